From an optimization exercise on the open Yosys and OpenROAD flow, aimed at small area, a short achievable clock period and few clock cycles; shortcuts taken in it are not production practice. RTL that was checked went through simulation tests only; none was proved equivalent to the original. Order is by start time. A run may have started before the one above it ended, and the first run may already hold edits. Some runs may be left out. An edit can pass the tests and still lose a function that they never use. For runs 2 and 3, only the layout was checked, not whether the RTL still works. Power and IR drop assume default switching activity.

--- design/flow/run.sh ---
#!/bin/bash
# synth_recipe.tcl (not shown) runs the flow's synth.tcl, then flattens the netlist and writes it again
# the make line also repeats each setting of config.mk as NAME=value (left out here)
make -C /OpenROAD-flow-scripts/flow DESIGN_CONFIG=/design/flow/config.mk WORK_HOME=/design/flow/orfs CLKGATE_MAP_FILE= SYNTH_SCRIPT=/design/flow/synth_recipe.tcl finish
--- design/flow/config.mk ---
export PLATFORM = sky130hd
export DESIGN_NAME = tfps
export DESIGN_NICKNAME = tfps
export VERILOG_FILES = /design/flow/design.v
export SDC_FILE = /design/flow/constraint.sdc
export NUM_CORES = 4
export LEC_CHECK = 0
export CAP_MARGIN = 20
export CORE_MARGIN = 2
export CORE_UTILIZATION = 40
export SLEW_MARGIN = 20
--- design/flow/constraint.sdc ---
create_clock -name core_clock -period 37.0 [get_ports {clk}]
set_input_delay 7.4000 -clock core_clock [delete_from_list [all_inputs] [get_ports {clk}]]
set_output_delay 7.4000 -clock core_clock [all_outputs]
set_load 0.01 [all_outputs]
--- design/flow/design.v ---
module tfps (
    input  wire        clk,
    input  wire        rst,
    input  wire        cmd_valid,
    output wire        cmd_ready,
    input  wire [63:0] cmd,
    output reg         rsp_valid,
    output reg  [39:0] rsp,
    output reg         tx_valid,
    output reg  [7:0]  tx_byte,
    output reg         tx_probe,
    input  wire        tx_ready
);
    localparam [7:0] OP_FBEGIN = 8'h01, OP_FBYTE = 8'h02, OP_FW16 = 8'h03,
                     OP_FW32   = 8'h04, OP_FEND  = 8'h05,
                     OP_PACK   = 8'h10, OP_UNPACK = 8'h11, OP_DSPLIT = 8'h12,
                     OP_TICK   = 8'h20, OP_SETHM  = 8'h21, OP_POLL   = 8'h22,
                     OP_CFGWR  = 8'h30, OP_CFGRD  = 8'h31, OP_INIT   = 8'h32;
    localparam [7:0] ST_OK = 8'h00, ST_NONE = 8'h01, ST_CHUNK = 8'h02,
                     ST_NOTREADY = 8'h03, ST_ABANDONED = 8'h04,
                     ST_INITFAIL = 8'h0D, ST_SEQERR = 8'h0E, ST_ILLEGAL = 8'h0F;
    localparam [1:0] FS_IDLE = 2'd0, FS_OPEN = 2'd1, FS_ABANDONED = 2'd2;
    localparam [2:0] S_IDLE = 3'd0, S_EXEC = 3'd1, S_EMIT = 3'd2,
                     S_DIV = 3'd3, S_DIVEND = 3'd4;
    reg              mode_q;
    reg  [1:0]       fstate_q;
    reg  [15:0]      crc_q;
    reg  [31:0]      now_q;
    reg  [10:0][31:0] last_q;
    reg  [10:0][31:0] interval_q;
    reg  [10:0]      group_en_q;
    reg  [31:0]      health_cur_q;
    reg  [31:0]      health_prev_q;
    reg  [3:0][7:0]  sens_id_q;
    reg  [3:0][7:0]  sens_m_q;
    reg  [3:0][7:0]  rr_q;
    reg  [31:0]      delim_q;
    wire [7:0] d_start = delim_q[7:0];
    wire [7:0] d_stop  = delim_q[15:8];
    wire [7:0] d_esc   = delim_q[23:16];
    wire [7:0] d_mask  = delim_q[31:24];
    reg  [2:0]  state_q;
    reg  [63:0] cmd_q;
    wire [7:0]  opc = cmd_q[63:56];
    wire [7:0]  op_a = cmd_q[55:48];
    wire [15:0] op_b = cmd_q[47:32];
    wire [31:0] op_c = cmd_q[31:0];
    assign cmd_ready = (state_q == S_IDLE);
    function automatic [15:0] crc_fold(input [15:0] c, input [7:0] b);
        integer i;
        reg [15:0] x;
        begin
            x = c ^ {8'h00, b};
            for (i = 0; i < 8; i = i + 1)
                x = x[0] ? ((x >> 1) ^ 16'h8408) : (x >> 1);
            crc_fold = x;
        end
    endfunction
    reg [4:0] f_width;
    reg [4:0] f_offset;
    always @(*) begin
        case (op_a)
            8'd0:    begin f_width = 5'd4;  f_offset = 5'd0;  end
            8'd1:    begin f_width = 5'd2;  f_offset = 5'd4;  end
            8'd2:    begin f_width = 5'd8;  f_offset = 5'd6;  end
            8'd3:    begin f_width = 5'd8;  f_offset = 5'd14; end
            8'd4:    begin f_width = 5'd10; f_offset = 5'd22; end
            8'd5:    begin f_width = 5'd9;  f_offset = 5'd0;  end
            8'd6:    begin f_width = 5'd8;  f_offset = 5'd9;  end
            8'd7:    begin f_width = 5'd15; f_offset = 5'd17; end
            8'd8:    begin f_width = 5'd5;  f_offset = 5'd0;  end
            8'd9:    begin f_width = 5'd2;  f_offset = 5'd5;  end
            8'd10:   begin f_width = 5'd1;  f_offset = 5'd7;  end
            8'd11:   begin f_width = 5'd1;  f_offset = 5'd8;  end
            8'd12:   begin f_width = 5'd1;  f_offset = 5'd9;  end
            8'd13:   begin f_width = 5'd1;  f_offset = 5'd10; end
            8'd14:   begin f_width = 5'd12; f_offset = 5'd12; end
            8'd15:   begin f_width = 5'd7;  f_offset = 5'd25; end
            8'd16:   begin f_width = 5'd9;  f_offset = 5'd0;  end
            8'd17:   begin f_width = 5'd8;  f_offset = 5'd9;  end
            8'd18:   begin f_width = 5'd11; f_offset = 5'd17; end
            8'd19:   begin f_width = 5'd11; f_offset = 5'd0;  end
            8'd20:   begin f_width = 5'd10; f_offset = 5'd11; end
            default: begin f_width = 5'd11; f_offset = 5'd21; end
        endcase
    end
    wire        field_ok = (op_a <= 8'd21);
    wire [31:0] f_limit  = (32'd1 << f_width) - 32'd1;
    wire [31:0] pack_clamped = op_c[31] ? 32'd0 :
                               (op_c > f_limit) ? f_limit : op_c;
    wire [31:0] pack_result   = pack_clamped << f_offset;
    wire [31:0] unpack_result = (op_c >> f_offset) & f_limit;
    localparam [43:0] PRIO = {4'd9, 4'd10, 4'd7, 4'd4, 4'd5, 4'd6,
                              4'd8, 4'd2, 4'd1, 4'd0, 4'd3};
    reg  [31:0] elapsed [0:10];
    reg  [31:0] overrun [0:10];
    reg  [10:0] eligible;
    reg         sel_found;
    reg  [3:0]  sel_group;
    reg  [31:0] sel_over;
    integer gi, pi;
    reg  [3:0]  pg;
    always @(*) begin
        for (gi = 0; gi < 11; gi = gi + 1) begin
            elapsed[gi]  = now_q - last_q[gi];
            eligible[gi] = group_en_q[gi] && (elapsed[gi] >= interval_q[gi]);
            overrun[gi]  = elapsed[gi] - interval_q[gi];
        end
        sel_found = 1'b0;
        sel_group = 4'd0;
        sel_over  = 32'd0;
        for (pi = 0; pi < 11; pi = pi + 1) begin
            pg = PRIO[pi*4 +: 4];
            if (eligible[pg] && (!sel_found || overrun[pg] > sel_over)) begin
                sel_found = 1'b1;
                sel_group = pg;
                sel_over  = overrun[pg];
            end
        end
    end
    wire health_trig = group_en_q[3] && (health_cur_q != health_prev_q);
    reg        poll_hit;
    reg [1:0]  poll_slot;
    integer si;
    always @(*) begin
        poll_hit  = 1'b0;
        poll_slot = 2'd0;
        for (si = 3; si >= 0; si = si - 1) begin
            if (sens_m_q[si] != 8'd0 && sens_id_q[si] == op_a) begin
                poll_hit  = 1'b1;
                poll_slot = si[1:0];
            end
        end
    end
    wire [7:0] rr_cur  = rr_q[poll_slot];
    wire [7:0] rr_next = (rr_cur + 8'd1 >= sens_m_q[poll_slot]) ? 8'd0 : rr_cur + 8'd1;
    reg        reg_ok;
    reg        reg_rw;
    reg [31:0] reg_rdata;
    always @(*) begin
        reg_ok    = 1'b1;
        reg_rw    = 1'b0;
        reg_rdata = 32'd0;
        if (op_a == 8'h00) begin
            reg_rdata = {29'd0, fstate_q, mode_q};
        end else if (op_a == 8'h01) begin
            reg_rdata = delim_q;
            reg_rw    = 1'b1;
        end else if (op_a == 8'h02) begin
            reg_rdata = {21'd0, group_en_q};
            reg_rw    = 1'b1;
        end else if (op_a == 8'h03) begin
            reg_rdata = now_q;
        end else if (op_a == 8'h04) begin
            reg_rdata = health_cur_q;
        end else if (op_a == 8'h05) begin
            reg_rdata = health_prev_q;
        end else if (op_a >= 8'h10 && op_a <= 8'h1A) begin
            reg_rdata = interval_q[op_a[3:0]];
            reg_rw    = 1'b1;
        end else if (op_a >= 8'h20 && op_a <= 8'h2A) begin
            reg_rdata = last_q[op_a[3:0]];
        end else if (op_a >= 8'h30 && op_a <= 8'h33) begin
            reg_rdata = {8'd0, rr_q[op_a[1:0]], sens_m_q[op_a[1:0]], sens_id_q[op_a[1:0]]};
            reg_rw    = 1'b1;
        end else begin
            reg_ok    = 1'b0;
        end
    end
    wire [7:0] x_start = d_start ^ d_mask;
    wire [7:0] x_stop  = d_stop  ^ d_mask;
    wire [7:0] x_esc   = d_esc   ^ d_mask;
    wire delim_valid =
        (d_esc != d_start) && (d_esc != d_stop) && (d_mask != 8'd0) &&
        (x_start != d_start) && (x_start != d_stop) && (x_start != d_esc) &&
        (x_stop  != d_start) && (x_stop  != d_stop) && (x_stop  != d_esc) &&
        (x_esc   != d_start) && (x_esc   != d_stop) && (x_esc   != d_esc);
    reg  [2:0]  em_idx_q;      
    reg  [2:0]  em_last_q;     
    reg         em_esc_q;      
    reg  [4:0]  em_cnt_q;      
    wire [15:0] trailer = crc_q ^ 16'hFFFF;
    reg  [7:0] it_byte;
    reg        it_stuff;
    reg        it_fold;
    always @(*) begin
        it_byte  = 8'd0;
        it_stuff = 1'b1;
        it_fold  = 1'b1;
        case (opc)
            OP_FBEGIN: begin it_byte = d_start; it_stuff = 1'b0; it_fold = 1'b0; end
            OP_FEND: begin
                it_fold = 1'b0;
                case (em_idx_q)
                    3'd0:    it_byte = trailer[7:0];
                    3'd1:    it_byte = trailer[15:8];
                    default: begin it_byte = d_stop; it_stuff = 1'b0; end
                endcase
            end
            default: begin
                case (em_idx_q)
                    3'd0:    it_byte = op_a;
                    3'd1:    it_byte = op_b[7:0];
                    3'd2:    it_byte = op_b[15:8];
                    3'd3:    it_byte = op_c[7:0];
                    3'd4:    it_byte = op_c[15:8];
                    3'd5:    it_byte = op_c[23:16];
                    default: it_byte = op_c[31:24];
                endcase
            end
        endcase
    end
    wire it_reserved = (it_byte == d_start) || (it_byte == d_stop) || (it_byte == d_esc);
    wire it_escape   = it_stuff && it_reserved;
    reg  [31:0] div_q_q;       
    reg  [14:0] div_r_q;       
    reg  [5:0]  div_n_q;       
    reg         div_neg_q;
    reg  [13:0] dsplit_p;
    always @(*) begin
        case (op_a[2:0])
            3'd0:    dsplit_p = 14'd1;
            3'd1:    dsplit_p = 14'd10;
            3'd2:    dsplit_p = 14'd100;
            3'd3:    dsplit_p = 14'd1000;
            default: dsplit_p = 14'd10000;
        endcase
    end
    wire [15:0] div_trial = {div_r_q, div_q_q[31]} - {2'b00, dsplit_p};
    wire        div_ge    = !div_trial[15];
    wire [31:0] op_c_abs  = op_c[31] ? (~op_c + 32'd1) : op_c;
    wire [31:0] dsp_quot = div_neg_q ? (~div_q_q + 32'd1) : div_q_q;
    wire [15:0] dsp_rem  = div_neg_q ? (~{1'b0, div_r_q} + 16'd1) : {1'b0, div_r_q};
    wire [15:0] dsp_bp   = ($signed(dsp_quot) > $signed(32'sd32767))  ? 16'h7FFF :
                           ($signed(dsp_quot) < $signed(-32'sd32768)) ? 16'h8000 :
                           dsp_quot[15:0];
    integer k;
    task automatic respond(input [7:0] st, input [31:0] data);
        begin
            rsp_valid <= 1'b1;
            rsp       <= {st, data};
            state_q   <= S_IDLE;
        end
    endtask
    always @(posedge clk) begin
        if (rst) begin
            state_q       <= S_IDLE;
            cmd_q         <= 64'd0;
            rsp_valid     <= 1'b0;
            rsp           <= 40'd0;
            mode_q        <= 1'b0;
            fstate_q      <= FS_IDLE;
            crc_q         <= 16'h0000;
            now_q         <= 32'd0;
            last_q        <= '0;
            interval_q    <= '0;
            group_en_q    <= 11'd0;
            health_cur_q  <= 32'd0;
            health_prev_q <= 32'd0;
            sens_id_q     <= '0;
            sens_m_q      <= '0;
            rr_q          <= '0;
            delim_q       <= 32'h207D7E7E;
            em_idx_q      <= 3'd0;
            em_last_q     <= 3'd0;
            em_esc_q      <= 1'b0;
            em_cnt_q      <= 5'd0;
            div_q_q       <= 32'd0;
            div_r_q       <= 15'd0;
            div_n_q       <= 6'd0;
            div_neg_q     <= 1'b0;
        end else begin
            rsp_valid <= 1'b0;
            case (state_q)
                S_IDLE: begin
                    if (cmd_valid) begin
                        cmd_q   <= cmd;
                        state_q <= S_EXEC;
                    end
                end
                S_EXEC: begin
                    em_idx_q <= 3'd0;
                    em_esc_q <= 1'b0;
                    em_cnt_q <= 5'd0;
                    case (opc)
                        OP_FBEGIN: begin
                            if (!mode_q) respond(ST_ILLEGAL, 32'd0);
                            else begin
                                crc_q     <= 16'hFFFF;
                                fstate_q  <= FS_OPEN;
                                em_last_q <= 3'd0;
                                state_q   <= S_EMIT;
                            end
                        end
                        OP_FBYTE, OP_FW16, OP_FW32: begin
                            if (!mode_q) respond(ST_ILLEGAL, 32'd0);
                            else if (fstate_q == FS_IDLE) respond(ST_SEQERR, 32'd0);
                            else if (fstate_q == FS_ABANDONED) respond(ST_ABANDONED, 32'd0);
                            else begin
                                em_last_q <= (opc == OP_FBYTE) ? 3'd0 :
                                             (opc == OP_FW16)  ? 3'd4 : 3'd6;
                                state_q   <= S_EMIT;
                            end
                        end
                        OP_FEND: begin
                            if (!mode_q) respond(ST_ILLEGAL, 32'd0);
                            else if (fstate_q == FS_IDLE) respond(ST_SEQERR, 32'd0);
                            else if (fstate_q == FS_ABANDONED) begin
                                fstate_q <= FS_IDLE;
                                respond(ST_ABANDONED, 32'd0);
                            end else begin
                                em_last_q <= 3'd2;
                                state_q   <= S_EMIT;
                            end
                        end
                        OP_PACK: begin
                            if (!field_ok) respond(ST_ILLEGAL, 32'd0);
                            else respond(ST_OK, pack_result);
                        end
                        OP_UNPACK: begin
                            if (!field_ok) respond(ST_ILLEGAL, 32'd0);
                            else respond(ST_OK, unpack_result);
                        end
                        OP_DSPLIT: begin
                            if (op_a > 8'd4) respond(ST_ILLEGAL, 32'd0);
                            else begin
                                div_q_q   <= op_c_abs;
                                div_r_q   <= 15'd0;
                                div_n_q   <= 6'd32;
                                div_neg_q <= op_c[31];
                                state_q   <= S_DIV;
                            end
                        end
                        OP_TICK: begin
                            if (!mode_q) respond(ST_ILLEGAL, 32'd0);
                            else begin
                                now_q <= now_q + 32'd1;
                                if (!tx_ready) respond(ST_NOTREADY, 32'd0);
                                else if (op_a[0]) respond(ST_CHUNK, 32'd0);
                                else if (health_trig) begin
                                    last_q[3]     <= now_q;
                                    health_prev_q <= health_cur_q;
                                    respond(ST_OK, 32'd3);
                                end else if (!sel_found) respond(ST_NONE, 32'd0);
                                else begin
                                    last_q[sel_group] <= now_q;
                                    if (sel_group == 4'd3) health_prev_q <= health_cur_q;
                                    respond(ST_OK, {28'd0, sel_group});
                                end
                            end
                        end
                        OP_SETHM: begin
                            if (!mode_q) respond(ST_ILLEGAL, 32'd0);
                            else begin
                                health_cur_q <= op_c;
                                respond(ST_OK, 32'd0);
                            end
                        end
                        OP_POLL: begin
                            if (!mode_q) respond(ST_ILLEGAL, 32'd0);
                            else if (!poll_hit) respond(ST_NONE, 32'd0);
                            else begin
                                rr_q[poll_slot] <= rr_next;
                                respond(ST_OK, {16'd0, 6'd0, poll_slot, rr_cur});
                            end
                        end
                        OP_CFGWR: begin
                            if (mode_q || !reg_ok || !reg_rw) respond(ST_ILLEGAL, 32'd0);
                            else begin
                                if (op_a == 8'h01) delim_q <= op_c;
                                else if (op_a == 8'h02) group_en_q <= op_c[10:0];
                                else if (op_a[7:4] == 4'h1) interval_q[op_a[3:0]] <= op_c;
                                else begin
                                    sens_id_q[op_a[1:0]] <= op_c[7:0];
                                    sens_m_q[op_a[1:0]]  <= op_c[15:8];
                                end
                                respond(ST_OK, 32'd0);
                            end
                        end
                        OP_CFGRD: begin
                            if (!reg_ok) respond(ST_ILLEGAL, 32'd0);
                            else respond(ST_OK, reg_rdata);
                        end
                        OP_INIT: begin
                            if (mode_q) respond(ST_ILLEGAL, 32'd0);
                            else if (!delim_valid) respond(ST_INITFAIL, 32'd0);
                            else begin
                                mode_q <= 1'b1;
                                respond(ST_OK, 32'd0);
                            end
                        end
                        default: respond(ST_ILLEGAL, 32'd0);
                    endcase
                end
                S_EMIT: begin
                    if (tx_ready) begin
                        em_cnt_q <= em_cnt_q + 5'd1;
                        if (it_escape && !em_esc_q) begin
                            em_esc_q <= 1'b1;
                        end else begin
                            em_esc_q <= 1'b0;
                            if (it_fold) crc_q <= crc_fold(crc_q, it_byte);
                            if (em_idx_q == em_last_q) begin
                                if (opc == OP_FEND) fstate_q <= FS_IDLE;
                                respond(ST_OK, {27'd0, em_cnt_q + 5'd1});
                            end else begin
                                em_idx_q <= em_idx_q + 3'd1;
                            end
                        end
                    end else begin
                        if (it_fold) crc_q <= crc_fold(crc_q, it_byte);
                        fstate_q <= (opc == OP_FEND) ? FS_IDLE : FS_ABANDONED;
                        respond(ST_ABANDONED, {27'd0, em_cnt_q});
                    end
                end
                S_DIV: begin
                    if (div_ge) div_r_q <= div_trial[14:0];
                    else        div_r_q <= {div_r_q[13:0], div_q_q[31]};
                    div_q_q <= {div_q_q[30:0], div_ge};
                    div_n_q <= div_n_q - 6'd1;
                    if (div_n_q == 6'd1) state_q <= S_DIVEND;
                end
                S_DIVEND: begin
                    respond(ST_OK, {dsp_bp, dsp_rem});
                end
                default: state_q <= S_IDLE;
            endcase
        end
    end
    always @(*) begin
        tx_valid = (state_q == S_EMIT);
        tx_byte  = em_esc_q ? (it_byte ^ d_mask) : (it_escape ? d_esc : it_byte);
        tx_probe = (state_q == S_EXEC) && (opc == OP_TICK) && mode_q;
    end
endmodule
==> results.toml, run 1 <==
[timing]
max_freq_mhz = 28.1
worst_clock_skew_ns = 0.131
rsz0062_at_grt = "no"
worstMarginPinSlew_ns = 1.32
final_max_slew_viol_count = 0
slew_headroom_pct = 11.4
fin_tns_setup_ns = 0
hold_ws_ns = 0.464
min_period_over_period_pct = 96.3
setup_viol_count_final = 0
layout_min_cycle_time_ns = 35.63
finalHoldViolations = 0

[global_routing]
grt_overflow = 0
grt_max_degree = 185
grt_pass1_wl_um = 791000
grt_pass1_vias = 103000
grt_usage_pct = 40.3
antenna_found_initial = 54

[die]
fp.dieArea_um2 = 271000
fp.dieH_um = 521
coreArea_um2 = 266000
start_util_pct = 40.3
fp-row-count = 189
io_pins = 120
die_width_um = 521

[synth]
yosysWarnings = 3
postSynthCellCount = 14300
synth_edf_count = 0
netlist_area_um2 = 107000
syn_avg_cell_area_um2 = 7.47
async_flop_share_pct = 0
synth_flop_cell = "dfxtp_1"
synth-seq-cells = 1136
yosysSeqAreaShare_pct = 21.3
synth_cell_types = 114

[outcome]
status = "complete, no violations"

[cts]
clockBufferDepth = 4
clkTransAtPathRegs_ns = 0.06
clock-sinks = 1136
htreeDepth = 4
ctsHoldBuffers = 0
cts_tree = "built"
clock-root-buffer = "clkbuf_16"
clkLatencyLatePin_ns = 0.93
cts_buffers = 156

[final_layout]
final_area_um2 = 118000
final_layout_size_suffix_gt1_share_pct = 6.93
fin_util_pct = 44.2
area_growth_pct = 9.89
final_cell_mix = "nand2_1, a21oi_1, dfxtp_1"
num-nets-final = 15300
layout_commonest_cell = "nand2_1"

[worst_setup_path]
worstPathMaxFanout = 30
r2r-start = "now_q[0]"
worstSetupStartpoint = "now_q[0]"
slowest_stage = "a32oi_1"
rr_worst_depth = 146
crit_arrival_ns = 36.40
r2r_end = "last_q[130]"
cp-start-kind = "register"
r2r_slack_ns = 1.37
crit_type = "reg -> reg"
cpMostUsedCell = "o21ai_0"
end_kind = "register"
worstPathRequired_ns = 37.77
critPathMaxStageDelay_ns = 0.61

[routing]
wl_per_cell_um = 32.1
via_count = 113000
postRouteAntennaNets = 0
dr.pass1.iters = 9
wl_um = 571000
dr.first_iter.drc_count = 15700
via_per_inst = 6.38
drc = 0

[placement]
dp.final_hpwl_um = 450000
place_area_um2 = 112000
port_buffers = 115
routabilityCongestion = 1.09

[worst_hold_path]
hold_depth = 2
hold_end = "rsp[32]"
min-delay-start = "rsp[32]"
hold_class = "reg -> reg"

[job]
maxCapViolations = 0

[power_and_ir_drop]
max-vdd-ir-drop_mv = 0.0367
power_mw = 3.20
p_leak_nw = 47.4
p_per_area_nw_per_um2 = 27.3
## critical path: cells and delay by family, from the launching register on
| kind | cells | cell delay [ns] |
|---|---|---|
| compound gates | 69 | 15.79 |
| xor+xnor | 1 | 0.16 |
| fa+ha+maj | 14 | 4.50 |
| buf+inv | 19 | 4.47 |
| flops | 1 | 0.31 |
| mux | 2 | 0.36 |
| simple gates | 41 | 9.73 |
## per-layer routing
layer | wire, µm | global-route usage [%] | vias to the layer above
met5 | 154 | 0 | -
met4 | 48100 | 28.1 | 22
met3 | 66200 | 10.4 | 1652
met2 | 235000 | 59.4 | 6988
met1 | 221000 | 51.0 | 54200
li1 | - | - | 50500
## cell usage after synthesis (32+ instances only)
cell type / instances / area, µm²
nor3_1: 237 / 1190
o21ai_0: 745 / 3730
a21boi_0: 42 / 315
nand2_1: 2036 / 7640
and2_1: 73 / 457
o211ai_1: 87 / 653
nor4_1: 79 / 494
o2111ai_1: 33 / 289
or2_2: 50 / 313
a211oi_1: 154 / 1160
mux2i_1: 473 / 4730
a21oi_1: 1365 / 6830
dfxtp_1: 1136 / 22700
nor2b_1: 136 / 851
o21bai_1: 94 / 706
nor2_1: 1097 / 4120
a22o_1: 94 / 823
mux4_2: 154 / 3470
o221ai_1: 37 / 324
a2111oi_0: 40 / 350
and3_1: 104 / 651
nand2b_1: 138 / 863
mux2_2: 41 / 462
buf_1: 89 / 334
o21a_1: 212 / 1590
a211o_1: 32 / 280
a21o_1: 346 / 2600
ha_1: 1105 / 13800
clkbuf_1: 641 / 2410
nand4_1: 167 / 1040
inv_1: 1000 / 3750
xor2_1: 347 / 3040
o22ai_1: 41 / 257
buf_2: 38 / 190
o31ai_1: 68 / 510
a221oi_1: 60 / 526
nand3_1: 376 / 1880
a31oi_1: 94 / 588
or3_1: 83 / 519
a22oi_1: 161 / 1210
xnor2_1: 499 / 4370
## worst max path at each step
| stage | to | slack [ns] |
|---|---|---|
| 2_1_floorplan | last_q[104] | 5.53 |
| 3_3_place_gp | last_q[129] | 0.77 |
| 3_5_place_dp | last_q[130] | 0.55 |
| 4_1_cts | last_q[130] | 0.40 |
| 5_1_grt | last_q[14] | 0.03 |
| 6_report | last_q[130] | 1.37 |
## stage by stage
| stage | setup slack [ns] | cells |
|---|---|---|
| after floorplan | 5.53 | 14300 |
| after global placement | 0.772 | 17500 |
| after detailed placement | 0.549 | 17500 |
| after CTS | 0.400 | 17700 |
| after global routing | 0.0341 | 17800 |
| final | 1.37 | 17800 |
## flip-flops by register name, indices dropped and copies added (netlist names), 2 cells and up, named ones only
name	count
cmd_q	64
crc_q	16
delim_q	32
div_n_q	6
div_q_q	32
div_r_q	15
em_cnt_q	5
em_idx_q	3
em_last_q	2
fstate_q	2
group_en_q	11
health_cur_q	32
health_prev_q	32
interval_q	352
last_q	352
now_q	32
rr_q	32
rsp	36
sens_id_q	32
sens_m_q	32
state_q	3
## repair_timing
item                                    CTS  global route
endpoints found under the setup margin    0           388
endpoints found under the hold margin     0             0
resized for setup                         0            31
setup buffers                             0             1
## kinds of logic after synthesis
kind of cell / after synthesis / share of synthesized area [%]
and+or+nand+nor: 4714 / 19.8
muxes: 668 / 8.10
adders and majority gates: 1128 / 13.4
buffers and inverters: 1793 / 6.42
xor gates and xnor gates: 847 / 6.94
other: 2 / 0.00702
AOI/OAI and AO/OA: 4026 / 24.1
DFF: 1136 / 21.3
## where the power goes
part	total, mW	switching (mW)	leakage, nW	internal (mW)
registers	1.25	0.0145	9.17	1.23
clock network	1.56	0.653	2.49	0.905
logic	0.398	0.283	35.7	0.115
total	3.20	0.951	47.4	2.25
## layout make-up
class | instances | area [µm²]
Fill cell | 27100 | 148000
Antenna cell | 25 | 62.6
Multi-Input combinational cell | 11400 | 77900
Clock inverter | 61 | 693
Timing Repair Buffer | 413 | 3480
Clock buffer | 208 | 4390
Tap cell | 3533 | 4420
Inverter | 1004 | 3780
Sequential cell | 1136 | 22800
Testbench counts, summed over its fixed seeds: cycles 145,624.
==> inputs of run 2 (changes only) <==
==> design/flow/design.v (replaced) <==
module tfps (
    input  wire        clk,
    input  wire        rst,
    input  wire        cmd_valid,
    output wire        cmd_ready,
    input  wire [63:0] cmd,
    output reg         rsp_valid,
    output reg  [39:0] rsp,
    output wire        tx_valid,
    output reg  [7:0]  tx_byte,
    output reg         tx_probe,
    input  wire        tx_ready
);
    localparam [7:0] OP_FBEGIN = 8'h01, OP_FBYTE = 8'h02, OP_FW16 = 8'h03,
                     OP_FW32   = 8'h04, OP_FEND  = 8'h05,
                     OP_PACK   = 8'h10, OP_UNPACK = 8'h11, OP_DSPLIT = 8'h12,
                     OP_TICK   = 8'h20, OP_SETHM  = 8'h21, OP_POLL   = 8'h22,
                     OP_CFGWR  = 8'h30, OP_CFGRD  = 8'h31, OP_INIT   = 8'h32;
    localparam [7:0] ST_OK = 8'h00, ST_NONE = 8'h01, ST_CHUNK = 8'h02,
                     ST_NOTREADY = 8'h03, ST_ABANDONED = 8'h04,
                     ST_INITFAIL = 8'h0D, ST_SEQERR = 8'h0E, ST_ILLEGAL = 8'h0F;
    localparam [1:0] FS_IDLE = 2'd0, FS_OPEN = 2'd1, FS_ABANDONED = 2'd2;
    localparam integer DSTEP = 4;             
    localparam [3:0]   DCYC  = 4'(32 / DSTEP);  
    reg              mode_q;
    reg  [1:0]       fstate_q;
    reg  [15:0]      crc_q;
    reg  [31:0]      now_q;
    reg  [10:0]      gen_q;
    reg  [31:0]      hc_q;
    reg  [31:0]      hp_q;
    reg  [3:0][7:0]  sid_q;
    reg  [3:0][7:0]  sm_q;
    reg  [3:0][7:0]  rr_q;
    reg  [31:0]      delim_q;
    reg  [10:0][31:0] lring_q;     
    reg  [10:0][31:0] iring_q;     
    reg  [3:0]       hptr_q;       
    reg  [3:0]       clr_q;        
    reg              pend_q;       
    reg  [3:0]       pend_g_q;
    wire [7:0] d_start = delim_q[7:0];
    wire [7:0] d_stop  = delim_q[15:8];
    wire [7:0] d_esc   = delim_q[23:16];
    wire [7:0] d_mask  = delim_q[31:24];
    reg         q_v;
    reg  [7:0]  q_op;
    reg  [7:0]  q_a;
    reg  [15:0] q_b;
    reg  [31:0] q_c;
    reg         ready_q;       
    reg         txv_q;         
    reg  [2:0]  em_idx;        
    reg         em_esc;        
    reg  [3:0]  em_cnt;        
    reg  [7:0]  it_q;          
    reg         res_q;         
    assign cmd_ready = ready_q;
    assign tx_valid  = txv_q;
    reg  [3:0]  scan_cnt;
    reg         scan_found;
    reg  [31:0] scan_best;
    reg  [3:0]  scan_g;
    function automatic [15:0] crc_fold(input [15:0] c, input [7:0] b);
        integer i;
        reg [15:0] x;
        begin
            x = c ^ {8'h00, b};
            for (i = 0; i < 8; i = i + 1)
                x = x[0] ? ((x >> 1) ^ 16'h8408) : (x >> 1);
            crc_fold = x;
        end
    endfunction
    function automatic resv(input [7:0] x, input [31:0] d);
        resv = (x == d[7:0]) || (x == d[15:8]) || (x == d[23:16]);
    endfunction
    function automatic [3:0] rkey(input [3:0] g);
        case (g)
            4'd3:    rkey = 4'd10;
            4'd0:    rkey = 4'd9;
            4'd1:    rkey = 4'd8;
            4'd2:    rkey = 4'd7;
            4'd8:    rkey = 4'd6;
            4'd6:    rkey = 4'd5;
            4'd5:    rkey = 4'd4;
            4'd4:    rkey = 4'd3;
            4'd7:    rkey = 4'd2;
            4'd10:   rkey = 4'd1;
            default: rkey = 4'd0;
        endcase
    endfunction
    wire op_fbegin = (q_op == OP_FBEGIN);
    wire op_fbyte  = (q_op == OP_FBYTE);
    wire op_fw16   = (q_op == OP_FW16);
    wire op_fw32   = (q_op == OP_FW32);
    wire op_fend   = (q_op == OP_FEND);
    wire op_data   = op_fbyte | op_fw16 | op_fw32;
    wire op_pack   = (q_op == OP_PACK);
    wire op_unpack = (q_op == OP_UNPACK);
    wire op_dsplit = (q_op == OP_DSPLIT);
    wire op_tick   = (q_op == OP_TICK);
    wire op_sethm  = (q_op == OP_SETHM);
    wire op_poll   = (q_op == OP_POLL);
    wire op_cfgwr  = (q_op == OP_CFGWR);
    wire op_cfgrd  = (q_op == OP_CFGRD);
    wire op_init   = (q_op == OP_INIT);
    wire [2:0] em_last = op_fw32 ? 3'd6 : op_fw16 ? 3'd4 : op_fend ? 3'd2 : 3'd0;
    wire        clearing = (clr_q != 4'd0);
    wire        pend_hit = pend_q && (pend_g_q == hptr_q);
    wire [31:0] now_dec  = now_q - 32'd1;
    wire [31:0] head_l   = clearing ? 32'd0 : pend_hit ? now_dec : lring_q[0];
    wire [31:0] head_i   = clearing ? 32'd0 : iring_q[0];
    wire [3:0]  hptr_n   = (hptr_q == 4'd10) ? 4'd0 : hptr_q + 4'd1;
    wire q_a_ring_i = (q_a[7:4] == 4'h1) && (q_a[3:0] <= 4'd10);
    wire q_a_ring_l = (q_a[7:4] == 4'h2) && (q_a[3:0] <= 4'd10);
    wire q_at_head  = (q_a[3:0] == hptr_q);
    wire [31:0] sc_el   = now_q - head_l;
    wire [32:0] sc_ovx  = {1'b0, sc_el} - {1'b0, head_i};
    wire        sc_elig = gen_q[hptr_q] && !sc_ovx[32];
    wire [35:0] sc_key  = {sc_ovx[31:0], rkey(hptr_q)};
    wire [35:0] sc_bkey = {scan_best, rkey(scan_g)};
    wire        sc_take = sc_elig && (!scan_found || (sc_key > sc_bkey));
    wire        scan_rdy = (scan_cnt == 4'd11);
    wire health_trig = gen_q[3] && (hc_q != hp_q);
    reg [4:0] f_width;
    reg [4:0] f_offset;
    always @(*) begin
        case (q_a[4:0])
            5'd0:    begin f_width = 5'd4;  f_offset = 5'd0;  end
            5'd1:    begin f_width = 5'd2;  f_offset = 5'd4;  end
            5'd2:    begin f_width = 5'd8;  f_offset = 5'd6;  end
            5'd3:    begin f_width = 5'd8;  f_offset = 5'd14; end
            5'd4:    begin f_width = 5'd10; f_offset = 5'd22; end
            5'd5:    begin f_width = 5'd9;  f_offset = 5'd0;  end
            5'd6:    begin f_width = 5'd8;  f_offset = 5'd9;  end
            5'd7:    begin f_width = 5'd15; f_offset = 5'd17; end
            5'd8:    begin f_width = 5'd5;  f_offset = 5'd0;  end
            5'd9:    begin f_width = 5'd2;  f_offset = 5'd5;  end
            5'd10:   begin f_width = 5'd1;  f_offset = 5'd7;  end
            5'd11:   begin f_width = 5'd1;  f_offset = 5'd8;  end
            5'd12:   begin f_width = 5'd1;  f_offset = 5'd9;  end
            5'd13:   begin f_width = 5'd1;  f_offset = 5'd10; end
            5'd14:   begin f_width = 5'd12; f_offset = 5'd12; end
            5'd15:   begin f_width = 5'd7;  f_offset = 5'd25; end
            5'd16:   begin f_width = 5'd9;  f_offset = 5'd0;  end
            5'd17:   begin f_width = 5'd8;  f_offset = 5'd9;  end
            5'd18:   begin f_width = 5'd11; f_offset = 5'd17; end
            5'd19:   begin f_width = 5'd11; f_offset = 5'd0;  end
            5'd20:   begin f_width = 5'd10; f_offset = 5'd11; end
            default: begin f_width = 5'd11; f_offset = 5'd21; end
        endcase
    end
    wire        field_ok      = (q_a <= 8'd21);
    wire [31:0] f_limit       = (32'd1 << f_width) - 32'd1;
    wire [31:0] pack_clamped  = q_c[31] ? 32'd0 : (q_c > f_limit) ? f_limit : q_c;
    wire [31:0] pack_result   = pack_clamped << f_offset;
    wire [31:0] unpack_result = (q_c >> f_offset) & f_limit;
    reg [13:0] dsp_p;
    always @(*) begin
        case (q_a[2:0])
            3'd0:    dsp_p = 14'd1;
            3'd1:    dsp_p = 14'd10;
            3'd2:    dsp_p = 14'd100;
            3'd3:    dsp_p = 14'd1000;
            default: dsp_p = 14'd10000;
        endcase
    end
    wire        dsp_first = (em_cnt == 4'd0);
    wire        dsp_neg   = dsp_first ? q_c[31] : q_b[15];
    reg  [13:0] dv_r;
    reg  [31:0] dv_d;
    reg  [14:0] dv_t2;
    reg  [15:0] dv_tr;
    integer di;
    always @(*) begin
        dv_r = dsp_first ? 14'd0 : q_b[13:0];
        dv_d = q_c;
        for (di = 0; di < DSTEP; di = di + 1) begin
            dv_t2 = {dv_r, dv_d[31] ^ dsp_neg};
            dv_tr = {1'b0, dv_t2} - {2'b00, dsp_p};
            if (!dv_tr[15]) dv_r = dv_tr[13:0];
            else            dv_r = dv_t2[13:0];
            dv_d = {dv_d[30:0], !dv_tr[15]};
        end
    end
    wire        fin_neg = q_b[15];
    wire        fin_c   = (q_b[13:0] == dsp_p - 14'd1);
    wire [15:0] fin_rem = !fin_neg ? {2'b00, q_b[13:0]} : fin_c ? 16'd0 : {2'b11, ~q_b[13:0]};
    wire        fin_ovp = (q_c[31:15] != 17'd0);
    wire        fin_ovn = (q_c[31:16] != 16'd0) || (q_c[15] && (fin_c || (q_c[14:0] != 15'd0)));
    wire [15:0] fin_qn  = fin_c ? ~q_c[15:0] : (16'd0 - q_c[15:0]);
    wire [15:0] fin_quo = !fin_neg ? (fin_ovp ? 16'h7FFF : q_c[15:0])
                                   : (fin_ovn ? 16'h8000 : fin_qn);
    reg        poll_hit;
    reg [1:0]  poll_slot;
    integer si;
    always @(*) begin
        poll_hit  = 1'b0;
        poll_slot = 2'd0;
        for (si = 3; si >= 0; si = si - 1) begin
            if (sm_q[si] != 8'd0 && sid_q[si] == q_a) begin
                poll_hit  = 1'b1;
                poll_slot = si[1:0];
            end
        end
    end
    wire [7:0] rr_cur  = rr_q[poll_slot];
    wire [8:0] rr_inc  = {1'b0, rr_cur} + 9'd1;
    wire [7:0] rr_next = (rr_inc >= {1'b0, sm_q[poll_slot]}) ? 8'd0 : rr_inc[7:0];
    reg        reg_ok;
    reg        reg_rw;
    reg [31:0] reg_rdata;
    always @(*) begin
        reg_ok    = 1'b1;
        reg_rw    = 1'b0;
        reg_rdata = 32'd0;
        if (q_a == 8'h00) begin
            reg_rdata = {29'd0, fstate_q, mode_q};
        end else if (q_a == 8'h01) begin
            reg_rdata = delim_q;
            reg_rw    = 1'b1;
        end else if (q_a == 8'h02) begin
            reg_rdata = {21'd0, gen_q};
            reg_rw    = 1'b1;
        end else if (q_a == 8'h03) begin
            reg_rdata = now_q;
        end else if (q_a == 8'h04) begin
            reg_rdata = hc_q;
        end else if (q_a == 8'h05) begin
            reg_rdata = hp_q;
        end else if (q_a_ring_i) begin
            reg_rdata = head_i;
            reg_rw    = 1'b1;
        end else if (q_a_ring_l) begin
            reg_rdata = head_l;
        end else if (q_a >= 8'h30 && q_a <= 8'h33) begin
            reg_rdata = {8'd0, rr_q[q_a[1:0]], sm_q[q_a[1:0]], sid_q[q_a[1:0]]};
            reg_rw    = 1'b1;
        end else begin
            reg_ok    = 1'b0;
        end
    end
    wire [7:0] x_start = d_start ^ d_mask;
    wire [7:0] x_stop  = d_stop  ^ d_mask;
    wire [7:0] x_esc   = d_esc   ^ d_mask;
    wire delim_valid =
        (d_esc != d_start) && (d_esc != d_stop) && (d_mask != 8'd0) &&
        (x_start != d_start) && (x_start != d_stop) && (x_start != d_esc) &&
        (x_stop  != d_start) && (x_stop  != d_stop) && (x_stop  != d_esc) &&
        (x_esc   != d_start) && (x_esc   != d_stop) && (x_esc   != d_esc);
    wire       it_done   = !res_q || em_esc;           
    wire       last_draw = (em_idx == em_last) && it_done;
    wire [2:0] nidx      = em_idx + 3'd1;
    wire [15:0] trailer  = ~crc_q;
    reg  [7:0] nit;
    always @(*) begin
        if (op_fend) nit = (nidx == 3'd1) ? trailer[15:8] : d_stop;
        else begin
            case (nidx)
                3'd1:    nit = q_b[7:0];
                3'd2:    nit = q_b[15:8];
                3'd3:    nit = q_c[7:0];
                3'd4:    nit = q_c[15:8];
                3'd5:    nit = q_c[23:16];
                default: nit = q_c[31:24];
            endcase
        end
    end
    wire       nres      = resv(nit, delim_q) && !(op_fend && nidx == 3'd2);
    wire [7:0] cont_byte = !it_done ? (it_q ^ d_mask) : (nres ? d_esc : nit);
    reg         x_done;
    reg  [7:0]  r_st;
    reg  [31:0] r_data;
    reg         mode_n;
    reg  [1:0]  fstate_n;
    reg  [15:0] crc_n;
    reg         now_inc;
    reg         hc_wr, hp_wr, delim_wr, gen_wr, sens_wr, rr_wr, iring_wr;
    reg         pend_set;
    reg  [3:0]  pend_g_n;
    reg         scan_restart;
    reg         x_cont;        
    reg         x_will_done;   
    reg         em_adv;        
    reg  [3:0]  tick_g;
    always @(*) begin
        x_done       = 1'b0;
        r_st         = ST_ILLEGAL;
        r_data       = 32'd0;
        mode_n       = mode_q;
        fstate_n     = fstate_q;
        crc_n        = crc_q;
        now_inc      = 1'b0;
        hc_wr        = 1'b0;
        hp_wr        = 1'b0;
        delim_wr     = 1'b0;
        gen_wr       = 1'b0;
        sens_wr      = 1'b0;
        rr_wr        = 1'b0;
        iring_wr     = 1'b0;
        pend_set     = 1'b0;
        pend_g_n     = 4'd3;
        scan_restart = 1'b0;
        x_will_done  = 1'b0;
        em_adv       = 1'b0;
        tick_g       = health_trig ? 4'd3 : scan_g;
        if (q_v) begin
            if (txv_q) begin
                if (op_fbegin) crc_n = 16'hFFFF;
                else if (op_data && tx_ready && it_done) crc_n = crc_fold(crc_q, it_q);
                if (!tx_ready) begin
                    x_done   = 1'b1;
                    r_st     = ST_ABANDONED;
                    r_data   = {28'd0, em_cnt};
                    fstate_n = op_fend ? FS_IDLE : FS_ABANDONED;
                end else if (last_draw) begin
                    x_done   = 1'b1;
                    r_st     = ST_OK;
                    r_data   = {28'd0, em_cnt + 4'd1};
                    fstate_n = op_fend ? FS_IDLE : FS_OPEN;
                end else begin
                    em_adv      = 1'b1;
                    x_will_done = !it_done ? (em_idx == em_last)
                                           : ((nidx == em_last) && !nres);
                end
            end else begin
                x_done = 1'b1;
                case (q_op)
                    OP_FBEGIN: r_st = ST_ILLEGAL;
                    OP_FBYTE, OP_FW16, OP_FW32, OP_FEND: begin
                        if (!mode_q) r_st = ST_ILLEGAL;
                        else if (fstate_q == FS_IDLE) r_st = ST_SEQERR;
                        else begin
                            r_st = ST_ABANDONED;
                            if (op_fend) fstate_n = FS_IDLE;
                        end
                    end
                    OP_PACK: begin
                        if (field_ok) begin r_st = ST_OK; r_data = pack_result; end
                    end
                    OP_UNPACK: begin
                        if (field_ok) begin r_st = ST_OK; r_data = unpack_result; end
                    end
                    OP_DSPLIT: begin
                        if (q_a <= 8'd4) begin
                            if (em_cnt != DCYC) begin
                                x_done      = 1'b0;
                                x_will_done = (em_cnt == DCYC - 4'd1);
                            end else begin
                                r_st   = ST_OK;
                                r_data = {fin_quo, fin_rem};
                            end
                        end
                    end
                    OP_TICK: begin
                        if (mode_q) begin
                            if (!tx_probe) begin
                                x_done      = 1'b0;
                                x_will_done = 1'b0;    
                            end else begin
                                now_inc      = 1'b1;
                                scan_restart = 1'b1;
                                if (!tx_ready) r_st = ST_NOTREADY;
                                else if (q_a[0]) r_st = ST_CHUNK;
                                else if (!health_trig && !scan_found) r_st = ST_NONE;
                                else begin
                                    r_st     = ST_OK;
                                    r_data   = {28'd0, tick_g};
                                    pend_set = 1'b1;
                                    pend_g_n = tick_g;
                                    hp_wr    = health_trig;
                                end
                            end
                        end
                    end
                    OP_SETHM: begin
                        if (mode_q) begin r_st = ST_OK; hc_wr = 1'b1; end
                    end
                    OP_POLL: begin
                        if (mode_q) begin
                            if (!poll_hit) r_st = ST_NONE;
                            else begin
                                r_st   = ST_OK;
                                r_data = {22'd0, poll_slot, rr_cur};
                                rr_wr  = 1'b1;
                            end
                        end
                    end
                    OP_CFGWR: begin
                        if (!mode_q && reg_ok && reg_rw) begin
                            if (q_a_ring_i && !q_at_head) begin
                                x_done      = 1'b0;
                                x_will_done = (q_a[3:0] == hptr_n);
                            end else begin
                                r_st = ST_OK;
                                if (q_a == 8'h01) delim_wr = 1'b1;
                                else if (q_a == 8'h02) begin gen_wr = 1'b1; scan_restart = 1'b1; end
                                else if (q_a_ring_i) begin iring_wr = 1'b1; scan_restart = 1'b1; end
                                else sens_wr = 1'b1;
                            end
                        end
                    end
                    OP_CFGRD: begin
                        if (reg_ok) begin
                            if ((q_a_ring_i || q_a_ring_l) && !q_at_head) begin
                                x_done      = 1'b0;
                                x_will_done = (q_a[3:0] == hptr_n);
                            end else begin
                                r_st   = ST_OK;
                                r_data = reg_rdata;
                            end
                        end
                    end
                    OP_INIT: begin
                        if (!mode_q) begin
                            if (!delim_valid) r_st = ST_INITFAIL;
                            else begin r_st = ST_OK; mode_n = 1'b1; end
                        end
                    end
                    default: r_st = ST_ILLEGAL;
                endcase
            end
        end
        x_cont = q_v && !x_done;
    end
    wire [3:0] scan_cnt_n = scan_restart ? 4'd0 : scan_rdy ? scan_cnt : scan_cnt + 4'd1;
    wire       scan_rdy_n = (scan_cnt_n == 4'd11);
    wire probe_wait = x_cont && op_tick && !tx_probe && scan_rdy_n;
    wire        acc   = cmd_valid && ready_q;
    wire [7:0]  y_op  = cmd[63:56];
    wire [7:0]  y_a   = cmd[55:48];
    wire        y_fbegin = (y_op == OP_FBEGIN);
    wire        y_fend   = (y_op == OP_FEND);
    wire        y_data   = (y_op == OP_FBYTE) || (y_op == OP_FW16) || (y_op == OP_FW32);
    wire        y_multi  = (y_op == OP_FW16) || (y_op == OP_FW32) || y_fend || (y_op == OP_FBYTE);
    wire        y_emit   = mode_n && (y_fbegin || ((y_data || y_fend) && fstate_n == FS_OPEN));
    wire        y_tick   = (y_op == OP_TICK);
    wire        y_probe  = y_tick && mode_n && scan_rdy_n;
    wire        y_ring   = ((y_op == OP_CFGRD) && (y_a[7:4] == 4'h1 || y_a[7:4] == 4'h2)) ||
                           ((y_op == OP_CFGWR) && (y_a[7:4] == 4'h1));
    wire        y_wait   = (y_op == OP_DSPLIT) || (y_tick && mode_n && !scan_rdy_n) ||
                           (y_ring && (y_a[3:0] != hptr_n)) || (y_multi && y_emit);
    wire [7:0]  fend0    = ~crc_n[7:0];
    wire        fend0_r  = resv(fend0, delim_q);
    wire        ya_r     = resv(y_a, delim_q);
    wire [7:0]  y_byte   = y_fbegin ? d_start : y_fend ? (fend0_r ? d_esc : fend0)
                                              : (ya_r ? d_esc : y_a);
    wire [7:0]  y_it     = y_fend ? fend0 : y_a;
    wire        y_res    = !y_fbegin && (y_fend ? fend0_r : ya_r);
    always @(posedge clk) begin
        hptr_q  <= hptr_n;
        lring_q <= {(clearing ? 32'd0 : pend_hit ? now_dec : lring_q[0]), lring_q[10:1]};
        iring_q <= {(iring_wr ? q_c : clearing ? 32'd0 : iring_q[0]), iring_q[10:1]};
        if (clearing) clr_q <= clr_q - 4'd1;
        if (pend_hit) pend_q <= 1'b0;
        rsp_valid <= x_done;
        if (x_done) rsp <= {r_st, r_data};
        mode_q   <= mode_n;
        fstate_q <= fstate_n;
        crc_q    <= crc_n;
        if (now_inc)  now_q   <= now_q + 32'd1;
        if (hc_wr)    hc_q    <= q_c;
        if (hp_wr)    hp_q    <= hc_q;
        if (delim_wr) delim_q <= q_c;
        if (gen_wr)   gen_q   <= q_c[10:0];
        if (sens_wr) begin
            sid_q[q_a[1:0]] <= q_c[7:0];
            sm_q[q_a[1:0]]  <= q_c[15:8];
        end
        if (rr_wr) rr_q[poll_slot] <= rr_next;
        if (pend_set) begin
            pend_q   <= 1'b1;
            pend_g_q <= pend_g_n;
        end
        scan_cnt <= scan_cnt_n;
        if (scan_restart) scan_found <= 1'b0;
        else if (!scan_rdy && sc_take) begin
            scan_found <= 1'b1;
            scan_best  <= sc_ovx[31:0];
            scan_g     <= hptr_q;
        end
        if (q_v && !txv_q && op_dsplit && em_cnt != DCYC) begin
            q_c    <= dv_d;
            q_b    <= {dsp_neg, 1'b0, dv_r};
            em_cnt <= em_cnt + 4'd1;
        end
        if (em_adv) begin
            em_cnt  <= em_cnt + 4'd1;
            tx_byte <= cont_byte;
            if (!it_done) em_esc <= 1'b1;
            else begin
                em_esc <= 1'b0;
                em_idx <= nidx;
                it_q   <= nit;
                res_q  <= nres;
            end
        end
        txv_q    <= em_adv;
        tx_probe <= probe_wait;
        ready_q  <= !x_cont || x_will_done || probe_wait;
        if (x_done) q_v <= 1'b0;
        if (acc) begin
            q_v      <= 1'b1;
            q_op     <= y_op;
            q_a      <= y_a;
            q_b      <= cmd[47:32];
            q_c      <= cmd[31:0];
            em_idx   <= 3'd0;
            em_esc   <= 1'b0;
            em_cnt   <= 4'd0;
            it_q     <= y_it;
            res_q    <= y_res;
            tx_byte  <= y_byte;
            txv_q    <= y_emit;
            tx_probe <= y_probe;
            ready_q  <= !y_wait;
        end
        if (rst) begin
            q_v        <= 1'b0;
            ready_q    <= 1'b1;
            txv_q      <= 1'b0;
            tx_probe   <= 1'b0;
            rsp_valid  <= 1'b0;
            mode_q     <= 1'b0;
            fstate_q   <= FS_IDLE;
            now_q      <= 32'd0;
            gen_q      <= 11'd0;
            hc_q       <= 32'd0;
            hp_q       <= 32'd0;
            sid_q      <= '0;
            sm_q       <= '0;
            rr_q       <= '0;
            delim_q    <= 32'h207D7E7E;
            hptr_q     <= 4'd0;
            clr_q      <= 4'd11;
            pend_q     <= 1'b0;
            scan_cnt   <= 4'd0;
            scan_found <= 1'b0;
        end
    end
endmodule
==> run 2 against run 1 <==
  * Die area shrank 49%
  * Critical path type unchanged
  * Register-to-register slack better by 22 ns
  * Final cell count fell by 57%
  * Largest cell class unchanged
  * Setup slack better by 22 ns
  * Maximum frequency rose to 2.6 times the previous value
  * Clock power fell by 24%
  * Synthesized cell count shrank 60%
  * Via count shrank 60%
  * Combinational power down 13%
  * Non-clock buffer count decreased by 199
==> results.toml, run 2 <==
[power_and_ir_drop]
p_leak_nw = 23.8
switching_share_pct = 26.9
p_per_area_nw_per_um2 = 46.7
p_int_mw = 2.07
power_frac_clock_pct = 41.7
max-vdd-ir-drop_mv = 0.0442
p_switching_mw = 0.764
p_comb_share_pct = 12.2
pwr-share-seq_pct = 46.1

[synth]
async_flop_share_pct = 0
syn_avg_cell_area_um2 = 9.32
synth_edf_count = 165
synth_top_cell_by_area = "dfxtp_1"
postSynthCellCount = 5792
synth-seq-cells = 1159
yosysWarnings = 1
synth_top_area_share_pct = 36.9
synth_cell_types = 103
synth_area_leaders = "dfxtp_1, edfxtp_1, ha_1"
synthTopCellsByCount = "dfxtp_1, nand2_1, nor2_1, clkbuf_1, o21ai_0"
synth_flop_cell = "dfxtp_1"
synth.most_common_cell = "dfxtp_1"
netlist_area_um2 = 54000
yosysSeqAreaShare_pct = 46.0

[timing]
max_freq_mhz = 72.6
worst_clock_skew_ns = 0.0966
rsz0062_at_grt = "no"
min_period_over_period_pct = 37.2
fin_tns_setup_ns = 0
layout_min_cycle_time_ns = 13.78
worstMarginPinSlew_ns = 1.19
finalHoldViolations = 0
setup_viol_count_final = 0
slew_headroom_pct = 20.6
final_max_slew_viol_count = 0

[global_routing]
use_met3_pct = 5.81
busiest_layer = "met2"
grt_usage_pct = 26.8
grt_pass1_vias = 41700
use_met1_pct = 35.6
grt_overflow = 0
grt_pass1_wl_um = 276000
use_met2_pct = 40.2
antenna_found_initial = 7
grt_max_degree = 102

[cts]
clock-sinks = 1159
cts_tree = "built"
clkLatencyLatePin_ns = 0.78
cts_resized = 0
clkTransAtPathRegs_ns = 0.06
ctsHoldBuffers = 0
cts_setup_buffers = 0
cts_buffers = 115
clock-root-buffer = "clkbuf_16"
htreeDepth = 3
clockBufferDepth = 3

[worst_setup_path]
worstPathMaxFanout = 39
slowest_stage = "or3_1"
worstPathRequired_ns = 37.47
critPathTopFamily = "compound AO/OA/AOI/OAI gates"
crit_type = "reg -> reg"
crit_buf_inv = 4
critPathMaxStageDelay_ns = 0.60
crit_arrival_ns = 14.25
end_kind = "register"
cp-start-kind = "register"
cpMostUsedCell = "a21oi_1"

[job]
maxCapViolations = 0

[die]
fp.dieArea_um2 = 138000
die_width_um = 371
fp-row-count = 134
io_pins = 120
coreArea_um2 = 134000
start_util_pct = 40.4
fp.dieH_um = 371

[routing]
drc = 0
wl_per_cell_um = 24.8
via_per_inst = 5.91
dr.pass1.iters = 8
dr.first_iter.drc_count = 5660
postRouteAntennaNets = 0
via_count = 45000
wl_um = 189000

[final_layout]
final_cell_mix = "dfxtp_1, nand2_1, nor2_1"
stdcell_count = 7615
num-nets-final = 6049
area_growth_pct = 12.5
reg.largest.list = "iring_q x352, lring_q x352, rsp x36"
layout_commonest_cell = "dfxtp_1"
final_layout_size_suffix_gt1_share_pct = 7.97

[placement]
port_buffers = 115
dp_cells = 7396
routabilityCongestion = 0.983
dp.final_hpwl_um = 135000

[outcome]
status = "complete, no violations"

[worst_hold_path]
hold_class = "reg -> reg"
[run 2: per-stage QoR]
stage | setup slack (ns) | cell area (µm²) | util [%] | total power [mW] | hold WS, ns
5_1_grt | 22.00 | 60700 | 45.4 | 2.93 | 0.265
3_5_place_dp | 23.45 | 56800 | 42.5 | 1.67 | 0.312
4_1_cts | 23.41 | 60700 | 45.4 | 2.85 | 0.255
6_report | 23.22 | 60700 | 45.4 | 2.84 | 0.256
3_3_place_gp | 23.66 | 56800 | 42.5 | 1.67 | 0.310
2_1_floorplan | 24.61 | 54000 | - | 1.55 | 0.310
[run 2: power groups by stage]
stage / clock, mW / combinational (mW) / sequential (mW)
after floorplan: 0 / 0.225 / 1.32
after global placement: 0 / 0.331 / 1.34
after detailed placement: 0 / 0.331 / 1.34
after CTS: 1.21 / 0.332 / 1.31
after global routing: 1.26 / 0.367 / 1.31
final: 1.18 / 0.345 / 1.31
[run 2: cell type report]
class	count	area [µm²]
clock buffer	159	3290
clock inverter	57	623
inverter	199	748
multi-input combinational	4057	27100
tap	1768	2210
timing repair buffer	214	1900
sequential	1159	24900
antenna	2	5.00
fill	12700	72900
[run 2: worst register-to-register path, delay by kind of cell (launching register included)]
kind / cells / cell delay, ns
AO/OA/AOI/OAI: 28 / 6.84
flip-flops: 1 / 0.33
buffers and inverters: 4 / 1.05
adder cells (fa/ha/maj): 5 / 1.72
multiplexers: 2 / 0.82
AND/OR/NAND/NOR: 10 / 2.81
[run 2: cells by family after synthesis]
logic type	Yosys count	share of synthesized area [%]
compound gates	1370	16.8
xor+xnor	390	6.33
fa+ha+maj	235	5.53
buf+inv	589	4.16
flops	1159	46.0
mux	223	5.53
other cells	2	0.0139
simple gates	1824	15.6
[run 2: final timing paths]
check | startpoint | to | slack, ns | depth (start not counted)
worst max-delay path | q_a[1] | q_b[2] | 23.22 | 49
worst min register to register | iring_q[104] | iring_q[72] | 0.26 | 0
worst max register to register | q_a[1] | q_b[2] | 23.22 | 49
worst min-delay path | iring_q[104] | iring_q[72] | 0.26 | 0
[run 2: metal layers]
metal,wire length (µm),vias up
li1,-,20500
met1,77700,21500
met2,80600,2326
met3,18400,586
met4,12000,2
met5,13,-
==> inputs of run 3 (changes only) <==
--- a/design/flow/design.v
+++ b/design/flow/design.v
@@ -22,4 +22,3 @@
     localparam [1:0] FS_IDLE = 2'd0, FS_OPEN = 2'd1, FS_ABANDONED = 2'd2;
-    localparam integer DSTEP = 4;             
-    localparam [3:0]   DCYC  = 4'(32 / DSTEP);  
+    localparam [3:0]   DCYC  = 4'd8;          
     reg              mode_q;
@@ -63,2 +62,5 @@
     reg  [3:0]  scan_g;
+    reg  [3:0]  scan_rk;
+    reg  [31:0] sc_el_q;
+    reg  [3:0]  sc_g_q;
     function automatic [15:0] crc_fold(input [15:0] c, input [7:0] b);
@@ -107,4 +109,4 @@
     wire [2:0] em_last = op_fw32 ? 3'd6 : op_fw16 ? 3'd4 : op_fend ? 3'd2 : 3'd0;
-    wire        clearing = (clr_q != 4'd0);
-    wire        pend_hit = pend_q && (pend_g_q == hptr_q);
+    wire        clearing = clr_q[3] | clr_q[2] | clr_q[1] | clr_q[0];
+    reg         pend_hit;      
     wire [31:0] now_dec  = now_q - 32'd1;
@@ -117,70 +119,65 @@
     wire [31:0] sc_el   = now_q - head_l;
-    wire [32:0] sc_ovx  = {1'b0, sc_el} - {1'b0, head_i};
-    wire        sc_elig = gen_q[hptr_q] && !sc_ovx[32];
-    wire [35:0] sc_key  = {sc_ovx[31:0], rkey(hptr_q)};
-    wire [35:0] sc_bkey = {scan_best, rkey(scan_g)};
-    wire        sc_take = sc_elig && (!scan_found || (sc_key > sc_bkey));
-    wire        scan_rdy = (scan_cnt == 4'd11);
+    wire [32:0] sc_ovx  = {1'b0, sc_el_q} - {1'b0, iring_q[10]};
+    wire        sc_elig = gen_q[sc_g_q] && !sc_ovx[32];
+    wire [35:0] sc_key  = {sc_ovx[31:0], rkey(sc_g_q)};
+    wire [35:0] sc_bkey = {scan_best, scan_rk};
+    wire        sc_b    = (scan_cnt != 4'd0) && (scan_cnt != 4'd12);
+    wire        sc_take = sc_b && sc_elig && (!scan_found || (sc_key > sc_bkey));
+    wire        scan_rdy = (scan_cnt == 4'd12);
     wire health_trig = gen_q[3] && (hc_q != hp_q);
-    reg [4:0] f_width;
-    reg [4:0] f_offset;
+    localparam [109:0] LANE_W = {5'd11, 5'd10, 5'd11, 5'd11, 5'd8, 5'd9, 5'd7,
+                                 5'd12, 5'd1, 5'd1, 5'd1, 5'd1, 5'd2, 5'd5,
+                                 5'd15, 5'd8, 5'd9, 5'd10, 5'd8, 5'd8, 5'd2, 5'd4};
+    localparam [109:0] LANE_O = {5'd21, 5'd11, 5'd0, 5'd17, 5'd9, 5'd0, 5'd25,
+                                 5'd12, 5'd10, 5'd9, 5'd8, 5'd7, 5'd5, 5'd0,
+                                 5'd17, 5'd9, 5'd0, 5'd22, 5'd14, 5'd6, 5'd4, 5'd0};
+    wire        field_ok = (q_a <= 8'd21);
+    reg  [31:0] pack_result;
+    reg  [31:0] unpack_result;
+    integer li;
     always @(*) begin
-        case (q_a[4:0])
-            5'd0:    begin f_width = 5'd4;  f_offset = 5'd0;  end
-            5'd1:    begin f_width = 5'd2;  f_offset = 5'd4;  end
-            5'd2:    begin f_width = 5'd8;  f_offset = 5'd6;  end
-            5'd3:    begin f_width = 5'd8;  f_offset = 5'd14; end
-            5'd4:    begin f_width = 5'd10; f_offset = 5'd22; end
-            5'd5:    begin f_width = 5'd9;  f_offset = 5'd0;  end
-            5'd6:    begin f_width = 5'd8;  f_offset = 5'd9;  end
-            5'd7:    begin f_width = 5'd15; f_offset = 5'd17; end
-            5'd8:    begin f_width = 5'd5;  f_offset = 5'd0;  end
-            5'd9:    begin f_width = 5'd2;  f_offset = 5'd5;  end
-            5'd10:   begin f_width = 5'd1;  f_offset = 5'd7;  end
-            5'd11:   begin f_width = 5'd1;  f_offset = 5'd8;  end
-            5'd12:   begin f_width = 5'd1;  f_offset = 5'd9;  end
-            5'd13:   begin f_width = 5'd1;  f_offset = 5'd10; end
-            5'd14:   begin f_width = 5'd12; f_offset = 5'd12; end
-            5'd15:   begin f_width = 5'd7;  f_offset = 5'd25; end
-            5'd16:   begin f_width = 5'd9;  f_offset = 5'd0;  end
-            5'd17:   begin f_width = 5'd8;  f_offset = 5'd9;  end
-            5'd18:   begin f_width = 5'd11; f_offset = 5'd17; end
-            5'd19:   begin f_width = 5'd11; f_offset = 5'd0;  end
-            5'd20:   begin f_width = 5'd10; f_offset = 5'd11; end
-            default: begin f_width = 5'd11; f_offset = 5'd21; end
-        endcase
-    end
-    wire        field_ok      = (q_a <= 8'd21);
-    wire [31:0] f_limit       = (32'd1 << f_width) - 32'd1;
-    wire [31:0] pack_clamped  = q_c[31] ? 32'd0 : (q_c > f_limit) ? f_limit : q_c;
-    wire [31:0] pack_result   = pack_clamped << f_offset;
-    wire [31:0] unpack_result = (q_c >> f_offset) & f_limit;
-    reg [13:0] dsp_p;
-    always @(*) begin
-        case (q_a[2:0])
-            3'd0:    dsp_p = 14'd1;
-            3'd1:    dsp_p = 14'd10;
-            3'd2:    dsp_p = 14'd100;
-            3'd3:    dsp_p = 14'd1000;
-            default: dsp_p = 14'd10000;
-        endcase
+        pack_result   = 32'd0;
+        unpack_result = 32'd0;
+        for (li = 0; li < 22; li = li + 1) begin
+            if (q_a[4:0] == li[4:0]) begin
+                pack_result = pack_result |
+                    (((q_c[31] ? 32'd0 :
+                       ((q_c >> LANE_W[li*5 +: 5]) != 32'd0) ? ((32'd1 << LANE_W[li*5 +: 5]) - 32'd1) :
+                       q_c)) << LANE_O[li*5 +: 5]);
+                unpack_result = unpack_result |
+                    ((q_c >> LANE_O[li*5 +: 5]) & ((32'd1 << LANE_W[li*5 +: 5]) - 32'd1));
+            end
+        end
     end
+    localparam [111:0] DSP_P1 = {14'd10000, 14'd10000, 14'd10000, 14'd10000,
+                                 14'd1000, 14'd100, 14'd10, 14'd1};
+    localparam [127:0] DSP_P2 = {16'd20000, 16'd20000, 16'd20000, 16'd20000,
+                                 16'd2000, 16'd200, 16'd20, 16'd2};
+    localparam [127:0] DSP_P3 = {16'd30000, 16'd30000, 16'd30000, 16'd30000,
+                                 16'd3000, 16'd300, 16'd30, 16'd3};
+    wire [13:0] dsp_p  = DSP_P1[q_a[2:0]*14 +: 14];
+    wire [15:0] dsp_p2 = DSP_P2[q_a[2:0]*16 +: 16];
+    wire [15:0] dsp_p3 = DSP_P3[q_a[2:0]*16 +: 16];
     wire        dsp_first = (em_cnt == 4'd0);
     wire        dsp_neg   = dsp_first ? q_c[31] : q_b[15];
-    reg  [13:0] dv_r;
-    reg  [31:0] dv_d;
-    reg  [14:0] dv_t2;
-    reg  [15:0] dv_tr;
-    integer di;
-    always @(*) begin
-        dv_r = dsp_first ? 14'd0 : q_b[13:0];
-        dv_d = q_c;
-        for (di = 0; di < DSTEP; di = di + 1) begin
-            dv_t2 = {dv_r, dv_d[31] ^ dsp_neg};
-            dv_tr = {1'b0, dv_t2} - {2'b00, dsp_p};
-            if (!dv_tr[15]) dv_r = dv_tr[13:0];
-            else            dv_r = dv_t2[13:0];
-            dv_d = {dv_d[30:0], !dv_tr[15]};
+    function automatic [15:0] dstep(input [13:0] r, input [1:0] b,
+                                    input [13:0] p1, input [15:0] p2, input [15:0] p3);
+        reg [15:0] r4;
+        reg [16:0] t1, t2, t3;
+        begin
+            r4 = {r, b};
+            t1 = {1'b0, r4} - {3'b000, p1};
+            t2 = {1'b0, r4} - {1'b0, p2};
+            t3 = {1'b0, r4} - {1'b0, p3};
+            if (!t3[16])      dstep = {2'd3, t3[13:0]};
+            else if (!t2[16]) dstep = {2'd2, t2[13:0]};
+            else if (!t1[16]) dstep = {2'd1, t1[13:0]};
+            else              dstep = {2'd0, r4[13:0]};
         end
-    end
+    endfunction
+    wire [13:0] dv_r0 = dsp_first ? 14'd0 : q_b[13:0];
+    wire [15:0] dv_s1 = dstep(dv_r0, q_c[31:30] ^ {2{dsp_neg}}, dsp_p, dsp_p2, dsp_p3);
+    wire [15:0] dv_s2 = dstep(dv_s1[13:0], q_c[29:28] ^ {2{dsp_neg}}, dsp_p, dsp_p2, dsp_p3);
+    wire [13:0] dv_r  = dv_s2[13:0];
+    wire [31:0] dv_d  = {q_c[27:0], dv_s1[15:14], dv_s2[15:14]};
     wire        fin_neg = q_b[15];
@@ -309,3 +306,3 @@
                 if (op_fbegin) crc_n = 16'hFFFF;
-                else if (op_data && tx_ready && it_done) crc_n = crc_fold(crc_q, it_q);
+                else if (op_data && it_done) crc_n = crc_fold(crc_q, it_q);
                 if (!tx_ready) begin
@@ -426,3 +423,3 @@
     wire [3:0] scan_cnt_n = scan_restart ? 4'd0 : scan_rdy ? scan_cnt : scan_cnt + 4'd1;
-    wire       scan_rdy_n = (scan_cnt_n == 4'd11);
+    wire       scan_rdy_n = (scan_cnt_n == 4'd12);
     wire probe_wait = x_cont && op_tick && !tx_probe && scan_rdy_n;
@@ -455,4 +452,6 @@
         if (pend_hit) pend_q <= 1'b0;
+        pend_hit <= pend_set ? (pend_g_n == hptr_n)
+                             : (pend_q && !pend_hit && (pend_g_q == hptr_n));
         rsp_valid <= x_done;
-        if (x_done) rsp <= {r_st, r_data};
+        rsp       <= {r_st, r_data};
         mode_q   <= mode_n;
@@ -470,12 +469,13 @@
         if (rr_wr) rr_q[poll_slot] <= rr_next;
-        if (pend_set) begin
-            pend_q   <= 1'b1;
-            pend_g_q <= pend_g_n;
-        end
+        if (pend_set) pend_q <= 1'b1;
+        if (q_v && op_tick && tx_probe) pend_g_q <= tick_g;
         scan_cnt <= scan_cnt_n;
+        sc_el_q  <= sc_el;
+        sc_g_q   <= hptr_q;
         if (scan_restart) scan_found <= 1'b0;
-        else if (!scan_rdy && sc_take) begin
+        else if (sc_take) begin
             scan_found <= 1'b1;
             scan_best  <= sc_ovx[31:0];
-            scan_g     <= hptr_q;
+            scan_g     <= sc_g_q;
+            scan_rk    <= rkey(sc_g_q);
         end
@@ -484,7 +484,6 @@
             q_b    <= {dsp_neg, 1'b0, dv_r};
-            em_cnt <= em_cnt + 4'd1;
         end
-        if (em_adv) begin
-            em_cnt  <= em_cnt + 4'd1;
-            tx_byte <= cont_byte;
+        if ((q_v && !txv_q && op_dsplit) || txv_q) em_cnt <= em_cnt + 4'd1;
+        tx_byte <= cont_byte;
+        if (txv_q) begin
             if (!it_done) em_esc <= 1'b1;
@@ -536,2 +535,3 @@
             pend_q     <= 1'b0;
+            pend_hit   <= 1'b0;
             scan_cnt   <= 4'd0;
==> run 3 against run 2 <==
  * Count of clock-buffer cells in the layout fell by 4
  * Via count fell by 5.0%
  * Sequential share of layout area rose by 1.4 points
  * Sequential cell count rose by 28
  * Clock power rose by 6%
  * Combinational power fell by 43%
  * Die area fell by 3.4%
  * Final cell count fell by 3.0%
  * Clock skew fell by 0.056 ns
  * First-iteration DRC count fell by 15%
  * Largest cell class unchanged
  * Largest power group unchanged
==> results.toml, run 3 <==
[outcome]
status = "complete, no violations"

[power_and_ir_drop]
power_frac_clock_pct = 45.1
pwr-share-seq_pct = 47.8
switching_share_pct = 24.4
p_int_mw = 2.09
p_per_area_nw_per_um2 = 46.9
p_leak_nw = 23.1
max-vdd-ir-drop_mv = 0.0390
power_mw = 2.77
p_comb_share_pct = 7.1
p_switching_mw = 0.676

[routing]
via_count = 42700
drc = 0
dr.first_iter.drc_count = 4786
via_per_inst = 5.78
wl_um = 182000
wl_per_cell_um = 24.7
postRouteAntennaNets = 0
dr.pass1.iters = 8

[timing]
layout_min_cycle_time_ns = 10.01
worstMarginPinSlew_ns = 1.23
min_period_over_period_pct = 27.0
slew_headroom_pct = 17.5
setup_viol_count_final = 0
finalHoldViolations = 0
fin_tns_setup_ns = 0
worst_clock_skew_ns = 0.0410
rsz0062_at_grt = "no"
final_max_slew_viol_count = 0
max_freq_mhz = 99.9

[synth]
synth-simple-area-share_pct = 15.3
async_flop_share_pct = 0
synth_xor_area_share_pct = 7.22
synth_flop_cell = "dfxtp_1"
yosysSeqAreaShare_pct = 48.0
synth_area_leaders = "dfxtp_1, edfxtp_1, ha_1"
postSynthCellCount = 5578
yosysWarnings = 1
synth_cell_types = 93
synthMuxAreaShare_pct = 3.25
synthTopCellsByCount = "dfxtp_1, nand2_1, nor2_1, a21oi_1, clkbuf_1"
syn_avg_cell_area_um2 = 9.35
synth_comb_area_leader = "compound AO/OA/AOI/OAI gates"
synth_compound_area_share_pct = 16.9
synth_edf_count = 125
synth_fa_ha_area_share_pct = 5.13
synth.most_common_cell = "dfxtp_1"
synth_top_area_share_pct = 40.8
synth_top_cell_by_area = "dfxtp_1"
netlist_area_um2 = 52100
synth-seq-cells = 1187

[cts]
clockBufferDepth = 3
cts_tree = "built"
clock-sinks = 1187
clkTransAtPathRegs_ns = 0.07
cts_buffers = 116
clkLatencyLatePin_ns = 0.74
clock-root-buffer = "clkbuf_16"
cts_resized = 0
ctsHoldBuffers = 0
htreeDepth = 3
cts_setup_buffers = 0

[die]
fp.dieH_um = 365
fp-row-count = 132
io_pins = 120
start_util_pct = 40.3
fp.dieArea_um2 = 133000
die_width_um = 365
coreArea_um2 = 129000

[worst_setup_path]
crit_type = "in -> reg"
cpMostUsedCell = "or4_1"
critPathMaxStageDelay_ns = 0.87
worstPathRequired_ns = 37.67
worstPathMaxFanout = 17
critPathTopFamily = "simple AND/OR/NAND/NOR gates"
r2r_slack_ns = 27.87
crit_chain = "clkdlybuf4s50_1, or4_1, nor3_1, nand2_1, or4_1, nand2_4, nor2_2, o41ai_2, o221a_1"
r2r-start = "q_a[0]"
end_kind = "register"
r2r_end = "q_b[10]"
crit_arrival_ns = 10.68
crit_buf_inv = 1
slowest_stage = "or4_1"
rr_worst_depth = 24
cp-start-kind = "input pin"

[final_layout]
final_cell_mix = "dfxtp_1, nand2_1, nor2_1"
area_growth_pct = 13.3
final_layout_size_suffix_gt1_share_pct = 7.57
layout_commonest_cell = "dfxtp_1"
reg.largest.list = "iring_q x352, lring_q x352, rsp x36"
num-nets-final = 5816

[global_routing]
antenna_found_initial = 4
grt_max_degree = 102
grt_pass1_wl_um = 266000
grt_overflow = 0
grt_pass1_vias = 40000
grt_usage_pct = 26.7

[worst_hold_path]
hold_depth = 0
hold_end = "lring_q[83]"
hold_class = "reg -> reg"
min-delay-start = "lring_q[115]"

[placement]
routabilityCongestion = 0.979
port_buffers = 115
dp.final_hpwl_um = 130000

[job]
maxCapViolations = 0
## run 3: layout make-up
class,instances,area (µm²)
Clock buffer,155,3390
Sequential cell,1187,25000
Clock inverter,63,743
Antenna cell,6,15.0
Tap cell,1742,2180
Timing Repair Buffer,216,1910
Inverter,190,713
Multi-Input combinational cell,3827,25100
Fill cell,12400,70400
## run 3: how the worst max path moves through the flow
stage                       endpoint     from  cells after the start  slack, ns
after detailed placement  tx_byte[4]  cmd[59]                      9      26.29
after global routing      tx_byte[4]  cmd[59]                      9      26.87
after global placement    tx_byte[4]  cmd[59]                      9      26.30
after CTS                 tx_byte[4]  cmd[59]                      9      27.04
after floorplan           tx_byte[4]  cmd[59]                      9      27.44
final                     tx_byte[4]  cmd[59]                      9      26.99
## run 3: stage by stage
stage	util [%]	cell area [µm²]	setup slack (ns)	hold slack (ns)	std cells
after floorplan	-	52200	27.44	0.310	5581
after detailed placement	42.4	54900	26.29	0.312	7162
after CTS	45.6	59000	27.04	0.310	7380
final	45.6	59100	26.99	0.310	7386
after global routing	45.6	59000	26.87	0.313	7380
after global placement	42.4	54900	26.30	0.310	7161
## run 3: routing by layer
layer  vias to the layer above  global-route usage [%]  share of wire, %
met5                         -                       0             0.015
met4                         4                    15.5               6.7
met3                       574                    5.64               8.8
met2                      2160                    40.4                43
met1                     20300                    35.3                42
li1                      19700                       -                 -
## run 3: kinds of logic after synthesis
group	count (synthesis)
compound gates	1342
xor+xnor	430
fa+ha+maj	210
buf+inv	567
flops	1187
mux	135
other cells	1
simple gates	1706
## run 3: power by group through the flow
stage	Sequential, mW	Combinational [mW]	Clock, mW
6_report	1.33	0.196	1.25
5_1_grt	1.33	0.205	1.32
4_1_cts	1.32	0.188	1.27
3_5_place_dp	1.35	0.187	0
3_3_place_gp	1.35	0.187	0
2_1_floorplan	1.35	0.120	0
==> inputs of run 4 (changes only) <==
--- a/design/flow/design.v
+++ b/design/flow/design.v
@@ -22,3 +22,3 @@
     localparam [1:0] FS_IDLE = 2'd0, FS_OPEN = 2'd1, FS_ABANDONED = 2'd2;
-    localparam [3:0]   DCYC  = 4'd8;          
+    localparam [3:0]   DCYC  = 4'd9;          
     reg              mode_q;
@@ -50,3 +50,9 @@
     reg         ready_q;       
+    reg         ld_q;          
+    reg         rst_q;         
     reg         txv_q;         
+    reg         em_act;        
+    reg         probe_q;       
+    reg  [3:0]  kh_q;          
+    reg         tick_ok_q;     
     reg  [2:0]  em_idx;        
@@ -63,2 +69,4 @@
     reg  [3:0]  scan_rk;
+    reg         scan_ones;     
+    reg         scan_kept;     
     reg  [31:0] sc_el_q;
@@ -78,17 +86,2 @@
     endfunction
-    function automatic [3:0] rkey(input [3:0] g);
-        case (g)
-            4'd3:    rkey = 4'd10;
-            4'd0:    rkey = 4'd9;
-            4'd1:    rkey = 4'd8;
-            4'd2:    rkey = 4'd7;
-            4'd8:    rkey = 4'd6;
-            4'd6:    rkey = 4'd5;
-            4'd5:    rkey = 4'd4;
-            4'd4:    rkey = 4'd3;
-            4'd7:    rkey = 4'd2;
-            4'd10:   rkey = 4'd1;
-            default: rkey = 4'd0;
-        endcase
-    endfunction
     wire op_fbegin = (q_op == OP_FBEGIN);
@@ -112,2 +105,12 @@
     wire [31:0] now_dec  = now_q - 32'd1;
+    reg  [31:0] now_p1;
+    reg         now_c;
+    integer ni;
+    always @(*) begin
+        now_c = 1'b1;
+        for (ni = 0; ni < 32; ni = ni + 1) begin
+            now_p1[ni] = now_q[ni] ^ now_c;
+            now_c      = now_c & now_q[ni];
+        end
+    end
     wire [31:0] head_l   = clearing ? 32'd0 : pend_hit ? now_dec : lring_q[0];
@@ -121,3 +124,8 @@
     wire        sc_elig = gen_q[sc_g_q] && !sc_ovx[32];
-    wire [35:0] sc_key  = {sc_ovx[31:0], rkey(sc_g_q)};
+    wire [3:0]  sc_rk   = (sc_g_q == 4'd3) ? 4'd10 : (sc_g_q == 4'd0) ? 4'd9 :
+                          (sc_g_q == 4'd1) ? 4'd8  : (sc_g_q == 4'd2) ? 4'd7 :
+                          (sc_g_q == 4'd8) ? 4'd6  : (sc_g_q == 4'd6) ? 4'd5 :
+                          (sc_g_q == 4'd5) ? 4'd4  : (sc_g_q == 4'd4) ? 4'd3 :
+                          (sc_g_q == 4'd7) ? 4'd2  : (sc_g_q == 4'd10) ? 4'd1 : 4'd0;
+    wire [35:0] sc_key  = {sc_ovx[31:0], sc_rk};
     wire [35:0] sc_bkey = {scan_best, scan_rk};
@@ -151,13 +159,9 @@
     end
-    localparam [111:0] DSP_P1 = {14'd10000, 14'd10000, 14'd10000, 14'd10000,
-                                 14'd1000, 14'd100, 14'd10, 14'd1};
-    localparam [127:0] DSP_P2 = {16'd20000, 16'd20000, 16'd20000, 16'd20000,
-                                 16'd2000, 16'd200, 16'd20, 16'd2};
-    localparam [127:0] DSP_P3 = {16'd30000, 16'd30000, 16'd30000, 16'd30000,
-                                 16'd3000, 16'd300, 16'd30, 16'd3};
-    wire [13:0] dsp_p  = DSP_P1[q_a[2:0]*14 +: 14];
-    wire [15:0] dsp_p2 = DSP_P2[q_a[2:0]*16 +: 16];
-    wire [15:0] dsp_p3 = DSP_P3[q_a[2:0]*16 +: 16];
-    wire        dsp_first = (em_cnt == 4'd0);
-    wire        dsp_neg   = dsp_first ? q_c[31] : q_b[15];
+    wire [2:0]  dsp_k  = q_a[2:0];
+    wire [13:0] dsp_p  = ({14{kh_q[0]}} & 14'd10)   | ({14{kh_q[1]}} & 14'd100) |
+                         ({14{kh_q[2]}} & 14'd1000) | ({14{kh_q[3]}} & 14'd10000);
+    wire [15:0] dsp_p2 = {1'b0, dsp_p, 1'b0};
+    wire [15:0] dsp_p3 = ({16{kh_q[0]}} & 16'd30)   | ({16{kh_q[1]}} & 16'd300) |
+                         ({16{kh_q[2]}} & 16'd3000) | ({16{kh_q[3]}} & 16'd30000);
+    wire        dsp_neg   = q_b[15];
     function automatic [15:0] dstep(input [13:0] r, input [1:0] b,
@@ -177,3 +181,3 @@
     endfunction
-    wire [13:0] dv_r0 = dsp_first ? 14'd0 : q_b[13:0];
+    wire [13:0] dv_r0 = q_b[13:0];
     wire [15:0] dv_s1 = dstep(dv_r0, q_c[31:30] ^ {2{dsp_neg}}, dsp_p, dsp_p2, dsp_p3);
@@ -183,3 +187,5 @@
     wire        fin_neg = q_b[15];
-    wire        fin_c   = (q_b[13:0] == dsp_p - 14'd1);
+    wire [13:0] dsp_pm1 = ({14{kh_q[0]}} & 14'd9)   | ({14{kh_q[1]}} & 14'd99) |
+                          ({14{kh_q[2]}} & 14'd999) | ({14{kh_q[3]}} & 14'd9999);
+    wire        fin_c   = (q_b[13:0] == dsp_pm1);
     wire [15:0] fin_rem = !fin_neg ? {2'b00, q_b[13:0]} : fin_c ? 16'd0 : {2'b11, ~q_b[13:0]};
@@ -190,2 +196,5 @@
                                    : (fin_ovn ? 16'h8000 : fin_qn);
+    wire        dsp_k0  = (q_a == 8'd0);
+    wire [15:0] k0_quo  = q_c[31] ? ((q_c[31:15] == 17'h1FFFF) ? q_c[15:0] : 16'h8000)
+                                  : ((q_c[31:15] == 17'h00000) ? q_c[15:0] : 16'h7FFF);
     reg        poll_hit;
@@ -239,10 +248,6 @@
     end
-    wire [7:0] x_start = d_start ^ d_mask;
-    wire [7:0] x_stop  = d_stop  ^ d_mask;
-    wire [7:0] x_esc   = d_esc   ^ d_mask;
     wire delim_valid =
         (d_esc != d_start) && (d_esc != d_stop) && (d_mask != 8'd0) &&
-        (x_start != d_start) && (x_start != d_stop) && (x_start != d_esc) &&
-        (x_stop  != d_start) && (x_stop  != d_stop) && (x_stop  != d_esc) &&
-        (x_esc   != d_start) && (x_esc   != d_stop) && (x_esc   != d_esc);
+        ((d_start ^ d_stop) != d_mask) && ((d_start ^ d_esc) != d_mask) &&
+        ((d_stop ^ d_esc) != d_mask);
     wire       it_done   = !res_q || em_esc;           
@@ -278,2 +283,4 @@
     reg         scan_restart;
+    reg         scan_keep_try;    
+    reg         tick_wait;        
     reg         x_cont;        
@@ -281,3 +288,2 @@
     reg         em_adv;        
-    reg  [3:0]  tick_g;
     always @(*) begin
@@ -300,7 +306,8 @@
         scan_restart = 1'b0;
+        scan_keep_try = 1'b0;
+        tick_wait     = 1'b0;
         x_will_done  = 1'b0;
         em_adv       = 1'b0;
-        tick_g       = health_trig ? 4'd3 : scan_g;
         if (q_v) begin
-            if (txv_q) begin
+            if (em_act) begin
                 if (op_fbegin) crc_n = 16'hFFFF;
@@ -342,3 +349,6 @@
                         if (q_a <= 8'd4) begin
-                            if (em_cnt != DCYC) begin
+                            if (dsp_k0) begin
+                                r_st   = ST_OK;
+                                r_data = {k0_quo, 16'd0};
+                            end else if (em_cnt != DCYC) begin
                                 x_done      = 1'b0;
@@ -353,5 +363,28 @@
                         if (mode_q) begin
-                            if (!tx_probe) begin
+                            if (!probe_q && !tick_ok_q) begin
+                                x_done = 1'b0;
+                            end else if (probe_q && !tx_ready) begin
+                                now_inc = 1'b1;
+                                r_st    = ST_NOTREADY;
+                                scan_keep_try = 1'b1;
+                            end else if (probe_q && q_a[0]) begin
+                                now_inc = 1'b1;
+                                r_st    = ST_CHUNK;
+                                scan_keep_try = 1'b1;
+                            end else if (probe_q && health_trig) begin
+                                now_inc      = 1'b1;
+                                scan_restart = 1'b1;
+                                r_st         = ST_OK;
+                                r_data       = {28'd0, 4'd3};
+                                pend_set     = 1'b1;
+                                pend_g_n     = 4'd3;
+                                hp_wr        = 1'b1;
+                            end else if (!scan_rdy) begin
                                 x_done      = 1'b0;
-                                x_will_done = 1'b0;    
+                                tick_wait   = 1'b1;
+                                x_will_done = (scan_cnt == 4'd11);
+                            end else if (!scan_found) begin
+                                now_inc      = 1'b1;
+                                scan_restart = 1'b1;
+                                r_st         = ST_NONE;
                             end else begin
@@ -359,12 +392,6 @@
                                 scan_restart = 1'b1;
-                                if (!tx_ready) r_st = ST_NOTREADY;
-                                else if (q_a[0]) r_st = ST_CHUNK;
-                                else if (!health_trig && !scan_found) r_st = ST_NONE;
-                                else begin
-                                    r_st     = ST_OK;
-                                    r_data   = {28'd0, tick_g};
-                                    pend_set = 1'b1;
-                                    pend_g_n = tick_g;
-                                    hp_wr    = health_trig;
-                                end
+                                r_st         = ST_OK;
+                                r_data       = {28'd0, scan_g};
+                                pend_set     = 1'b1;
+                                pend_g_n     = scan_g;
                             end
@@ -422,6 +449,11 @@
     end
-    wire [3:0] scan_cnt_n = scan_restart ? 4'd0 : scan_rdy ? scan_cnt : scan_cnt + 4'd1;
-    wire       scan_rdy_n = (scan_cnt_n == 4'd12);
-    wire probe_wait = x_cont && op_tick && !tx_probe && scan_rdy_n;
-    wire        acc   = cmd_valid && ready_q;
+    wire hp_pre = q_v && !em_act && op_tick && mode_q && probe_q && !q_a[0] && health_trig;
+    wire       tick_now   = q_v && op_tick;
+    wire       pend_left  = pend_q && !pend_hit;
+    wire       pend_n     = pend_left || tick_now;
+    wire       probe_wait = x_cont && op_tick && !probe_q && !tick_ok_q && !pend_left;
+    wire       scan_keep  = scan_keep_try && scan_rdy && scan_found && !scan_ones && !scan_kept;
+    wire       scan_rst   = scan_restart || (scan_keep_try && !scan_keep);
+    wire [3:0] scan_cnt_n = scan_rst ? 4'd0 : scan_rdy ? scan_cnt : scan_cnt + 4'd1;
+    wire        acc   = cmd_valid && ready_q;    
     wire [7:0]  y_op  = cmd[63:56];
@@ -434,6 +466,9 @@
     wire        y_tick   = (y_op == OP_TICK);
-    wire        y_probe  = y_tick && mode_n && scan_rdy_n;
+    wire        scan_rdy_p = !scan_restart && !tick_now && ((scan_cnt == 4'd11) || scan_rdy);
+    wire        y_probe  = y_tick && mode_n && !pend_n;
     wire        y_ring   = ((y_op == OP_CFGRD) && (y_a[7:4] == 4'h1 || y_a[7:4] == 4'h2)) ||
                            ((y_op == OP_CFGWR) && (y_a[7:4] == 4'h1));
-    wire        y_wait   = (y_op == OP_DSPLIT) || (y_tick && mode_n && !scan_rdy_n) ||
+    wire        y_wait   = ((y_op == OP_DSPLIT) && (y_a[7:3] == 5'd0) && (y_a[2:0] != 3'd0) &&
+                            (y_a[2:0] <= 3'd4)) ||
+                           (y_tick && mode_n && (pend_n || (!scan_rdy_p && !y_a[0]))) ||
                            (y_ring && (y_a[3:0] != hptr_n)) || (y_multi && y_emit);
@@ -441,7 +476,9 @@
     wire        fend0_r  = resv(fend0, delim_q);
+    wire [7:0]  fend0_b  = fend0_r ? d_esc : fend0;
     wire        ya_r     = resv(y_a, delim_q);
-    wire [7:0]  y_byte   = y_fbegin ? d_start : y_fend ? (fend0_r ? d_esc : fend0)
-                                              : (ya_r ? d_esc : y_a);
-    wire [7:0]  y_it     = y_fend ? fend0 : y_a;
-    wire        y_res    = !y_fbegin && (y_fend ? fend0_r : ya_r);
+    wire        y_p_fbegin = !y_op[2] && !y_op[1];
+    wire        y_p_fend   = y_op[2] && y_op[0];
+    wire [7:0]  y_byte   = y_p_fbegin ? d_start : y_p_fend ? fend0_b : (ya_r ? d_esc : y_a);
+    wire [7:0]  y_it     = y_p_fend ? fend0 : y_a;
+    wire        y_res    = y_p_fend ? fend0_r : (ya_r && !y_p_fbegin);
     always @(posedge clk) begin
@@ -459,5 +496,5 @@
         crc_q    <= crc_n;
-        if (now_inc)  now_q   <= now_q + 32'd1;
+        if (now_inc)  now_q   <= now_p1;
         if (hc_wr)    hc_q    <= q_c;
-        if (hp_wr)    hp_q    <= hc_q;
+        if (hp_pre && tx_ready) hp_q <= hc_q;
         if (delim_wr) delim_q <= q_c;
@@ -470,3 +507,3 @@
         if (pend_set) pend_q <= 1'b1;
-        if (q_v && op_tick && tx_probe) pend_g_q <= tick_g;
+        if (pend_set) pend_g_q <= pend_g_n;
         scan_cnt <= scan_cnt_n;
@@ -474,10 +511,19 @@
         sc_g_q   <= hptr_q;
-        if (scan_restart) scan_found <= 1'b0;
-        else if (sc_take) begin
-            scan_found <= 1'b1;
+        if (scan_rst) begin
+            scan_found <= 1'b0;
+            scan_kept  <= 1'b0;
+        end else begin
+            if (scan_keep) scan_kept  <= 1'b1;
+            if (sc_take)   scan_found <= 1'b1;
+        end
+        if (sc_take) begin
             scan_best  <= sc_ovx[31:0];
             scan_g     <= sc_g_q;
-            scan_rk    <= rkey(sc_g_q);
+            scan_rk    <= sc_rk;
+            scan_ones  <= (sc_el_q == 32'hFFFFFFFF);
         end
-        if (q_v && !txv_q && op_dsplit && em_cnt != DCYC) begin
+        if (q_v && !em_act && op_dsplit && em_cnt == 4'd0) begin
+            q_b  <= {q_c[31], 15'd0};
+            kh_q <= {dsp_k == 3'd4, dsp_k == 3'd3, dsp_k == 3'd2, dsp_k == 3'd1};
+        end else if (q_v && !em_act && op_dsplit && em_cnt != DCYC) begin
             q_c    <= dv_d;
@@ -485,5 +531,5 @@
         end
-        if ((q_v && !txv_q && op_dsplit) || txv_q) em_cnt <= em_cnt + 4'd1;
+        if ((q_v && !em_act && op_dsplit) || em_act) em_cnt <= em_cnt + 4'd1;
         tx_byte <= cont_byte;
-        if (txv_q) begin
+        if (em_act) begin
             if (!it_done) em_esc <= 1'b1;
@@ -497,7 +543,19 @@
         txv_q    <= em_adv;
+        em_act   <= em_adv;
         tx_probe <= probe_wait;
-        ready_q  <= !x_cont || x_will_done || probe_wait;
+        probe_q  <= probe_wait;
+        tick_ok_q <= tick_wait;
+        ready_q  <= !x_cont || x_will_done;
+        ld_q     <= !x_cont || x_will_done;
         if (x_done) q_v <= 1'b0;
-        if (acc) begin
-            q_v      <= 1'b1;
+        if (ready_q) begin
+            q_v      <= cmd_valid;
+            txv_q    <= cmd_valid && y_emit;
+            em_act   <= cmd_valid && y_emit;
+            tx_probe <= cmd_valid && y_probe;
+            probe_q  <= cmd_valid && y_probe;
+            ready_q  <= !cmd_valid || !y_wait;
+            ld_q     <= !cmd_valid || !y_wait;
+        end
+        if (ld_q) begin
             q_op     <= y_op;
@@ -509,2 +567,3 @@
             em_cnt   <= 4'd0;
+            tick_ok_q <= 1'b0;
             it_q     <= y_it;
@@ -512,9 +571,8 @@
             tx_byte  <= y_byte;
-            txv_q    <= y_emit;
-            tx_probe <= y_probe;
-            ready_q  <= !y_wait;
         end
+        rst_q <= rst;
         if (rst) begin
             q_v        <= 1'b0;
-            ready_q    <= 1'b1;
+            ready_q    <= 1'b0;
+            ld_q       <= 1'b1;
             txv_q      <= 1'b0;
@@ -522,2 +580,4 @@
             rsp_valid  <= 1'b0;
+        end
+        if (rst_q) begin
             mode_q     <= 1'b0;
@@ -538,2 +598,3 @@
             scan_found <= 1'b0;
+            scan_kept  <= 1'b0;
         end
==> design/flow/flow/run.sh (new file) <==
#!/bin/bash
# Layout flow: the standard flow (standard.sh, unchanged synthesis,
# floorplan, placement, CTS and routing) with one difference: the buffers that
# ORFS puts on every input and output port are sky130_fd_sc_hd__buf_4 instead
# of the default smallest buffer, which shortens the paths from the inputs and
# to the outputs. The full output of the flow goes to standard_flow.log; the
# ORFS tools' own logs stay under orfs/logs/.
set -euo pipefail
export BUFFER_PORTS_ARGS="-buffer_cell sky130_fd_sc_hd__buf_4"
bash standard.sh > standard_flow.log 2>&1
==> design/flow/standard.sh (new file) <==
#!/bin/bash
# synth_recipe.tcl (not shown) runs the flow's synth.tcl, then flattens the netlist and writes it again
# the make line also repeats each setting of config.mk as NAME=value (left out here)
make -C /OpenROAD-flow-scripts/flow DESIGN_CONFIG=/design/flow/config.mk WORK_HOME=/design/flow/orfs CLKGATE_MAP_FILE= SYNTH_SCRIPT=/design/flow/synth_recipe.tcl "${@:-finish}"
removed: design/flow/run.sh
==> run 4 against run 3 <==
  * Still clean
  * Synthesized cell count rose by 0.52%
  * Sequential power is essentially flat
  * First-iteration DRC count is 13% higher
  * Core utilization decreased by 0.27 points
  * Critical path type unchanged
  * Largest cell class unchanged
==> results.toml, run 4 <==
[timing]
layout_min_cycle_time_ns = 8.88
min_period_over_period_pct = 24.0
fin_tns_setup_ns = 0
worstMarginPinSlew_ns = 1.22
layout_setup_ws_ns = 28.12
worst_clock_skew_ns = 0.0579
finalHoldViolations = 0
rsz0062_at_grt = "no"
setup_viol_count_final = 0
final_max_slew_viol_count = 0
slew_headroom_pct = 17.9
max_freq_mhz = 113

[placement]
dp.final_hpwl_um = 134000
pre_cts_ws_ns = 27.23
routabilityCongestion = 1.00
port_buffers = 115

[power_and_ir_drop]
p_per_area_nw_per_um2 = 54.2
max-vdd-ir-drop_mv = 0.0473
p_leak_nw = 23.1

[routing]
wl_um = 189000
dr.first_iter.drc_count = 5430
wl_per_cell_um = 25.4
dr.pass1.iters = 6
via_per_inst = 5.90
drc = 0
postRouteAntennaNets = 0
via_count = 43800

[worst_hold_path]
min-delay-start = "iring_q[228]"
hold_end = "iring_q[196]"
hold_class = "reg -> reg"
hold_depth = 0

[synth]
synth-seq-cells = 1194
async_flop_share_pct = 0
yosysSeqAreaShare_pct = 47.9
synth_area_leaders = "dfxtp_1, edfxtp_1, ha_1"
synth_edf_count = 130
synth_top_cell_by_area = "dfxtp_1"
synth.most_common_cell = "dfxtp_1"
postSynthCellCount = 5607
yosysWarnings = 1
synthTopCellsByCount = "dfxtp_1, nand2_1, nor2_1, a21oi_1, o21ai_0"
synth_flop_cell = "dfxtp_1"
netlist_area_um2 = 52700
syn_avg_cell_area_um2 = 9.39
synth_cell_types = 108
synth_top_area_share_pct = 40.4

[die]
fp.dieArea_um2 = 135000
coreArea_um2 = 131000
fp-row-count = 133
fp.dieH_um = 367
die_width_um = 367
io_pins = 120
start_util_pct = 40.2

[global_routing]
grt_overflow = 0
grt_pass1_wl_um = 275000
antenna_found_initial = 7
grt_pass1_vias = 41200
grt_max_degree = 173
grt_usage_pct = 27.1

[cts]
clock-sinks = 1194
cts_tree = "built"
clkTransAtPathRegs_ns = 0.06
ctsHoldBuffers = 0
clock-root-buffer = "clkbuf_16"
cts_buffers = 119
clockBufferDepth = 3
cts_resized = 0
cts_setup_buffers = 0
htreeDepth = 3
clkLatencyLatePin_ns = 0.78

[final_layout]
reg.largest.list = "iring_q x352, lring_q x352, rsp x36"
fillers = 12700
final_layout_size_suffix_gt1_share_pct = 9.98
layout_commonest_cell = "dfxtp_1"
area_growth_pct = 12.9
final_cell_mix = "dfxtp_1, nand2_1, nor2_1"
num-nets-final = 5855

[worst_setup_path]
r2r_slack_ns = 28.46
crit_arrival_ns = 9.51
r2r_end = "q_b[3]"
worstPathMaxFanout = 9
end_kind = "register"
worstPathRequired_ns = 37.64
crit_type = "in -> reg"
cp-start-kind = "input pin"
r2r-start = "kh_q[1]"
rr_worst_depth = 22

[outcome]
status = "complete, no violations"

[job]
maxCapViolations = 0
[run 4: metrics by stage]
stage	hold WS, ns	instance area, µm²	std cells	power [mW]	utilization, %
finish	0.287	59500	7419	3.22	45.3
global route	0.287	59500	7417	3.34	45.3
CTS	0.289	59400	7415	3.23	45.3
detailed placement	0.312	55000	7192	1.93	42.0
global placement	0.310	55000	7192	1.92	42.0
floorplan	0.310	52700	5610	1.75	-
[run 4: worst max path at each step]
| stage | start | end | cells past startpoint |
|---|---|---|---|
| 4_1_cts | cmd[50] | tx_byte[0] | 11 |
| 6_report | tx_ready | ld_q | 10 |
| 3_3_place_gp | cmd[50] | tx_byte[2] | 11 |
| 2_1_floorplan | tx_ready | pend_hit | 11 |
| 3_5_place_dp | cmd[50] | tx_byte[0] | 11 |
| 5_1_grt | tx_ready | ld_q | 10 |
[run 4: per-layer routing]
| metal | share of wire, % | wire [µm] | global-route usage [%] |
|---|---|---|---|
| met3 | 9.4 | 17800 | 6.05 |
| met5 | 0.022 | 42 | 0 |
| met4 | 6.8 | 12800 | 16.3 |
| met1 | 41 | 77400 | 35.6 |
| met2 | 43 | 80700 | 40.6 |
[run 4: final cells by class]
| class | instances | area, µm² | area share [%] |
|---|---|---|---|
| diodes | 2 | 5.00 | 0.00842 |
| clock buffers | 165 | 3520 | 5.92 |
| flip-flops and latches | 1194 | 25200 | 42.4 |
| clock inverters | 58 | 847 | 1.42 |
| well taps | 1755 | 2200 | 3.69 |
| repair buffers | 209 | 1580 | 2.66 |
| inverters | 200 | 751 | 1.26 |
| multi-input cells | 3836 | 25300 | 42.6 |
[run 4: cell families (layout without fill, tap and decap cells)]
group	after synthesis	in the layout	share of synthesized area, %
AO/OA/AOI/OAI	1407	1407	17.7
multiplexers	157	157	3.71
flip-flops	1194	1194	47.9
AND/OR/NAND/NOR	1673	1673	14.8
buffers and inverters	580	632	4.27
other	1	6	0.00712
XOR/XNOR	368	368	6.17
adder cells (fa/ha/maj)	227	227	5.51
[run 4: worst max-delay path, cell delays in order]
cell     delay [ns]
buf_4          0.14
a31oi_1        0.17
or4_1          0.59
nor2_1         0.14
o21ai_0        0.20
a31oi_1        0.26
o21ai_0        0.11
a21o_1         0.18
o211a_1        0.12
or2_1          0.19
[run 4: power by group]
| part | internal, mW | total, mW | switching [mW] | leakage, nW |
|---|---|---|---|---|
| logic | 0.191 | 0.557 | 0.366 | 11.1 |
| clock network | 0.775 | 1.31 | 0.531 | 2.13 |
| registers | 1.32 | 1.36 | 0.0367 | 9.82 |
Testbench counts for the RTL of run 4, summed over its fixed seeds: cycles 84,105.
==> inputs of run 5 (changes only) <==
--- a/design/flow/design.v
+++ b/design/flow/design.v
@@ -22,3 +22,3 @@
     localparam [1:0] FS_IDLE = 2'd0, FS_OPEN = 2'd1, FS_ABANDONED = 2'd2;
-    localparam [3:0]   DCYC  = 4'd9;          
+    localparam [3:0]   DCYC  = 4'd8;          
     reg              mode_q;
@@ -159,3 +159,2 @@
     end
-    wire [2:0]  dsp_k  = q_a[2:0];
     wire [13:0] dsp_p  = ({14{kh_q[0]}} & 14'd10)   | ({14{kh_q[1]}} & 14'd100) |
@@ -185,2 +184,3 @@
     wire [13:0] dv_r  = dv_s2[13:0];
+    wire        dsp_skip = q_v && !em_act && op_dsplit && (em_cnt == 4'd0) && ((q_c[31:16] ^ {16{dsp_neg}}) == 16'd0);
     wire [31:0] dv_d  = {q_c[27:0], dv_s1[15:14], dv_s2[15:14]};
@@ -524,10 +524,11 @@
         end
-        if (q_v && !em_act && op_dsplit && em_cnt == 4'd0) begin
-            q_b  <= {q_c[31], 15'd0};
-            kh_q <= {dsp_k == 3'd4, dsp_k == 3'd3, dsp_k == 3'd2, dsp_k == 3'd1};
-        end else if (q_v && !em_act && op_dsplit && em_cnt != DCYC) begin
-            q_c    <= dv_d;
-            q_b    <= {dsp_neg, 1'b0, dv_r};
+        if (q_v && !em_act && op_dsplit && em_cnt != DCYC) begin
+            if (dsp_skip) begin
+                q_c    <= {q_c[15:0], 16'd0};
+            end else begin
+                q_c    <= dv_d;
+                q_b    <= {dsp_neg, 1'b0, dv_r};
+            end
         end
-        if ((q_v && !em_act && op_dsplit) || em_act) em_cnt <= em_cnt + 4'd1;
+        if ((q_v && !em_act && op_dsplit) || em_act) em_cnt <= em_cnt + (dsp_skip ? 4'd4 : 4'd1);
         tx_byte <= cont_byte;
@@ -562,3 +563,4 @@
             q_a      <= y_a;
-            q_b      <= cmd[47:32];
+            q_b      <= y_op[4] ? {cmd[31], 15'd0} : cmd[47:32];
+            kh_q     <= {y_a[2:0] == 3'd4, y_a[2:0] == 3'd3, y_a[2:0] == 3'd2, y_a[2:0] == 3'd1};
             q_c      <= cmd[31:0];
==> run 5 against run 4 <==
  * Register-to-register slack better by 0.84 ns
  * Synthesized cell count up 1.6%
  * Count of clock-buffer cells in the layout down 2
  * Clock skew down 0.0021 ns
  * Critical endpoint is now pend_hit
==> results.toml, run 5 <==
[placement]
dp_cells = 7300
routabilityCongestion = 0.990
place_area_um2 = 55400
pre_cts_ws_ns = 27.31
dp.final_hpwl_um = 135000
port_buffers = 115

[synth]
async_flop_share_pct = 0
postSynthCellCount = 5699
synth_xor_area_share_pct = 5.90
netlist_area_um2 = 52900
synth_fa_ha_area_share_pct = 5.53
synth.most_common_cell = "dfxtp_1"
yosysWarnings = 1
synth_flop_cell = "dfxtp_1"
synth_cell_types = 107
synth-simple-area-share_pct = 15.0
synth_top_cell_by_area = "dfxtp_1"
synth_compound_area_share_pct = 18.0
synthMuxAreaShare_pct = 3.80
synth_comb_area_leader = "compound AO/OA/AOI/OAI gates"
yosysSeqAreaShare_pct = 47.6
synth_top_area_share_pct = 40.2
syn_avg_cell_area_um2 = 9.29
synth_edf_count = 130
synthTopCellsByCount = "dfxtp_1, nand2_1, nor2_1, a21oi_1, clkbuf_1"
synth_area_leaders = "dfxtp_1, edfxtp_1, ha_1"
synth-seq-cells = 1194

[routing]
wl_um = 189000
postRouteAntennaNets = 0
dr.pass1.iters = 9
via_per_inst = 5.89
dr.first_iter.drc_count = 5094
via_count = 44300
drc = 0
wl_per_cell_um = 25.2

[timing]
finalHoldViolations = 0
min_period_over_period_pct = 23.8
max_freq_mhz = 114
layout_setup_ws_ns = 28.21
final_max_slew_viol_count = 0
layout_min_cycle_time_ns = 8.79
hold_ws_ns = 0.291
setup_viol_count_final = 0
worst_clock_skew_ns = 0.0557
fin_tns_setup_ns = 0
rsz0062_at_grt = "no"
worstMarginPinSlew_ns = 1.23
slew_headroom_pct = 17.8

[power_and_ir_drop]
max-vdd-ir-drop_mv = 0.0399
p_per_area_nw_per_um2 = 48.1
p_leak_nw = 23.1
power_mw = 2.86

[final_layout]
stdcell_count = 7518
num-nets-final = 5961
area_growth_pct = 12.4
layout_commonest_cell = "dfxtp_1"
final_area_um2 = 59500
reg.largest.list = "iring_q x352, lring_q x352, rsp x36"
fin_util_pct = 45.3
final_layout_size_suffix_gt1_share_pct = 9.20
final_cell_mix = "dfxtp_1, nand2_1, nor2_1"

[cts]
cts_setup_buffers = 0
cts_tree = "built"
clock-sinks = 1194
clkLatencyLatePin_ns = 0.78
clock-root-buffer = "clkbuf_16"
htreeDepth = 3
ctsHoldBuffers = 0
clockBufferDepth = 3
cts_resized = 0
clkTransAtPathRegs_ns = 0.07
cts_buffers = 117

[worst_setup_path]
cp-start-kind = "input pin"
end_kind = "register"
worstPathRequired_ns = 37.64
rr_worst_depth = 21
worstPathMaxFanout = 13
crit_arrival_ns = 9.43
crit_type = "in -> reg"

[outcome]
status = "complete, no violations"

[global_routing]
antenna_found_initial = 14
grt_pass1_wl_um = 276000
grt_pass1_vias = 40900
grt_overflow = 0
grt_usage_pct = 27.0
grt_max_degree = 101

[worst_hold_path]
hold_depth = 0
hold_class = "reg -> reg"

[die]
coreArea_um2 = 131000
fp.dieArea_um2 = 135000
start_util_pct = 40.3
fp-row-count = 133
die_width_um = 368
io_pins = 120
fp.dieH_um = 368

[job]
maxCapViolations = 0
==> run 5: where the power goes <==
group	switching, mW	total (mW)	internal, mW
Combinational	0.188	0.296	0.108
Sequential	0.0124	1.33	1.31
Clock	0.524	1.24	0.716
Total	0.725	2.86	2.14
==> run 5: logic make-up (layout without fill, tap and decap cells) <==
logic type	count (synthesis)	after routing
flip-flops	1194	1194
multiplexers	166	166
buffers and inverters	577	635
adder cells (fa/ha/maj)	229	229
XOR/XNOR	354	354
AND/OR/NAND/NOR	1699	1699
AO/OA/AOI/OAI	1479	1479
other	1	7
==> run 5: final cells by class <==
cell class / count / area, µm²
Clock buffer: 163 / 3370
Fill cell: 12600 / 72000
Tap cell: 1755 / 2200
Inverter: 195 / 732
Antenna cell: 3 / 7.51
Multi-Input combinational cell: 3931 / 25600
Clock inverter: 52 / 687
Timing Repair Buffer: 225 / 1690
Sequential cell: 1194 / 25200
==> run 5: path summary, 6_finish.rpt <==
kind / from / end / slack, ns
worst max-delay path: tx_ready / pend_hit / 28.21
worst min-delay path: iring_q[254] / iring_q[222] / 0.29
worst max register to register: kh_q[2] / q_b[5] / 29.30
worst min register to register: iring_q[254] / iring_q[222] / 0.29
==> run 5: per-layer routing <==
layer | global-route usage (%) | wire, µm | vias to the layer above
met1 | 37.5 | 81100 | 21200
met3 | 5.56 | 17500 | 523
li1 | - | - | 20200
met5 | 0 | 200 | -
met4 | 13.2 | 10500 | 8
met2 | 40.0 | 80000 | 2268
==> run 5: critical path, stage by stage <==
cell and delay, ns:
buf_4 0.17, a31oi_1 0.18, nand2b_1 0.22, or2_1 0.29, nor2_1 0.18, nand2_1 0.17, xor2_1 0.19, o31ai_1 0.22
a21oi_1 0.10, o41ai_1 0.29
Testbench counts for the RTL of run 5, summed over its fixed seeds: cycles 82,902.
==> inputs of run 6 (changes only) <==
--- a/design/flow/config.mk
+++ b/design/flow/config.mk
@@ -10,2 +10,4 @@
 export CORE_UTILIZATION = 40
+export CTS_CLUSTER_DIAMETER = 120
+export CTS_CLUSTER_SIZE = 25
 export SLEW_MARGIN = 20
==> run 6 against run 5 <==
  * Die area stayed put
  * Clock power is 44% lower
  * Core utilization is 1.9 points lower
  * Global-route usage is 0.44 points lower
  * Worst hold slack better by 0.033 ns
  * Via count is 1.4% lower
  * Critical endpoint unchanged
  * Still clean on timing, DRC and antenna
  * Critical path type unchanged
  * Sequential share of layout area is 1.8 points higher
  * Final cell count is 1.8% lower
  * Power is 19% lower
==> results.toml, run 6 <==
[global_routing]
antenna_found_initial = 14
grt_pass1_vias = 40000
grt_usage_pct = 26.6
grt_max_degree = 101
grt_overflow = 0
grt_pass1_wl_um = 272000

[worst_setup_path]
r2r_slack_ns = 29.36
crit_type = "in -> reg"
worstSetupStartpoint = "tx_ready"
r2r_end = "q_b[5]"
end_kind = "register"
rr_worst_depth = 21
worstPathRequired_ns = 37.60
crit_arrival_ns = 9.46
cp-start-kind = "input pin"
worstPathMaxFanout = 13
r2r-start = "kh_q[3]"
endpoint = "pend_hit"

[synth]
synth_top_cell_by_area = "dfxtp_1"
synth_flop_cell = "dfxtp_1"
synth-seq-cells = 1194
postSynthCellCount = 5699
synth_cell_types = 107
syn_avg_cell_area_um2 = 9.29
synth.most_common_cell = "dfxtp_1"
synth_top_area_share_pct = 40.2
yosysSeqAreaShare_pct = 47.6
synthTopCellsByCount = "dfxtp_1, nand2_1, nor2_1, a21oi_1, clkbuf_1"
synth_edf_count = 130
synth_area_leaders = "dfxtp_1, edfxtp_1, ha_1"
netlist_area_um2 = 52900
yosysWarnings = 1
async_flop_share_pct = 0

[final_layout]
num-nets-final = 5899
area_growth_pct = 7.79
final_layout_size_suffix_gt1_share_pct = 7.20
fin_util_pct = 43.4
final_area_um2 = 57000
fillers = 12900
layout_commonest_cell = "dfxtp_1"
final_cell_mix = "dfxtp_1, nand2_1, nor2_1"
reg.largest.list = "iring_q x352, lring_q x352, rsp x36"
stdcell_count = 7383

[routing]
via_count = 43700
wl_per_cell_um = 25.3
dr.pass1.iters = 8
wl_um = 187000
postRouteAntennaNets = 0
via_per_inst = 5.91
dr.first_iter.drc_count = 5155
drc = 0

[timing]
min_period_over_period_pct = 23.9
layout_setup_ws_ns = 28.14
hold_ws_ns = 0.324
slew_headroom_pct = 19.1
layout_min_cycle_time_ns = 8.86
final_max_slew_viol_count = 0
finalHoldViolations = 0
fin_tns_setup_ns = 0
worstMarginPinSlew_ns = 1.21
setup_viol_count_final = 0
worst_clock_skew_ns = 0.0394
max_freq_mhz = 113
rsz0062_at_grt = "no"

[power_and_ir_drop]
p_per_area_nw_per_um2 = 40.7
power_mw = 2.32
max-vdd-ir-drop_mv = 0.0409
p_leak_nw = 21.9

[die]
coreArea_um2 = 131000
start_util_pct = 40.3
fp-row-count = 133
fp.dieH_um = 368
io_pins = 120
fp.dieArea_um2 = 135000
die_width_um = 368

[cts]
clock-sinks = 1194
cts_buffers = 55
clock-root-buffer = "clkbuf_16"
cts_setup_buffers = 0
cts_tree = "built"
ctsHoldBuffers = 0
cts_resized = 0
clkTransAtPathRegs_ns = 0.11
clkLatencyLatePin_ns = 0.73
clockBufferDepth = 3
htreeDepth = 2

[placement]
routabilityCongestion = 0.990
dp.final_hpwl_um = 135000
port_buffers = 115
dp_cells = 7300
place_area_um2 = 55400
pre_cts_ws_ns = 27.31

[job]
maxCapViolations = 0

[worst_hold_path]
hold_class = "reg -> reg"

[outcome]
status = "complete, no violations"
run 6: report_power, final:
| group | switching (mW) | internal, mW | total (mW) |
|---|---|---|---|
| Clock | 0.417 | 0.282 | 0.699 |
| Sequential | 0.0125 | 1.31 | 1.32 |
| Combinational | 0.188 | 0.108 | 0.296 |
run 6: worst min-delay path by stage:
stage	start	end	cells after the start
floorplan	iring_q[32]	iring_q[0]	0
global placement	iring_q[178]	iring_q[146]	0
detailed placement	iring_q[32]	iring_q[0]	0
CTS	iring_q[185]	iring_q[153]	0
global route	iring_q[218]	iring_q[186]	0
finish	lring_q[247]	lring_q[215]	0
run 6: area by class of cell:
class | instances | area [µm²] | area share, %
Clock inverter | 10 | 158 | 0.276
Multi-Input combinational cell | 3931 | 25600 | 44.9
Inverter | 195 | 732 | 1.28
Timing Repair Buffer | 225 | 1690 | 2.96
Sequential cell | 1194 | 25200 | 44.2
Tap cell | 1755 | 2200 | 3.85
Clock buffer | 70 | 1440 | 2.53
Antenna cell | 3 | 7.51 | 0.0132
run 6: cell families after synthesis:
family | Yosys count | share of synthesized area, %
adders and majority gates | 229 | 5.53
and+or+nand+nor | 1699 | 15.0
xor gates and xnor gates | 354 | 5.90
muxes | 166 | 3.80
buffers and inverters | 577 | 4.21
other | 1 | 0.00709
DFF | 1194 | 47.6
AOI/OAI and AO/OA | 1479 | 18.0
run 6: layer usage:
metal / track usage (%) / share of wire, % / wire, µm
met4: 12.6 / 5.5 / 10300
met3: 4.40 / 9.3 / 17400
met2: 39.6 / 42 / 78800
met1: 37.4 / 43 / 80500
met5: 0 / 0.014 / 26
run 6: worst max-delay path: stages:
cell	delay, ns
buf_4	0.17
a31oi_1	0.18
nand2b_1	0.22
or2_1	0.29
nor2_1	0.19
nand2_1	0.16
xor2_1	0.19
o31ai_1	0.23
a21oi_1	0.11
o41ai_1	0.33
==> inputs of run 7 (changes only) <==
--- a/design/flow/design.v
+++ b/design/flow/design.v
@@ -22,3 +22,2 @@
     localparam [1:0] FS_IDLE = 2'd0, FS_OPEN = 2'd1, FS_ABANDONED = 2'd2;
-    localparam [3:0]   DCYC  = 4'd8;          
     reg              mode_q;
@@ -56,2 +55,6 @@
     reg  [3:0]  kh_q;          
+    reg  [3:0]  dr_q;          
+    reg  [3:0]  dg_q;          
+    reg  [3:0]  dw_q;          
+    reg  [3:0]  dwn_q;         
     reg         tick_ok_q;     
@@ -159,34 +162,37 @@
     end
-    wire [13:0] dsp_p  = ({14{kh_q[0]}} & 14'd10)   | ({14{kh_q[1]}} & 14'd100) |
-                         ({14{kh_q[2]}} & 14'd1000) | ({14{kh_q[3]}} & 14'd10000);
-    wire [15:0] dsp_p2 = {1'b0, dsp_p, 1'b0};
-    wire [15:0] dsp_p3 = ({16{kh_q[0]}} & 16'd30)   | ({16{kh_q[1]}} & 16'd300) |
-                         ({16{kh_q[2]}} & 16'd3000) | ({16{kh_q[3]}} & 16'd30000);
-    wire        dsp_neg   = q_b[15];
-    function automatic [15:0] dstep(input [13:0] r, input [1:0] b,
-                                    input [13:0] p1, input [15:0] p2, input [15:0] p3);
-        reg [15:0] r4;
-        reg [16:0] t1, t2, t3;
+    function automatic [4:0] d10(input [3:0] r, input b);
+        reg       q;
+        reg [2:0] m;
         begin
-            r4 = {r, b};
-            t1 = {1'b0, r4} - {3'b000, p1};
-            t2 = {1'b0, r4} - {1'b0, p2};
-            t3 = {1'b0, r4} - {1'b0, p3};
-            if (!t3[16])      dstep = {2'd3, t3[13:0]};
-            else if (!t2[16]) dstep = {2'd2, t2[13:0]};
-            else if (!t1[16]) dstep = {2'd1, t1[13:0]};
-            else              dstep = {2'd0, r4[13:0]};
+            q = r[3] | (r[2] & (r[1] | r[0]));
+            m = {r[3] & r[0], (r[2] & r[1] & r[0]) | (r[3] & !r[0]), (r[2] & r[1] & !r[0]) | (r[3] & !r[0])};
+            d10 = {q, (q ? m : r[2:0]), b};
         end
     endfunction
-    wire [13:0] dv_r0 = q_b[13:0];
-    wire [15:0] dv_s1 = dstep(dv_r0, q_c[31:30] ^ {2{dsp_neg}}, dsp_p, dsp_p2, dsp_p3);
-    wire [15:0] dv_s2 = dstep(dv_s1[13:0], q_c[29:28] ^ {2{dsp_neg}}, dsp_p, dsp_p2, dsp_p3);
-    wire [13:0] dv_r  = dv_s2[13:0];
-    wire        dsp_skip = q_v && !em_act && op_dsplit && (em_cnt == 4'd0) && ((q_c[31:16] ^ {16{dsp_neg}}) == 16'd0);
-    wire [31:0] dv_d  = {q_c[27:0], dv_s1[15:14], dv_s2[15:14]};
+    wire        dsp_neg  = q_b[15];
+    wire        dsp_half = em_cnt[0];
+    wire        dsp_skip = !dsp_half && (dr_q == 4'd0) && (q_c[31:16] == 16'd0);
+    wire [15:0] dv_in    = dsp_skip ? q_c[15:0] : q_c[31:16];
+    reg  [15:0] dv_q;
+    reg  [3:0]  dv_r;
+    reg  [4:0]  dv_t;
+    integer dj;
+    always @(*) begin
+        dv_r = dr_q;
+        for (dj = 15; dj >= 0; dj = dj - 1) begin
+            dv_t      = d10(dv_r, dv_in[dj]);
+            dv_q[dj]  = dv_t[4];
+            dv_r      = dv_t[3:0];
+        end
+    end
+    wire        dsp_pend = dsp_half || dsp_skip;       
+    wire [13:0] dg_w = ({14{dw_q[0]}} & {10'd0, dg_q}) |
+                       ({14{dw_q[1]}} & ({7'd0, dg_q, 3'd0} + {9'd0, dg_q, 1'd0})) |
+                       ({14{dw_q[2]}} & ({4'd0, dg_q, 6'd0} + {5'd0, dg_q, 5'd0} + {8'd0, dg_q, 2'd0})) |
+                       ({14{dw_q[3]}} & ({1'd0, dg_q, 9'd0} + {2'd0, dg_q, 8'd0} + {3'd0, dg_q, 7'd0} +
+                                         {4'd0, dg_q, 6'd0} + {5'd0, dg_q, 5'd0} + {7'd0, dg_q, 3'd0}));
+    wire [13:0] dsp_rem = q_b[13:0] + dg_w;
     wire        fin_neg = q_b[15];
-    wire [13:0] dsp_pm1 = ({14{kh_q[0]}} & 14'd9)   | ({14{kh_q[1]}} & 14'd99) |
-                          ({14{kh_q[2]}} & 14'd999) | ({14{kh_q[3]}} & 14'd9999);
-    wire        fin_c   = (q_b[13:0] == dsp_pm1);
-    wire [15:0] fin_rem = !fin_neg ? {2'b00, q_b[13:0]} : fin_c ? 16'd0 : {2'b11, ~q_b[13:0]};
+    wire        fin_c   = q_b[14];
+    wire [15:0] fin_rem = !fin_neg ? {2'b00, dsp_rem} : fin_c ? 16'd0 : {2'b11, ~dsp_rem};
     wire        fin_ovp = (q_c[31:15] != 17'd0);
@@ -197,4 +203,4 @@
     wire        dsp_k0  = (q_a == 8'd0);
-    wire [15:0] k0_quo  = q_c[31] ? ((q_c[31:15] == 17'h1FFFF) ? q_c[15:0] : 16'h8000)
-                                  : ((q_c[31:15] == 17'h00000) ? q_c[15:0] : 16'h7FFF);
+    wire [15:0] k0_quo  = (q_c[31:15] != 17'd0) ? (fin_neg ? 16'h8000 : 16'h7FFF)
+                                                : (fin_neg ? ~q_c[15:0] : q_c[15:0]);
     reg        poll_hit;
@@ -352,5 +358,5 @@
                                 r_data = {k0_quo, 16'd0};
-                            end else if (em_cnt != DCYC) begin
+                            end else if (kh_q != 4'd0) begin
                                 x_done      = 1'b0;
-                                x_will_done = (em_cnt == DCYC - 4'd1);
+                                x_will_done = (kh_q == 4'd1) && dsp_pend;
                             end else begin
@@ -449,2 +455,6 @@
     end
+    wire       ps_tick  = q_v && !em_act && op_tick && mode_q;
+    wire       ps_probe = ps_tick && probe_q && !q_a[0] && (health_trig || (scan_rdy && scan_found));
+    wire       ps_wait  = ps_tick && !probe_q && tick_ok_q && scan_rdy && scan_found;
+    wire [3:0] ps_g     = (probe_q && health_trig) ? 4'd3 : scan_g;
     wire hp_pre = q_v && !em_act && op_tick && mode_q && probe_q && !q_a[0] && health_trig;
@@ -453,3 +463,17 @@
     wire       pend_n     = pend_left || tick_now;
-    wire       probe_wait = x_cont && op_tick && !probe_q && !tick_ok_q && !pend_left;
+    wire       probe_wait = q_v && !em_act && op_tick && mode_q && !probe_q && !tick_ok_q && !pend_left;
+    wire       will_last = !it_done ? (em_idx == em_last) : ((nidx == em_last) && !nres);
+    wire       tick_w    = !q_a[0] && !health_trig && !scan_rdy;
+    wire       ndw_dsp   = op_dsplit && (q_a <= 8'd4) && !dsp_k0 && (kh_q != 4'd0);
+    wire       ndw_tpw   = op_tick && mode_q && !probe_q && !tick_ok_q;
+    wire       ndw_tok   = op_tick && mode_q && !probe_q && tick_ok_q && !scan_rdy;
+    wire       ndw_ring  = ((op_cfgrd && (q_a_ring_i || q_a_ring_l)) ||
+                            (op_cfgwr && !mode_q && q_a_ring_i)) && !q_at_head;
+    wire       nd_rdy    = ndw_dsp  ? ((kh_q == 4'd1) && dsp_pend) :
+                           ndw_tpw  ? 1'b0 :
+                           ndw_tok  ? (scan_cnt == 4'd11) :
+                           ndw_ring ? (q_a[3:0] == hptr_n) : 1'b1;
+    wire       tick_pr   = op_tick && mode_q && probe_q;
+    wire       rdy_cont  = !q_v || (em_act ? (!tx_ready || will_last) :
+                                    tick_pr ? (!(tx_ready && tick_w) || (scan_cnt == 4'd11)) : nd_rdy);
     wire       scan_keep  = scan_keep_try && scan_rdy && scan_found && !scan_ones && !scan_kept;
@@ -465,2 +489,5 @@
     wire        y_emit   = mode_n && (y_fbegin || ((y_data || y_fend) && fstate_n == FS_OPEN));
+    wire [1:0]  fstate_ok = (q_v && em_act) ? (last_draw ? (op_fend ? FS_IDLE : FS_OPEN) : fstate_q)
+                                            : fstate_n;
+    wire        y_emit_ok = mode_n && (y_fbegin || ((y_data || y_fend) && fstate_ok == FS_OPEN));
     wire        y_tick   = (y_op == OP_TICK);
@@ -470,6 +497,9 @@
                            ((y_op == OP_CFGWR) && (y_a[7:4] == 4'h1));
-    wire        y_wait   = ((y_op == OP_DSPLIT) && (y_a[7:3] == 5'd0) && (y_a[2:0] != 3'd0) &&
-                            (y_a[2:0] <= 3'd4)) ||
-                           (y_tick && mode_n && (pend_n || (!scan_rdy_p && !y_a[0]))) ||
-                           (y_ring && (y_a[3:0] != hptr_n)) || (y_multi && y_emit);
+    wire        y_wait   = (y_op[4] && y_op[1] && !y_op[0] && (y_a[2:0] != 3'd0)) ||
+                           (y_op[5] && !y_op[4] && !y_op[1] && !y_op[0] &&
+                            (pend_n || (!scan_rdy_p && !y_a[0]))) ||
+                           (y_op[5] && y_op[4] && !y_op[1] && !y_a[7] && !y_a[6] &&
+                            (y_a[5] ^ y_a[4]) && (y_a[3:0] != hptr_n)) ||
+                           ((y_op[7:3] == 5'd0) && (y_op[2] || y_op[1]) && mode_n &&
+                            (fstate_ok == FS_OPEN));
     wire [7:0]  fend0    = ~crc_n[7:0];
@@ -489,4 +519,4 @@
         if (pend_hit) pend_q <= 1'b0;
-        pend_hit <= pend_set ? (pend_g_n == hptr_n)
-                             : (pend_q && !pend_hit && (pend_g_q == hptr_n));
+        pend_hit <= (ps_wait || (ps_probe && tx_ready)) ? (ps_g == hptr_n)
+                                                      : (pend_q && !pend_hit && (pend_g_q == hptr_n));
         rsp_valid <= x_done;
@@ -507,3 +537,3 @@
         if (pend_set) pend_q <= 1'b1;
-        if (pend_set) pend_g_q <= pend_g_n;
+        if (ps_wait || ps_probe) pend_g_q <= ps_g;
         scan_cnt <= scan_cnt_n;
@@ -524,11 +554,22 @@
         end
-        if (q_v && !em_act && op_dsplit && em_cnt != DCYC) begin
-            if (dsp_skip) begin
-                q_c    <= {q_c[15:0], 16'd0};
-            end else begin
-                q_c    <= dv_d;
-                q_b    <= {dsp_neg, 1'b0, dv_r};
+        if (q_v && !em_act && op_dsplit) begin
+            if (dw_q != 4'd0) q_b[13:0] <= dsp_rem;
+            dw_q <= 4'd0;
+            if (kh_q != 4'd0) begin
+                q_c <= dsp_skip ? {16'd0, dv_q} : {q_c[15:0], dv_q};
+                if (dsp_pend) begin
+                    dr_q   <= 4'd0;
+                    dg_q   <= dv_r;
+                    dw_q   <= dwn_q;
+                    dwn_q  <= {dwn_q[2:0], 1'b0};
+                    kh_q   <= {1'b0, kh_q[3:1]};
+                    q_b[14] <= q_b[14] && (dv_r == 4'd9);
+                    em_cnt[0] <= 1'b0;
+                end else begin
+                    dr_q   <= dv_r;
+                    em_cnt[0] <= 1'b1;
+                end
             end
         end
-        if ((q_v && !em_act && op_dsplit) || em_act) em_cnt <= em_cnt + (dsp_skip ? 4'd4 : 4'd1);
+        if (em_act) em_cnt <= em_cnt + 4'd1;
         tx_byte <= cont_byte;
@@ -548,4 +589,4 @@
         tick_ok_q <= tick_wait;
-        ready_q  <= !x_cont || x_will_done;
-        ld_q     <= !x_cont || x_will_done;
+        ready_q  <= rdy_cont;
+        ld_q     <= rdy_cont;
         if (x_done) q_v <= 1'b0;
@@ -563,5 +604,8 @@
             q_a      <= y_a;
-            q_b      <= y_op[4] ? {cmd[31], 15'd0} : cmd[47:32];
+            q_b      <= y_op[4] ? {cmd[31], 1'b1, 14'd0} : cmd[47:32];
             kh_q     <= {y_a[2:0] == 3'd4, y_a[2:0] == 3'd3, y_a[2:0] == 3'd2, y_a[2:0] == 3'd1};
-            q_c      <= cmd[31:0];
+            q_c      <= (y_op[4] && y_op[1]) ? (cmd[31:0] ^ {32{cmd[31]}}) : cmd[31:0];
+            dr_q     <= 4'd0;
+            dw_q     <= 4'd0;
+            dwn_q    <= 4'd1;
             em_idx   <= 3'd0;
==> design/flow/flow/run.sh (replaced) <==
#!/bin/bash
set -euo pipefail
export BUFFER_PORTS_ARGS="-buffer_cell sky130_fd_sc_hd__buf_4"
bash standard.sh > standard_flow.log 2>&1
==> run 7 against run 6 <==
  * Clock power rose by 5.2%
  * Largest power group unchanged
  * Still clean on timing, DRC and antenna
  * Sequential cell count increased by 16
  * Die area fell by 1.4%
  * Setup slack got worse by 0.029 ns
==> results.toml, run 7 <==
[synth]
synth_top_area_share_pct = 41.3
synthTopCellsByCount = "dfxtp_1, nand2_1, nor2_1, a21oi_1, o21ai_0"
synth-seq-cells = 1210
synth_area_leaders = "dfxtp_1, edfxtp_1, nand2_1"
synth_cell_types = 100
postSynthCellCount = 5667
async_flop_share_pct = 0
synth.most_common_cell = "dfxtp_1"
synth_top_cell_by_area = "dfxtp_1"
yosysSeqAreaShare_pct = 49.0
synth_flop_cell = "dfxtp_1"
syn_avg_cell_area_um2 = 9.21
synth_edf_count = 134
yosysWarnings = 1
netlist_area_um2 = 52200

[cts]
cts_tree = "built"
clock-sinks = 1210
clockBufferDepth = 3
htreeDepth = 2
clock-root-buffer = "clkbuf_16"
clkLatencyLatePin_ns = 0.73
cts_resized = 0
cts_setup_buffers = 0
cts_buffers = 57
ctsHoldBuffers = 0
clkTransAtPathRegs_ns = 0.11

[global_routing]
grt_pass1_wl_um = 267000
grt_max_degree = 102
antenna_found_initial = 5
grt_usage_pct = 26.9
grt_pass1_vias = 39800
grt_overflow = 0

[power_and_ir_drop]
p_leak_nw = 21.2
power_mw = 2.41
p_per_area_nw_per_um2 = 42.8
max-vdd-ir-drop_mv = 0.0384

[die]
coreArea_um2 = 129000
fp-row-count = 132
io_pins = 120
die_width_um = 365
fp.dieArea_um2 = 133000
start_util_pct = 40.3
fp.dieH_um = 365

[final_layout]
sequential_cell_area_um2 = 25600
reg.largest.list = "iring_q x352, lring_q x352, rsp x36"
num-nets-final = 5847
area_growth_pct = 8.16
final_layout_size_suffix_gt1_share_pct = 7.12
final_cell_mix = "dfxtp_1, nand2_1, nor2_1"
stdcell_count = 7347
layout_commonest_cell = "dfxtp_1"
multi_input_area_um2 = 24500
fillers = 12800

[routing]
drc = 0
postRouteAntennaNets = 0
dr.first_iter.drc_count = 5471
via_per_inst = 5.84
wl_per_cell_um = 25.2
via_count = 42900
wl_um = 185000
dr.pass1.iters = 9

[placement]
routabilityCongestion = 0.986
dp.final_hpwl_um = 131000
port_buffers = 115
dp_cells = 7258

[worst_setup_path]
crit_buf_inv = 1
crit_type = "reg -> out"
end_kind = "output pin"
worstPathRequired_ns = 29.60
critPathTopFamily = "flip-flops"
critPathMaxStageDelay_ns = 0.55
crit_arrival_ns = 1.49
cp-start-kind = "register"
slowest_stage = "dfxtp_1"
crit_chain = "buf_4"
worstPathMaxFanout = 5

[timing]
worstMarginPinSlew_ns = 1.21
worst_clock_skew_ns = 0.0341
final_max_slew_viol_count = 0
max_freq_mhz = 113
rsz0062_at_grt = "no"
finalHoldViolations = 0
slew_headroom_pct = 19.5
layout_min_cycle_time_ns = 8.89
setup_viol_count_final = 0
min_period_over_period_pct = 24.0
fin_tns_setup_ns = 0

[worst_hold_path]
hold_class = "reg -> reg"

[job]
maxCapViolations = 0

[outcome]
status = "complete, no violations"
run 7: changes by cell type after synthesis, sizes merged, moves of 20 or more:
| cell | delta |
|---|---|
| a221oi | +40 |
| nand2 | +110 |
| nor2 | +43 |
| ha | -29 |
| a31oi | -27 |
| mux2i | -52 |
| o21a | -32 |
| a21oi | +20 |
| o21ai | -39 |
run 7: per-stage QoR:
stage | worst slack (ns) | hold WS, ns | utilization [%] | instance area, µm²
2_1_floorplan | 27.85 | 0.310 | - | 52200
6_report | 28.11 | 0.322 | 43.6 | 56400
4_1_cts | 28.10 | 0.322 | 43.6 | 56400
5_1_grt | 27.98 | 0.327 | 43.6 | 56400
3_3_place_gp | 27.48 | 0.310 | 42.3 | 54700
3_5_place_dp | 27.47 | 0.312 | 42.3 | 54700
run 7: final timing paths:
check                     from          end  slack [ns]  cells after the start
setup / recovery       ready_q    cmd_ready       28.11                      1
hold / removal    iring_q[126]  iring_q[94]        0.32                      0
setup reg to reg       q_c[21]      dg_q[2]       28.56                     18
hold reg to reg   iring_q[126]  iring_q[94]        0.32                      0
run 7: cell type report:
class	count	area share [%]
clock buffers	76	2.73
inverters	198	1.32
repair buffers	232	3.09
multi-input cells	3877	43.4
flip-flops and latches	1210	45.3
well taps	1742	3.86
diodes	3	0.0133
clock inverters	9	0.284
run 7: cells by family (layout without fill, tap and decap cells):
group,Yosys count,count (layout),synth area share (%)
multiplexers,100,100,2.59
AO/OA/AOI/OAI,1379,1379,17.1
buffers and inverters,583,515,4.27
other,1,7,0.00719
AND/OR/NAND/NOR,1807,1807,15.6
adder cells (fa/ha/maj),203,203,5.03
XOR/XNOR,384,384,6.44
flip-flops,1210,1210,49.0
run 7: metal layers:
layer,wire length (µm),global-route usage (%)
met1,78100,36.7
met2,78000,40.1
met3,16800,4.88
met4,11800,15.0
met5,30,0
run 7: power by group:
part | switching [mW] | total [mW] | leakage (nW) | internal [mW]
Clock | 0.434 | 0.735 | 0.818 | 0.301
Combinational | 0.230 | 0.322 | 10.4 | 0.0920
Sequential | 0.0160 | 1.36 | 10.0 | 1.34
Testbench counts for the RTL of run 7, summed over its fixed seeds: cycles 82,089.
==> inputs of run 8 (changes only) <==
--- a/design/flow/design.v
+++ b/design/flow/design.v
@@ -503,3 +503,3 @@
                            ((y_op[7:3] == 5'd0) && (y_op[2] || y_op[1]) && mode_n &&
-                            (fstate_ok == FS_OPEN));
+                            (fstate_ok == FS_OPEN) && (tx_ready || !(q_v && em_act)));
     wire [7:0]  fend0    = ~crc_n[7:0];
@@ -526,3 +526,5 @@
         crc_q    <= crc_n;
-        if (now_inc)  now_q   <= now_p1;
+        if (ps_tick && ((probe_q && (!tx_ready || q_a[0] || health_trig || scan_rdy)) ||
+                        (!probe_q && tick_ok_q && scan_rdy)))
+            now_q <= now_p1;
         if (hc_wr)    hc_q    <= q_c;
--- a/design/flow/config.mk
+++ b/design/flow/config.mk
@@ -10,4 +10,4 @@
 export CORE_UTILIZATION = 40
-export CTS_CLUSTER_DIAMETER = 120
-export CTS_CLUSTER_SIZE = 25
+export CTS_CLUSTER_DIAMETER = 100
+export CTS_CLUSTER_SIZE = 22
 export SLEW_MARGIN = 20
==> run 8 against run 7 <==
  * Sequential share of layout area up 0.13 points
  * Maximum frequency down 0.68%
  * Still clean on timing, DRC and antenna
  * Final cell count down 0.64%
  * Design area down 0.29%
  * Worst hold slack worse by 0.010 ns
  * Highest routed layer is now met4
  * Power up 1.8%
  * First-iteration DRC count down 18%
  * Sequential power about the same
  * Critical path depth up 12
  * Sequential cell count unchanged
==> results.toml, run 8 <==
[cts]
clock-root-buffer = "clkbuf_16"
clockBufferDepth = 3
clkTransAtPathRegs_ns = 0.09
cts_resized = 0
ctsHoldBuffers = 0
cts_buffers = 68
cts_tree = "built"
cts_setup_buffers = 0
clock-sinks = 1210
clkLatencyLatePin_ns = 0.69
htreeDepth = 3

[die]
fp-row-count = 132
io_pins = 120
die_width_um = 364
fp.dieArea_um2 = 133000
fp.dieH_um = 364
coreArea_um2 = 129000
start_util_pct = 40.2

[timing]
worst_clock_skew_ns = 0.0397
layout_min_cycle_time_ns = 8.95
setup_viol_count_final = 0
rsz0062_at_grt = "no"
finalHoldViolations = 0
min_period_over_period_pct = 24.2
fin_tns_setup_ns = 0
final_max_slew_viol_count = 0
slew_headroom_pct = 15.9
max_freq_mhz = 112
worstMarginPinSlew_ns = 1.26

[power_and_ir_drop]
power_mw = 2.46
max-vdd-ir-drop_mv = 0.0348
p_per_area_nw_per_um2 = 43.7
p_leak_nw = 21.5

[final_layout]
final_cell_mix = "dfxtp_1, nand2_1, nor2_1"
multi_input_area_um2 = 24100
area_growth_pct = 8.46
sequential_cell_area_um2 = 25600
fin_util_pct = 43.6
reg.largest.list = "iring_q x352, lring_q x352, rsp x36"
fillers = 12700
num-nets-final = 5796
final_layout_size_suffix_gt1_share_pct = 7.23
layout_commonest_cell = "dfxtp_1"
final_area_um2 = 56300

[worst_setup_path]
crit_arrival_ns = 9.58
worstPathRequired_ns = 37.63
r2r_end = "scan_best[20]"
crit_type = "in -> reg"
rr_worst_depth = 29
r2r-start = "iring_q[321]"
end_kind = "register"
worstPathMaxFanout = 7
r2r_slack_ns = 28.87
cp-start-kind = "input pin"

[synth]
synth_flop_cell = "dfxtp_1"
synth_xor_area_share_pct = 6.36
synth_compound_area_share_pct = 16.8
synth_fa_ha_area_share_pct = 5.07
async_flop_share_pct = 0
synth-seq-cells = 1210
yosysSeqAreaShare_pct = 49.3
synth_cell_types = 101
yosysWarnings = 1
syn_avg_cell_area_um2 = 9.23
synthMuxAreaShare_pct = 2.46
synth_top_cell_by_area = "dfxtp_1"
synth_edf_count = 134
synth_area_leaders = "dfxtp_1, edfxtp_1, nand2_1"
synthTopCellsByCount = "dfxtp_1, nand2_1, nor2_1, a21oi_1, o21ai_0"
postSynthCellCount = 5619
synth-simple-area-share_pct = 15.6
netlist_area_um2 = 51900
synth_top_area_share_pct = 41.5
synth.most_common_cell = "dfxtp_1"
synth_comb_area_leader = "compound AO/OA/AOI/OAI gates"

[worst_hold_path]
hold_depth = 0
hold_class = "reg -> reg"
min-delay-start = "iring_q[275]"
hold_end = "iring_q[243]"

[routing]
via_count = 41400
dr.first_iter.drc_count = 4501
drc = 0
postRouteAntennaNets = 0
dr.pass1.iters = 10
wl_per_cell_um = 23.6
via_per_inst = 5.67
wl_um = 172000

[global_routing]
grt_pass1_wl_um = 253000
grt_max_degree = 99
grt_pass1_vias = 39000
grt_usage_pct = 25.3
antenna_found_initial = 1
grt_overflow = 0

[outcome]
status = "complete, no violations"

[placement]
port_buffers = 115
routabilityCongestion = 0.965
dp.final_hpwl_um = 123000
place_area_um2 = 54300

[job]
maxCapViolations = 0
-- run 8: cell count changes after synthesis, sizes merged, moves of 14 or more --
| cell | before | now |
|---|---|---|
| nand3 | 129 | 104 |
| o221ai | 12 | 28 |
| a221oi | 84 | 62 |
| a22oi | 124 | 109 |
| nor2 | 505 | 464 |
| and3 | 20 | 34 |
| nand2 | 697 | 756 |
| nand4 | 73 | 55 |
-- run 8: logic make-up after synthesis --
family / after synthesis
AO/OA/AOI/OAI: 1347
adder cells (fa/ha/maj): 204
multiplexers: 93
AND/OR/NAND/NOR: 1797
XOR/XNOR: 377
other: 1
buffers and inverters: 590
flip-flops: 1210
-- run 8: worst max-delay path by stage --
stage | end | slack [ns] | startpoint
final | ld_q | 28.05 | tx_ready
after global routing | ld_q | 27.86 | tx_ready
after CTS | ld_q | 28.10 | tx_ready
after detailed placement | ld_q | 27.37 | tx_ready
after global placement | ld_q | 27.45 | tx_ready
after floorplan | tx_byte[1] | 27.96 | cmd[51]
-- run 8: critical path, cell delays in order --
cell and delay (ns):
buf_4 0.14, nor2b_1 0.18, a21oi_1 0.18, nor2_1 0.07
nand2_1 0.15, nor2_1 0.05, a21oi_1 0.32, a21o_1 0.16
nand2_1 0.05, a2111oi_0 0.50, nor2_1 0.07, nor3_1 0.17
or2_2 0.13
-- run 8: routing by layer --
layer	vias up	global-route usage, %	routed length, µm
li1	19400	-	-
met1	19900	33.6	72700
met2	1785	39.8	76300
met5	-	0	0
met3	395	4.03	13700
met4	0	13.2	9510
-- run 8: final cells by class --
cell class | instances | share of cell area (%)
Timing Repair Buffer | 213 | 2.83
Tap cell | 1742 | 3.87
Multi-Input combinational cell | 3822 | 42.9
Antenna cell | 1 | 0.00445
Clock buffer | 87 | 3.19
Inverter | 210 | 1.40
Clock inverter | 15 | 0.378
Sequential cell | 1210 | 45.4
-- run 8: where the power goes --
group	internal, mW	switching (mW)	leakage [nW]	total [mW]
logic	0.0908	0.211	10.6	0.302
clock network	0.354	0.448	0.965	0.802
registers	1.34	0.0141	9.95	1.35
-- run 8: per-stage QoR --
| stage | hold slack (ns) | setup slack [ns] | cells |
|---|---|---|---|
| finish | 0.311 | 28.05 | 7300 |
| detailed placement | 0.312 | 27.37 | 7196 |
| global route | 0.328 | 27.86 | 7299 |
| global placement | 0.310 | 27.45 | 7194 |
| CTS | 0.319 | 28.10 | 7298 |
| floorplan | 0.310 | 27.96 | 5622 |
Testbench counts for the RTL of run 8, summed over its fixed seeds: cycles 81,682.
==> inputs of run 9 (changes only) <==
--- a/design/flow/design.v
+++ b/design/flow/design.v
@@ -137,2 +137,5 @@
     wire        scan_rdy = (scan_cnt == 4'd12);
+    wire        scan_wrdy    = scan_rdy || (scan_cnt == 4'd11);
+    wire        scan_found_x = scan_found || sc_take;
+    wire [3:0]  scan_g_x     = sc_take ? sc_g_q : scan_g;
     wire health_trig = gen_q[3] && (hc_q != hp_q);
@@ -387,7 +390,7 @@
                                 hp_wr        = 1'b1;
-                            end else if (!scan_rdy) begin
+                            end else if (probe_q ? !scan_rdy : !scan_wrdy) begin
                                 x_done      = 1'b0;
                                 tick_wait   = 1'b1;
-                                x_will_done = (scan_cnt == 4'd11);
-                            end else if (!scan_found) begin
+                                x_will_done = (scan_cnt == 4'd10) || (scan_cnt == 4'd11);
+                            end else if (!scan_found_x) begin
                                 now_inc      = 1'b1;
@@ -399,5 +402,5 @@
                                 r_st         = ST_OK;
-                                r_data       = {28'd0, scan_g};
+                                r_data       = {28'd0, scan_g_x};
                                 pend_set     = 1'b1;
-                                pend_g_n     = scan_g;
+                                pend_g_n     = scan_g_x;
                             end
@@ -457,4 +460,4 @@
     wire       ps_probe = ps_tick && probe_q && !q_a[0] && (health_trig || (scan_rdy && scan_found));
-    wire       ps_wait  = ps_tick && !probe_q && tick_ok_q && scan_rdy && scan_found;
-    wire [3:0] ps_g     = (probe_q && health_trig) ? 4'd3 : scan_g;
+    wire       ps_wait  = ps_tick && !probe_q && tick_ok_q && scan_wrdy && scan_found_x;
+    wire [3:0] ps_g     = !probe_q ? scan_g_x : health_trig ? 4'd3 : scan_g;
     wire hp_pre = q_v && !em_act && op_tick && mode_q && probe_q && !q_a[0] && health_trig;
@@ -468,3 +471,3 @@
     wire       ndw_tpw   = op_tick && mode_q && !probe_q && !tick_ok_q;
-    wire       ndw_tok   = op_tick && mode_q && !probe_q && tick_ok_q && !scan_rdy;
+    wire       ndw_tok   = op_tick && mode_q && !probe_q && tick_ok_q && !scan_wrdy;
     wire       ndw_ring  = ((op_cfgrd && (q_a_ring_i || q_a_ring_l)) ||
@@ -473,3 +476,3 @@
                            ndw_tpw  ? 1'b0 :
-                           ndw_tok  ? (scan_cnt == 4'd11) :
+                           ndw_tok  ? (scan_cnt == 4'd10) :
                            ndw_ring ? (q_a[3:0] == hptr_n) : 1'b1;
@@ -477,3 +480,4 @@
     wire       rdy_cont  = !q_v || (em_act ? (!tx_ready || will_last) :
-                                    tick_pr ? (!(tx_ready && tick_w) || (scan_cnt == 4'd11)) : nd_rdy);
+                                    tick_pr ? (!(tx_ready && tick_w) || (scan_cnt == 4'd10) ||
+                                               (scan_cnt == 4'd11)) : nd_rdy);
     wire       scan_keep  = scan_keep_try && scan_rdy && scan_found && !scan_ones && !scan_kept;
@@ -527,3 +531,3 @@
         if (ps_tick && ((probe_q && (!tx_ready || q_a[0] || health_trig || scan_rdy)) ||
-                        (!probe_q && tick_ok_q && scan_rdy)))
+                        (!probe_q && tick_ok_q && scan_wrdy)))
             now_q <= now_p1;
==> run 9 against run 8 <==
  * Critical path type unchanged
  * Largest power group unchanged
  * Synthesized cell count is 1.2% higher
  * Clock skew is 0.016 ns higher
  * Register-to-register slack worse by 0.50 ns
  * Critical endpoint is now now_q[14]
  * Still clean
==> results.toml, run 9 <==
[outcome]
status = "complete, no violations"

[final_layout]
area_growth_pct = 8.43
num-nets-final = 5856
layout_commonest_cell = "dfxtp_1"
final_cell_mix = "dfxtp_1, nand2_1, nor2_1"
final_layout_size_suffix_gt1_share_pct = 7.62
stdcell_count = 7358
sequential_cell_area_um2 = 25500
reg.largest.list = "iring_q x352, lring_q x352, rsp x36"
multi_input_area_um2 = 24400
fillers = 12600

[timing]
fin_tns_setup_ns = 0
hold_ws_ns = 0.319
rsz0062_at_grt = "no"
layout_min_cycle_time_ns = 8.92
slew_headroom_pct = 16.5
max_freq_mhz = 112
worstMarginPinSlew_ns = 1.24
finalHoldViolations = 0
final_max_slew_viol_count = 0
min_period_over_period_pct = 24.1
setup_viol_count_final = 0
worst_clock_skew_ns = 0.0555

[synth]
synth_cell_types = 116
synth_top_cell_by_area = "dfxtp_1"
synth_flop_cell = "dfxtp_1"
synthTopCellsByCount = "dfxtp_1, nand2_1, nor2_1, a21oi_1, o21ai_0"
netlist_area_um2 = 52200
syn_avg_cell_area_um2 = 9.18
yosysWarnings = 1
postSynthCellCount = 5688
async_flop_share_pct = 0
synth_edf_count = 130
yosysSeqAreaShare_pct = 48.9
synth-seq-cells = 1210
synth_top_area_share_pct = 41.4
synth_area_leaders = "dfxtp_1, edfxtp_1, nand2_1"
synth.most_common_cell = "dfxtp_1"

[power_and_ir_drop]
max-vdd-ir-drop_mv = 0.0307
p_per_area_nw_per_um2 = 43.8
p_leak_nw = 21.1

[job]
maxCapViolations = 0

[cts]
clkTransAtPathRegs_ns = 0.10
ctsHoldBuffers = 0
cts_tree = "built"
clkLatencyLatePin_ns = 0.73
clock-root-buffer = "clkbuf_16"
cts_resized = 0
cts_setup_buffers = 0
cts_buffers = 68
clock-sinks = 1210
htreeDepth = 3
clockBufferDepth = 3

[die]
fp-row-count = 132
die_width_um = 365
start_util_pct = 40.3
io_pins = 120
coreArea_um2 = 129000
fp.dieH_um = 365
fp.dieArea_um2 = 133000

[worst_setup_path]
r2r-start = "iring_q[321]"
cp-start-kind = "input pin"
r2r_slack_ns = 28.37
crit_chain = "buf_4, nor2b_1, a31oi_1, nand2_1, nand2_1, a21oi_1"
critPathTopFamily = "simple AND/OR/NAND/NOR gates"
crit_buf_inv = 1
r2r_end = "pend_hit"
crit_type = "in -> reg"
slowest_stage = "nand2_1"
rr_worst_depth = 32
worstPathRequired_ns = 37.56
end_kind = "register"
critPathMaxStageDelay_ns = 0.80
worstPathMaxFanout = 30
cpMostUsedCell = "nand2_1"
crit_arrival_ns = 9.48

[routing]
via_per_inst = 5.80
wl_um = 178000
dr.pass1.iters = 13
wl_per_cell_um = 24.1
dr.first_iter.drc_count = 5323
postRouteAntennaNets = 0
drc = 0
via_count = 42700

[worst_hold_path]
min-delay-start = "lring_q[202]"
hold_class = "reg -> reg"
hold_end = "lring_q[170]"
hold_depth = 0

[global_routing]
grt_pass1_vias = 39600
grt_usage_pct = 26.0
antenna_found_initial = 6
grt_pass1_wl_um = 260000
grt_max_degree = 203
grt_overflow = 0

[placement]
port_buffers = 115
dp.final_hpwl_um = 125000
dp_cells = 7255
routabilityCongestion = 0.971
==> run 9: how the worst max path moves through the flow <==
stage                            to          from  slack [ns]  cells past startpoint
after CTS                 cmd_ready       ready_q       28.16                      1
final                     now_q[14]      tx_ready       28.08                      6
after detailed placement  now_q[10]      tx_ready       27.45                      6
after global routing       pend_hit  iring_q[321]       27.56                     32
after floorplan                ld_q       cmd[59]       27.85                      6
after global placement    now_q[29]      tx_ready       27.50                      6
==> run 9: power breakdown <==
group          internal [mW]  leakage [nW]  switching, mW  total [mW]
Sequential              1.34          10.0         0.0133        1.35
Clock                  0.357         0.983          0.451       0.809
Combinational         0.0937          10.1          0.223       0.317
==> run 9: layout make-up <==
cell class                      instances  area share [%]
Antenna cell                            2         0.00884
Clock inverter                         15           0.369
Clock buffer                           85            3.19
Sequential cell                      1210            45.1
Tap cell                             1742            3.85
Multi-Input combinational cell       3878            43.2
Inverter                              213            1.41
Timing Repair Buffer                  213            2.84
==> run 9: per-layer routing <==
layer / vias to the layer above / routed length [µm] / part of all wire (%) / track usage, %
met5: - / 151 / 0.085 / 0.617
met4: 10 / 11300 / 6.4 / 14.8
met1: 20400 / 75000 / 42 / 34.7
met3: 507 / 15700 / 8.8 / 5.36
met2: 2078 / 75400 / 42 / 39.0
li1: 19700 / - / - / -
==> run 9: per-stage QoR <==
| stage | util [%] | cell area, µm² | total power [mW] | setup WS, ns |
|---|---|---|---|---|
| after global placement | 42.1 | 54500 | 1.68 | 27.50 |
| after floorplan | - | 52200 | 1.58 | 27.85 |
| final | 43.7 | 56600 | 2.48 | 28.08 |
| after detailed placement | 42.1 | 54500 | 1.69 | 27.45 |
| after CTS | 43.7 | 56600 | 2.48 | 28.16 |
| after global routing | 43.7 | 56600 | 2.56 | 27.56 |
==> run 9: cells by family after synthesis <==
| kind of cell | after synthesis | synth area share (%) |
|---|---|---|
| other | 1 | 0.00719 |
| buffers and inverters | 603 | 4.44 |
| XOR/XNOR | 382 | 6.41 |
| multiplexers | 71 | 2.01 |
| adder cells (fa/ha/maj) | 204 | 5.05 |
| flip-flops | 1210 | 48.9 |
| AND/OR/NAND/NOR | 1806 | 15.6 |
| AO/OA/AOI/OAI | 1411 | 17.6 |
Testbench counts for the RTL of run 9, summed over its fixed seeds: cycles 81,026.
==> inputs of run 10 (changes only) <==
--- a/design/flow/design.v
+++ b/design/flow/design.v
@@ -462,2 +462,8 @@
     wire [3:0] ps_g     = !probe_q ? scan_g_x : health_trig ? 4'd3 : scan_g;
+    wire       ph_new = !probe_q ? (sc_take ? (sc_g_q == hptr_n) : (scan_g == hptr_n))
+                                 : health_trig ? (hptr_n == 4'd3) : (scan_g == hptr_n);
+    wire       ph_old = pend_q && !pend_hit && (pend_g_q == hptr_n);
+    wire       pend_hit_n;
+    tfps_lmux u_ph_mux (.sel(tx_ready), .a1((ps_wait || ps_probe) ? ph_new : ph_old),
+                        .a0(ps_wait ? ph_new : ph_old), .y(pend_hit_n));
     wire hp_pre = q_v && !em_act && op_tick && mode_q && probe_q && !q_a[0] && health_trig;
@@ -485,3 +491,3 @@
     wire [3:0] scan_cnt_n = scan_rst ? 4'd0 : scan_rdy ? scan_cnt : scan_cnt + 4'd1;
-    wire        acc   = cmd_valid && ready_q;    
+    wire        acc   = cmd_valid && ld_q && !rst_q;    
     wire [7:0]  y_op  = cmd[63:56];
@@ -493,7 +499,10 @@
     wire        y_emit   = mode_n && (y_fbegin || ((y_data || y_fend) && fstate_n == FS_OPEN));
+    wire [1:0]  fstate_nd = (q_v && op_fend && mode_q && (fstate_q == FS_ABANDONED)) ? FS_IDLE : fstate_q;
     wire [1:0]  fstate_ok = (q_v && em_act) ? (last_draw ? (op_fend ? FS_IDLE : FS_OPEN) : fstate_q)
-                                            : fstate_n;
+                                            : fstate_nd;
     wire        y_emit_ok = mode_n && (y_fbegin || ((y_data || y_fend) && fstate_ok == FS_OPEN));
     wire        y_tick   = (y_op == OP_TICK);
-    wire        scan_rdy_p = !scan_restart && !tick_now && ((scan_cnt == 4'd11) || scan_rdy);
+    wire        cfg_rst    = q_v && !em_act && op_cfgwr && !mode_q &&
+                             ((q_a == 8'h02) || (q_a_ring_i && q_at_head));
+    wire        scan_rdy_p = !cfg_rst && !tick_now && ((scan_cnt == 4'd11) || scan_rdy);
     wire        y_probe  = y_tick && mode_n && !pend_n;
@@ -506,4 +515,20 @@
                             (y_a[5] ^ y_a[4]) && (y_a[3:0] != hptr_n)) ||
-                           ((y_op[7:3] == 5'd0) && (y_op[2] || y_op[1]) && mode_n &&
-                            (fstate_ok == FS_OPEN) && (tx_ready || !(q_v && em_act)));
+                           y_wait_f;
+    wire        y_wait_f0 = (y_op[7:3] == 5'd0) && (y_op[2] || y_op[1]) && mode_n &&
+                            (fstate_ok == FS_OPEN);
+    wire        y_wait_f  = y_wait_f0 && (tx_ready || !(q_v && em_act));
+    wire        y_wait_b  = (y_op[4] && y_op[1] && !y_op[0] && (y_a[2:0] != 3'd0)) ||
+                            (y_op[5] && !y_op[4] && !y_op[1] && !y_op[0] &&
+                             (pend_n || (!scan_rdy_p && !y_a[0]))) ||
+                            (y_op[5] && y_op[4] && !y_op[1] && !y_a[7] && !y_a[6] &&
+                             (y_a[5] ^ y_a[4]) && (y_a[3:0] != hptr_n));
+    wire        rdy_c1    = !q_v || (em_act ? will_last :
+                                     tick_pr ? (!tick_w || (scan_cnt == 4'd10) || (scan_cnt == 4'd11)) :
+                                     nd_rdy);
+    wire        rdy_c0    = !q_v || em_act || tick_pr || nd_rdy;
+    wire        rdy_n1    = ready_q ? (!cmd_valid || !(y_wait_b || y_wait_f0)) : rdy_c1;
+    wire        rdy_n0    = ready_q ? (!cmd_valid || !(y_wait_b || (y_wait_f0 && !(q_v && em_act))))
+                                    : rdy_c0;
+    wire        rdy_n;
+    tfps_lmux u_rdy_mux (.sel(tx_ready), .a1(rdy_n1), .a0(rdy_n0), .y(rdy_n));
     wire [7:0]  fend0    = ~crc_n[7:0];
@@ -523,4 +548,3 @@
         if (pend_hit) pend_q <= 1'b0;
-        pend_hit <= (ps_wait || (ps_probe && tx_ready)) ? (ps_g == hptr_n)
-                                                      : (pend_q && !pend_hit && (pend_g_q == hptr_n));
+        pend_hit <= pend_hit_n;
         rsp_valid <= x_done;
@@ -595,6 +619,6 @@
         tick_ok_q <= tick_wait;
-        ready_q  <= rdy_cont;
-        ld_q     <= rdy_cont;
+        ready_q  <= rdy_n;
+        ld_q     <= rdy_n;
         if (x_done) q_v <= 1'b0;
-        if (ready_q) begin
+        if (ld_q && !rst_q) begin
             q_v      <= cmd_valid;
@@ -604,4 +628,2 @@
             probe_q  <= cmd_valid && y_probe;
-            ready_q  <= !cmd_valid || !y_wait;
-            ld_q     <= !cmd_valid || !y_wait;
         end
@@ -654 +676,9 @@
 endmodule
+module tfps_lmux (
+    input  wire sel,
+    input  wire a1,
+    input  wire a0,
+    output wire y
+);
+    assign y = sel ? a1 : a0;
+endmodule
--- a/design/flow/config.mk
+++ b/design/flow/config.mk
@@ -13 +13,2 @@
 export SLEW_MARGIN = 20
+export SYNTH_HIERARCHICAL = 1
==> run 10 against run 9 <==
  * Wire length increased by 0.13%
  * Setup slack improved by 0.12 ns
  * Clock skew decreased by 0.017 ns
  * Critical path type unchanged
  * Highest routed layer unchanged
==> results.toml, run 10 <==
[worst_setup_path]
crit_type = "in -> reg"
r2r_slack_ns = 29.12
end_kind = "register"
crit_arrival_ns = 9.38
critPathMaxStageDelay_ns = 0.56
rr_worst_depth = 30
worstPathMaxFanout = 3
r2r_end = "pend_g_q[2]"
slowest_stage = "nor4_1"
r2r-start = "sc_el_q[1]"
path_depth = 9
worstPathRequired_ns = 37.57
cp-start-kind = "input pin"
crit_buf_inv = 1
critPathTopFamily = "simple AND/OR/NAND/NOR gates"
crit_chain = "buf_4, nor4_1, nand2_1, o31ai_1, nand3_1, a21oi_1, nor2_1, mux2_4, or2_2"

[synth]
synth_area_leaders = "dfxtp_1, edfxtp_1, nand2_1"
yosysWarnings = 7
synth_top_area_share_pct = 41.5
yosysSeqAreaShare_pct = 49.0
synth_edf_count = 130
netlist_area_um2 = 52100
synth_top_cell_by_area = "dfxtp_1"
async_flop_share_pct = 0
syn_avg_cell_area_um2 = 9.25
synth-seq-cells = 1210
synth_flop_cell = "dfxtp_1"
synth_cell_types = 107
synthTopCellsByCount = "dfxtp_1, nand2_1, nor2_1, a21oi_1, clkbuf_1"
postSynthCellCount = 5633
synth.most_common_cell = "dfxtp_1"

[final_layout]
num-nets-final = 5823
layout_commonest_cell = "dfxtp_1"
reg.largest.list = "iring_q x352, lring_q x352, rsp x36"
area_growth_pct = 8.99
fillers = 12500
final_cell_mix = "dfxtp_1, nand2_1, nor2_1"
sequential_cell_area_um2 = 25500
multi_input_area_um2 = 24500
final_layout_size_suffix_gt1_share_pct = 7.56

[power_and_ir_drop]
p_int_mw = 1.79
switching_share_pct = 26.9
power_frac_clock_pct = 34.0
p_switching_mw = 0.658
p_per_area_nw_per_um2 = 43.1
max-vdd-ir-drop_mv = 0.0469
power_mw = 2.45
pwr-share-seq_pct = 55.2
p_comb_share_pct = 10.8
p_leak_nw = 21.1

[timing]
final_max_slew_viol_count = 0
rsz0062_at_grt = "no"
worstMarginPinSlew_ns = 1.19
min_period_over_period_pct = 23.8
worst_clock_skew_ns = 0.0383
setup_viol_count_final = 0
finalHoldViolations = 0
fin_tns_setup_ns = 0
slew_headroom_pct = 20.1
layout_min_cycle_time_ns = 8.81
max_freq_mhz = 114

[die]
fp.dieH_um = 365
fp.dieArea_um2 = 133000
start_util_pct = 40.3
die_width_um = 365
io_pins = 120
fp-row-count = 132
coreArea_um2 = 129000

[routing]
dr.pass1.iters = 7
drc = 0
via_count = 42700
via_per_inst = 5.82
postRouteAntennaNets = 0
dr.first_iter.drc_count = 5096
wl_um = 178000
wl_per_cell_um = 24.3

[cts]
clkLatencyLatePin_ns = 0.71
clock-sinks = 1210
cts_buffers = 69
cts_setup_buffers = 0
cts_tree = "built"
htreeDepth = 3
clockBufferDepth = 3
clock-root-buffer = "clkbuf_16"
cts_resized = 0
clkTransAtPathRegs_ns = 0.09
ctsHoldBuffers = 0

[global_routing]
grt_pass1_vias = 39400
grt_overflow = 0
grt_pass1_wl_um = 260000
grt_max_degree = 197
grt_usage_pct = 26.1
antenna_found_initial = 4

[worst_hold_path]
hold_class = "reg -> reg"
min-delay-start = "lring_q[264]"
hold_depth = 0
hold_end = "lring_q[232]"

[job]
maxCapViolations = 0

[placement]
dp.final_hpwl_um = 126000
port_buffers = 115
routabilityCongestion = 0.992

[outcome]
status = "complete, no violations"
## run 10: cell count changes after synthesis, sizes merged, moves of 14 or more
cell	delta
o211ai	-14
nand2	-47
o21ai	-46
inv	-14
a31oi	-20
a21oi	+22
## run 10: cells by family after synthesis
family	count (synthesis)	share of synthesized area [%]
AOI/OAI and AO/OA	1391	17.4
xor gates and xnor gates	387	6.50
adders and majority gates	206	5.10
buffers and inverters	574	4.22
DFF	1210	49.0
muxes	84	2.29
other	1	0.00720
and+or+nand+nor	1780	15.5
## run 10: per-module statistics from Yosys (local to each module, per instance)
module | cell area, µm² | flops+latches | cells
tfps_lmux | 15.0 | 0 | 1
tfps | 52100 | 1210 | 5631
## run 10: how the worst max path moves through the flow
| stage | from | to | slack [ns] |
|---|---|---|---|
| floorplan | cmd[50] | ld_q | 27.63 |
| global placement | cmd[50] | ld_q | 27.54 |
| detailed placement | cmd[59] | ld_q | 27.51 |
| CTS | cmd[59] | ld_q | 28.24 |
| global route | tx_ready | now_q[10] | 28.03 |
| finish | cmd[59] | ld_q | 28.19 |
## run 10: per-stage QoR
stage | utilization, % | area [µm²] | instances | setup slack, ns | hold slack, ns
3_3_place_gp | 42.2 | 54600 | 7221 | 27.54 | 0.310
5_1_grt | 43.9 | 56800 | 7325 | 28.03 | 0.327
3_5_place_dp | 42.2 | 54600 | 7221 | 27.51 | 0.312
6_report | 43.9 | 56800 | 7329 | 28.19 | 0.319
4_1_cts | 43.9 | 56800 | 7324 | 28.24 | 0.320
2_1_floorplan | - | 52100 | 5636 | 27.63 | 0.310
## run 10: layout make-up
class / instances / share of cell area (%)
tap: 1742 / 3.84
inverter: 201 / 1.33
clock inverter: 20 / 0.663
timing repair buffer: 217 / 2.89
multi-input combinational: 3852 / 43.2
antenna: 4 / 0.0176
sequential: 1210 / 45.0
clock buffer: 83 / 3.13
## run 10: power groups by stage
stage / Combinational [mW] / Clock (mW) / Sequential [mW]
floorplan: 0.170 / 0 / 1.37
global placement: 0.253 / 0 / 1.38
detailed placement: 0.255 / 0 / 1.38
CTS: 0.256 / 0.854 / 1.35
global route: 0.279 / 0.898 / 1.35
finish: 0.264 / 0.833 / 1.35
## run 10: metal layers
layer  global-route usage [%]  vias up  part of all wire [%]
met2                     38.8     2186                    42
met3                     4.96      516                   9.2
li1                         -    19700                     -
met4                     15.8        2                   7.0
met5                        0        -                0.0067
met1                     35.1    20300                    42
Testbench counts for the RTL of run 10, summed over its fixed seeds: cycles 81,026.
==> inputs of run 11 (changes only) <==
--- a/design/flow/design.v
+++ b/design/flow/design.v
@@ -462,2 +462,9 @@
     wire [3:0] ps_g     = !probe_q ? scan_g_x : health_trig ? 4'd3 : scan_g;
+    wire hp_pre = q_v && !em_act && op_tick && mode_q && probe_q && !q_a[0] && health_trig;
+    wire       now_en1 = ps_tick && ((probe_q && (q_a[0] || health_trig || scan_rdy)) ||
+                                     (!probe_q && tick_ok_q && scan_wrdy));
+    wire       now_en0 = ps_tick && (probe_q || (tick_ok_q && scan_wrdy));
+    wire       now_en, hp_en;
+    tfps_lmux u_now_mux (.sel(tx_ready), .a1(now_en1), .a0(now_en0), .y(now_en));
+    tfps_lmux u_hp_mux  (.sel(tx_ready), .a1(hp_pre), .a0(1'b0), .y(hp_en));
     wire       ph_new = !probe_q ? (sc_take ? (sc_g_q == hptr_n) : (scan_g == hptr_n))
@@ -468,3 +475,2 @@
                         .a0(ps_wait ? ph_new : ph_old), .y(pend_hit_n));
-    wire hp_pre = q_v && !em_act && op_tick && mode_q && probe_q && !q_a[0] && health_trig;
     wire       tick_now   = q_v && op_tick;
@@ -510,16 +516,2 @@
                            ((y_op == OP_CFGWR) && (y_a[7:4] == 4'h1));
-    wire        y_wait   = (y_op[4] && y_op[1] && !y_op[0] && (y_a[2:0] != 3'd0)) ||
-                           (y_op[5] && !y_op[4] && !y_op[1] && !y_op[0] &&
-                            (pend_n || (!scan_rdy_p && !y_a[0]))) ||
-                           (y_op[5] && y_op[4] && !y_op[1] && !y_a[7] && !y_a[6] &&
-                            (y_a[5] ^ y_a[4]) && (y_a[3:0] != hptr_n)) ||
-                           y_wait_f;
-    wire        y_wait_f0 = (y_op[7:3] == 5'd0) && (y_op[2] || y_op[1]) && mode_n &&
-                            (fstate_ok == FS_OPEN);
-    wire        y_wait_f  = y_wait_f0 && (tx_ready || !(q_v && em_act));
-    wire        y_wait_b  = (y_op[4] && y_op[1] && !y_op[0] && (y_a[2:0] != 3'd0)) ||
-                            (y_op[5] && !y_op[4] && !y_op[1] && !y_op[0] &&
-                             (pend_n || (!scan_rdy_p && !y_a[0]))) ||
-                            (y_op[5] && y_op[4] && !y_op[1] && !y_a[7] && !y_a[6] &&
-                             (y_a[5] ^ y_a[4]) && (y_a[3:0] != hptr_n));
     wire        rdy_c1    = !q_v || (em_act ? will_last :
@@ -528,5 +520,7 @@
     wire        rdy_c0    = !q_v || em_act || tick_pr || nd_rdy;
-    wire        rdy_n1    = ready_q ? (!cmd_valid || !(y_wait_b || y_wait_f0)) : rdy_c1;
-    wire        rdy_n0    = ready_q ? (!cmd_valid || !(y_wait_b || (y_wait_f0 && !(q_v && em_act))))
-                                    : rdy_c0;
+    wire        rdy_n1, rdy_n0;
+    tfps_rdy u_rdy (.op(y_op), .a(y_a), .cmd_valid(cmd_valid), .ready(ready_q),
+                    .pend_n(pend_n), .scan_rdy_p(scan_rdy_p), .hptr_n(hptr_n),
+                    .f_open(mode_n && (fstate_ok == FS_OPEN)), .em_draw(q_v && em_act),
+                    .c1(rdy_c1), .c0(rdy_c0), .n1(rdy_n1), .n0(rdy_n0));
     wire        rdy_n;
@@ -536,8 +530,9 @@
     wire [7:0]  fend0_b  = fend0_r ? d_esc : fend0;
-    wire        ya_r     = resv(y_a, delim_q);
     wire        y_p_fbegin = !y_op[2] && !y_op[1];
     wire        y_p_fend   = y_op[2] && y_op[0];
-    wire [7:0]  y_byte   = y_p_fbegin ? d_start : y_p_fend ? fend0_b : (ya_r ? d_esc : y_a);
+    wire [7:0]  y_byte;
+    wire        y_res;
+    tfps_first u_first (.op(y_op[2:0]), .a(y_a), .delim(delim_q), .fend0(fend0),
+                        .fend0_b(fend0_b), .fend0_r(fend0_r), .byte0(y_byte), .res0(y_res));
     wire [7:0]  y_it     = y_p_fend ? fend0 : y_a;
-    wire        y_res    = y_p_fend ? fend0_r : (ya_r && !y_p_fbegin);
     always @(posedge clk) begin
@@ -554,7 +549,5 @@
         crc_q    <= crc_n;
-        if (ps_tick && ((probe_q && (!tx_ready || q_a[0] || health_trig || scan_rdy)) ||
-                        (!probe_q && tick_ok_q && scan_wrdy)))
-            now_q <= now_p1;
+        if (now_en) now_q <= now_p1;
         if (hc_wr)    hc_q    <= q_c;
-        if (hp_pre && tx_ready) hp_q <= hc_q;
+        if (hp_en) hp_q <= hc_q;
         if (delim_wr) delim_q <= q_c;
@@ -684 +677,39 @@
 endmodule
+module tfps_rdy (
+    input  wire [7:0] op,
+    input  wire [7:0] a,
+    input  wire       cmd_valid,
+    input  wire       ready,
+    input  wire       pend_n,
+    input  wire       scan_rdy_p,
+    input  wire [3:0] hptr_n,
+    input  wire       f_open,
+    input  wire       em_draw,
+    input  wire       c1,
+    input  wire       c0,
+    output wire       n1,
+    output wire       n0
+);
+    wire wait_b = (op[4] && op[1] && !op[0] && (a[2:0] != 3'd0)) ||
+                  (op[5] && !op[4] && !op[1] && !op[0] && (pend_n || (!scan_rdy_p && !a[0]))) ||
+                  (op[5] && op[4] && !op[1] && !a[7] && !a[6] && (a[5] ^ a[4]) && (a[3:0] != hptr_n));
+    wire wait_f = (op[7:3] == 5'd0) && (op[2] || op[1]) && f_open;
+    assign n1 = ready ? (!cmd_valid || !(wait_b || wait_f)) : c1;
+    assign n0 = ready ? (!cmd_valid || !(wait_b || (wait_f && !em_draw))) : c0;
+endmodule
+module tfps_first (
+    input  wire [2:0]  op,         
+    input  wire [7:0]  a,
+    input  wire [31:0] delim,
+    input  wire [7:0]  fend0,      
+    input  wire [7:0]  fend0_b,    
+    input  wire        fend0_r,    
+    output wire [7:0]  byte0,
+    output wire        res0
+);
+    wire p_fbegin = !op[2] && !op[1];
+    wire p_fend   = op[2] && op[0];
+    wire a_r      = (a == delim[7:0]) || (a == delim[15:8]) || (a == delim[23:16]);
+    assign byte0 = p_fbegin ? delim[7:0] : p_fend ? fend0_b : (a_r ? delim[23:16] : a);
+    assign res0  = p_fend ? fend0_r : (a_r && !p_fbegin);
+endmodule
==> run 11 against run 10 <==
  * Still clean
  * Core utilization decreased by 0.15 points
  * Clock power shrank 4.1%
  * First-iteration DRC count decreased by 7.2%
  * Maximum frequency rose by 1.2%
  * Design area down 0.35%
  * Combinational power down 6%
  * Synthesized cell count shrank 0.96%
  * Sequential cell count unchanged
  * Die area fell by 0.10%
  * Final cell count decreased by 0.59%
  * Synthesized area down 0.10%
==> results.toml, run 11 <==
[outcome]
status = "complete, no violations"

[synth]
synth_cell_types = 102
synth_top_area_share_pct = 41.5
yosysSeqAreaShare_pct = 49.0
synth-seq-cells = 1210
postSynthCellCount = 5579
async_flop_share_pct = 0
synth.most_common_cell = "dfxtp_1"
synth_flop_cell = "dfxtp_1"
netlist_area_um2 = 52100
synth_area_leaders = "dfxtp_1, edfxtp_1, ha_1"
yosysWarnings = 7
synthTopCellsByCount = "dfxtp_1, nand2_1, nor2_1, o21ai_0, a21oi_1"
synth_top_cell_by_area = "dfxtp_1"
synth_edf_count = 130
syn_avg_cell_area_um2 = 9.33

[die]
coreArea_um2 = 129000
start_util_pct = 40.3
fp-row-count = 132
die_width_um = 365
io_pins = 120
fp.dieH_um = 365
fp.dieArea_um2 = 133000

[power_and_ir_drop]
p_per_area_nw_per_um2 = 42.4
power_mw = 2.40
max-vdd-ir-drop_mv = 0.0344
p_leak_nw = 21.7

[worst_setup_path]
critPathTopFamily = "flip-flops"
end_kind = "output pin"
crit_buf_inv = 1
crit_chain = "buf_4"
worstPathMaxFanout = 5
crit_arrival_ns = 1.30
cp-start-kind = "register"
slowest_stage = "dfxtp_1"
crit_type = "reg -> out"
worstPathRequired_ns = 29.60
critPathMaxStageDelay_ns = 0.43

[final_layout]
final_area_um2 = 56600
final_cell_mix = "dfxtp_1, nand2_1, nor2_1"
area_growth_pct = 8.72
num-nets-final = 5783
final_layout_size_suffix_gt1_share_pct = 7.31
reg.largest.list = "iring_q x352, lring_q x352, rsp x36"
stdcell_count = 7286
fin_util_pct = 43.8
layout_commonest_cell = "dfxtp_1"

[timing]
worst_clock_skew_ns = 0.0475
layout_setup_ws_ns = 28.30
setup_viol_count_final = 0
fin_tns_setup_ns = 0
max_freq_mhz = 115
rsz0062_at_grt = "no"
min_period_over_period_pct = 23.5
layout_min_cycle_time_ns = 8.70
finalHoldViolations = 0
worstMarginPinSlew_ns = 1.14
slew_headroom_pct = 23.9
final_max_slew_viol_count = 0
hold_ws_ns = 0.317

[placement]
port_buffers = 115
dp_cells = 7181
routabilityCongestion = 1.01
place_area_um2 = 54500
dp.final_hpwl_um = 122000
pre_cts_ws_ns = 27.81

[cts]
clock-root-buffer = "clkbuf_16"
cts_setup_buffers = 0
clock-sinks = 1210
clockBufferDepth = 3
clkLatencyLatePin_ns = 0.71
cts_resized = 0
clkTransAtPathRegs_ns = 0.09
ctsHoldBuffers = 0
htreeDepth = 3
cts_buffers = 68
cts_tree = "built"

[global_routing]
use_met3_pct = 5.36
grt_pass1_wl_um = 253000
grt_usage_pct = 25.3
antenna_found_initial = 7
use_met1_pct = 33.1
grt_max_degree = 202
grt_overflow = 0
grt_pass1_vias = 39200
use_met2_pct = 38.6
busiest_layer = "met2"

[routing]
wl_um = 172000
dr.pass1.iters = 8
drc = 0
via_per_inst = 5.73
wl_per_cell_um = 23.6
postRouteAntennaNets = 0
dr.first_iter.drc_count = 4728
via_count = 41700

[job]
maxCapViolations = 0

[worst_hold_path]
hold_class = "reg -> reg"
-- run 11: worst paths after layout --
kind / startpoint / end / slack (ns) / cells after the start
worst min register to register: iring_q[37] / iring_q[5] / 0.32 / 0
worst max-delay path: ready_q / cmd_ready / 28.30 / 1
worst min-delay path: iring_q[37] / iring_q[5] / 0.32 / 0
worst max register to register: iring_q[321] / pend_hit / 28.46 / 38
-- run 11: metal layers --
layer,vias up,share of wire (%),wire length [µm]
met5,-,0.017,30
met2,2018,43,74100
met4,4,6.6,11300
met1,19800,41,70900
li1,19400,-,-
met3,548,9.1,15600
-- run 11: cells by family (layout without fill, tap and decap cells) --
group           count (synthesis)  count (layout)  synth area share [%]
xor+xnor                      386             386                  6.49
compound gates               1301            1301                  16.2
buf+inv                       590             548                  4.36
fa+ha+maj                     206             206                  5.10
simple gates                 1728            1728                  15.1
mux                           157             157                  3.70
flops                        1210            1210                  49.0
other cells                     1               8               0.00720
-- run 11: power breakdown --
| group | switching [mW] | internal (mW) |
|---|---|---|
| registers | 0.0122 | 1.34 |
| clock network | 0.444 | 0.356 |
| logic | 0.171 | 0.0786 |
-- run 11: modules after synthesis, one instance, submodules excluded --
module      cells  times used  flip-flops and latches  area, µm²
tfps_rdy       23           1                       0        160
tfps         5475           1                    1210      51300
tfps_lmux       1           4                       0       15.0
tfps_first     77           1                       0        566
-- run 11: cell type report --
class / instances / area (µm²)
multi-input combinational: 3783 / 24300
inverter: 232 / 871
timing repair buffer: 216 / 1650
fill: 12500 / 72700
antenna: 3 / 7.51
clock inverter: 14 / 205
tap: 1742 / 2180
clock buffer: 86 / 1800
sequential: 1210 / 25500
Testbench counts for the RTL of run 11, summed over its fixed seeds: cycles 81,026.
==> inputs of run 12 (changes only) <==
--- a/design/flow/config.mk
+++ b/design/flow/config.mk
@@ -10,4 +10,4 @@
 export CORE_UTILIZATION = 40
-export CTS_CLUSTER_DIAMETER = 100
-export CTS_CLUSTER_SIZE = 22
+export CTS_CLUSTER_DIAMETER = 120
+export CTS_CLUSTER_SIZE = 25
 export SLEW_MARGIN = 20
==> run 12 against run 11 <==
  * Combinational power about the same
  * Critical path depth unchanged
  * Core utilization down 0.30 points
  * Final cell count down 0.26%
  * Register-to-register slack better by 0.06 ns
  * Clock power down 11%
  * Non-clock buffer count down 1
  * Count of clock-buffer cells in the layout down 13
  * Design area down 0.69%
  * Via count down 0.18%
  * First-iteration DRC count up 2.0%
  * Critical path type unchanged
  * Largest power group unchanged
==> results.toml, run 12 <==
[routing]
via_per_inst = 5.73
drc = 0
dr.first_iter.drc_count = 4821
postRouteAntennaNets = 0
via_count = 41700
wl_per_cell_um = 23.7
wl_um = 172000
dr.pass1.iters = 8

[global_routing]
antenna_found_initial = 6
grt_overflow = 0
grt_pass1_vias = 39000
grt_usage_pct = 25.2
grt_pass1_wl_um = 252000
grt_max_degree = 202

[timing]
worst_clock_skew_ns = 0.0788
max_freq_mhz = 114
rsz0062_at_grt = "no"
fin_tns_setup_ns = 0
worstMarginPinSlew_ns = 1.17
finalHoldViolations = 0
layout_setup_ws_ns = 28.26
slew_headroom_pct = 21.9
final_max_slew_viol_count = 0
min_period_over_period_pct = 23.6
setup_viol_count_final = 0
hold_ws_ns = 0.277
layout_min_cycle_time_ns = 8.74

[final_layout]
area_growth_pct = 7.96
reg.largest.list = "iring_q x352, lring_q x352, rsp x36"
num-nets-final = 5770
final_cell_mix = "dfxtp_1, nand2_1, nor2_1"
layout_commonest_cell = "dfxtp_1"
fillers = 12600
final_layout_size_suffix_gt1_share_pct = 7.01

[synth]
synth_top_cell_by_area = "dfxtp_1"
synth_edf_count = 130
synth_cell_types = 102
yosysWarnings = 7
synthTopCellsByCount = "dfxtp_1, nand2_1, nor2_1, o21ai_0, a21oi_1"
async_flop_share_pct = 0
synth_top_area_share_pct = 41.5
synth-seq-cells = 1210
synth.most_common_cell = "dfxtp_1"
netlist_area_um2 = 52100
syn_avg_cell_area_um2 = 9.33
synth_area_leaders = "dfxtp_1, edfxtp_1, ha_1"
synth_flop_cell = "dfxtp_1"
postSynthCellCount = 5579
yosysSeqAreaShare_pct = 49.0

[worst_hold_path]
hold_class = "reg -> reg"

[worst_setup_path]
rr_worst_depth = 38
worstPathMaxFanout = 5
path_depth = 1
critPathMaxStageDelay_ns = 0.44
crit_arrival_ns = 1.34
cp-start-kind = "register"
crit_type = "reg -> out"
r2r-start = "iring_q[321]"
endpoint = "cmd_ready"
crit_chain = "buf_4"
worstSetupStartpoint = "ready_q"
critPathTopFamily = "flip-flops"
slowest_stage = "dfxtp_1"
end_kind = "output pin"
r2r_end = "pend_hit"
r2r_slack_ns = 28.52
worstPathRequired_ns = 29.60
crit_buf_inv = 1

[die]
start_util_pct = 40.3
die_width_um = 365
coreArea_um2 = 129000
io_pins = 120
fp.dieH_um = 365
fp-row-count = 132
fp.dieArea_um2 = 133000

[power_and_ir_drop]
p_per_area_nw_per_um2 = 41.1
p_leak_nw = 21.5
max-vdd-ir-drop_mv = 0.0413

[cts]
clockBufferDepth = 3
clock-root-buffer = "clkbuf_16"
clkLatencyLatePin_ns = 0.76
cts_resized = 0
ctsHoldBuffers = 0
cts_setup_buffers = 0
clkTransAtPathRegs_ns = 0.11
htreeDepth = 2
cts_tree = "built"
clock-sinks = 1210
cts_buffers = 56

[placement]
routabilityCongestion = 1.01
port_buffers = 115
dp.final_hpwl_um = 122000
pre_cts_ws_ns = 27.81

[job]
maxCapViolations = 0

[outcome]
status = "complete, no violations"
==> run 12: cell counts after synthesis <==
Identical to the previous run, type by type.
==> run 12: worst min-delay path by stage <==
stage	from	to	slack [ns]	depth (start not counted)
finish	iring_q[248]	iring_q[216]	0.28	0
floorplan	iring_q[32]	iring_q[0]	0.31	0
detailed placement	iring_q[57]	iring_q[25]	0.31	0
global route	lring_q[277]	lring_q[245]	0.31	0
CTS	lring_q[277]	lring_q[245]	0.30	0
global placement	lring_q[132]	lring_q[100]	0.31	0
==> run 12: final cells by class <==
class | instances | area, µm² | share of cell area (%)
Inverter | 232 | 871 | 1.55
Timing Repair Buffer | 215 | 1650 | 2.93
Clock inverter | 9 | 143 | 0.254
Clock buffer | 73 | 1480 | 2.62
Antenna cell | 3 | 7.51 | 0.0134
Multi-Input combinational cell | 3783 | 24300 | 43.3
Tap cell | 1742 | 2180 | 3.88
Sequential cell | 1210 | 25500 | 45.4
==> run 12: through the flow <==
stage	std cells	instance area, µm²	util, %	total power, mW
2_1_floorplan	5583	52100	-	1.53
3_3_place_gp	7180	54500	42.2	1.62
3_5_place_dp	7181	54500	42.2	1.62
4_1_cts	7263	56200	43.4	2.32
5_1_grt	7265	56200	43.5	2.39
6_report	7267	56200	43.5	2.31
==> run 12: report_power, final <==
part / internal, mW / total (mW) / switching (mW)
logic: 0.0785 / 0.249 / 0.171
registers: 1.34 / 1.35 / 0.0122
clock network: 0.287 / 0.710 / 0.423
==> run 12: per-layer routing <==
metal | GRT usage [%] | vias to the layer above | wire length [µm]
met5 | 0 | - | 28
met4 | 14.8 | 4 | 11500
met3 | 4.80 | 551 | 15800
met2 | 38.7 | 2040 | 73700
met1 | 33.1 | 19800 | 71000
li1 | - | 19300 | -
==> run 12: logic make-up after synthesis <==
kind of cell               Yosys count  share of synthesized area (%)
and+or+nand+nor                   1728                           15.1
AOI/OAI and AO/OA                 1301                           16.2
DFF                               1210                           49.0
buffers and inverters              590                           4.36
xor gates and xnor gates           386                           6.49
adders and majority gates          206                           5.10
muxes                              157                           3.70
other                                1                        0.00720
==> run 12: Yosys stat by module, one instance, submodules excluded <==
module,cells,area [µm²],flops+latches
tfps_lmux,1,15.0,0
tfps,5475,51300,1210
tfps_first,77,566,0
tfps_rdy,23,160,0

## separate check: timing with driven ports
No port has a modelled driver above. Below, the same layouts with a new extraction and two added sets of constraints.
Step 1 sets driving cells, clkbuf_16 on the clock port and buf_2 on the other inputs (assumed; they add their load-dependent delay and slew).
Step 2 adds t to the input delays and takes it off the output delays; t is the mean of the earliest and latest rising clock arrival at the registers after step 1. Input paths then give back, and output paths get back, about the clock's delay inside the block.
Three values: ideal ports, drivers, drivers and shift; two values: the first two.
run	t, ns	slack for setup (ns)	worst setup path at the end	clock arrival spread, ns	worst slew at a driven data input, ns
run 1	0.965	1.368 / 1.368 / 1.368	register to register	0.131 / 0.132	0.10
run 2	0.823	23.220 / 23.220 / 23.220	register to register	0.100 / 0.100	0.07
run 3	0.790	26.993 / 27.043 / 26.253	input to register	0.041 / 0.041	0.06
run 4	0.827	28.121 / 28.082 / 27.280	input to register	0.059 / 0.059	0.11
run 5	0.828	28.206 / 28.146 / 27.388	input to register	0.056 / 0.056	0.06
run 6	0.785	28.142 / 28.154 / 27.369	input to register	0.042 / 0.042	0.06
run 7	0.800	28.112 / 28.028 / 27.298	input to register	0.036 / 0.036	0.12
run 8	0.746	28.051 / 28.078 / 27.332	input to register	0.044 / 0.043	0.14
run 9	0.787	28.077 / 28.058 / 27.271	input to register	0.060 / 0.060	0.15
run 10	0.768	28.194 / 28.249 / 27.482	input to register	0.039 / 0.039	0.07
run 11	0.763	28.302 / 28.228 / 27.708	input to register	0.051 / 0.050	0.13
run 12	0.799	28.255 / 28.178 / 27.707	input to register	0.080 / 0.079	0.13
After both steps setup and hold are still met in every run listed. For run 4, which loses most, drivers alone change the setup slack by -0.039 ns; drivers and shift together by -0.841 ns.
